From an optimization exercise on the open Yosys and OpenROAD flow, aimed at small area, a short achievable clock period and few clock cycles; shortcuts taken in it are not production practice. Only simulation tests tie the RTL to the original design; equivalence was not proved. Order is by start time. A run may have started before the one above it ended, and the first run may already hold edits. The series may have gaps, and a smaller design here may also do less where the tests do not look.

==> design/flow/design.v <==
module zpid_fp_round #(parameter W = 28) (
    input  wire                s,
    input  wire signed [11:0]  e,
    input  wire [W-1:0]        m,
    output reg  [31:0]         r
);
    integer            i;
    reg [7:0]          lz;
    reg                found;
    reg [W-1:0]        mn;
    reg signed [11:0]  en;
    reg [11:0]         sh;
    reg [W-1:0]        mr;
    reg                sticky;
    reg [23:0]         m24;
    reg                g, st, rnd;
    reg [24:0]         m25;
    reg [23:0]         mf;
    reg signed [11:0]  ef;
    always @* begin
        lz = 8'd0;
        found = 1'b0;
        for (i = W-1; i >= 0; i = i - 1) begin
            if (!found) begin
                if (m[i]) found = 1'b1;
                else      lz = lz + 8'd1;
            end
        end
        mn = m << lz;
        en = e - $signed({4'd0, lz});
        sticky = 1'b0;
        mr = mn;
        if (en < 12'sd1) begin
            sh = 12'd1 - en;
            for (i = 0; i < W; i = i + 1)
                if (i < sh) sticky = sticky | mn[i];
            if (sh >= W) mr = {W{1'b0}};
            else         mr = mn >> sh;
            en = 12'sd1;
        end else begin
            sh = 12'd0;
        end
        m24 = mr[W-1 -: 24];
        g   = mr[W-25];
        st  = sticky | (|(mr & ((({{(W-1){1'b0}}, 1'b1}) << (W-25)) - 1)));
        rnd = g & (st | m24[0]);
        m25 = {1'b0, m24} + {24'd0, rnd};
        if (m25[24]) begin
            mf = m25[24:1];
            ef = en + 12'sd1;
        end else begin
            mf = m25[23:0];
            ef = en;
        end
        if (m == {W{1'b0}})
            r = {s, 31'd0};
        else if (ef >= 12'sd255)
            r = {s, 8'hff, 23'd0};
        else
            r = {s, (mf[23] ? ef[7:0] : 8'd0), mf[22:0]};
    end
endmodule
module zpid_fadd (
    input  wire [31:0] a,
    input  wire [31:0] b,
    output reg  [31:0] y
);
    wire       a_nan = (a[30:23] == 8'hff) && (a[22:0] != 0);
    wire       b_nan = (b[30:23] == 8'hff) && (b[22:0] != 0);
    wire       a_inf = (a[30:23] == 8'hff) && (a[22:0] == 0);
    wire       b_inf = (b[30:23] == 8'hff) && (b[22:0] == 0);
    wire       swap = (b[30:0] > a[30:0]);
    wire [31:0] x = swap ? b : a;
    wire [31:0] z = swap ? a : b;
    wire [7:0]  ex = (x[30:23] == 0) ? 8'd1 : x[30:23];
    wire [7:0]  ez = (z[30:23] == 0) ? 8'd1 : z[30:23];
    wire [26:0] mx = {(x[30:23] != 0), x[22:0], 3'b000};
    wire [26:0] mz = {(z[30:23] != 0), z[22:0], 3'b000};
    wire [7:0]  d  = ex - ez;
    reg  [26:0] mz_sh;
    reg         sticky;
    integer     i;
    always @* begin
        sticky = 1'b0;
        for (i = 0; i < 27; i = i + 1)
            if (i < d) sticky = sticky | mz[i];
        mz_sh = (d >= 8'd27) ? 27'd0 : (mz >> d);
        mz_sh[0] = mz_sh[0] | sticky;
    end
    wire        sub = x[31] ^ z[31];
    wire [27:0] sum = sub ? ({1'b0, mx} - {1'b0, mz_sh}) : ({1'b0, mx} + {1'b0, mz_sh});
    wire        rs  = (sub && sum == 28'd0) ? 1'b0 : x[31];
    wire [31:0] rr;
    zpid_fp_round #(.W(28)) u_round (
        .s(rs),
        .e($signed({4'd0, ex}) + 12'sd1),
        .m(sum),
        .r(rr)
    );
    always @* begin
        if (a_nan || b_nan || (a_inf && b_inf && (a[31] != b[31])))
            y = 32'h7fc00000;
        else if (a_inf)
            y = a;
        else if (b_inf)
            y = b;
        else
            y = rr;
    end
endmodule
module zpid_fmul (
    input  wire [31:0] a,
    input  wire [31:0] b,
    output reg  [31:0] y
);
    wire       a_nan  = (a[30:23] == 8'hff) && (a[22:0] != 0);
    wire       b_nan  = (b[30:23] == 8'hff) && (b[22:0] != 0);
    wire       a_inf  = (a[30:23] == 8'hff) && (a[22:0] == 0);
    wire       b_inf  = (b[30:23] == 8'hff) && (b[22:0] == 0);
    wire       a_zero = (a[30:0] == 0);
    wire       b_zero = (b[30:0] == 0);
    wire       s      = a[31] ^ b[31];
    wire [7:0]  ea = (a[30:23] == 0) ? 8'd1 : a[30:23];
    wire [7:0]  eb = (b[30:23] == 0) ? 8'd1 : b[30:23];
    wire [23:0] ma = {(a[30:23] != 0), a[22:0]};
    wire [23:0] mb = {(b[30:23] != 0), b[22:0]};
    wire [47:0] p  = ma * mb;
    wire [31:0] rr;
    zpid_fp_round #(.W(48)) u_round (
        .s(s),
        .e($signed({4'd0, ea}) + $signed({4'd0, eb}) - 12'sd126),
        .m(p),
        .r(rr)
    );
    always @* begin
        if (a_nan || b_nan || (a_inf && b_zero) || (b_inf && a_zero))
            y = 32'h7fc00000;
        else if (a_inf || b_inf)
            y = {s, 8'hff, 23'd0};
        else
            y = rr;
    end
endmodule
module zpid_i2f (
    input  wire [31:0] i,
    output wire [31:0] y
);
    wire        s   = i[31];
    wire [31:0] mag = s ? (~i + 32'd1) : i;
    zpid_fp_round #(.W(32)) u_round (
        .s(s),
        .e(12'sd158),
        .m(mag),
        .r(y)
    );
endmodule
module zpid_f2i (
    input  wire [31:0] x,
    output reg  [31:0] y
);
    wire [7:0]  ex = x[30:23];
    wire [23:0] mx = {1'b1, x[22:0]};
    reg  [31:0] mag;
    always @* begin
        if (ex >= 8'd150)
            mag = {8'd0, mx} << (ex - 8'd150);
        else
            mag = {8'd0, mx} >> (8'd150 - ex);
        if (ex >= 8'd158)
            y = 32'h80000000;
        else if (ex < 8'd127)
            y = 32'd0;
        else
            y = x[31] ? (~mag + 32'd1) : mag;
    end
endmodule
module zpid_fgt (
    input  wire [31:0] a,
    input  wire [31:0] b,
    output reg         gt
);
    wire a_nan = (a[30:23] == 8'hff) && (a[22:0] != 0);
    wire b_nan = (b[30:23] == 8'hff) && (b[22:0] != 0);
    always @* begin
        if (a_nan || b_nan)
            gt = 1'b0;
        else if (a[30:0] == 0 && b[30:0] == 0)
            gt = 1'b0;
        else if (!a[31] && !b[31])
            gt = a[30:0] > b[30:0];
        else if (!a[31] && b[31])
            gt = 1'b1;
        else if (a[31] && !b[31])
            gt = 1'b0;
        else
            gt = a[30:0] < b[30:0];
    end
endmodule
module zpid_clamp (
    input  wire [31:0] x,
    input  wire [31:0] m,
    output wire [31:0] y
);
    wire [31:0] lo = {~m[31], m[30:0]};
    wire        above, below;
    zpid_fgt u_hi (.a(x),  .b(m), .gt(above));
    zpid_fgt u_lo (.a(lo), .b(x), .gt(below));
    assign y = above ? m : (below ? lo : x);
endmodule
module zpid_pid (
    input  wire [31:0] kp,
    input  wire [31:0] ki,
    input  wire [31:0] kd,
    input  wire [31:0] iout_max,
    input  wire [31:0] out_max,
    input  wire [31:0] acc_in,
    input  wire [31:0] last_err,
    input  wire [31:0] feedback,
    input  wire [31:0] target,
    output wire [31:0] acc_out,
    output wire [31:0] err_out,
    output wire [31:0] out
);
    wire [31:0] e, acc, ki_acc, it, p, de, d, pi, u;
    zpid_fadd  u_err  (.a(target), .b({~feedback[31], feedback[30:0]}), .y(e));
    zpid_fadd  u_acc  (.a(acc_in), .b(e), .y(acc));
    zpid_fmul  u_imul (.a(ki), .b(acc), .y(ki_acc));
    zpid_clamp u_iclp (.x(ki_acc), .m(iout_max), .y(it));
    zpid_fmul  u_pmul (.a(kp), .b(e), .y(p));
    zpid_fadd  u_de   (.a(e), .b({~last_err[31], last_err[30:0]}), .y(de));
    zpid_fmul  u_dmul (.a(kd), .b(de), .y(d));
    zpid_fadd  u_pi   (.a(p), .b(it), .y(pi));
    zpid_fadd  u_sum  (.a(pi), .b(d), .y(u));
    zpid_clamp u_oclp (.x(u), .m(out_max), .y(out));
    assign acc_out = acc;
    assign err_out = e;
endmodule
module zpid_ctrl (
    input  wire         clk,
    input  wire         rst,
    input  wire         op_valid,
    input  wire [2:0]   op,
    output wire         op_ready,
    input  wire [127:0] fb_in,      
    input  wire [95:0]  tgt_in,     
    input  wire [319:0] gain_in,    
    output reg          done,
    output reg          cmd_valid,
    output wire [127:0] cmd_out,    
    output wire [95:0]  vel_out     
);
    localparam [2:0] OP_INIT  = 3'b001;
    localparam [2:0] OP_GAINS = 3'b010;
    localparam [2:0] OP_TICK  = 3'b011;
    localparam [1:0] S_IDLE  = 2'd0;
    localparam [1:0] S_OUTER = 2'd1;
    localparam [1:0] S_MIX   = 2'd2;
    localparam [1:0] S_INNER = 2'd3;
    localparam [31:0] F_ONE  = 32'h3f800000;
    localparam [31:0] F_500  = 32'h43fa0000;
    localparam [31:0] F_2000 = 32'h44fa0000;
    reg [1:0]  state;
    reg [1:0]  idx;
    reg        initialized;
    reg [31:0] g_kp   [0:1];
    reg [31:0] g_ki   [0:1];
    reg [31:0] g_kd   [0:1];
    reg [31:0] g_iout [0:1];
    reg [31:0] g_omax [0:1];
    reg [31:0] accum    [0:6];
    reg [31:0] last_err [0:6];
    reg [31:0] fb  [0:3];
    reg [31:0] vel [0:2];
    reg [31:0] tgt [0:2];
    reg [31:0] tv  [0:2];
    reg [31:0] tm  [0:3];
    reg [31:0] cmd [0:3];
    integer k;
    wire signed [33:0] m0 = {{2{fb_in[31]}},  fb_in[31:0]};
    wire signed [33:0] m1 = {{2{fb_in[63]}},  fb_in[63:32]};
    wire signed [33:0] m2 = {{2{fb_in[95]}},  fb_in[95:64]};
    wire signed [33:0] m3 = {{2{fb_in[127]}}, fb_in[127:96]};
    wire signed [33:0] sx =  m0 + m1 + m2 + m3;
    wire signed [33:0] sy = -m0 + m1 + m2 - m3;
    wire signed [33:0] sz = -m0 + m1 - m2 + m3;
    function [31:0] tdiv4;
        input signed [33:0] s;
        reg   signed [33:0] q;
        begin
            q = (s + (s[33] ? 34'sd3 : 34'sd0)) >>> 2;
            tdiv4 = q[31:0];
        end
    endfunction
    wire        inner = (state == S_INNER);
    wire [2:0]  axis  = inner ? (3'd3 + {1'b0, idx}) : {1'b0, idx};
    wire        grp   = inner;
    wire [31:0] fb_int = inner ? fb[idx] : vel[idx];
    wire [31:0] fb_flt;
    wire [31:0] pid_tgt = inner ? tm[idx] : tgt[idx];
    wire [31:0] pid_acc, pid_err, pid_out;
    wire [31:0] pid_cmd;
    zpid_i2f u_i2f (.i(fb_int), .y(fb_flt));
    zpid_pid u_pid (
        .kp(g_kp[grp]), .ki(g_ki[grp]), .kd(g_kd[grp]),
        .iout_max(g_iout[grp]), .out_max(g_omax[grp]),
        .acc_in(accum[axis]), .last_err(last_err[axis]),
        .feedback(fb_flt), .target(pid_tgt),
        .acc_out(pid_acc), .err_out(pid_err), .out(pid_out)
    );
    zpid_f2i u_f2i (.x(pid_out), .y(pid_cmd));
    wire        mix_vy_neg = (idx == 2'd0) || (idx == 2'd3);
    wire        mix_vz_neg = (idx == 2'd0) || (idx == 2'd2);
    wire [31:0] mix_a, mix_y;
    zpid_fadd u_mix1 (.a(tv[0]), .b({tv[1][31] ^ mix_vy_neg, tv[1][30:0]}), .y(mix_a));
    zpid_fadd u_mix2 (.a(mix_a), .b({tv[2][31] ^ mix_vz_neg, tv[2][30:0]}), .y(mix_y));
    assign op_ready = (state == S_IDLE);
    always @(posedge clk) begin
        if (rst) begin
            state       <= S_IDLE;
            idx         <= 2'd0;
            initialized <= 1'b0;
            done        <= 1'b0;
            cmd_valid   <= 1'b0;
            for (k = 0; k < 2; k = k + 1) begin
                g_kp[k]   <= F_ONE;
                g_ki[k]   <= F_ONE;
                g_kd[k]   <= F_ONE;
                g_iout[k] <= F_500;
                g_omax[k] <= F_2000;
            end
            for (k = 0; k < 7; k = k + 1) begin
                accum[k]    <= 32'd0;
                last_err[k] <= 32'd0;
            end
            for (k = 0; k < 4; k = k + 1) begin
                fb[k]  <= 32'd0;
                tm[k]  <= 32'd0;
                cmd[k] <= 32'd0;
            end
            for (k = 0; k < 3; k = k + 1) begin
                vel[k] <= 32'd0;
                tgt[k] <= 32'd0;
                tv[k]  <= 32'd0;
            end
        end else begin
            done <= 1'b0;
            case (state)
                S_IDLE: begin
                    if (op_valid) begin
                        case (op)
                            OP_INIT: initialized <= 1'b1;
                            OP_GAINS: begin
                                g_kp[0]   <= gain_in[0*32 +: 32];
                                g_ki[0]   <= gain_in[1*32 +: 32];
                                g_kd[0]   <= gain_in[2*32 +: 32];
                                g_iout[0] <= gain_in[3*32 +: 32];
                                g_omax[0] <= gain_in[4*32 +: 32];
                                g_kp[1]   <= gain_in[5*32 +: 32];
                                g_ki[1]   <= gain_in[6*32 +: 32];
                                g_kd[1]   <= gain_in[7*32 +: 32];
                                g_iout[1] <= gain_in[8*32 +: 32];
                                g_omax[1] <= gain_in[9*32 +: 32];
                            end
                            OP_TICK: begin
                                for (k = 0; k < 4; k = k + 1)
                                    fb[k] <= fb_in[32*k +: 32];
                                for (k = 0; k < 3; k = k + 1)
                                    tgt[k] <= tgt_in[32*k +: 32];
                                vel[0] <= tdiv4(sx);
                                vel[1] <= tdiv4(sy);
                                vel[2] <= tdiv4(sz);
                                idx <= 2'd0;
                                if (initialized) begin
                                    state <= S_OUTER;
                                end else begin
                                    done      <= 1'b1;
                                    cmd_valid <= 1'b0;
                                end
                            end
                            default: ;
                        endcase
                    end
                end
                S_OUTER: begin
                    accum[axis]    <= pid_acc;
                    last_err[axis] <= pid_err;
                    tv[idx]        <= pid_out;
                    if (idx == 2'd2) begin
                        idx   <= 2'd0;
                        state <= S_MIX;
                    end else begin
                        idx <= idx + 2'd1;
                    end
                end
                S_MIX: begin
                    tm[idx] <= mix_y;
                    idx     <= idx + 2'd1;
                    if (idx == 2'd3)
                        state <= S_INNER;
                end
                S_INNER: begin
                    accum[axis]    <= pid_acc;
                    last_err[axis] <= pid_err;
                    cmd[idx]       <= pid_cmd;
                    idx            <= idx + 2'd1;
                    if (idx == 2'd3) begin
                        state     <= S_IDLE;
                        done      <= 1'b1;
                        cmd_valid <= 1'b1;
                    end
                end
            endcase
        end
    end
    assign cmd_out = {cmd[3], cmd[2], cmd[1], cmd[0]};
    assign vel_out = {vel[2], vel[1], vel[0]};
endmodule
==> design/flow/run.sh <==
#!/bin/bash
# synth_recipe.tcl (not shown) runs the flow's synth.tcl, then flattens the netlist and writes it again
# the make line also repeats each setting of config.mk as NAME=value (left out here)
make -C /OpenROAD-flow-scripts/flow DESIGN_CONFIG=/design/flow/config.mk WORK_HOME=/design/flow/orfs CLKGATE_MAP_FILE= SYNTH_SCRIPT=/design/flow/synth_recipe.tcl finish
==> design/flow/config.mk <==
export PLATFORM = sky130hd
export DESIGN_NAME = zpid_ctrl
export DESIGN_NICKNAME = zpid_ctrl
export VERILOG_FILES = /design/flow/design.v
export SDC_FILE = /design/flow/constraint.sdc
export NUM_CORES = 8
export LEC_CHECK = 0
export ABC_CLOCK_PERIOD_IN_PS = 50000
export CAP_MARGIN = 20
export CORE_MARGIN = 2
export CORE_UTILIZATION = 30
export SLEW_MARGIN = 20
==> design/flow/constraint.sdc <==
create_clock -name core_clock -period 300.0 [get_ports {clk}]
set_input_delay 60.0000 -clock core_clock [delete_from_list [all_inputs] [get_ports {clk}]]
set_output_delay 60.0000 -clock core_clock [all_outputs]
set_load 0.01 [all_outputs]
==> results.py, run 1 <==
metrics = {
    "outcome": {
        "status": "complete, no violations",
    },
    "worst_setup_path": {
        "crit_slowest_cell": "nor4bb_2",
        "critPathMostFrequentCell": "ha_1",
        "crit_path_end_kind": "register",
        "rrSetupSlack_ns": 54.97,
        "worstSetupPathType": "register to register",
        "worst_ep_arrival_time_ns": 245.74,
        "path_delay_family": "adder cells",
        "crit_start": "idx[0]$_SDFFE_PP0P_",
        "reg2reg_depth": 1182,
        "cp-endpoint": "cmd[2][23]$_SDFFCE_PN0P_",
        "r2r_end": "cmd[2][23]$_SDFFCE_PN0P_",
        "cp_max_fo": 71,
        "cpPeakStageDelay_ns": 0.97,
        "cp_num_buf_inv": 57,
        "r2r_start": "idx[0]$_SDFFE_PP0P_",
        "cp.depth": 817,
        "crit_required_ns": 300.71,
        "crit_path_start_kind": "register",
    },
    "min_path": {
        "hold_class": "register to register",
        "worstHoldPathCells": 2,
        "worstHoldStart": "g_kd[0][16]$_SDFFE_PP0P_",
        "holdPathEnd": "g_kd[0][16]$_SDFFE_PP0P_",
    },
    "global_routing": {
        "grt_pass1_vias": 303505,
        "grt_max_degree": 185,
        "grt_usage_pct": 24.8,
        "antenna_found_initial": 59,
        "grt_overflow": 0,
        "grt_pass1_wl_um": 2030000,
    },
    "timing": {
        "period_minus_slack_ns": 245.03,
        "tightest_slew_ns": 1.32,
        "finalCritPeriodShare_pct": 81.7,
        "slew_headroom_pct": 11.6,
        "rsz0062_at_grt": "false",
        "clock_skew_ns": 0.244,
        "clock.fmax_ghz": 0.00408,
        "setup_tns_ns": 0,
        "final_hold_viol_count": 0,
        "maxSlewViolCount": 0,
        "setup_viol": 0,
    },
    "synth": {
        "synth_warnings": 24,
        "yosys.area.top_type": "fa_1",
        "synth_area_leaders": "fa_1, edfxtp_1, ha_1",
        "netlist.area_leader.share_pct": 10.2,
        "syn_area_per_cell_um2": 7.56,
        "synth_edf_count": 800,
        "yosys_register_bits": 1513,
        "ys_seq_area_share_pct": 12.1,
        "ys_types": 245,
        "synth_top_flop_cell": "edfxtp_1",
        "syn_area_um2": 316000,
        "syn_nets": 45916,
        "synthArstFlopShare_pct": 0,
        "synth_cells": 41859,
    },
    "final_layout": {
        "drive_above_1_share_pct": 10.1,
        "finish.net_count": 45490,
        "areaGrowthSynthToFinish_pct": 8.24,
    },
    "detailed_routing": {
        "drtIter0Drc": 36564,
        "wl_per_cell_um": 24.9,
        "wl_um": 1380000,
        "antenna_left": 0,
        "vias_per_cell": 5.77,
        "vias": 320784,
        "drc": 0,
        "dr.pass1.iters": 10,
    },
    "floorplan": {
        "num_rows": 377,
        "io-pin-count": 777,
        "fp.dieH_um": 1030,
        "core_area_um2": 1050000,
        "fp.dieW_um": 1030,
        "die_area_um2": 1060000,
        "initial_core_util_pct": 30.1,
    },
    "clock_network": {
        "clkTransAtPathRegs_ns": 0.07,
        "tritoncts": "done",
        "cts.sinks": 1513,
        "htree_levels": 4,
        "clock_latency_ns": 1.19,
        "cts.path.max_buffers": 5,
        "ctsHoldBuffers": 0,
        "cts_resized": 0,
        "post_cts_buffers": 0,
        "cts_made_buffers": 191,
        "cts_root_buf": "clkbuf_16",
    },
    "placement": {
        "routabilityCongestion": 1.05,
        "port_buffers": 776,
        "hpwl_um": 1090000,
    },
    "flow_run": {
        "maxCapViolations": 0,
    },
}
[cell usage after synthesis, types with 253 or more instances]
cell type	count
mux4_2	269
ha_1	1897
nor2b_1	253
and2_1	410
nand2b_1	341
nor4_1	341
xnor2_1	1283
mux2i_1	1070
xor2_1	722
nand3_1	1055
o211ai_1	264
nor2_1	4874
nand2_1	6028
a31oi_1	410
o21bai_1	374
nand4_1	453
dfxtp_1	713
clkbuf_8	272
nor3_1	900
a211oi_1	388
a21o_1	425
clkbuf_1	1474
fa_1	1610
o21ai_0	2069
and3_1	294
inv_1	3100
mux2_2	397
edfxtp_1	800
a21oi_1	3033
[registers in the layout (all words and copies together), names as in the netlist, named ones only]
signal       flops
accum          256
last_err       256
cmd            128
fb             128
tm             128
tgt             96
tv              96
vel             96
g_iout          64
g_kd            64
g_ki            64
g_kp            64
g_omax          64
idx              2
state            2
cmd_valid        1
done             1
initialized      1
[final cells by class]
| class | instances | area [um^2] |
|---|---|---|
| antenna | 32 | 80.1 |
| clock buffer | 246 | 5240 |
| clock inverter | 95 | 1140 |
| fill | 113586 | 710000 |
| inverter | 3184 | 12000 |
| multi-input combinational | 34824 | 253000 |
| sequential | 1513 | 38300 |
| tap | 14023 | 17500 |
| timing repair buffer | 1719 | 15000 |
[through the flow]
| stage | cell area (um^2) | setup slack [ns] | cells | hold WS (ns) | util, % |
|---|---|---|---|---|---|
| global route | 343000 | 35.06 | 55610 | 0.464 | 32.5 |
| detailed placement | 336000 | 59.95 | 55259 | 0.442 | 31.9 |
| floorplan | 316000 | 91.03 | 41859 | 0.431 | - |
| global placement | 336000 | 61.88 | 55255 | 0.440 | 31.9 |
| finish | 343000 | 54.97 | 55636 | 0.449 | 32.5 |
| CTS | 342000 | 58.95 | 55600 | 0.451 | 32.5 |
[kinds of logic after synthesis]
kind of cell	count (synthesis)	share of synthesized area, %
simple gates	16753	25.0
compound gates	10445	22.4
buf+inv	5522	8.41
fa+ha+maj	3547	17.8
xor+xnor	2239	7.07
mux	1840	7.20
flops	1513	12.1
[placed cells by master (no fill, tap or decap), types with 409 or more instances in the layout]
cell	synthesis	final
nand4_1	453	453
a21oi_1	3033	3014
xnor2_1	1283	1239
nor3_1	900	898
nand2_1	6028	6023
and2_1	410	409
inv_1	3100	3099
nor2_1	4874	4847
clkdlybuf4s50_1	1	775
mux2i_1	1070	1042
xor2_1	722	693
dfxtp_1	713	709
o21ai_0	2069	2062
edfxtp_1	800	800
ha_1	1897	1887
nand3_1	1055	1054
a21o_1	425	423
fa_1	1610	1607
buf_4	18	931
[routing by layer]
| metal | GRT usage [%] | routed length (um) |
|---|---|---|
| met5 | 0 | 94 |
| met4 | 13.3 | 88900 |
| met3 | 4.09 | 115000 |
| met2 | 39.0 | 607000 |
| met1 | 32.5 | 573000 |
Testbench counts, summed over its fixed seeds: cycles 23,072.
Power of run 1 is not shown: the default activity estimate is doubtful for this run.
==> run 2: changes to the inputs <==
==> design/flow/design.v (replaced) <==
module zf_b2u (
    input  wire [31:0] x,
    output wire [33:0] y
);
    wire [7:0] ex = x[30:23];
    wire [8:0] eb;
    wire       eb_co;
    zf_rca #(9) u_eb (.a({1'b0, ex}), .b(9'd23), .ci(1'b0), .s(eb), .co(eb_co));
    assign y = (ex == 8'hff) ? {x[31], 9'h1ff, 1'b1, x[22:0]} :
               (ex == 8'h00) ? {x[31], (x[22:0] == 0) ? 9'd0 : 9'd24, 1'b0, x[22:0]} :
                               {x[31], eb, 1'b1, x[22:0]};
endmodule
module zf_n2u (
    input  wire [32:0] x,
    output wire [33:0] y
);
    assign y = {x[32:23], (x[31:23] != 9'd0), x[22:0]};
endmodule
module zf_b2n (
    input  wire [31:0] x,
    output reg  [32:0] y
);
    wire [7:0] ex = x[30:23];
    reg  [22:0] t;
    reg  [4:0]  lz;
    always @* begin
        t = x[22:0];
        lz = 5'd0;
        if (t[22:7] == 0) begin t = t << 16; lz = lz + 5'd16; end
        if (t[22:15] == 0) begin t = t << 8; lz = lz + 5'd8; end
        if (t[22:19] == 0) begin t = t << 4; lz = lz + 5'd4; end
        if (t[22:21] == 0) begin t = t << 2; lz = lz + 5'd2; end
        if (t[22] == 0)    begin t = t << 1; lz = lz + 5'd1; end
        if (ex == 8'hff)
            y = {x[31], 9'h1ff, x[22:0]};
        else if (ex != 8'h00)
            y = {x[31], {1'b0, ex} + 9'd23, x[22:0]};
        else if (x[22:0] == 0)
            y = {x[31], 32'd0};
        else
            y = {x[31], 9'd23 - {4'd0, lz}, t[21:0], 1'b0};
    end
endmodule
module zf_add_front (
    input  wire [33:0] a,
    input  wire [33:0] b,
    output wire        swap,
    output wire [33:0] x,
    output wire        z_sp,      
    output reg  [25:0] t,
    output reg         st
);
    zf_gt #(33) u_cmp (.a(b[32:0]), .b(a[32:0]), .gt(swap));
    assign x = swap ? b : a;
    wire [33:0] z = swap ? a : b;
    assign z_sp = (z[32:24] == 9'h1ff);
    wire [8:0]  d;
    wire        d_co;
    zf_rca #(9) u_d (.a(x[32:24]), .b(~z[32:24]), .ci(1'b1), .s(d), .co(d_co));
    always @* begin
        t  = {z[23:0], 2'b00};
        st = 1'b0;
        if (d[0]) begin st = st | t[0];        t = t >> 1;  end
        if (d[1]) begin st = st | (|t[1:0]);   t = t >> 2;  end
        if (d[2]) begin st = st | (|t[3:0]);   t = t >> 4;  end
        if (d[3]) begin st = st | (|t[7:0]);   t = t >> 8;  end
        if (d[4]) begin st = st | (|t[15:0]);  t = t >> 16; end
        if (|d[8:5]) begin st = st | (|t);     t = 26'd0;   end
    end
endmodule
module zf_add_back (
    input  wire        xs,
    input  wire [32:0] x,         
    input  wire        z_sp,
    input  wire        sub,
    input  wire [25:0] t,
    input  wire        st,
    output reg  [32:0] y
);
    wire [27:0] ma  = {1'b0, x[23:0], 3'b000};
    wire [27:0] mb  = {1'b0, t, st};
    wire [27:0] sum;
    wire        s_co;
    zf_rca #(28) u_sum (.a(ma), .b(mb ^ {28{sub}}), .ci(sub), .s(sum), .co(s_co));
    reg  [27:0] n;
    reg  [4:0]  lz;
    always @* begin
        n  = sum;
        lz = 5'd0;
        if (n[27:12] == 0) begin n = n << 16; lz[4] = 1'b1; end
        if (n[27:20] == 0) begin n = n << 8;  lz[3] = 1'b1; end
        if (n[27:24] == 0) begin n = n << 4;  lz[2] = 1'b1; end
        if (n[27:26] == 0) begin n = n << 2;  lz[1] = 1'b1; end
        if (n[27] == 0)    begin n = n << 1;  lz[0] = 1'b1; end
    end
    wire [9:0]  e0;
    wire        e0_co;
    zf_rca #(10) u_e0 (.a({1'b0, x[32:24]}), .b(~{5'd0, lz}), .ci(1'b1), .s(e0), .co(e0_co));
    wire        inc = n[3] & ((|n[2:0]) | n[4]);
    wire [32:0] pk;
    wire        pk_co;
    wire [23:0] mr;
    wire        mr_co;
    zf_incf #(24, 6) u_mr (.a(n[27:4]), .ci(inc), .s(mr), .co(mr_co));
    zf_rca #(10) u_pke (.a(e0), .b(10'd1), .ci(mr_co), .s(pk[32:23]), .co(pk_co));
    assign pk[22:0] = mr[22:0];
    wire        ovf;
    zf_gt #(10) u_ovf (.a(pk[32:23]), .b(10'd277), .gt(ovf));
    always @* begin
        if (x[32:24] == 9'h1ff)
            y = {xs, 9'h1ff, x[22] | (sub & z_sp), x[21:0]};
        else if (sum == 28'd0)
            y = {xs & ~sub, 32'd0};
        else if (ovf)
            y = {xs, 9'h1ff, 23'd0};
        else
            y = {xs, pk[31:0]};
    end
endmodule
module zf_add (
    input  wire [33:0] a,
    input  wire [33:0] b,
    output wire [32:0] y
);
    wire        swap, z_sp, st;
    wire [33:0] x;
    wire [25:0] t;
    zf_add_front u_f (.a(a), .b(b), .swap(swap), .x(x), .z_sp(z_sp), .t(t), .st(st));
    zf_add_back  u_b (.xs(x[33]), .x(x[32:0]), .z_sp(z_sp), .sub(a[33] ^ b[33]),
                      .t(t), .st(st), .y(y));
endmodule
module zf_addsub (
    input  wire [33:0] a,
    input  wire [33:0] b,
    output wire [32:0] ys,        
    output wire [32:0] yd         
);
    wire        swap, z_sp, st;
    wire [33:0] x;
    wire [25:0] t;
    wire        sub = a[33] ^ b[33];
    zf_add_front u_f (.a(a), .b(b), .swap(swap), .x(x), .z_sp(z_sp), .t(t), .st(st));
    zf_add_back  u_s (.xs(x[33]), .x(x[32:0]), .z_sp(z_sp), .sub(sub),
                      .t(t), .st(st), .y(ys));
    zf_add_back  u_d (.xs(x[33] ^ swap), .x(x[32:0]), .z_sp(z_sp), .sub(~sub),
                      .t(t), .st(st), .y(yd));
endmodule
module zf_mul24 (
    input  wire [23:0] a,
    input  wire [23:0] b,
    output reg  [47:0] p
);
    reg [47:0] s, c, pp, ns, nc;
    reg        cy;
    integer    i, j;
    always @* begin
        s = 48'd0;
        c = 48'd0;
        for (i = 0; i < 24; i = i + 1) begin
            pp = {24'd0, a & {24{b[i]}}} << i;
            ns = s ^ c ^ pp;
            nc = (s & c) | (s & pp) | (c & pp);
            s  = ns;
            c  = {nc[46:0], 1'b0};
        end
        cy = 1'b0;
        for (j = 0; j < 48; j = j + 1) begin
            p[j] = s[j] ^ c[j] ^ cy;
            cy   = (s[j] & c[j]) | (s[j] & cy) | (c[j] & cy);
        end
    end
endmodule
module zf_mul (
    input  wire [32:0] a,
    input  wire [32:0] b,
    output reg  [32:0] y
);
    wire        s    = a[32] ^ b[32];
    wire        a_z  = (a[31:23] == 9'd0);
    wire        b_z  = (b[31:23] == 9'd0);
    wire        a_s  = (a[31:23] == 9'h1ff);
    wire        b_s  = (b[31:23] == 9'h1ff);
    wire        a_n  = a_s & (a[22:0] != 0);
    wire        b_n  = b_s & (b[22:0] != 0);
    wire [47:0] p;
    zf_mul24 u_m (.a({1'b1, a[22:0]}), .b({1'b1, b[22:0]}), .p(p));
    wire        hi = p[47];
    wire [24:0] v  = hi ? p[47:23] : p[46:22];
    wire        sb = hi ? (|p[22:0]) : (|p[21:0]);
    wire [10:0] esum;
    wire        es_co;
    zf_rca #(11) u_es (.a({2'd0, a[31:23]}), .b({2'd0, b[31:23]}), .ci(hi), .s(esum), .co(es_co));
    wire [10:0] en;
    wire        en_co;
    zf_rca #(11) u_en (.a(esum), .b(11'h76a), .ci(1'b0), .s(en), .co(en_co));    
    wire        neg_e   = en[10];
    wire        lt24;
    zf_gt #(10) u_lt24 (.a(10'd24), .b(en[9:0]), .gt(lt24));
    wire        sub_rng = neg_e | lt24;
    wire [4:0]  k25;
    wire        k25_co;
    zf_rca #(5) u_k25 (.a(5'd25), .b(~en[4:0]), .ci(1'b1), .s(k25), .co(k25_co));
    wire [4:0]  kp = sub_rng ? k25 : 5'd1;
    wire [25:0] th = ~(26'h3ffffff << kp);      
    wire [25:0] vk  = {1'b0, v};
    wire [25:0] th1 = {1'b0, th[25:1]};             
    wire [25:0] ohg = th & ~th1;                     
    wire [25:0] ohl = ~th & {th[24:0], 1'b0};        
    wire [25:0] kept = vk & ~th;
    wire        g   = |(vk & ohg);
    wire        st  = sb | (|(vk & th1));
    wire        lsb = |(vk & ohl);
    wire        inc = g & (st | lsb);
    wire [25:0] inj = ohl & {26{inc}};
    reg  [25:0] r;
    reg         c;
    integer     i;
    always @* begin
        c = 1'b0;
        for (i = 0; i < 26; i = i + 1) begin
            c    = c | inj[i];
            r[i] = kept[i] ^ c;
            c    = c & kept[i];
        end
    end
    wire [9:0]  ef;
    wire        ef_co;
    zf_inc #(10) u_ef (.a(en[9:0]), .ci(r[25]), .s(ef), .co(ef_co));
    wire [22:0] ff = r[25] ? 23'd0 : r[23:1];
    wire        ef_ovf;
    zf_gt #(10) u_eovf (.a(ef), .b(10'd277), .gt(ef_ovf));
    always @* begin
        if (a_n || b_n || (a_s && b_z) || (b_s && a_z))
            y = {1'b0, 9'h1ff, 23'h400000};
        else if (a_s || b_s)
            y = {s, 9'h1ff, 23'd0};
        else if (a_z || b_z || neg_e || r == 26'd0)
            y = {s, 32'd0};
        else if (ef_ovf)
            y = {s, 9'h1ff, 23'd0};
        else
            y = {s, ef[8:0], ff};
    end
endmodule
module zf_i2f (
    input  wire [31:0] i,
    output reg  [32:0] y
);
    wire        s = i[31];
    wire [31:0] m;
    wire        m_co;
    zf_inc #(32) u_neg (.a(i ^ {32{s}}), .ci(s), .s(m), .co(m_co));
    reg  [31:0] n;
    reg  [4:0]  lz;
    always @* begin
        n  = m;
        lz = 5'd0;
        if (n[31:16] == 0) begin n = n << 16; lz[4] = 1'b1; end
        if (n[31:24] == 0) begin n = n << 8;  lz[3] = 1'b1; end
        if (n[31:28] == 0) begin n = n << 4;  lz[2] = 1'b1; end
        if (n[31:30] == 0) begin n = n << 2;  lz[1] = 1'b1; end
        if (n[31] == 0)    begin n = n << 1;  lz[0] = 1'b1; end
    end
    wire [8:0]  e0;
    wire        e0_co;
    zf_rca #(9) u_e0 (.a(9'd149), .b({4'd0, ~lz}), .ci(1'b0), .s(e0), .co(e0_co));
    wire        inc = n[7] & ((|n[6:0]) | n[8]);
    wire [31:0] pk;
    wire        pk_co;
    zf_rca #(32) u_pk (.a({e0, 23'd0}), .b({8'd0, n[31:8]}), .ci(inc), .s(pk), .co(pk_co));
    always @* begin
        if (m == 32'd0) y = 33'd0;
        else            y = {s, pk};
    end
endmodule
module zf_f2i (
    input  wire [32:0] x,
    output reg  [31:0] y
);
    wire [8:0]  e = x[31:23];
    wire [4:0]  t;                            
    wire        t_co;
    zf_rca #(5) u_t (.a(e[4:0]), .b(5'd10), .ci(1'b0), .s(t), .co(t_co));
    wire        e_big, e_small;
    zf_gt #(9) u_big (.a(e), .b(9'd180), .gt(e_big));
    zf_gt #(9) u_sml (.a(9'd150), .b(e), .gt(e_small));
    wire [54:0] sh = {31'd0, 1'b1, x[22:0]} << t;
    wire [31:0] mag = sh[54:23];
    wire [31:0] sg;
    wire        sg_co;
    zf_inc #(32) u_neg (.a(mag ^ {32{x[32]}}), .ci(x[32]), .s(sg), .co(sg_co));
    always @* begin
        if (e_big)
            y = 32'h80000000;
        else if (e_small)
            y = 32'd0;
        else
            y = sg;
    end
endmodule
module zf_clamp (
    input  wire [32:0] x,
    input  wire [32:0] m,
    output wire [32:0] y
);
    wire nan = ((x[31:23] == 9'h1ff) && (x[22:0] != 0)) ||
               ((m[31:23] == 9'h1ff) && (m[22:0] != 0));
    wire gtm, ltm;
    zf_gt #(32) u_gt (.a(x[31:0]), .b(m[31:0]), .gt(gtm));
    zf_gt #(32) u_lt (.a(m[31:0]), .b(x[31:0]), .gt(ltm));
    wire bz  = (x[31:23] == 9'd0) && (m[31:23] == 9'd0);
    wire sx  = x[32];
    wire sm  = m[32];
    wire above = !nan && (sx ? (sm & ltm) : (sm ? !bz : gtm));
    wire below = !nan && (sx ? (sm ? !bz : gtm) : (sm & ltm));
    assign y = above ? m : (below ? {~m[32], m[31:0]} : x);
endmodule
module zf_rca #(parameter W = 8) (
    input  wire [W-1:0] a,
    input  wire [W-1:0] b,
    input  wire         ci,
    output wire [W-1:0] s,
    output wire         co
);
    wire [W:0]   c;
    wire [W-1:0] p = a ^ b;
    wire [W-1:0] g = a & b;
    assign c[0] = ci;
    genvar j;
    generate
        if (W <= 12) begin : g_small
            for (j = 0; j < W; j = j + 1) begin : g_b
                assign c[j+1] = (a[j] & b[j]) | (a[j] & c[j]) | (b[j] & c[j]);
            end
        end else begin : g_wide
            reg [W:0] cc;
            integer k;
            always @* begin
                cc[0] = ci;
                for (k = 0; k < W; k = k + 1)
                    cc[k+1] = g[k] | (p[k] & cc[k]);
            end
            assign c[W:1] = cc[W:1];
        end
    endgenerate
    assign s  = p ^ c[W-1:0];
    assign co = c[W];
endmodule
module zf_inc #(parameter W = 8) (
    input  wire [W-1:0] a,
    input  wire         ci,
    output wire [W-1:0] s,
    output wire         co
);
    reg [W:0] c;
    integer k;
    always @* begin
        c[0] = ci;
        for (k = 0; k < W; k = k + 1)
            c[k+1] = a[k] & c[k];
    end
    assign s  = a ^ c[W-1:0];
    assign co = c[W];
endmodule
module zf_gt #(parameter W = 8) (
    input  wire [W-1:0] a,
    input  wire [W-1:0] b,
    output wire         gt
);
    wire [W-1:0] g = a & ~b;
    wire [W-1:0] p = a | ~b;
    reg  [W:0]   c;
    integer k;
    always @* begin
        c[0] = 1'b0;
        for (k = 0; k < W; k = k + 1)
            c[k+1] = g[k] | (p[k] & c[k]);
    end
    assign gt = c[W];
endmodule
module zf_incf #(parameter W = 8, parameter B = 6) (
    input  wire [W-1:0] a,
    input  wire         ci,
    output wire [W-1:0] s,
    output reg          co
);
    reg  [W-1:0] pa;       
    reg  [W-1:0] c;
    reg          bc;       
    integer j;
    always @* begin
        bc = ci;
        for (j = 0; j < W; j = j + 1) begin
            if (j % B == 0) begin
                if (j > 0) bc = bc & pa[j-1] & a[j-1];
                pa[j] = 1'b1;
            end else begin
                pa[j] = pa[j-1] & a[j-1];
            end
            c[j] = bc & pa[j];
        end
        co = bc & pa[W-1] & a[W-1];
    end
    assign s = a ^ c;
endmodule
module zpid_pid_a (
    input  wire [32:0] kp,
    input  wire [32:0] ki,
    input  wire [32:0] kd,
    input  wire [32:0] acc_in,
    input  wire [32:0] last_err,
    input  wire [32:0] e,
    output wire [32:0] acc,
    output wire [32:0] p,
    output wire [32:0] i,
    output wire [32:0] d
);
    wire [32:0] de;
    wire [33:0] e_u, acc_in_u, nlast_u;
    zf_n2u c0 (.x(e), .y(e_u));
    zf_n2u c1 (.x(acc_in), .y(acc_in_u));
    zf_n2u c2 (.x({~last_err[32], last_err[31:0]}), .y(nlast_u));
    zf_add u_acc (.a(acc_in_u), .b(e_u), .y(acc));
    zf_add u_de  (.a(e_u), .b(nlast_u), .y(de));
    zf_mul u_pm  (.a(kp), .b(e), .y(p));
    zf_mul u_im  (.a(ki), .b(acc), .y(i));
    zf_mul u_dm  (.a(kd), .b(de), .y(d));
endmodule
module zpid_pid_b (
    input  wire [32:0] iout_max,
    input  wire [32:0] p,
    input  wire [32:0] i,
    output wire [32:0] pi
);
    wire [32:0] it;
    wire [33:0] p_u, it_u;
    zf_clamp u_ic (.x(i), .m(iout_max), .y(it));
    zf_n2u c0 (.x(p), .y(p_u));
    zf_n2u c1 (.x(it), .y(it_u));
    zf_add u_pi (.a(p_u), .b(it_u), .y(pi));
endmodule
module zpid_pid_c (
    input  wire [32:0] out_max,
    input  wire [32:0] pi,
    input  wire [32:0] d,
    output wire [32:0] out
);
    wire [32:0] u;
    wire [33:0] pi_u, d_u;
    zf_n2u c0 (.x(pi), .y(pi_u));
    zf_n2u c1 (.x(d), .y(d_u));
    zf_add u_u (.a(pi_u), .b(d_u), .y(u));
    zf_clamp u_oc (.x(u), .m(out_max), .y(out));
endmodule
module zpid_sum2 (
    input  wire [32:0] p,
    input  wire [32:0] it,
    output wire [32:0] pi
);
    wire [33:0] p_u, it_u;
    zf_n2u c0 (.x(p), .y(p_u));
    zf_n2u c1 (.x(it), .y(it_u));
    zf_add u_pi (.a(p_u), .b(it_u), .y(pi));
endmodule
module zpid_pid_e (
    input  wire [33:0] tgt_u,
    input  wire [32:0] fb,
    input  wire [32:0] acc_in,
    input  wire [32:0] last_err,
    output wire [32:0] e,
    output wire [32:0] acc,
    output wire [32:0] de
);
    wire [33:0] nfb_u, e_u, acc_u, nerr_u;
    zf_n2u c0 (.x({~fb[32], fb[31:0]}), .y(nfb_u));
    zf_add u_e (.a(tgt_u), .b(nfb_u), .y(e));
    zf_n2u c1 (.x(e), .y(e_u));
    zf_n2u c2 (.x(acc_in), .y(acc_u));
    zf_n2u c3 (.x({~last_err[32], last_err[31:0]}), .y(nerr_u));
    zf_add u_acc (.a(acc_u), .b(e_u), .y(acc));
    zf_add u_de  (.a(e_u), .b(nerr_u), .y(de));
endmodule
module zpid_pid_m (
    input  wire [32:0] kp,
    input  wire [32:0] ki,
    input  wire [32:0] kd,
    input  wire [32:0] iout_max,
    input  wire [32:0] e,
    input  wire [32:0] acc,
    input  wire [32:0] de,
    output wire [32:0] p,
    output wire [32:0] it,
    output wire [32:0] d
);
    wire [32:0] i;
    zf_mul u_pm (.a(kp), .b(e), .y(p));
    zf_mul u_im (.a(ki), .b(acc), .y(i));
    zf_mul u_dm (.a(kd), .b(de), .y(d));
    zf_clamp u_ic (.x(i), .m(iout_max), .y(it));
endmodule
module zpid_ctrl (
    input  wire         clk,
    input  wire         rst,
    input  wire         op_valid,
    input  wire [2:0]   op,
    output wire         op_ready,
    input  wire [127:0] fb_in,      
    input  wire [95:0]  tgt_in,     
    input  wire [319:0] gain_in,    
    output reg          done,
    output reg          cmd_valid,
    output reg  [127:0] cmd_out,    
    output reg  [95:0]  vel_out     
);
    localparam [2:0] OP_INIT  = 3'b001;
    localparam [2:0] OP_GAINS = 3'b010;
    localparam [2:0] OP_TICK  = 3'b011;
    localparam [33:0] U_ONE  = {1'b0, 9'd150, 1'b1, 23'd0};
    localparam [33:0] U_500  = {1'b0, 9'd158, 1'b1, 23'h7a0000};
    localparam [33:0] U_2000 = {1'b0, 9'd160, 1'b1, 23'h7a0000};
    genvar gk;
    integer k;
    reg        initialized;
    reg        pend;             
    reg [31:0] gp [0:9];         
    reg [33:0] gb0 [0:9];        
    reg [33:0] gb1 [0:9];        
    reg        cur;              
    reg [9:0]  v;                
    reg [9:0]  ph;               
    reg [9:0]  ini;              
    reg [9:0]  bk;               
    wire [33:0] gc [0:9];        
    wire [9:0]  g_sub, gp_sub;
    generate
        for (gk = 0; gk < 10; gk = gk + 1) begin : g_flags
            assign gc[gk]     = cur ? gb1[gk] : gb0[gk];
            assign g_sub[gk]  = !gc[gk][23] && (gc[gk][22:0] != 23'd0);
            assign gp_sub[gk] = (gp[gk][30:23] == 8'd0) && (gp[gk][22:0] != 23'd0);
        end
    endgenerate
    wire busy = |g_sub;
    wire used = |(v[7:1] & (bk[7:1] ^ {7{cur}}));
    wire xfer = pend && !used;
    wire s1a  = v[1] & ~ph[1];
    wire s5b  = v[5] & ph[5];
    wire s6a  = v[6] & ~ph[6];
    assign op_ready = !busy && !s1a && (!pend || (xfer && !(|gp_sub)));
    wire acc_op = op_valid && op_ready;
    wire a_tick = acc_op && (op == OP_TICK);
    wire a_gain = acc_op && (op == OP_GAINS);
    wire a_init = acc_op && (op == OP_INIT);
    wire [33:0] gp_u [0:9];
    wire [33:0] g_shl [0:9];     
    generate
        for (gk = 0; gk < 10; gk = gk + 1) begin : g_conv
            zf_b2u u_c (.x(gp[gk]), .y(gp_u[gk]));
            wire [8:0] dn;
            wire       dco;
            zf_inc #(9) u_d (.a(~gc[gk][32:24]), .ci(1'b1), .s(dn), .co(dco));
            assign g_shl[gk] = {gc[gk][33], ~dn, gc[gk][22:0], 1'b0};
        end
    endgenerate
    always @(posedge clk) begin
        if (rst) begin
            initialized <= 1'b0;
            pend        <= 1'b0;
            cur         <= 1'b0;
            v           <= 10'd0;
            gb0[0] <= U_ONE; gb0[1] <= U_ONE; gb0[2] <= U_ONE; gb0[3] <= U_500; gb0[4] <= U_2000;
            gb0[5] <= U_ONE; gb0[6] <= U_ONE; gb0[7] <= U_ONE; gb0[8] <= U_500; gb0[9] <= U_2000;
        end else begin
            if (a_init) initialized <= 1'b1;
            pend <= a_gain | (pend & ~xfer);
            v    <= {v[8:6], s5b | s6a, v[4:1], a_tick | s1a, 1'b0};
            if (xfer) cur <= ~cur;
            for (k = 0; k < 10; k = k + 1) begin
                if (xfer) begin
                    if (cur) gb0[k] <= gp_u[k];
                end else if (g_sub[k]) begin
                    if (!cur) gb0[k] <= g_shl[k];
                end
            end
        end
    end
    always @(posedge clk) begin
        for (k = 0; k < 10; k = k + 1) begin
            if (xfer) begin
                if (!cur) gb1[k] <= gp_u[k];
            end else if (g_sub[k]) begin
                if (cur) gb1[k] <= g_shl[k];
            end
        end
    end
    always @(posedge clk) begin
        ph  <= {ph[8:6],  s6a,    ph[4:1],  s1a,    1'b0};
        ini <= {ini[8:6], ini[5], ini[4:1], s1a ? ini[1] : initialized, 1'b0};
        bk  <= {bk[8:6],  bk[5],  bk[4:1],  s1a ? bk[1] : (cur ^ xfer), 1'b0};
        if (!pend || xfer)
            for (k = 0; k < 10; k = k + 1)
                gp[k] <= gain_in[32*k +: 32];
    end
    wire [32:0] g_n [0:9];
    generate
        for (gk = 0; gk < 10; gk = gk + 1) begin : g_n_fmt
            localparam integer ST = (gk < 4) ? 3 : (gk == 4) ? 4 : (gk < 9) ? 7 : 8;
            wire [33:0] gs = bk[ST] ? gb1[gk] : gb0[gk];
            assign g_n[gk] = {gs[33:24], gs[22:0]};
        end
    endgenerate
    reg [127:0] fb1;
    reg [95:0]  tgt1;
    always @(posedge clk) begin
        if (op_ready) begin
            fb1  <= fb_in;
            tgt1 <= tgt_in;
        end
    end
    wire [33:0] m0 = {{2{fb1[31]}},  fb1[31:0]};
    wire [33:0] m1 = {{2{fb1[63]}},  fb1[63:32]};
    wire [33:0] m2 = {{2{fb1[95]}},  fb1[95:64]};
    wire [33:0] m3 = {{2{fb1[127]}}, fb1[127:96]};
    wire [33:0] s01, s23, d10, d23, sx, sy, sz;
    wire [6:0]  vco;
    zf_rca #(34) u_s01 (.a(m0),  .b(m1),   .ci(1'b0), .s(s01), .co(vco[0]));
    zf_rca #(34) u_s23 (.a(m2),  .b(m3),   .ci(1'b0), .s(s23), .co(vco[1]));
    zf_rca #(34) u_d10 (.a(m1),  .b(~m0),  .ci(1'b1), .s(d10), .co(vco[2]));
    zf_rca #(34) u_d23 (.a(m2),  .b(~m3),  .ci(1'b1), .s(d23), .co(vco[3]));
    zf_rca #(34) u_sx  (.a(s01), .b(s23),  .ci(1'b0), .s(sx),  .co(vco[4]));
    zf_rca #(34) u_sy  (.a(d10), .b(d23),  .ci(1'b0), .s(sy),  .co(vco[5]));
    zf_rca #(34) u_sz  (.a(d10), .b(~d23), .ci(1'b1), .s(sz),  .co(vco[6]));
    wire [95:0] vel1;
    wire [2:0]  qco;
    zf_inc #(32) u_qx (.a(sx[33:2]), .ci(sx[33] & (|sx[1:0])), .s(vel1[31:0]),  .co(qco[0]));
    zf_inc #(32) u_qy (.a(sy[33:2]), .ci(sy[33] & (|sy[1:0])), .s(vel1[63:32]), .co(qco[1]));
    zf_inc #(32) u_qz (.a(sz[33:2]), .ci(sz[33] & (|sz[1:0])), .s(vel1[95:64]), .co(qco[2]));
    wire        h1 = ph[1];
    wire [31:0] vl0 = h1 ? vel1[95:64] : vel1[31:0];
    wire [32:0] vf1_0, vf1_1;
    zf_i2f u_i2f0 (.i(vl0), .y(vf1_0));
    zf_i2f u_i2f1 (.i(vel1[63:32]), .y(vf1_1));
    wire [127:0] sd1 = h1 ? {fb1[127:64], 32'd0, vel1[95:64]} : {fb1[63:0], vel1[63:0]};
    reg [32:0]  vf2_0, vf2_1;
    reg [31:0]  tg2_0, tg2_1;
    reg [127:0] sd2;
    always @(posedge clk) begin
        vf2_0 <= vf1_0;
        vf2_1 <= vf1_1;
        tg2_0 <= h1 ? tgt1[95:64] : tgt1[31:0];
        tg2_1 <= tgt1[63:32];
        sd2   <= sd1;
    end
    reg  [32:0] acc_st [0:6];
    reg  [32:0] err_st [0:6];
    wire        h2 = ph[2];
    wire [32:0] acc_in2_0 = h2 ? acc_st[2] : acc_st[0];
    wire [32:0] err_in2_0 = h2 ? err_st[2] : err_st[0];
    wire [33:0] t2_u0, t2_u1;
    zf_b2u u_t2_0 (.x(tg2_0), .y(t2_u0));
    zf_b2u u_t2_1 (.x(tg2_1), .y(t2_u1));
    wire [65:0] e_o2, acc_o2, de_o2;
    zpid_pid_e u_e2_0 (.tgt_u(t2_u0), .fb(vf2_0), .acc_in(acc_in2_0), .last_err(err_in2_0),
                       .e(e_o2[32:0]), .acc(acc_o2[32:0]), .de(de_o2[32:0]));
    zpid_pid_e u_e2_1 (.tgt_u(t2_u1), .fb(vf2_1), .acc_in(acc_st[1]), .last_err(err_st[1]),
                       .e(e_o2[65:33]), .acc(acc_o2[65:33]), .de(de_o2[65:33]));
    reg [65:0]  e_o3, acc_o3, de_o3;
    reg [127:0] sd3;
    always @(posedge clk) begin
        e_o3   <= e_o2;
        acc_o3 <= acc_o2;
        de_o3  <= de_o2;
        sd3    <= sd2;
    end
    wire [65:0] p_o3, it_o3, d_o3;
    generate
        for (gk = 0; gk < 2; gk = gk + 1) begin : g_s3
            zpid_pid_m u_m (.kp(g_n[0]), .ki(g_n[1]), .kd(g_n[2]), .iout_max(g_n[3]),
                            .e(e_o3[33*gk +: 33]), .acc(acc_o3[33*gk +: 33]), .de(de_o3[33*gk +: 33]),
                            .p(p_o3[33*gk +: 33]), .it(it_o3[33*gk +: 33]), .d(d_o3[33*gk +: 33]));
        end
    endgenerate
    reg [65:0]  p_o4, it_o4, d_o4;
    reg [127:0] sd4;
    always @(posedge clk) begin
        p_o4  <= p_o3;
        it_o4 <= it_o3;
        d_o4  <= d_o3;
        sd4   <= sd3;
    end
    wire [65:0] tv4;
    generate
        for (gk = 0; gk < 2; gk = gk + 1) begin : g_s4
            wire [32:0] pi;
            zpid_sum2 u_s (.p(p_o4[33*gk +: 33]), .it(it_o4[33*gk +: 33]), .pi(pi));
            zpid_pid_c u_c (.out_max(g_n[4]), .pi(pi), .d(d_o4[33*gk +: 33]), .out(tv4[33*gk +: 33]));
        end
    endgenerate
    reg [65:0]  tv5;
    reg [127:0] sd5;
    always @(posedge clk) begin
        tv5 <= tv4;
        sd5 <= sd4;
    end
    wire        h5 = ph[5];
    reg  [32:0] sa5, sb5;
    wire [33:0] x0_u, x1_u, tv2_u, sb_u;
    wire [32:0] r0s, r0d, r1s, r1d;
    zf_n2u c_x0 (.x(h5 ? sa5 : tv5[32:0]), .y(x0_u));
    zf_n2u c_x1 (.x(tv5[65:33]), .y(x1_u));
    zf_n2u c_t2 (.x(tv5[32:0]), .y(tv2_u));
    zf_n2u c_sb (.x(sb5), .y(sb_u));
    zf_addsub u_m0 (.a(x0_u), .b(h5 ? tv2_u : x1_u), .ys(r0s), .yd(r0d));
    zf_addsub u_m1 (.a(sb_u), .b(tv2_u), .ys(r1s), .yd(r1d));
    always @(posedge clk) begin
        if (!h5) begin
            sa5 <= r0s;
            sb5 <= r0d;
        end
    end
    wire [31:0] fl0 = sd5[95:64];
    wire [31:0] fl1 = sd5[127:96];
    wire [32:0] fbf5_0, fbf5_1;
    zf_i2f u_i2f5_0 (.i(fl0), .y(fbf5_0));
    zf_i2f u_i2f5_1 (.i(fl1), .y(fbf5_1));
    reg [131:0] tm6;
    reg [129:0] sd5d, sd6;
    always @(posedge clk) begin
        if (h5)
            tm6 <= {r0d, r1s, r0s, r1d};         
        sd5d <= {fbf5_1, fbf5_0, sd5[63:0]};
        sd6  <= sd5d;
    end
    wire        h6 = ph[6];
    wire [32:0] tm6_0 = h6 ? tm6[131:99] : tm6[32:0];
    wire [32:0] tm6_1 = h6 ? tm6[98:66]  : tm6[65:33];
    wire [32:0] acc_in6_0 = h6 ? acc_st[5] : acc_st[3];
    wire [32:0] err_in6_0 = h6 ? err_st[5] : err_st[3];
    wire [32:0] acc_in6_1 = h6 ? acc_st[6] : acc_st[4];
    wire [32:0] err_in6_1 = h6 ? err_st[6] : err_st[4];
    wire [33:0] tm6_u0, tm6_u1;
    zf_n2u c_tm0 (.x(tm6_0), .y(tm6_u0));
    zf_n2u c_tm1 (.x(tm6_1), .y(tm6_u1));
    wire [65:0] e_i6, acc_i6, de_i6;
    zpid_pid_e u_e6_0 (.tgt_u(tm6_u0), .fb(sd6[96:64]), .acc_in(acc_in6_0), .last_err(err_in6_0),
                       .e(e_i6[32:0]), .acc(acc_i6[32:0]), .de(de_i6[32:0]));
    zpid_pid_e u_e6_1 (.tgt_u(tm6_u1), .fb(sd6[129:97]), .acc_in(acc_in6_1), .last_err(err_in6_1),
                       .e(e_i6[65:33]), .acc(acc_i6[65:33]), .de(de_i6[65:33]));
    always @(posedge clk) begin
        if (rst) begin
            for (k = 0; k < 7; k = k + 1) begin
                acc_st[k] <= 33'd0;
                err_st[k] <= 33'd0;
            end
        end else begin
            if (v[2] && ini[2]) begin
                if (h2) begin
                    acc_st[2] <= acc_o2[32:0];
                    err_st[2] <= e_o2[32:0];
                end else begin
                    acc_st[0] <= acc_o2[32:0];
                    err_st[0] <= e_o2[32:0];
                    acc_st[1] <= acc_o2[65:33];
                    err_st[1] <= e_o2[65:33];
                end
            end
            if (v[6] && ini[6]) begin
                if (h6) begin
                    acc_st[5] <= acc_i6[32:0];
                    err_st[5] <= e_i6[32:0];
                    acc_st[6] <= acc_i6[65:33];
                    err_st[6] <= e_i6[65:33];
                end else begin
                    acc_st[3] <= acc_i6[32:0];
                    err_st[3] <= e_i6[32:0];
                    acc_st[4] <= acc_i6[65:33];
                    err_st[4] <= e_i6[65:33];
                end
            end
        end
    end
    reg [65:0] e_i7, acc_i7, de_i7;
    reg [63:0] vl7;
    always @(posedge clk) begin
        e_i7   <= e_i6;
        acc_i7 <= acc_i6;
        de_i7  <= de_i6;
        vl7    <= sd6[63:0];
    end
    wire [65:0] p_i7, it_i7, d_i7;
    generate
        for (gk = 0; gk < 2; gk = gk + 1) begin : g_s7
            zpid_pid_m u_m (.kp(g_n[5]), .ki(g_n[6]), .kd(g_n[7]), .iout_max(g_n[8]),
                            .e(e_i7[33*gk +: 33]), .acc(acc_i7[33*gk +: 33]), .de(de_i7[33*gk +: 33]),
                            .p(p_i7[33*gk +: 33]), .it(it_i7[33*gk +: 33]), .d(d_i7[33*gk +: 33]));
        end
    endgenerate
    reg [65:0] p_i8, it_i8, d_i8;
    reg [63:0] vl8;
    always @(posedge clk) begin
        p_i8  <= p_i7;
        it_i8 <= it_i7;
        d_i8  <= d_i7;
        vl8   <= vl7;
    end
    wire [65:0] o8;
    generate
        for (gk = 0; gk < 2; gk = gk + 1) begin : g_s8
            wire [32:0] pi;
            zpid_sum2 u_s (.p(p_i8[33*gk +: 33]), .it(it_i8[33*gk +: 33]), .pi(pi));
            zpid_pid_c u_c (.out_max(g_n[9]), .pi(pi), .d(d_i8[33*gk +: 33]), .out(o8[33*gk +: 33]));
        end
    endgenerate
    reg [65:0] o9;
    reg [63:0] vl9;
    always @(posedge clk) begin
        o9  <= o8;
        vl9 <= vl8;
    end
    wire [63:0] cmd9;
    zf_f2i u_f2i0 (.x(o9[32:0]),  .y(cmd9[31:0]));
    zf_f2i u_f2i1 (.x(o9[65:33]), .y(cmd9[63:32]));
    wire h9 = ph[9];
    always @(posedge clk) begin
        if (rst) begin
            done      <= 1'b0;
            cmd_valid <= 1'b0;
            cmd_out   <= 128'd0;
        end else begin
            done      <= v[9] & h9;
            cmd_valid <= ini[9];
            if (v[9]) begin
                if (h9) cmd_out[127:64] <= ini[9] ? cmd9 : 64'd0;
                else    cmd_out[63:0]   <= ini[9] ? cmd9 : 64'd0;
            end
        end
        if (v[9]) begin
            if (h9) vel_out[95:64] <= vl9[31:0];
            else    vel_out[63:0]  <= vl9;
        end
    end
endmodule
--- a/design/flow/config.mk
+++ b/design/flow/config.mk
@@ -6,7 +6,9 @@
 export NUM_CORES = 8
 export LEC_CHECK = 0
+export ABC_AREA = 1
 export ABC_CLOCK_PERIOD_IN_PS = 50000
 export CAP_MARGIN = 20
 export CORE_MARGIN = 2
-export CORE_UTILIZATION = 30
+export CORE_UTILIZATION = 55
+export PLACE_DENSITY = 0.65
 export SLEW_MARGIN = 20
==> results.py, run 2 <==
metrics = {
    "outcome": {
        "status": "complete, no violations",
    },
    "final_layout": {
        "layout_commonest_cell": "nand2_1",
        "finish.net_count": 80854,
        "areaGrowthSynthToFinish_pct": 7.46,
        "drive_above_1_share_pct": 4.27,
        "largestRegisters": "gb0 (340), gb1 (340), gp (320)",
        "layout_common_cells": "nand2_1, inv_1, o21ai_0, fa_1, nor2_1",
    },
    "timing": {
        "setup_viol": 0,
        "maxSlewViolCount": 0,
        "setup_ws_ns": 230.78,
        "tightest_slew_ns": 1.37,
        "setup_tns_ns": 0,
        "clock_skew_ns": 0.225,
        "clock.fmax_ghz": 0.0144,
        "slew_headroom_pct": 8.75,
        "period_minus_slack_ns": 69.22,
        "finalCritPeriodShare_pct": 23.1,
        "rsz0062_at_grt": "false",
        "final_hold_viol_count": 0,
    },
    "floorplan": {
        "num_rows": 358,
        "fp.dieH_um": 979,
        "die_area_um2": 958000,
        "initial_core_util_pct": 55.1,
        "core_area_um2": 949000,
        "io-pin-count": 777,
        "fp.dieW_um": 979,
    },
    "clock_network": {
        "cts_made_buffers": 483,
        "cts.path.max_buffers": 5,
        "cts.sinks": 4160,
        "post_cts_buffers": 0,
        "cts_resized": 0,
        "tritoncts": "done",
        "clock_latency_ns": 1.23,
        "ctsHoldBuffers": 0,
        "cts_root_buf": "clkbuf_16",
        "htree_levels": 5,
        "clkTransAtPathRegs_ns": 0.06,
    },
    "synth": {
        "yosys.area.top_type": "fa_1",
        "netlist_top_cells_count": "nand2_1, inv_1, o21ai_0",
        "synth-compound-area-share_pct": 11.7,
        "synth_warnings": 28,
        "synth_top_flop_cell": "dfxtp_1",
        "ys_types": 89,
        "ys_seq_area_share_pct": 18.2,
        "syn_area_per_cell_um2": 7.28,
        "synth_edf_count": 1180,
        "synthMuxAreaShare_pct": 0.354,
        "yosys.area_share.adder_pct": 33.9,
        "syn_nets": 82113,
        "synth_area_leaders": "fa_1, nand2_1, dfxtp_1",
        "synth_comb_area_leader": "adder cells",
        "yosys_register_bits": 4160,
        "synth_xor_area_share_pct": 1.36,
        "synthSimpleGateAreaFrac_pct": 23.5,
        "yosysMostFrequentCell": "nand2_1",
        "netlist.area_leader.share_pct": 28.1,
        "synthArstFlopShare_pct": 0,
        "syn_area_um2": 523000,
        "synth_cells": 71830,
    },
    "worst_setup_path": {
        "crit_path_end_kind": "output port",
        "cp_max_fo": 96,
        "crit_path_start_kind": "register",
        "worstSetupPathType": "register to output port",
        "crit_required_ns": 240.00,
        "worst_ep_arrival_time_ns": 9.22,
    },
    "global_routing": {
        "grt_overflow": 0,
        "antenna_found_initial": 282,
        "grt_pass1_wl_um": 2800000,
        "grt_pass1_vias": 450740,
        "grt_max_degree": 154,
        "grt_usage_pct": 38.6,
    },
    "placement": {
        "routabilityCongestion": 1.07,
        "hpwl_um": 1540000,
        "dp_slack_ns": 232.23,
        "port_buffers": 776,
    },
    "detailed_routing": {
        "wl_um": 1870000,
        "dr.pass1.iters": 10,
        "vias": 470758,
        "drc": 0,
        "drtIter0Drc": 43415,
        "antenna_left": 0,
        "vias_per_cell": 5.56,
        "wl_per_cell_um": 22.1,
    },
    "flow_run": {
        "maxCapViolations": 0,
    },
    "min_path": {
        "hold_class": "register to register",
    },
}
==> run 2: cell types whose count changed in the layout (fill, tap and decap cells not counted), moves of 518 or more <==
cell | before | now
fa_1 | 1607 | 7328
dfxtp_1 | 709 | 2944
inv_1 | 3099 | 11222
a21oi_1 | 3014 | 1549
mux2i_1 | 1042 | 177
xnor2_1 | 1239 | 176
nand2_1 | 6023 | 20901
diode_2 | 32 | 1083
nand3_1 | 1054 | 1879
o21ai_0 | 2062 | 7683
ha_1 | 1887 | 2405
==> run 2: worst max-delay path, cell delays in order (launching register included) <==
cell	delay [ns]
dfxtp_4	0.78
buf_4	0.66
buf_4	0.67
buf_4	0.55
buf_4	0.59
buf_12	0.37
buf_4	0.72
o21ai_0	0.31
nor2_1	0.18
nand3_1	0.08
nor4_1	0.25
nand3_1	0.29
o21ai_2	0.13
buf_4	0.41
nand4_1	0.26
a2111oi_2	0.37
buf_4	0.42
clkdlybuf4s50_1	0.63
==> run 2: final timing paths <==
path	startpoint	end	slack (ns)	depth (start not counted)
min	vl7[49]$_DFF_P_	vl8[49]$_DFF_P_	0.24	0
max reg2reg	ph[6]$_DFF_P_	de_i7[2]$_DFF_P_	236.56	318
max	cur$_SDFFE_PP0P_	op_ready	230.78	17
min reg2reg	vl7[49]$_DFF_P_	vl8[49]$_DFF_P_	0.24	0
==> run 2: cell families (layout without fill, tap and decap cells) <==
family	count (synthesis)	after routing
AND/OR/NAND/NOR	30323	30323
flip-flops	4160	4160
AO/OA/AOI/OAI	11374	11374
buffers and inverters	15217	14362
multiplexers	184	184
other	0	1083
adder cells (fa/ha/maj)	9760	9760
XOR/XNOR	812	812
==> run 2: final cells by class <==
cell class | instances | area [um^2]
fill | 91803 | 387000
multi-input combinational | 52453 | 371000
sequential | 4160 | 95200
inverter | 11504 | 43200
timing repair buffer | 1969 | 16800
tap | 12600 | 15800
clock buffer | 642 | 14000
clock inverter | 247 | 3030
antenna | 1083 | 2710
==> run 2: through the flow <==
| step | instances | utilization (%) | hold slack (ns) | area, um^2 |
|---|---|---|---|---|
| 3_5_place_dp | 82680 | 57.1 | 0.312 | 542000 |
| 6_report | 84658 | 59.2 | 0.241 | 562000 |
| 4_1_cts | 83569 | 58.9 | 0.224 | 559000 |
| 3_3_place_gp | 82675 | 57.1 | 0.310 | 542000 |
| 2_1_floorplan | 71830 | - | 0.310 | 523000 |
| 5_1_grt | 84584 | 59.2 | 0.236 | 562000 |
==> run 2: layer usage <==
metal	global-route usage, %	up-vias	share of wire [%]
li1	-	222601	-
met1	47.3	227733	38
met2	60.8	16427	45
met3	6.93	3913	7.6
met4	29.6	84	9.2
met5	0	-	0.031
Testbench counts for the RTL of run 2, summed over its fixed seeds: cycles 3,952.
Power of run 2 is left out: the tool's default activity adds up to more than one toggle a clock period on the data nets, which glitch-free logic cannot reach.
==> run 3: changes to the inputs <==
--- a/design/flow/design.v
+++ b/design/flow/design.v
@@ -524,27 +524,22 @@
     reg        pend;             
     reg [31:0] gp [0:9];         
-    reg [33:0] gb0 [0:9];        
-    reg [33:0] gb1 [0:9];        
-    reg        cur;              
+    reg [33:0] ga [0:9];         
     reg [9:0]  v;                
-    reg [9:0]  ph;               
+    reg [1:0]  q [1:9];          
     reg [9:0]  ini;              
-    reg [9:0]  bk;               
-    wire [33:0] gc [0:9];        
-    wire [9:0]  g_sub, gp_sub;
+    wire [9:0] g_sub, gp_sub;
     generate
         for (gk = 0; gk < 10; gk = gk + 1) begin : g_flags
-            assign gc[gk]     = cur ? gb1[gk] : gb0[gk];
-            assign g_sub[gk]  = !gc[gk][23] && (gc[gk][22:0] != 23'd0);
+            assign g_sub[gk]  = !ga[gk][23] && (ga[gk][22:0] != 23'd0);
             assign gp_sub[gk] = (gp[gk][30:23] == 8'd0) && (gp[gk][22:0] != 23'd0);
         end
     endgenerate
-    wire busy = |g_sub;
-    wire used = |(v[7:1] & (bk[7:1] ^ {7{cur}}));
-    wire xfer = pend && !used;
-    wire s1a  = v[1] & ~ph[1];
-    wire s5b  = v[5] & ph[5];
-    wire s6a  = v[6] & ~ph[6];
-    assign op_ready = !busy && !s1a && (!pend || (xfer && !(|gp_sub)));
+    wire busy  = |g_sub;
+    wire clear = !(|v[7:1]);      
+    wire xfer  = pend && clear;
+    wire s1n = v[1] & (q[1] != 2'd3);
+    wire s6s = v[5] & (q[5] == 2'd2);
+    wire s6n = v[6] & (q[6] != 2'd3);
+    assign op_ready = !busy && !s1n && (!pend || (clear && !(|gp_sub)));
     wire acc_op = op_valid && op_ready;
     wire a_tick = acc_op && (op == OP_TICK);
@@ -558,6 +553,6 @@
             wire [8:0] dn;
             wire       dco;
-            zf_inc #(9) u_d (.a(~gc[gk][32:24]), .ci(1'b1), .s(dn), .co(dco));
-            assign g_shl[gk] = {gc[gk][33], ~dn, gc[gk][22:0], 1'b0};
+            zf_inc #(9) u_d (.a(~ga[gk][32:24]), .ci(1'b1), .s(dn), .co(dco));
+            assign g_shl[gk] = {ga[gk][33], ~dn, ga[gk][22:0], 1'b0};
         end
     endgenerate
@@ -566,35 +561,25 @@
             initialized <= 1'b0;
             pend        <= 1'b0;
-            cur         <= 1'b0;
             v           <= 10'd0;
-            gb0[0] <= U_ONE; gb0[1] <= U_ONE; gb0[2] <= U_ONE; gb0[3] <= U_500; gb0[4] <= U_2000;
-            gb0[5] <= U_ONE; gb0[6] <= U_ONE; gb0[7] <= U_ONE; gb0[8] <= U_500; gb0[9] <= U_2000;
+            ga[0] <= U_ONE; ga[1] <= U_ONE; ga[2] <= U_ONE; ga[3] <= U_500; ga[4] <= U_2000;
+            ga[5] <= U_ONE; ga[6] <= U_ONE; ga[7] <= U_ONE; ga[8] <= U_500; ga[9] <= U_2000;
         end else begin
             if (a_init) initialized <= 1'b1;
             pend <= a_gain | (pend & ~xfer);
-            v    <= {v[8:6], s5b | s6a, v[4:1], a_tick | s1a, 1'b0};
-            if (xfer) cur <= ~cur;
+            v    <= {v[8:6], s6s | s6n, v[4:1], a_tick | s1n, 1'b0};
             for (k = 0; k < 10; k = k + 1) begin
-                if (xfer) begin
-                    if (cur) gb0[k] <= gp_u[k];
-                end else if (g_sub[k]) begin
-                    if (!cur) gb0[k] <= g_shl[k];
-                end
+                if (xfer)
+                    ga[k] <= gp_u[k];
+                else if (g_sub[k])
+                    ga[k] <= g_shl[k];
             end
         end
     end
     always @(posedge clk) begin
-        for (k = 0; k < 10; k = k + 1) begin
-            if (xfer) begin
-                if (!cur) gb1[k] <= gp_u[k];
-            end else if (g_sub[k]) begin
-                if (cur) gb1[k] <= g_shl[k];
-            end
-        end
-    end
-    always @(posedge clk) begin
-        ph  <= {ph[8:6],  s6a,    ph[4:1],  s1a,    1'b0};
-        ini <= {ini[8:6], ini[5], ini[4:1], s1a ? ini[1] : initialized, 1'b0};
-        bk  <= {bk[8:6],  bk[5],  bk[4:1],  s1a ? bk[1] : (cur ^ xfer), 1'b0};
+        q[1] <= s1n ? q[1] + 2'd1 : 2'd0;
+        q[2] <= q[1]; q[3] <= q[2]; q[4] <= q[3]; q[5] <= q[4];
+        q[6] <= s6n ? q[6] + 2'd1 : 2'd0;
+        q[7] <= q[6]; q[8] <= q[7]; q[9] <= q[8];
+        ini <= {ini[8:6], s6n ? ini[6] : ini[5], ini[4:1], s1n ? ini[1] : initialized, 1'b0};
         if (!pend || xfer)
             for (k = 0; k < 10; k = k + 1)
@@ -604,7 +589,5 @@
     generate
         for (gk = 0; gk < 10; gk = gk + 1) begin : g_n_fmt
-            localparam integer ST = (gk < 4) ? 3 : (gk == 4) ? 4 : (gk < 9) ? 7 : 8;
-            wire [33:0] gs = bk[ST] ? gb1[gk] : gb0[gk];
-            assign g_n[gk] = {gs[33:24], gs[22:0]};
+            assign g_n[gk] = {ga[gk][33:24], ga[gk][22:0]};
         end
     endgenerate
@@ -635,35 +618,31 @@
     zf_inc #(32) u_qy (.a(sy[33:2]), .ci(sy[33] & (|sy[1:0])), .s(vel1[63:32]), .co(qco[1]));
     zf_inc #(32) u_qz (.a(sz[33:2]), .ci(sz[33] & (|sz[1:0])), .s(vel1[95:64]), .co(qco[2]));
-    wire        h1 = ph[1];
-    wire [31:0] vl0 = h1 ? vel1[95:64] : vel1[31:0];
-    wire [32:0] vf1_0, vf1_1;
-    zf_i2f u_i2f0 (.i(vl0), .y(vf1_0));
-    zf_i2f u_i2f1 (.i(vel1[63:32]), .y(vf1_1));
-    wire [127:0] sd1 = h1 ? {fb1[127:64], 32'd0, vel1[95:64]} : {fb1[63:0], vel1[63:0]};
-    reg [32:0]  vf2_0, vf2_1;
-    reg [31:0]  tg2_0, tg2_1;
-    reg [127:0] sd2;
-    always @(posedge clk) begin
-        vf2_0 <= vf1_0;
-        vf2_1 <= vf1_1;
-        tg2_0 <= h1 ? tgt1[95:64] : tgt1[31:0];
-        tg2_1 <= tgt1[63:32];
-        sd2   <= sd1;
+    wire [1:0]  q1 = q[1];
+    wire [31:0] vq1 = (q1 == 2'd0) ? vel1[31:0] : (q1 == 2'd1) ? vel1[63:32] : vel1[95:64];
+    wire [31:0] tq1 = (q1 == 2'd0) ? tgt1[31:0] : (q1 == 2'd1) ? tgt1[63:32] : tgt1[95:64];
+    wire [31:0] fq1 = (q1 == 2'd0) ? fb1[63:32] : (q1 == 2'd1) ? fb1[95:64] :
+                      (q1 == 2'd2) ? fb1[127:96] : fb1[31:0];
+    wire [32:0] vf1;
+    zf_i2f u_i2f1 (.i(vq1), .y(vf1));
+    reg [32:0] vf2;
+    reg [31:0] tg2;
+    reg [63:0] sd2;
+    always @(posedge clk) begin
+        vf2 <= vf1;
+        tg2 <= tq1;
+        sd2 <= {fq1, vq1};
     end
     reg  [32:0] acc_st [0:6];
     reg  [32:0] err_st [0:6];
-    wire        h2 = ph[2];
-    wire [32:0] acc_in2_0 = h2 ? acc_st[2] : acc_st[0];
-    wire [32:0] err_in2_0 = h2 ? err_st[2] : err_st[0];
-    wire [33:0] t2_u0, t2_u1;
-    zf_b2u u_t2_0 (.x(tg2_0), .y(t2_u0));
-    zf_b2u u_t2_1 (.x(tg2_1), .y(t2_u1));
-    wire [65:0] e_o2, acc_o2, de_o2;
-    zpid_pid_e u_e2_0 (.tgt_u(t2_u0), .fb(vf2_0), .acc_in(acc_in2_0), .last_err(err_in2_0),
-                       .e(e_o2[32:0]), .acc(acc_o2[32:0]), .de(de_o2[32:0]));
-    zpid_pid_e u_e2_1 (.tgt_u(t2_u1), .fb(vf2_1), .acc_in(acc_st[1]), .last_err(err_st[1]),
-                       .e(e_o2[65:33]), .acc(acc_o2[65:33]), .de(de_o2[65:33]));
-    reg [65:0]  e_o3, acc_o3, de_o3;
-    reg [127:0] sd3;
+    wire [1:0]  q2 = q[2];
+    wire [32:0] acc_in2 = (q2 == 2'd0) ? acc_st[0] : (q2 == 2'd1) ? acc_st[1] : acc_st[2];
+    wire [32:0] err_in2 = (q2 == 2'd0) ? err_st[0] : (q2 == 2'd1) ? err_st[1] : err_st[2];
+    wire [33:0] t2_u;
+    zf_b2u u_t2 (.x(tg2), .y(t2_u));
+    wire [32:0] e_o2, acc_o2, de_o2;
+    zpid_pid_e u_e2 (.tgt_u(t2_u), .fb(vf2), .acc_in(acc_in2), .last_err(err_in2),
+                     .e(e_o2), .acc(acc_o2), .de(de_o2));
+    reg [32:0] e_o3, acc_o3, de_o3;
+    reg [63:0] sd3;
     always @(posedge clk) begin
         e_o3   <= e_o2;
@@ -672,14 +651,9 @@
         sd3    <= sd2;
     end
-    wire [65:0] p_o3, it_o3, d_o3;
-    generate
-        for (gk = 0; gk < 2; gk = gk + 1) begin : g_s3
-            zpid_pid_m u_m (.kp(g_n[0]), .ki(g_n[1]), .kd(g_n[2]), .iout_max(g_n[3]),
-                            .e(e_o3[33*gk +: 33]), .acc(acc_o3[33*gk +: 33]), .de(de_o3[33*gk +: 33]),
-                            .p(p_o3[33*gk +: 33]), .it(it_o3[33*gk +: 33]), .d(d_o3[33*gk +: 33]));
-        end
-    endgenerate
-    reg [65:0]  p_o4, it_o4, d_o4;
-    reg [127:0] sd4;
+    wire [32:0] p_o3, it_o3, d_o3;
+    zpid_pid_m u_m3 (.kp(g_n[0]), .ki(g_n[1]), .kd(g_n[2]), .iout_max(g_n[3]),
+                     .e(e_o3), .acc(acc_o3), .de(de_o3), .p(p_o3), .it(it_o3), .d(d_o3));
+    reg [32:0] p_o4, it_o4, d_o4;
+    reg [63:0] sd4;
     always @(posedge clk) begin
         p_o4  <= p_o3;
@@ -688,62 +662,44 @@
         sd4   <= sd3;
     end
-    wire [65:0] tv4;
-    generate
-        for (gk = 0; gk < 2; gk = gk + 1) begin : g_s4
-            wire [32:0] pi;
-            zpid_sum2 u_s (.p(p_o4[33*gk +: 33]), .it(it_o4[33*gk +: 33]), .pi(pi));
-            zpid_pid_c u_c (.out_max(g_n[4]), .pi(pi), .d(d_o4[33*gk +: 33]), .out(tv4[33*gk +: 33]));
-        end
-    endgenerate
-    reg [65:0]  tv5;
-    reg [127:0] sd5;
+    wire [32:0] pi4, tv4;
+    zpid_sum2  u_s4 (.p(p_o4), .it(it_o4), .pi(pi4));
+    zpid_pid_c u_c4 (.out_max(g_n[4]), .pi(pi4), .d(d_o4), .out(tv4));
+    reg [32:0] tv5;
+    reg [63:0] sd5;
     always @(posedge clk) begin
         tv5 <= tv4;
         sd5 <= sd4;
     end
-    wire        h5 = ph[5];
-    reg  [32:0] sa5, sb5;
-    wire [33:0] x0_u, x1_u, tv2_u, sb_u;
-    wire [32:0] r0s, r0d, r1s, r1d;
-    zf_n2u c_x0 (.x(h5 ? sa5 : tv5[32:0]), .y(x0_u));
-    zf_n2u c_x1 (.x(tv5[65:33]), .y(x1_u));
-    zf_n2u c_t2 (.x(tv5[32:0]), .y(tv2_u));
-    zf_n2u c_sb (.x(sb5), .y(sb_u));
-    zf_addsub u_m0 (.a(x0_u), .b(h5 ? tv2_u : x1_u), .ys(r0s), .yd(r0d));
-    zf_addsub u_m1 (.a(sb_u), .b(tv2_u), .ys(r1s), .yd(r1d));
-    always @(posedge clk) begin
-        if (!h5) begin
-            sa5 <= r0s;
-            sb5 <= r0d;
-        end
-    end
-    wire [31:0] fl0 = sd5[95:64];
-    wire [31:0] fl1 = sd5[127:96];
-    wire [32:0] fbf5_0, fbf5_1;
-    zf_i2f u_i2f5_0 (.i(fl0), .y(fbf5_0));
-    zf_i2f u_i2f5_1 (.i(fl1), .y(fbf5_1));
-    reg [131:0] tm6;
-    reg [129:0] sd5d, sd6;
-    always @(posedge clk) begin
-        if (h5)
-            tm6 <= {r0d, r1s, r0s, r1d};         
-        sd5d <= {fbf5_1, fbf5_0, sd5[63:0]};
-        sd6  <= sd5d;
-    end
-    wire        h6 = ph[6];
-    wire [32:0] tm6_0 = h6 ? tm6[131:99] : tm6[32:0];
-    wire [32:0] tm6_1 = h6 ? tm6[98:66]  : tm6[65:33];
-    wire [32:0] acc_in6_0 = h6 ? acc_st[5] : acc_st[3];
-    wire [32:0] err_in6_0 = h6 ? err_st[5] : err_st[3];
-    wire [32:0] acc_in6_1 = h6 ? acc_st[6] : acc_st[4];
-    wire [32:0] err_in6_1 = h6 ? err_st[6] : err_st[4];
-    wire [33:0] tm6_u0, tm6_u1;
-    zf_n2u c_tm0 (.x(tm6_0), .y(tm6_u0));
-    zf_n2u c_tm1 (.x(tm6_1), .y(tm6_u1));
-    wire [65:0] e_i6, acc_i6, de_i6;
-    zpid_pid_e u_e6_0 (.tgt_u(tm6_u0), .fb(sd6[96:64]), .acc_in(acc_in6_0), .last_err(err_in6_0),
-                       .e(e_i6[32:0]), .acc(acc_i6[32:0]), .de(de_i6[32:0]));
-    zpid_pid_e u_e6_1 (.tgt_u(tm6_u1), .fb(sd6[129:97]), .acc_in(acc_in6_1), .last_err(err_in6_1),
-                       .e(e_i6[65:33]), .acc(acc_i6[65:33]), .de(de_i6[65:33]));
+    wire [1:0]  q5 = q[5];
+    reg  [32:0] tv0h, tv2h, sbh, ms_sa;
+    reg  [32:0] tm1h, tm2h, tm3h, tm0h;
+    wire [33:0] xa_u, xb_u;
+    wire [32:0] ms, md;
+    zf_n2u c_xa (.x((q5 == 2'd1) ? tv0h : (q5 == 2'd2) ? ms_sa : sbh), .y(xa_u));
+    zf_n2u c_xb (.x((q5 == 2'd3) ? tv2h : tv5), .y(xb_u));
+    zf_addsub u_mx (.a(xa_u), .b(xb_u), .ys(ms), .yd(md));
+    always @(posedge clk) begin
+        if (q5 == 2'd0) tv0h <= tv5;
+        if (q5 == 2'd1) begin ms_sa <= ms; sbh <= md; end
+        if (q5 == 2'd2) begin tv2h <= tv5; tm1h <= ms; tm2h <= md; end
+        if (q5 == 2'd3) begin tm3h <= ms; tm0h <= md; end
+    end
+    wire [32:0] fbf5;
+    zf_i2f u_i2f5 (.i(sd5[63:32]), .y(fbf5));
+    reg [64:0] sd5d, sd5e, sd6;
+    always @(posedge clk) begin
+        sd5d <= {fbf5, sd5[31:0]};
+        sd5e <= sd5d;
+        sd6  <= sd5e;
+    end
+    wire [1:0]  q6 = q[6];
+    wire [32:0] tm6 = (q6 == 2'd0) ? tm1h : (q6 == 2'd1) ? tm2h : (q6 == 2'd2) ? tm3h : tm0h;
+    wire [32:0] acc_in6 = (q6 == 2'd0) ? acc_st[4] : (q6 == 2'd1) ? acc_st[5] : (q6 == 2'd2) ? acc_st[6] : acc_st[3];
+    wire [32:0] err_in6 = (q6 == 2'd0) ? err_st[4] : (q6 == 2'd1) ? err_st[5] : (q6 == 2'd2) ? err_st[6] : err_st[3];
+    wire [33:0] tm6_u;
+    zf_n2u c_tm (.x(tm6), .y(tm6_u));
+    wire [32:0] e_i6, acc_i6, de_i6;
+    zpid_pid_e u_e6 (.tgt_u(tm6_u), .fb(sd6[64:32]), .acc_in(acc_in6), .last_err(err_in6),
+                     .e(e_i6), .acc(acc_i6), .de(de_i6));
     always @(posedge clk) begin
         if (rst) begin
@@ -753,48 +709,31 @@
             end
         end else begin
-            if (v[2] && ini[2]) begin
-                if (h2) begin
-                    acc_st[2] <= acc_o2[32:0];
-                    err_st[2] <= e_o2[32:0];
-                end else begin
-                    acc_st[0] <= acc_o2[32:0];
-                    err_st[0] <= e_o2[32:0];
-                    acc_st[1] <= acc_o2[65:33];
-                    err_st[1] <= e_o2[65:33];
-                end
-            end
-            if (v[6] && ini[6]) begin
-                if (h6) begin
-                    acc_st[5] <= acc_i6[32:0];
-                    err_st[5] <= e_i6[32:0];
-                    acc_st[6] <= acc_i6[65:33];
-                    err_st[6] <= e_i6[65:33];
-                end else begin
-                    acc_st[3] <= acc_i6[32:0];
-                    err_st[3] <= e_i6[32:0];
-                    acc_st[4] <= acc_i6[65:33];
-                    err_st[4] <= e_i6[65:33];
-                end
-            end
+            if (v[2] && ini[2] && q2 != 2'd3)
+                for (k = 0; k < 3; k = k + 1)
+                    if (q2 == k) begin
+                        acc_st[k] <= acc_o2;
+                        err_st[k] <= e_o2;
+                    end
+            if (v[6] && ini[6])
+                for (k = 0; k < 4; k = k + 1)
+                    if (q6 == k) begin
+                        acc_st[3 + ((k + 1) % 4)] <= acc_i6;
+                        err_st[3 + ((k + 1) % 4)] <= e_i6;
+                    end
         end
     end
-    reg [65:0] e_i7, acc_i7, de_i7;
-    reg [63:0] vl7;
+    reg [32:0] e_i7, acc_i7, de_i7;
+    reg [31:0] vl7;
     always @(posedge clk) begin
         e_i7   <= e_i6;
         acc_i7 <= acc_i6;
         de_i7  <= de_i6;
-        vl7    <= sd6[63:0];
+        vl7    <= sd6[31:0];
     end
-    wire [65:0] p_i7, it_i7, d_i7;
-    generate
-        for (gk = 0; gk < 2; gk = gk + 1) begin : g_s7
-            zpid_pid_m u_m (.kp(g_n[5]), .ki(g_n[6]), .kd(g_n[7]), .iout_max(g_n[8]),
-                            .e(e_i7[33*gk +: 33]), .acc(acc_i7[33*gk +: 33]), .de(de_i7[33*gk +: 33]),
-                            .p(p_i7[33*gk +: 33]), .it(it_i7[33*gk +: 33]), .d(d_i7[33*gk +: 33]));
-        end
-    endgenerate
-    reg [65:0] p_i8, it_i8, d_i8;
-    reg [63:0] vl8;
+    wire [32:0] p_i7, it_i7, d_i7;
+    zpid_pid_m u_m7 (.kp(g_n[5]), .ki(g_n[6]), .kd(g_n[7]), .iout_max(g_n[8]),
+                     .e(e_i7), .acc(acc_i7), .de(de_i7), .p(p_i7), .it(it_i7), .d(d_i7));
+    reg [32:0] p_i8, it_i8, d_i8;
+    reg [31:0] vl8;
     always @(posedge clk) begin
         p_i8  <= p_i7;
@@ -803,22 +742,16 @@
         vl8   <= vl7;
     end
-    wire [65:0] o8;
-    generate
-        for (gk = 0; gk < 2; gk = gk + 1) begin : g_s8
-            wire [32:0] pi;
-            zpid_sum2 u_s (.p(p_i8[33*gk +: 33]), .it(it_i8[33*gk +: 33]), .pi(pi));
-            zpid_pid_c u_c (.out_max(g_n[9]), .pi(pi), .d(d_i8[33*gk +: 33]), .out(o8[33*gk +: 33]));
-        end
-    endgenerate
-    reg [65:0] o9;
-    reg [63:0] vl9;
+    wire [32:0] pi8, o8;
+    zpid_sum2  u_s8 (.p(p_i8), .it(it_i8), .pi(pi8));
+    zpid_pid_c u_c8 (.out_max(g_n[9]), .pi(pi8), .d(d_i8), .out(o8));
+    reg [32:0] o9;
+    reg [31:0] vl9;
     always @(posedge clk) begin
         o9  <= o8;
         vl9 <= vl8;
     end
-    wire [63:0] cmd9;
-    zf_f2i u_f2i0 (.x(o9[32:0]),  .y(cmd9[31:0]));
-    zf_f2i u_f2i1 (.x(o9[65:33]), .y(cmd9[63:32]));
-    wire h9 = ph[9];
+    wire [31:0] cmd9;
+    zf_f2i u_f2i (.x(o9), .y(cmd9));
+    wire [1:0] q9 = q[9];
     always @(posedge clk) begin
         if (rst) begin
@@ -827,15 +760,15 @@
             cmd_out   <= 128'd0;
         end else begin
-            done      <= v[9] & h9;
+            done      <= v[9] & (q9 == 2'd3);
             cmd_valid <= ini[9];
-            if (v[9]) begin
-                if (h9) cmd_out[127:64] <= ini[9] ? cmd9 : 64'd0;
-                else    cmd_out[63:0]   <= ini[9] ? cmd9 : 64'd0;
-            end
-        end
-        if (v[9]) begin
-            if (h9) vel_out[95:64] <= vl9[31:0];
-            else    vel_out[63:0]  <= vl9;
-        end
+            if (v[9])
+                for (k = 0; k < 4; k = k + 1)
+                    if (q9 == k)
+                        cmd_out[32 * ((k + 1) % 4) +: 32] <= ini[9] ? cmd9 : 32'd0;
+        end
+        if (v[9])
+            for (k = 0; k < 3; k = k + 1)
+                if (q9 == k)
+                    vel_out[32 * k +: 32] <= vl9;
     end
 endmodule
==> results.py, run 3 <==
metrics = {
    "synth": {
        "synth_cells": 39556,
        "netlist_top_cells_count": "nand2_1, inv_1, o21ai_0",
        "synth_edf_count": 906,
        "synthArstFlopShare_pct": 0,
        "netlist.area_leader.share_pct": 25.2,
        "ys_types": 98,
        "yosys.area.top_type": "fa_1",
        "syn_nets": 45228,
        "synth_top_flop_cell": "dfxtp_1",
        "ys_seq_area_share_pct": 22.7,
        "yosys_register_bits": 2944,
        "synth_warnings": 28,
        "syn_area_per_cell_um2": 7.57,
        "yosysMostFrequentCell": "nand2_1",
        "syn_area_um2": 300000,
        "synth_area_leaders": "fa_1, dfxtp_1, nand2_1",
    },
    "timing": {
        "period_minus_slack_ns": 65.65,
        "rsz0062_at_grt": "false",
        "setup_viol": 0,
        "final_hold_viol_count": 0,
        "finalCritPeriodShare_pct": 21.9,
        "hold_ws_ns": 0.295,
        "slew_headroom_pct": 16.6,
        "setup_tns_ns": 0,
        "tightest_slew_ns": 1.24,
        "clock.fmax_ghz": 0.0152,
        "clock_skew_ns": 0.0810,
        "maxSlewViolCount": 0,
    },
    "worst_setup_path": {
        "cp_max_fo": 24,
        "crit_path_start_kind": "register",
        "worstSetupPathType": "register to output port",
        "critPathMostFrequentCell": "nand4_1",
        "cp_num_buf_inv": 3,
        "path_cells": "inv_1, nand4_1, nor4_1, nand4_1, nand2_1, nand4_1, nor4b_4, buf_4, clkdlybuf4s50_1",
        "crit_slowest_cell": "clkdlybuf4s50_1",
        "cpPeakStageDelay_ns": 1.05,
        "path_delay_family": "simple AND/OR/NAND/NOR gates",
        "crit_required_ns": 240.00,
        "worst_ep_arrival_time_ns": 5.65,
        "crit_path_end_kind": "output port",
    },
    "clock_network": {
        "clock_latency_ns": 1.03,
        "ctsHoldBuffers": 0,
        "tritoncts": "done",
        "clkTransAtPathRegs_ns": 0.06,
        "cts_root_buf": "clkbuf_16",
        "post_cts_buffers": 0,
        "cts_resized": 0,
        "cts.sinks": 2944,
        "cts_made_buffers": 338,
        "cts.path.max_buffers": 4,
        "htree_levels": 5,
    },
    "global_routing": {
        "grt_pass1_vias": 256171,
        "grt_pass1_wl_um": 1510000,
        "grt_usage_pct": 35.5,
        "grt_max_degree": 155,
        "grt_overflow": 0,
        "antenna_found_initial": 50,
    },
    "floorplan": {
        "fp.dieH_um": 742,
        "fp.dieW_um": 742,
        "num_rows": 271,
        "die_area_um2": 551000,
        "core_area_um2": 544000,
        "initial_core_util_pct": 55.1,
        "io-pin-count": 777,
    },
    "detailed_routing": {
        "vias_per_cell": 5.60,
        "vias": 261026,
        "drc": 0,
        "antenna_left": 0,
        "dr.pass1.iters": 7,
        "wl_per_cell_um": 21.2,
        "drtIter0Drc": 23305,
        "wl_um": 990000,
    },
    "placement": {
        "routabilityCongestion": 1.01,
        "dp_cells": 45866,
        "hpwl_um": 786000,
        "port_buffers": 776,
        "place_area_um2": 312000,
    },
    "final_layout": {
        "finish.net_count": 44648,
        "largestRegisters": "ga (340), gp (320)",
        "final_area_um2": 324000,
        "largest-register": "ga",
        "layout_common_cells": "nand2_1, inv_1, o21ai_0, fa_1, nor2_1",
        "layout_commonest_cell": "nand2_1",
        "fin_cells": 46613,
        "drive_above_1_share_pct": 4.05,
        "areaGrowthSynthToFinish_pct": 8.05,
        "largest_reg_flops": 340,
    },
    "flow_run": {
        "maxCapViolations": 0,
    },
    "outcome": {
        "status": "complete, no violations",
    },
    "min_path": {
        "hold_class": "register to register",
    },
}
==> run 3: cell count changes in the layout (fill, tap and decap cells not counted), sizes merged, moves of 347 or more <==
cell,previous run,this run
nand2,20967,10551
inv,11437,6835
o21ai,8143,4093
fa,7328,3778
nor2,4795,2179
ha,2405,1344
diode,1083,112
nand3,1893,929
dfxtp,2980,2038
buf,1194,476
a21oi,1585,1166
xor2,629,282
==> run 3: per-layer routing <==
metal	global-route usage (%)	wire, um	up-vias
met2	59.1	465000	9380
met5	0	195	-
met1	44.7	395000	126145
met3	4.26	62100	2358
li1	-	-	123115
met4	20.5	68300	28
==> run 3: final timing paths <==
kind / startpoint / end / slack, ns / cells after the start
worst max-delay path: ga[6][6]$_SDFFE_PP0P_ / op_ready / 234.35 / 9
worst min-delay path: sd4[44]$_DFF_P_ / sd5[44]$_DFF_P_ / 0.30 / 0
worst max register to register: q[6][0]$_SDFF_PN0_ / de_i7[3]$_DFF_P_ / 238.03 / 301
worst min register to register: sd4[44]$_DFF_P_ / sd5[44]$_DFF_P_ / 0.30 / 0
==> run 3: worst register-to-register path, delay by kind of cell (launching register included) <==
kind,cells,cell delay [ns]
buffers and inverters,42,8.92
AOI/OAI and AO/OA,34,6.86
DFF,1,0.36
and+or+nand+nor,141,18.14
xor gates and xnor gates,1,0.13
adders and majority gates,82,27.14
muxes,1,0.23
==> run 3: final cells by class <==
| type | instances | area (um^2) |
|---|---|---|
| fillers | 50684 | 220000 |
| multi-input cells | 27600 | 197000 |
| flip-flops and latches | 2944 | 68000 |
| inverters | 6841 | 25700 |
| repair buffers | 1251 | 11500 |
| clock buffers | 438 | 9440 |
| well taps | 7234 | 9050 |
| clock inverters | 193 | 2230 |
| diodes | 112 | 280 |
==> run 3: metrics by stage <==
step / util [%] / worst slack (ns)
floorplan: - / 215.25
global placement: 57.3 / 235.51
detailed placement: 57.3 / 235.41
CTS: 59.5 / 234.30
global route: 59.5 / 232.21
finish: 59.5 / 234.35
==> run 3: logic make-up after synthesis <==
group / after synthesis / share of synthesized area (%)
fa+ha+maj: 5136 / 30.9
compound gates: 6821 / 12.8
buf+inv: 9012 / 11.5
simple gates: 15158 / 20.7
flops: 2944 / 22.7
mux: 81 / 0.274
xor+xnor: 404 / 1.19
Testbench counts for the RTL of run 3, summed over its fixed seeds: cycles 7,864.
Power of run 3 is left out for the same reason.
==> run 4: changes to the inputs <==
--- a/design/flow/design.v
+++ b/design/flow/design.v
@@ -499,4 +499,27 @@
     zf_clamp u_ic (.x(i), .m(iout_max), .y(it));
 endmodule
+module zpid_pid_ad (
+    input  wire [32:0] e,
+    input  wire [32:0] acc_in,
+    input  wire [32:0] last_err,
+    output wire [32:0] acc,
+    output wire [32:0] de
+);
+    wire [33:0] e_u, acc_u, nerr_u;
+    zf_n2u c1 (.x(e), .y(e_u));
+    zf_n2u c2 (.x(acc_in), .y(acc_u));
+    zf_n2u c3 (.x({~last_err[32], last_err[31:0]}), .y(nerr_u));
+    zf_add u_acc (.a(acc_u), .b(e_u), .y(acc));
+    zf_add u_de  (.a(e_u), .b(nerr_u), .y(de));
+endmodule
+module zpid_err (
+    input  wire [33:0] tgt_u,
+    input  wire [32:0] fb,
+    output wire [32:0] e
+);
+    wire [33:0] nfb_u;
+    zf_n2u c0 (.x({~fb[32], fb[31:0]}), .y(nfb_u));
+    zf_add u_e (.a(tgt_u), .b(nfb_u), .y(e));
+endmodule
 module zpid_ctrl (
     input  wire         clk,
@@ -524,22 +547,27 @@
     reg        pend;             
     reg [31:0] gp [0:9];         
-    reg [33:0] ga [0:9];         
-    reg [9:0]  v;                
-    reg [1:0]  q [1:9];          
-    reg [9:0]  ini;              
-    wire [9:0] g_sub, gp_sub;
+    reg [33:0] gb0 [0:9];        
+    reg [33:0] gb1 [0:9];        
+    reg        cur;              
+    reg [12:0] v;                
+    reg [12:0] ph;               
+    reg [12:0] ini;              
+    reg [12:0] bk;               
+    wire [33:0] gc [0:9];        
+    wire [9:0]  g_sub, gp_sub;
     generate
         for (gk = 0; gk < 10; gk = gk + 1) begin : g_flags
-            assign g_sub[gk]  = !ga[gk][23] && (ga[gk][22:0] != 23'd0);
+            assign gc[gk]     = cur ? gb1[gk] : gb0[gk];
+            assign g_sub[gk]  = !gc[gk][23] && (gc[gk][22:0] != 23'd0);
             assign gp_sub[gk] = (gp[gk][30:23] == 8'd0) && (gp[gk][22:0] != 23'd0);
         end
     endgenerate
-    wire busy  = |g_sub;
-    wire clear = !(|v[7:1]);      
-    wire xfer  = pend && clear;
-    wire s1n = v[1] & (q[1] != 2'd3);
-    wire s6s = v[5] & (q[5] == 2'd2);
-    wire s6n = v[6] & (q[6] != 2'd3);
-    assign op_ready = !busy && !s1n && (!pend || (clear && !(|gp_sub)));
+    wire busy = |g_sub;
+    wire used = |(v[11:1] & (bk[11:1] ^ {11{cur}}));
+    wire xfer = pend && !used;
+    wire s1a  = v[1] & ~ph[1];
+    wire s7b  = v[7] & ph[7];
+    wire s8a  = v[8] & ~ph[8];
+    assign op_ready = !busy && !s1a && (!pend || (xfer && !(|gp_sub)));
     wire acc_op = op_valid && op_ready;
     wire a_tick = acc_op && (op == OP_TICK);
@@ -553,6 +581,6 @@
             wire [8:0] dn;
             wire       dco;
-            zf_inc #(9) u_d (.a(~ga[gk][32:24]), .ci(1'b1), .s(dn), .co(dco));
-            assign g_shl[gk] = {ga[gk][33], ~dn, ga[gk][22:0], 1'b0};
+            zf_inc #(9) u_d (.a(~gc[gk][32:24]), .ci(1'b1), .s(dn), .co(dco));
+            assign g_shl[gk] = {gc[gk][33], ~dn, gc[gk][22:0], 1'b0};
         end
     endgenerate
@@ -561,25 +589,35 @@
             initialized <= 1'b0;
             pend        <= 1'b0;
-            v           <= 10'd0;
-            ga[0] <= U_ONE; ga[1] <= U_ONE; ga[2] <= U_ONE; ga[3] <= U_500; ga[4] <= U_2000;
-            ga[5] <= U_ONE; ga[6] <= U_ONE; ga[7] <= U_ONE; ga[8] <= U_500; ga[9] <= U_2000;
+            cur         <= 1'b0;
+            v           <= 13'd0;
+            gb0[0] <= U_ONE; gb0[1] <= U_ONE; gb0[2] <= U_ONE; gb0[3] <= U_500; gb0[4] <= U_2000;
+            gb0[5] <= U_ONE; gb0[6] <= U_ONE; gb0[7] <= U_ONE; gb0[8] <= U_500; gb0[9] <= U_2000;
         end else begin
             if (a_init) initialized <= 1'b1;
             pend <= a_gain | (pend & ~xfer);
-            v    <= {v[8:6], s6s | s6n, v[4:1], a_tick | s1n, 1'b0};
+            v    <= {v[11:8], s7b | s8a, v[6:1], a_tick | s1a, 1'b0};
+            if (xfer) cur <= ~cur;
             for (k = 0; k < 10; k = k + 1) begin
-                if (xfer)
-                    ga[k] <= gp_u[k];
-                else if (g_sub[k])
-                    ga[k] <= g_shl[k];
+                if (xfer) begin
+                    if (cur) gb0[k] <= gp_u[k];
+                end else if (g_sub[k]) begin
+                    if (!cur) gb0[k] <= g_shl[k];
+                end
+            end
+        end
+    end
+    always @(posedge clk) begin
+        for (k = 0; k < 10; k = k + 1) begin
+            if (xfer) begin
+                if (!cur) gb1[k] <= gp_u[k];
+            end else if (g_sub[k]) begin
+                if (cur) gb1[k] <= g_shl[k];
             end
         end
     end
     always @(posedge clk) begin
-        q[1] <= s1n ? q[1] + 2'd1 : 2'd0;
-        q[2] <= q[1]; q[3] <= q[2]; q[4] <= q[3]; q[5] <= q[4];
-        q[6] <= s6n ? q[6] + 2'd1 : 2'd0;
-        q[7] <= q[6]; q[8] <= q[7]; q[9] <= q[8];
-        ini <= {ini[8:6], s6n ? ini[6] : ini[5], ini[4:1], s1n ? ini[1] : initialized, 1'b0};
+        ph  <= {ph[11:8],  s8a,    ph[6:1],  s1a,    1'b0};
+        ini <= {ini[11:8], ini[7], ini[6:1], s1a ? ini[1] : initialized, 1'b0};
+        bk  <= {bk[11:8],  bk[7],  bk[6:1],  s1a ? bk[1] : (cur ^ xfer), 1'b0};
         if (!pend || xfer)
             for (k = 0; k < 10; k = k + 1)
@@ -589,5 +627,7 @@
     generate
         for (gk = 0; gk < 10; gk = gk + 1) begin : g_n_fmt
-            assign g_n[gk] = {ga[gk][33:24], ga[gk][22:0]};
+            localparam integer ST = (gk < 4) ? 4 : (gk == 4) ? 6 : (gk < 9) ? 10 : 12;
+            wire [33:0] gs = bk[ST] ? gb1[gk] : gb0[gk];
+            assign g_n[gk] = {gs[33:24], gs[22:0]};
         end
     endgenerate
@@ -618,88 +658,132 @@
     zf_inc #(32) u_qy (.a(sy[33:2]), .ci(sy[33] & (|sy[1:0])), .s(vel1[63:32]), .co(qco[1]));
     zf_inc #(32) u_qz (.a(sz[33:2]), .ci(sz[33] & (|sz[1:0])), .s(vel1[95:64]), .co(qco[2]));
-    wire [1:0]  q1 = q[1];
-    wire [31:0] vq1 = (q1 == 2'd0) ? vel1[31:0] : (q1 == 2'd1) ? vel1[63:32] : vel1[95:64];
-    wire [31:0] tq1 = (q1 == 2'd0) ? tgt1[31:0] : (q1 == 2'd1) ? tgt1[63:32] : tgt1[95:64];
-    wire [31:0] fq1 = (q1 == 2'd0) ? fb1[63:32] : (q1 == 2'd1) ? fb1[95:64] :
-                      (q1 == 2'd2) ? fb1[127:96] : fb1[31:0];
-    wire [32:0] vf1;
-    zf_i2f u_i2f1 (.i(vq1), .y(vf1));
-    reg [32:0] vf2;
-    reg [31:0] tg2;
-    reg [63:0] sd2;
-    always @(posedge clk) begin
-        vf2 <= vf1;
-        tg2 <= tq1;
-        sd2 <= {fq1, vq1};
+    wire        h1 = ph[1];
+    wire [31:0] vl0 = h1 ? vel1[95:64] : vel1[31:0];
+    wire [32:0] vf1_0, vf1_1;
+    zf_i2f u_i2f0 (.i(vl0), .y(vf1_0));
+    zf_i2f u_i2f1 (.i(vel1[63:32]), .y(vf1_1));
+    wire [127:0] sd1 = h1 ? {fb1[127:64], 32'd0, vel1[95:64]} : {fb1[63:0], vel1[63:0]};
+    reg [32:0]  vf2_0, vf2_1;
+    reg [31:0]  tg2_0, tg2_1;
+    reg [127:0] sd2;
+    always @(posedge clk) begin
+        vf2_0 <= vf1_0;
+        vf2_1 <= vf1_1;
+        tg2_0 <= h1 ? tgt1[95:64] : tgt1[31:0];
+        tg2_1 <= tgt1[63:32];
+        sd2   <= sd1;
+    end
+    wire [33:0] t2_u0, t2_u1;
+    zf_b2u u_t2_0 (.x(tg2_0), .y(t2_u0));
+    zf_b2u u_t2_1 (.x(tg2_1), .y(t2_u1));
+    wire [65:0] e_o2;
+    zpid_err u_e2_0 (.tgt_u(t2_u0), .fb(vf2_0), .e(e_o2[32:0]));
+    zpid_err u_e2_1 (.tgt_u(t2_u1), .fb(vf2_1), .e(e_o2[65:33]));
+    reg [65:0]  e_o3;
+    reg [127:0] sd3;
+    always @(posedge clk) begin
+        e_o3 <= e_o2;
+        sd3  <= sd2;
     end
     reg  [32:0] acc_st [0:6];
     reg  [32:0] err_st [0:6];
-    wire [1:0]  q2 = q[2];
-    wire [32:0] acc_in2 = (q2 == 2'd0) ? acc_st[0] : (q2 == 2'd1) ? acc_st[1] : acc_st[2];
-    wire [32:0] err_in2 = (q2 == 2'd0) ? err_st[0] : (q2 == 2'd1) ? err_st[1] : err_st[2];
-    wire [33:0] t2_u;
-    zf_b2u u_t2 (.x(tg2), .y(t2_u));
-    wire [32:0] e_o2, acc_o2, de_o2;
-    zpid_pid_e u_e2 (.tgt_u(t2_u), .fb(vf2), .acc_in(acc_in2), .last_err(err_in2),
-                     .e(e_o2), .acc(acc_o2), .de(de_o2));
-    reg [32:0] e_o3, acc_o3, de_o3;
-    reg [63:0] sd3;
-    always @(posedge clk) begin
-        e_o3   <= e_o2;
-        acc_o3 <= acc_o2;
-        de_o3  <= de_o2;
-        sd3    <= sd2;
-    end
-    wire [32:0] p_o3, it_o3, d_o3;
-    zpid_pid_m u_m3 (.kp(g_n[0]), .ki(g_n[1]), .kd(g_n[2]), .iout_max(g_n[3]),
-                     .e(e_o3), .acc(acc_o3), .de(de_o3), .p(p_o3), .it(it_o3), .d(d_o3));
-    reg [32:0] p_o4, it_o4, d_o4;
-    reg [63:0] sd4;
-    always @(posedge clk) begin
-        p_o4  <= p_o3;
-        it_o4 <= it_o3;
-        d_o4  <= d_o3;
-        sd4   <= sd3;
-    end
-    wire [32:0] pi4, tv4;
-    zpid_sum2  u_s4 (.p(p_o4), .it(it_o4), .pi(pi4));
-    zpid_pid_c u_c4 (.out_max(g_n[4]), .pi(pi4), .d(d_o4), .out(tv4));
-    reg [32:0] tv5;
-    reg [63:0] sd5;
-    always @(posedge clk) begin
-        tv5 <= tv4;
-        sd5 <= sd4;
-    end
-    wire [1:0]  q5 = q[5];
-    reg  [32:0] tv0h, tv2h, sbh, ms_sa;
-    reg  [32:0] tm1h, tm2h, tm3h, tm0h;
-    wire [33:0] xa_u, xb_u;
-    wire [32:0] ms, md;
-    zf_n2u c_xa (.x((q5 == 2'd1) ? tv0h : (q5 == 2'd2) ? ms_sa : sbh), .y(xa_u));
-    zf_n2u c_xb (.x((q5 == 2'd3) ? tv2h : tv5), .y(xb_u));
-    zf_addsub u_mx (.a(xa_u), .b(xb_u), .ys(ms), .yd(md));
-    always @(posedge clk) begin
-        if (q5 == 2'd0) tv0h <= tv5;
-        if (q5 == 2'd1) begin ms_sa <= ms; sbh <= md; end
-        if (q5 == 2'd2) begin tv2h <= tv5; tm1h <= ms; tm2h <= md; end
-        if (q5 == 2'd3) begin tm3h <= ms; tm0h <= md; end
-    end
-    wire [32:0] fbf5;
-    zf_i2f u_i2f5 (.i(sd5[63:32]), .y(fbf5));
-    reg [64:0] sd5d, sd5e, sd6;
-    always @(posedge clk) begin
-        sd5d <= {fbf5, sd5[31:0]};
-        sd5e <= sd5d;
-        sd6  <= sd5e;
-    end
-    wire [1:0]  q6 = q[6];
-    wire [32:0] tm6 = (q6 == 2'd0) ? tm1h : (q6 == 2'd1) ? tm2h : (q6 == 2'd2) ? tm3h : tm0h;
-    wire [32:0] acc_in6 = (q6 == 2'd0) ? acc_st[4] : (q6 == 2'd1) ? acc_st[5] : (q6 == 2'd2) ? acc_st[6] : acc_st[3];
-    wire [32:0] err_in6 = (q6 == 2'd0) ? err_st[4] : (q6 == 2'd1) ? err_st[5] : (q6 == 2'd2) ? err_st[6] : err_st[3];
-    wire [33:0] tm6_u;
-    zf_n2u c_tm (.x(tm6), .y(tm6_u));
-    wire [32:0] e_i6, acc_i6, de_i6;
-    zpid_pid_e u_e6 (.tgt_u(tm6_u), .fb(sd6[64:32]), .acc_in(acc_in6), .last_err(err_in6),
-                     .e(e_i6), .acc(acc_i6), .de(de_i6));
+    wire        h3 = ph[3];
+    wire [65:0] acc_o3, de_o3;
+    zpid_pid_ad u_a3_0 (.e(e_o3[32:0]), .acc_in(h3 ? acc_st[2] : acc_st[0]), .last_err(h3 ? err_st[2] : err_st[0]),
+                        .acc(acc_o3[32:0]), .de(de_o3[32:0]));
+    zpid_pid_ad u_a3_1 (.e(e_o3[65:33]), .acc_in(acc_st[1]), .last_err(err_st[1]),
+                        .acc(acc_o3[65:33]), .de(de_o3[65:33]));
+    reg [65:0]  e_o4, acc_o4, de_o4;
+    reg [127:0] sd4;
+    always @(posedge clk) begin
+        e_o4   <= e_o3;
+        acc_o4 <= acc_o3;
+        de_o4  <= de_o3;
+        sd4    <= sd3;
+    end
+    wire [65:0] p_o4, it_o4, d_o4;
+    generate
+        for (gk = 0; gk < 2; gk = gk + 1) begin : g_s4
+            zpid_pid_m u_m (.kp(g_n[0]), .ki(g_n[1]), .kd(g_n[2]), .iout_max(g_n[3]),
+                            .e(e_o4[33*gk +: 33]), .acc(acc_o4[33*gk +: 33]), .de(de_o4[33*gk +: 33]),
+                            .p(p_o4[33*gk +: 33]), .it(it_o4[33*gk +: 33]), .d(d_o4[33*gk +: 33]));
+        end
+    endgenerate
+    reg [65:0]  p_o5, it_o5, d_o5;
+    reg [127:0] sd5;
+    always @(posedge clk) begin
+        p_o5  <= p_o4;
+        it_o5 <= it_o4;
+        d_o5  <= d_o4;
+        sd5   <= sd4;
+    end
+    wire [65:0] pi_o5;
+    zpid_sum2 u_s5_0 (.p(p_o5[32:0]),  .it(it_o5[32:0]),  .pi(pi_o5[32:0]));
+    zpid_sum2 u_s5_1 (.p(p_o5[65:33]), .it(it_o5[65:33]), .pi(pi_o5[65:33]));
+    reg [65:0]  pi_o6, d_o6;
+    reg [127:0] sd6;
+    always @(posedge clk) begin
+        pi_o6 <= pi_o5;
+        d_o6  <= d_o5;
+        sd6   <= sd5;
+    end
+    wire [65:0] tv6;
+    zpid_pid_c u_c6_0 (.out_max(g_n[4]), .pi(pi_o6[32:0]),  .d(d_o6[32:0]),  .out(tv6[32:0]));
+    zpid_pid_c u_c6_1 (.out_max(g_n[4]), .pi(pi_o6[65:33]), .d(d_o6[65:33]), .out(tv6[65:33]));
+    reg [65:0]  tv7;
+    reg [127:0] sd7;
+    always @(posedge clk) begin
+        tv7 <= tv6;
+        sd7 <= sd6;
+    end
+    wire        h7 = ph[7];
+    reg  [32:0] sa7, sb7;
+    wire [33:0] x0_u, x1_u, tv2_u, sb_u;
+    wire [32:0] r0s, r0d, r1s, r1d;
+    zf_n2u c_x0 (.x(h7 ? sa7 : tv7[32:0]), .y(x0_u));
+    zf_n2u c_x1 (.x(tv7[65:33]), .y(x1_u));
+    zf_n2u c_t2 (.x(tv7[32:0]), .y(tv2_u));
+    zf_n2u c_sb (.x(sb7), .y(sb_u));
+    zf_addsub u_m0 (.a(x0_u), .b(h7 ? tv2_u : x1_u), .ys(r0s), .yd(r0d));
+    zf_addsub u_m1 (.a(sb_u), .b(tv2_u), .ys(r1s), .yd(r1d));
+    always @(posedge clk) begin
+        if (!h7) begin
+            sa7 <= r0s;
+            sb7 <= r0d;
+        end
+    end
+    wire [32:0] fbf7_0, fbf7_1;
+    zf_i2f u_i2f7_0 (.i(sd7[95:64]),  .y(fbf7_0));
+    zf_i2f u_i2f7_1 (.i(sd7[127:96]), .y(fbf7_1));
+    reg [65:0]  tm8, tmh;
+    reg [129:0] sd7d, sd8;
+    always @(posedge clk) begin
+        if (h7) begin
+            tm8 <= {r0s, r1d};                   
+            tmh <= {r1s, r0d};                   
+        end else begin
+            tm8 <= tmh;
+        end
+        sd7d <= {fbf7_1, fbf7_0, sd7[63:0]};
+        sd8  <= sd7d;
+    end
+    wire [33:0] tm8_u0, tm8_u1;
+    zf_n2u c_tm0 (.x(tm8[32:0]),  .y(tm8_u0));
+    zf_n2u c_tm1 (.x(tm8[65:33]), .y(tm8_u1));
+    wire [65:0] e_i8;
+    zpid_err u_e8_0 (.tgt_u(tm8_u0), .fb(sd8[96:64]),  .e(e_i8[32:0]));
+    zpid_err u_e8_1 (.tgt_u(tm8_u1), .fb(sd8[129:97]), .e(e_i8[65:33]));
+    reg [65:0] e_i9;
+    reg [63:0] vl9;
+    always @(posedge clk) begin
+        e_i9 <= e_i8;
+        vl9  <= sd8[63:0];
+    end
+    wire        h9 = ph[9];
+    wire [65:0] acc_i9, de_i9;
+    zpid_pid_ad u_a9_0 (.e(e_i9[32:0]), .acc_in(h9 ? acc_st[5] : acc_st[3]), .last_err(h9 ? err_st[5] : err_st[3]),
+                        .acc(acc_i9[32:0]), .de(de_i9[32:0]));
+    zpid_pid_ad u_a9_1 (.e(e_i9[65:33]), .acc_in(h9 ? acc_st[6] : acc_st[4]), .last_err(h9 ? err_st[6] : err_st[4]),
+                        .acc(acc_i9[65:33]), .de(de_i9[65:33]));
     always @(posedge clk) begin
         if (rst) begin
@@ -709,49 +793,71 @@
             end
         end else begin
-            if (v[2] && ini[2] && q2 != 2'd3)
-                for (k = 0; k < 3; k = k + 1)
-                    if (q2 == k) begin
-                        acc_st[k] <= acc_o2;
-                        err_st[k] <= e_o2;
-                    end
-            if (v[6] && ini[6])
-                for (k = 0; k < 4; k = k + 1)
-                    if (q6 == k) begin
-                        acc_st[3 + ((k + 1) % 4)] <= acc_i6;
-                        err_st[3 + ((k + 1) % 4)] <= e_i6;
-                    end
-        end
-    end
-    reg [32:0] e_i7, acc_i7, de_i7;
-    reg [31:0] vl7;
-    always @(posedge clk) begin
-        e_i7   <= e_i6;
-        acc_i7 <= acc_i6;
-        de_i7  <= de_i6;
-        vl7    <= sd6[31:0];
-    end
-    wire [32:0] p_i7, it_i7, d_i7;
-    zpid_pid_m u_m7 (.kp(g_n[5]), .ki(g_n[6]), .kd(g_n[7]), .iout_max(g_n[8]),
-                     .e(e_i7), .acc(acc_i7), .de(de_i7), .p(p_i7), .it(it_i7), .d(d_i7));
-    reg [32:0] p_i8, it_i8, d_i8;
-    reg [31:0] vl8;
-    always @(posedge clk) begin
-        p_i8  <= p_i7;
-        it_i8 <= it_i7;
-        d_i8  <= d_i7;
-        vl8   <= vl7;
-    end
-    wire [32:0] pi8, o8;
-    zpid_sum2  u_s8 (.p(p_i8), .it(it_i8), .pi(pi8));
-    zpid_pid_c u_c8 (.out_max(g_n[9]), .pi(pi8), .d(d_i8), .out(o8));
-    reg [32:0] o9;
-    reg [31:0] vl9;
-    always @(posedge clk) begin
-        o9  <= o8;
-        vl9 <= vl8;
-    end
-    wire [31:0] cmd9;
-    zf_f2i u_f2i (.x(o9), .y(cmd9));
-    wire [1:0] q9 = q[9];
+            if (v[3] && ini[3]) begin
+                if (h3) begin
+                    acc_st[2] <= acc_o3[32:0];
+                    err_st[2] <= e_o3[32:0];
+                end else begin
+                    acc_st[0] <= acc_o3[32:0];
+                    err_st[0] <= e_o3[32:0];
+                    acc_st[1] <= acc_o3[65:33];
+                    err_st[1] <= e_o3[65:33];
+                end
+            end
+            if (v[9] && ini[9]) begin
+                if (h9) begin
+                    acc_st[5] <= acc_i9[32:0];
+                    err_st[5] <= e_i9[32:0];
+                    acc_st[6] <= acc_i9[65:33];
+                    err_st[6] <= e_i9[65:33];
+                end else begin
+                    acc_st[3] <= acc_i9[32:0];
+                    err_st[3] <= e_i9[32:0];
+                    acc_st[4] <= acc_i9[65:33];
+                    err_st[4] <= e_i9[65:33];
+                end
+            end
+        end
+    end
+    reg [65:0] e_i10, acc_i10, de_i10;
+    reg [63:0] vl10;
+    always @(posedge clk) begin
+        e_i10   <= e_i9;
+        acc_i10 <= acc_i9;
+        de_i10  <= de_i9;
+        vl10    <= vl9;
+    end
+    wire [65:0] p_i10, it_i10, d_i10;
+    generate
+        for (gk = 0; gk < 2; gk = gk + 1) begin : g_s10
+            zpid_pid_m u_m (.kp(g_n[5]), .ki(g_n[6]), .kd(g_n[7]), .iout_max(g_n[8]),
+                            .e(e_i10[33*gk +: 33]), .acc(acc_i10[33*gk +: 33]), .de(de_i10[33*gk +: 33]),
+                            .p(p_i10[33*gk +: 33]), .it(it_i10[33*gk +: 33]), .d(d_i10[33*gk +: 33]));
+        end
+    endgenerate
+    reg [65:0] p_i11, it_i11, d_i11;
+    reg [63:0] vl11;
+    always @(posedge clk) begin
+        p_i11  <= p_i10;
+        it_i11 <= it_i10;
+        d_i11  <= d_i10;
+        vl11   <= vl10;
+    end
+    wire [65:0] pi_i11;
+    zpid_sum2 u_s11_0 (.p(p_i11[32:0]),  .it(it_i11[32:0]),  .pi(pi_i11[32:0]));
+    zpid_sum2 u_s11_1 (.p(p_i11[65:33]), .it(it_i11[65:33]), .pi(pi_i11[65:33]));
+    reg [65:0] pi_i12, d_i12;
+    reg [63:0] vl12;
+    always @(posedge clk) begin
+        pi_i12 <= pi_i11;
+        d_i12  <= d_i11;
+        vl12   <= vl11;
+    end
+    wire [65:0] o12;
+    zpid_pid_c u_c12_0 (.out_max(g_n[9]), .pi(pi_i12[32:0]),  .d(d_i12[32:0]),  .out(o12[32:0]));
+    zpid_pid_c u_c12_1 (.out_max(g_n[9]), .pi(pi_i12[65:33]), .d(d_i12[65:33]), .out(o12[65:33]));
+    wire [63:0] cmd12;
+    zf_f2i u_f2i0 (.x(o12[32:0]),  .y(cmd12[31:0]));
+    zf_f2i u_f2i1 (.x(o12[65:33]), .y(cmd12[63:32]));
+    wire h12 = ph[12];
     always @(posedge clk) begin
         if (rst) begin
@@ -760,15 +866,15 @@
             cmd_out   <= 128'd0;
         end else begin
-            done      <= v[9] & (q9 == 2'd3);
-            cmd_valid <= ini[9];
-            if (v[9])
-                for (k = 0; k < 4; k = k + 1)
-                    if (q9 == k)
-                        cmd_out[32 * ((k + 1) % 4) +: 32] <= ini[9] ? cmd9 : 32'd0;
-        end
-        if (v[9])
-            for (k = 0; k < 3; k = k + 1)
-                if (q9 == k)
-                    vel_out[32 * k +: 32] <= vl9;
+            done      <= v[12] & h12;
+            cmd_valid <= ini[12];
+            if (v[12]) begin
+                if (h12) cmd_out[127:64] <= ini[12] ? cmd12 : 64'd0;
+                else     cmd_out[63:0]   <= ini[12] ? cmd12 : 64'd0;
+            end
+        end
+        if (v[12]) begin
+            if (h12) vel_out[95:64] <= vl12[31:0];
+            else     vel_out[63:0]  <= vl12;
+        end
     end
 endmodule
--- a/design/flow/config.mk
+++ b/design/flow/config.mk
@@ -8,7 +8,8 @@
 export ABC_AREA = 1
 export ABC_CLOCK_PERIOD_IN_PS = 50000
-export CAP_MARGIN = 20
+export CAP_MARGIN = 10
 export CORE_MARGIN = 2
-export CORE_UTILIZATION = 55
-export PLACE_DENSITY = 0.65
-export SLEW_MARGIN = 20
+export CORE_UTILIZATION = 60
+export CTS_CLUSTER_SIZE = 40
+export PLACE_DENSITY = 0.68
+export SLEW_MARGIN = 10
==> results.py, run 4 <==
metrics = {
    "floorplan": {
        "fp.dieW_um": 945,
        "initial_core_util_pct": 60.2,
        "core_area_um2": 883000,
        "die_area_um2": 893000,
        "num_rows": 345,
        "io-pin-count": 777,
        "fp.dieH_um": 945,
    },
    "placement": {
        "dp_cells": 81419,
        "hpwl_um": 1600000,
        "port_buffers": 776,
        "routabilityCongestion": 1.08,
    },
    "timing": {
        "finalCritPeriodShare_pct": 22.7,
        "slew_headroom_pct": -2.74,
        "setup_viol": 0,
        "setup_tns_ns": 0,
        "clock.fmax_ghz": 0.0147,
        "period_minus_slack_ns": 68.23,
        "tightest_slew_ns": 1.52,
        "rsz0062_at_grt": "false",
        "final_hold_viol_count": 0,
        "maxSlewViolCount": 6,
        "clock_skew_ns": 0.131,
    },
    "detailed_routing": {
        "vias_per_cell": 5.86,
        "wl_um": 1960000,
        "antenna_left": 0,
        "drc": 0,
        "wl_per_cell_um": 23.7,
        "drtIter0Drc": 59100,
        "dr.pass1.iters": 12,
        "vias": 484533,
    },
    "global_routing": {
        "grt_pass1_wl_um": 2890000,
        "grt_usage_pct": 43.0,
        "grt_max_degree": 164,
        "grt_overflow": 0,
        "antenna_found_initial": 301,
        "grt_pass1_vias": 450483,
    },
    "synth": {
        "syn_nets": 81719,
        "synth_top_flop_cell": "dfxtp_1",
        "netlist.area_leader.share_pct": 27.6,
        "synthArstFlopShare_pct": 0,
        "synth_area_leaders": "fa_1, nand2_1, dfxtp_1",
        "synth_edf_count": 1114,
        "synth_cells": 71429,
        "ys_types": 84,
        "yosysMostFrequentCell": "nand2_1",
        "yosys.area.top_type": "fa_1",
        "yosys_register_bits": 4823,
        "netlist_top_cells_count": "nand2_1, inv_1, o21ai_0",
        "syn_area_per_cell_um2": 7.44,
        "ys_seq_area_share_pct": 20.3,
        "synth_warnings": 28,
        "syn_area_um2": 532000,
    },
    "worst_setup_path": {
        "crit_path_end_kind": "output port",
        "path_cells": "buf_4, buf_4, buf_4, a21oi_1, o21ai_0, nand2_1, a2111oi_0, nand3_1, nor2_4, buf_12, nand2_1, a2111oi_4, buf_4, clkdlybuf4s50_1",
        "worstSetupPathType": "register to output port",
        "critPathMostFrequentCell": "buf_4",
        "path_delay_family": "buffers and inverters",
        "cp_max_fo": 107,
        "cp_num_buf_inv": 6,
        "worst_ep_arrival_time_ns": 8.23,
        "crit_required_ns": 240.00,
        "crit_slowest_cell": "dfxtp_4",
        "cpPeakStageDelay_ns": 1.01,
        "crit_path_start_kind": "register",
    },
    "clock_network": {
        "ctsHoldBuffers": 0,
        "cts_root_buf": "clkbuf_16",
        "cts_made_buffers": 537,
        "htree_levels": 6,
        "tritoncts": "done",
        "cts.sinks": 4823,
        "clock_latency_ns": 1.25,
        "clkTransAtPathRegs_ns": 0.06,
        "post_cts_buffers": 0,
        "cts.path.max_buffers": 4,
        "cts_resized": 0,
    },
    "final_layout": {
        "drive_above_1_share_pct": 3.96,
        "layout_commonest_cell": "nand2_1",
        "multi_input_area_um2": 370000,
        "largestRegisters": "gb0 (340), gb1 (340), gp (320)",
        "areaGrowthSynthToFinish_pct": 7.06,
        "fillers": 79462,
        "finish.net_count": 80455,
        "regArea_um2": 108000,
        "layout_common_cells": "nand2_1, inv_1, o21ai_0, fa_1, nor2_1",
        "fin_cells": 82740,
    },
    "flow_run": {
        "maxCapViolations": 4,
    },
    "outcome": {
        "status": "finished with violations",
        "so_faults": "max-capacitance violations, max-slew violations",
    },
    "min_path": {
        "hold_class": "register to register",
    },
}
## run 4: changes by cell type in the layout (fill, tap and decap cells not counted), moves of 276 or more
cell | before | now
a211oi_1 | 353 | 77
a21oi_1 | 1152 | 1838
buf_4 | 466 | 1181
dfxtp_1 | 2020 | 3697
fa_1 | 3778 | 7332
ha_1 | 1338 | 2407
inv_1 | 6710 | 10550
nand2_1 | 10495 | 19873
nand3_1 | 911 | 1840
nand4_1 | 531 | 1055
nor2_1 | 2147 | 5060
o21ai_0 | 3961 | 8091
## run 4: final cells by class
class                   instances  area share, %
clock inverters               286          0.626
clock buffers                 697           2.65
repair buffers               1968           2.95
flip-flops and latches       4823           18.9
multi-input cells           52111           65.0
inverters                   10724           7.08
diodes                        333          0.146
well taps                   11798           2.59
## run 4: worst register-to-register path, delay by kind of cell, from the launching register on
| kind | cells | cell delay [ns] |
|---|---|---|
| adders and majority gates | 89 | 30.18 |
| AOI/OAI and AO/OA | 48 | 8.24 |
| and+or+nand+nor | 32 | 6.00 |
| buffers and inverters | 18 | 4.27 |
| DFF | 1 | 0.67 |
| xor gates and xnor gates | 1 | 0.15 |
## run 4: path summary, 6_finish.rpt
kind	startpoint	endpoint	slack (ns)	depth (start not counted)
worst min register to register	vl10[31]$_DFF_P_	vl11[31]$_DFF_P_	0.27	0
worst min-delay path	vl10[31]$_DFF_P_	vl11[31]$_DFF_P_	0.27	0
worst max register to register	bk[10]$_DFF_P_	it_i11[35]$_DFF_P_	250.33	188
worst max-delay path	cur$_SDFFE_PP0P_	op_ready	231.77	14
## run 4: stage by stage
stage	cell area, um^2	hold slack (ns)	setup slack, ns	utilization (%)
after floorplan	532000	0.310	201.59	-
after detailed placement	549000	0.312	233.20	62.2
after global routing	569000	0.275	231.64	64.4
after CTS	568000	0.269	231.95	64.4
final	569000	0.271	231.77	64.5
after global placement	549000	0.310	233.13	62.2
## run 4: cell families after synthesis
logic type	synth area share, %
flip-flops	20.3
AND/OR/NAND/NOR	22.5
multiplexers	0.320
buffers and inverters	10.3
XOR/XNOR	1.17
AO/OA/AOI/OAI	12.1
adder cells (fa/ha/maj)	33.3
## run 4: layer usage
metal / track usage (%) / routed length (um) / up-vias / share of wire (%)
li1: - / - / 222043 / -
met1: 57.8 / 769000 / 232213 / 39
met2: 60.5 / 792000 / 25577 / 40
met3: 15.1 / 263000 / 4562 / 13
met4: 24.1 / 135000 / 138 / 6.9
met5: 0.206 / 1010 / - / 0.051
Testbench counts for the RTL of run 4, summed over its fixed seeds: cycles 3,976.
Power of run 4 is left out for the same reason.
==> run 5: changes to the inputs <==
--- a/design/flow/design.v
+++ b/design/flow/design.v
@@ -563,11 +563,19 @@
         end
     endgenerate
-    wire busy = |g_sub;
+    reg  busy;                   
+    reg  gps;                    
+    reg  pnew;                   
     wire used = |(v[11:1] & (bk[11:1] ^ {11{cur}}));
-    wire xfer = pend && !used;
+    wire xfer = pend && !used && !pnew;
     wire s1a  = v[1] & ~ph[1];
     wire s7b  = v[7] & ph[7];
     wire s8a  = v[8] & ~ph[8];
-    assign op_ready = !busy && !s1a && (!pend || (xfer && !(|gp_sub)));
+    wire [9:0] g_left;
+    generate
+        for (gk = 0; gk < 10; gk = gk + 1) begin : g_lf
+            assign g_left[gk] = g_sub[gk] && !gc[gk][22] && (gc[gk][21:0] != 22'd0);
+        end
+    endgenerate
+    assign op_ready = !busy && !s1a && (!pend || (xfer && !gps));
     wire acc_op = op_valid && op_ready;
     wire a_tick = acc_op && (op == OP_TICK);
@@ -590,4 +598,6 @@
             pend        <= 1'b0;
             cur         <= 1'b0;
+            busy        <= 1'b0;
+            pnew        <= 1'b0;
             v           <= 13'd0;
             gb0[0] <= U_ONE; gb0[1] <= U_ONE; gb0[2] <= U_ONE; gb0[3] <= U_500; gb0[4] <= U_2000;
@@ -596,4 +606,6 @@
             if (a_init) initialized <= 1'b1;
             pend <= a_gain | (pend & ~xfer);
+            pnew <= a_gain;
+            busy <= xfer ? gps : |g_left;
             v    <= {v[11:8], s7b | s8a, v[6:1], a_tick | s1a, 1'b0};
             if (xfer) cur <= ~cur;
@@ -623,4 +635,5 @@
             for (k = 0; k < 10; k = k + 1)
                 gp[k] <= gain_in[32*k +: 32];
+        gps <= |gp_sub;
     end
     wire [32:0] g_n [0:9];
--- a/design/flow/config.mk
+++ b/design/flow/config.mk
@@ -8,8 +8,7 @@
 export ABC_AREA = 1
 export ABC_CLOCK_PERIOD_IN_PS = 50000
-export CAP_MARGIN = 10
+export CAP_MARGIN = 20
 export CORE_MARGIN = 2
-export CORE_UTILIZATION = 60
-export CTS_CLUSTER_SIZE = 40
-export PLACE_DENSITY = 0.68
-export SLEW_MARGIN = 10
+export CORE_UTILIZATION = 55
+export PLACE_DENSITY = 0.65
+export SLEW_MARGIN = 20
==> results.py, run 5 <==
metrics = {
    "worst_setup_path": {
        "reg2reg_depth": 175,
        "cp_max_fo": 86,
        "r2r_start": "bk[4]$_DFF_P_",
        "worst_ep_arrival_time_ns": 6.33,
        "worstSetupPathType": "register to output port",
        "r2r_end": "it_o5[3]$_DFF_P_",
        "path_delay_family": "buffers and inverters",
        "critPathMostFrequentCell": "buf_4",
        "crit_path_end_kind": "output port",
        "crit_required_ns": 240.00,
        "cpPeakStageDelay_ns": 0.71,
        "crit_slowest_cell": "dfxtp_4",
        "crit_path_start_kind": "register",
        "rrSetupSlack_ns": 253.28,
        "cp_num_buf_inv": 5,
        "path_cells": "buf_4, inv_4, o21ai_0, o211ai_1, a2111oi_0, nand2_4, inv_8, a21oi_1, nor3_2, buf_4, clkdlybuf4s50_1",
    },
    "synth": {
        "synth_cells": 71705,
        "synth_top_flop_cell": "dfxtp_1",
        "syn_area_per_cell_um2": 7.43,
        "ys_types": 83,
        "ys_seq_area_share_pct": 20.2,
        "synth_warnings": 28,
        "netlist.area_leader.share_pct": 27.6,
        "syn_nets": 81995,
        "synthArstFlopShare_pct": 0,
        "yosysMostFrequentCell": "nand2_1",
        "yosys.area.top_type": "fa_1",
        "synth_area_leaders": "fa_1, nand2_1, dfxtp_1",
        "synth_edf_count": 1114,
        "syn_area_um2": 533000,
        "yosys_register_bits": 4826,
        "netlist_top_cells_count": "nand2_1, inv_1, o21ai_0",
    },
    "floorplan": {
        "fp.dieW_um": 988,
        "initial_core_util_pct": 55.2,
        "core_area_um2": 966000,
        "num_rows": 361,
        "io-pin-count": 777,
        "fp.dieH_um": 988,
        "die_area_um2": 976000,
    },
    "clock_network": {
        "clkTransAtPathRegs_ns": 0.07,
        "htree_levels": 6,
        "cts.sinks": 4826,
        "cts_made_buffers": 572,
        "clock_latency_ns": 1.17,
        "cts.path.max_buffers": 5,
        "tritoncts": "done",
        "cts_root_buf": "clkbuf_16",
        "ctsHoldBuffers": 0,
        "cts_resized": 0,
        "post_cts_buffers": 0,
    },
    "timing": {
        "tightest_slew_ns": 1.52,
        "maxSlewViolCount": 12,
        "final_hold_viol_count": 0,
        "slew_headroom_pct": -2.34,
        "clock_skew_ns": 0.153,
        "setup_ws_ns": 233.67,
        "finalCritPeriodShare_pct": 22.1,
        "clock.fmax_ghz": 0.0151,
        "setup_tns_ns": 0,
        "setup_viol": 0,
        "period_minus_slack_ns": 66.33,
        "rsz0062_at_grt": "false",
    },
    "placement": {
        "place_area_um2": 552000,
        "dp_slack_ns": 234.76,
        "hpwl_um": 1560000,
        "routabilityCongestion": 1.04,
        "port_buffers": 776,
    },
    "detailed_routing": {
        "wl_per_cell_um": 22.4,
        "vias_per_cell": 5.58,
        "vias": 472434,
        "drtIter0Drc": 41966,
        "antenna_left": 0,
        "drc": 0,
        "wl_um": 1900000,
        "dr.pass1.iters": 10,
    },
    "global_routing": {
        "grt_pass1_vias": 453053,
        "grt_pass1_wl_um": 2830000,
        "grt_max_degree": 195,
        "grt_usage_pct": 38.2,
        "grt_overflow": 0,
        "antenna_found_initial": 188,
    },
    "final_layout": {
        "drive_above_1_share_pct": 4.12,
        "layout_common_cells": "nand2_1, inv_1, o21ai_0, fa_1, nor2_1",
        "areaGrowthSynthToFinish_pct": 7.72,
        "layout_commonest_cell": "nand2_1",
        "finish.net_count": 80766,
        "final_area_um2": 574000,
        "largestRegisters": "gb0 (340), gb1 (340), gp (320)",
    },
    "flow_run": {
        "maxCapViolations": 2,
    },
    "min_path": {
        "hold_class": "register to register",
        "worstHoldPathCells": 0,
        "holdPathEnd": "sd4[61]$_DFF_P_",
        "worstHoldStart": "sd3[61]$_DFF_P_",
    },
    "outcome": {
        "so_faults": "max-capacitance violations",
        "status": "finished with violations",
    },
}
[run 5: cell count changes after synthesis, moves of 52 or more]
| cell | previous run | this run |
|---|---|---|
| buf_1 | 309 | 257 |
| buf_2 | 120 | 192 |
| nand3_1 | 1846 | 1984 |
| inv_1 | 10561 | 10669 |
| nand2_1 | 19896 | 19967 |
| nor2_1 | 5087 | 4855 |
| xor2_1 | 532 | 448 |
| o21ai_1 | 147 | 351 |
[run 5: worst max path at each step]
stage	start	slack, ns	end	cells after the start
after floorplan	bk[6]$_DFF_P_	221.77	op_ready	14
after global placement	cur$_SDFFE_PP0P_	234.72	op_ready	11
after detailed placement	cur$_SDFFE_PP0P_	234.76	op_ready	11
after CTS	cur$_SDFFE_PP0P_	233.61	op_ready	11
after global routing	cur$_SDFFE_PP0P_	233.44	op_ready	11
final	cur$_SDFFE_PP0P_	233.67	op_ready	11
[run 5: cells by family after synthesis]
kind of cell | after synthesis | share of synthesized area (%)
simple gates | 29600 | 22.6
compound gates | 12142 | 12.2
xor+xnor | 596 | 0.980
buf+inv | 14577 | 10.3
mux | 203 | 0.384
fa+ha+maj | 9761 | 33.3
flops | 4826 | 20.2
[run 5: cell type report]
cell class,count,area (um^2)
repair buffers,1925,16600
clock inverters,299,3490
inverters,10849,40800
clock buffers,725,15900
diodes,847,2120
fillers,92690,392000
multi-input cells,52302,371000
well taps,12886,16100
flip-flops and latches,4826,108000
[run 5: per-stage QoR]
| step | util (%) | hold WS, ns | cells |
|---|---|---|---|
| after floorplan | - | 0.310 | 71705 |
| after CTS | 59.2 | 0.258 | 83805 |
| after detailed placement | 57.2 | 0.312 | 82781 |
| after global placement | 57.2 | 0.310 | 82779 |
| after global routing | 59.4 | 0.259 | 84602 |
| final | 59.4 | 0.261 | 84659 |
[run 5: layer usage]
layer / vias up / wire (um) / GRT usage, % / share of wire (%)
met5: - / 514 / 0 / 0.027
met4: 72 / 185000 / 29.6 / 9.8
met3: 4140 / 136000 / 6.48 / 7.2
met2: 16493 / 853000 / 61.1 / 45
met1: 227907 / 723000 / 46.1 / 38
li1: 223822 / - / - / -
Testbench counts for the RTL of run 5, summed over its fixed seeds: cycles 3,992.
Power of run 5 is left out for the same reason.
==> run 6: changes to the inputs <==
--- a/design/flow/design.v
+++ b/design/flow/design.v
@@ -577,5 +577,6 @@
         end
     endgenerate
-    assign op_ready = !busy && !s1a && (!pend || (xfer && !gps));
+    reg  ready_r;
+    assign op_ready = ready_r;
     wire acc_op = op_valid && op_ready;
     wire a_tick = acc_op && (op == OP_TICK);
@@ -593,6 +594,15 @@
         end
     endgenerate
+    wire        busy_n = xfer ? gps : |g_left;
+    wire        pend_n = a_gain | (pend & ~xfer);
+    wire        cur_n  = cur ^ xfer;
+    wire [11:1] v_n    = {v[10:8], s7b | s8a, v[6:1], a_tick | s1a};
+    wire [11:1] bk_n   = {bk[10:8], bk[7], bk[6:1], s1a ? bk[1] : cur_n};
+    wire        used_n = |(v_n & (bk_n ^ {11{cur_n}}));
+    wire        xfer_n = pend_n && !used_n && !a_gain;
+    wire        ready_n = !busy_n && !a_tick && (!pend_n || (xfer_n && !(|gp_sub)));
     always @(posedge clk) begin
         if (rst) begin
+            ready_r     <= 1'b1;
             initialized <= 1'b0;
             pend        <= 1'b0;
@@ -607,5 +617,6 @@
             pend <= a_gain | (pend & ~xfer);
             pnew <= a_gain;
-            busy <= xfer ? gps : |g_left;
+            busy <= busy_n;
+            ready_r <= ready_n;
             v    <= {v[11:8], s7b | s8a, v[6:1], a_tick | s1a, 1'b0};
             if (xfer) cur <= ~cur;
==> results.py, run 6 <==
metrics = {
    "clock_network": {
        "htree_levels": 6,
        "cts.sinks": 4826,
        "tritoncts": "done",
        "cts_root_buf": "clkbuf_16",
        "clock_latency_ns": 1.11,
        "clkTransAtPathRegs_ns": 0.07,
        "cts_resized": 0,
        "cts_made_buffers": 570,
        "cts.path.max_buffers": 5,
        "post_cts_buffers": 0,
        "ctsHoldBuffers": 0,
    },
    "synth": {
        "yosys_register_bits": 4826,
        "yosys.area_share.adder_pct": 33.1,
        "synth_top_flop_cell": "dfxtp_1",
        "netlist.area_leader.share_pct": 27.5,
        "synthMuxAreaShare_pct": 0.298,
        "synth_edf_count": 1113,
        "ys_types": 84,
        "synthArstFlopShare_pct": 0,
        "ys_seq_area_share_pct": 20.2,
        "yosys.area.top_type": "fa_1",
        "synth_comb_area_leader": "adder cells",
        "syn_area_um2": 534000,
        "synth-compound-area-share_pct": 12.1,
        "synth_area_leaders": "fa_1, nand2_1, dfxtp_1",
        "netlist_top_cells_count": "nand2_1, inv_1, o21ai_0",
        "synth_warnings": 28,
        "syn_nets": 82538,
        "yosysMostFrequentCell": "nand2_1",
        "synth_cells": 72248,
        "synth_xor_area_share_pct": 0.985,
        "synthSimpleGateAreaFrac_pct": 22.9,
        "syn_area_per_cell_um2": 7.39,
    },
    "final_layout": {
        "drive_above_1_share_pct": 4.02,
        "areaGrowthSynthToFinish_pct": 7.76,
        "largestRegisters": "gb0 (340), gb1 (340), gp (320)",
        "fillers": 92310,
        "finish.net_count": 81284,
        "layout_commonest_cell": "nand2_1",
        "layout_common_cells": "nand2_1, inv_1, o21ai_0, fa_1, nor2_1",
    },
    "floorplan": {
        "num_rows": 362,
        "fp.dieW_um": 990,
        "core_area_um2": 970000,
        "initial_core_util_pct": 55.1,
        "die_area_um2": 979000,
        "io-pin-count": 777,
        "fp.dieH_um": 990,
    },
    "detailed_routing": {
        "antenna_left": 0,
        "wl_um": 1920000,
        "vias_per_cell": 5.59,
        "vias": 477623,
        "wl_per_cell_um": 22.5,
        "dr.pass1.iters": 7,
        "drc": 0,
        "drtIter0Drc": 46010,
    },
    "timing": {
        "setup_tns_ns": 0,
        "rsz0062_at_grt": "false",
        "clock.fmax_ghz": 0.0160,
        "tightest_slew_ns": 1.33,
        "setup_viol": 0,
        "setup_ws_ns": 237.41,
        "period_minus_slack_ns": 62.59,
        "clock_skew_ns": 0.124,
        "slew_headroom_pct": 10.9,
        "maxSlewViolCount": 0,
        "finalCritPeriodShare_pct": 20.9,
        "final_hold_viol_count": 0,
    },
    "flow_run": {
        "maxCapViolations": 0,
    },
    "global_routing": {
        "top_usage_layer": "met2",
        "grt_pass1_wl_um": 2870000,
        "grt.met3_usage_pct": 7.48,
        "grt_usage_pct": 38.7,
        "use_met1_pct": 49.2,
        "antenna_found_initial": 176,
        "grt_overflow": 0,
        "grt_max_degree": 171,
        "grt_pass1_vias": 456081,
        "grt_use_met2_pct": 59.9,
    },
    "outcome": {
        "status": "complete, no violations",
    },
    "placement": {
        "port_buffers": 776,
        "dp_slack_ns": 236.52,
        "hpwl_um": 1570000,
        "routabilityCongestion": 1.05,
    },
    "worst_setup_path": {
        "path_delay_family": "buffers and inverters",
        "crit_path_end_kind": "register",
        "crit_slowest_cell": "buf_4",
        "cp_num_buf_inv": 5,
        "cp_max_fo": 170,
        "worstSetupPathType": "input port to register",
        "crit_required_ns": 300.94,
        "critPathMostFrequentCell": "buf_4",
        "cpPeakStageDelay_ns": 0.74,
        "crit_start": "rst",
        "worst_ep_arrival_time_ns": 63.53,
        "r2r_start": "bk[10]$_DFF_P_",
        "crit_path_start_kind": "input port",
        "path_cells": "buf_8, inv_8, buf_12, buf_4, buf_4, o21ai_0, a21oi_1",
    },
    "min_path": {
        "worstHoldStart": "sd8[23]$_DFF_P_",
        "hold_class": "register to register",
    },
}
==> run 6: cell types whose count changed after synthesis, sizes merged, moves of 78 or more <==
cell,before,now
clkbuf,3251,3409
o21ai,8581,8444
a21oi,1865,1770
nand4,1036,1114
buf,477,393
inv,10725,10877
a211oi,50,128
nand2,19987,20532
==> run 6: per-stage QoR <==
stage | hold WS, ns | utilization (%) | area, um^2 | instances
after floorplan | 0.310 | - | 534000 | 72248
after global placement | 0.310 | 57.1 | 554000 | 83332
after detailed placement | 0.312 | 57.1 | 554000 | 83334
after CTS | 0.194 | 59.1 | 573000 | 84353
after global routing | 0.206 | 59.3 | 575000 | 85252
final | 0.214 | 59.4 | 576000 | 85383
==> run 6: kinds of logic (layout without fill, tap and decap cells) <==
kind of cell | count (synthesis) | after routing
AO/OA/AOI/OAI | 11996 | 11996
XOR/XNOR | 600 | 600
adder cells (fa/ha/maj) | 9759 | 9759
buffers and inverters | 14802 | 13995
flip-flops | 4826 | 4826
multiplexers | 158 | 158
other | 0 | 1020
AND/OR/NAND/NOR | 30107 | 30107
==> run 6: final cells by class <==
| cell class | instances | area, um^2 | share of cell area, % |
|---|---|---|---|
| timing repair buffer | 1976 | 17000 | 2.95 |
| inverter | 11000 | 41300 | 7.18 |
| tap | 12922 | 16200 | 2.81 |
| multi-input combinational | 52620 | 372000 | 64.6 |
| clock buffer | 727 | 15900 | 2.77 |
| antenna | 1020 | 2550 | 0.443 |
| sequential | 4826 | 108000 | 18.7 |
| clock inverter | 292 | 3340 | 0.580 |
==> run 6: worst paths after layout <==
check / slack [ns] / cells past startpoint / end
hold reg to reg: 0.21 / 0 / vl9[23]$_DFF_P_
setup reg to reg: 252.48 / 191 / it_i11[62]$_DFF_P_
setup / recovery: 237.41 / 7 / gb0[7][18]$_SDFFE_PP0P_
hold / removal: 0.21 / 0 / vl9[23]$_DFF_P_
==> run 6: worst reg2reg max path: cells and delay by family (launching register included) <==
kind | cells | cell delay (ns)
AND/OR/NAND/NOR | 44 | 6.94
AO/OA/AOI/OAI | 39 | 6.09
flip-flops | 1 | 0.71
adder cells (fa/ha/maj) | 89 | 29.67
buffers and inverters | 18 | 3.79
XOR/XNOR | 1 | 0.16
==> run 6: layer usage <==
| metal | routed length [um] | vias up |
|---|---|---|
| li1 | - | 225433 |
| met1 | 755000 | 229855 |
| met2 | 843000 | 18243 |
| met3 | 161000 | 4034 |
| met4 | 162000 | 58 |
| met5 | 382 | - |
Testbench counts for the RTL of run 6, summed over its fixed seeds: cycles 3,992.
Power of run 6 is left out for the same reason.
==> run 7: changes to the inputs <==
--- a/design/flow/config.mk
+++ b/design/flow/config.mk
@@ -8,7 +8,7 @@
 export ABC_AREA = 1
 export ABC_CLOCK_PERIOD_IN_PS = 50000
-export CAP_MARGIN = 20
+export CAP_MARGIN = 30
 export CORE_MARGIN = 2
 export CORE_UTILIZATION = 55
 export PLACE_DENSITY = 0.65
-export SLEW_MARGIN = 20
+export SLEW_MARGIN = 30
==> results.py, run 7 <==
metrics = {
    "outcome": {
        "status": "complete, no violations",
    },
    "min_path": {
        "hold_class": "register to register",
    },
    "detailed_routing": {
        "vias": 478140,
        "wl_um": 1920000,
        "vias_per_cell": 5.60,
        "drtIter0Drc": 47562,
        "wl_per_cell_um": 22.5,
        "dr.pass1.iters": 9,
        "antenna_left": 0,
        "drc": 0,
    },
    "global_routing": {
        "top_usage_layer": "met2",
        "grt_pass1_wl_um": 2870000,
        "grt_max_degree": 171,
        "use_met1_pct": 49.5,
        "grt_use_met2_pct": 60.1,
        "grt_usage_pct": 38.7,
        "grt_pass1_vias": 455811,
        "grt.met3_usage_pct": 6.92,
        "antenna_found_initial": 182,
        "grt_overflow": 0,
    },
    "worst_setup_path": {
        "cp_max_fo": 170,
        "crit_path_end_kind": "register",
        "crit_path_start_kind": "input port",
        "crit_required_ns": 300.94,
        "worstSetupPathType": "input port to register",
        "worst_ep_arrival_time_ns": 63.55,
    },
    "clock_network": {
        "clkTransAtPathRegs_ns": 0.07,
        "cts.path.max_buffers": 5,
        "clock_latency_ns": 1.19,
        "tritoncts": "done",
        "cts_root_buf": "clkbuf_16",
        "post_cts_buffers": 0,
        "cts_resized": 0,
        "ctsHoldBuffers": 0,
        "htree_levels": 6,
        "cts.sinks": 4826,
        "cts_made_buffers": 570,
    },
    "synth": {
        "ys_types": 84,
        "yosys_register_bits": 4826,
        "yosys.area.top_type": "fa_1",
        "ys_seq_area_share_pct": 20.2,
        "syn_nets": 82538,
        "synth_area_leaders": "fa_1, nand2_1, dfxtp_1",
        "synth_cells": 72248,
        "syn_area_um2": 534000,
        "yosysMostFrequentCell": "nand2_1",
        "synth_warnings": 28,
        "netlist_top_cells_count": "nand2_1, inv_1, o21ai_0",
        "synth_top_flop_cell": "dfxtp_1",
        "synth_edf_count": 1113,
        "syn_area_per_cell_um2": 7.39,
        "netlist.area_leader.share_pct": 27.5,
        "synthArstFlopShare_pct": 0,
    },
    "placement": {
        "routabilityCongestion": 1.05,
        "hpwl_um": 1570000,
        "port_buffers": 776,
    },
    "timing": {
        "maxSlewViolCount": 0,
        "setup_tns_ns": 0,
        "slew_headroom_pct": 16.7,
        "clock.fmax_ghz": 0.0160,
        "tightest_slew_ns": 1.23,
        "clock_skew_ns": 0.136,
        "setup_viol": 0,
        "final_hold_viol_count": 0,
        "finalCritPeriodShare_pct": 20.9,
        "period_minus_slack_ns": 62.61,
        "rsz0062_at_grt": "false",
    },
    "final_layout": {
        "drive_above_1_share_pct": 4.17,
        "fillers": 91901,
        "largestRegisters": "gb0 (340), gb1 (340), gp (320)",
        "layout_common_cells": "nand2_1, inv_1, o21ai_0, fa_1, nor2_1",
        "finish.net_count": 81312,
        "multi_input_area_um2": 372000,
        "areaGrowthSynthToFinish_pct": 7.94,
        "layout_commonest_cell": "nand2_1",
        "regArea_um2": 108000,
    },
    "floorplan": {
        "initial_core_util_pct": 55.1,
        "num_rows": 362,
        "io-pin-count": 777,
        "die_area_um2": 979000,
        "fp.dieH_um": 990,
        "fp.dieW_um": 990,
        "core_area_um2": 970000,
    },
    "flow_run": {
        "maxCapViolations": 0,
    },
}
-- run 7: changes by cell type in the layout (fill, tap and decap cells not counted), sizes merged --
cell	before	now
clkbuf	729	745
clkinv	276	259
buf	1199	1225
inv	10945	10951
bufinv	39	47
diode	1020	925
clkinvlp	32	24
-- run 7: cell type report --
type	count	area share, %
Tap cell	12922	2.80
Inverter	11000	7.16
Multi-Input combinational cell	52620	64.5
Antenna cell	925	0.401
Sequential cell	4826	18.7
Clock inverter	281	0.604
Clock buffer	741	2.78
Timing Repair Buffer	2004	3.05
-- run 7: through the flow --
step	worst slack (ns)	utilization [%]	hold WS (ns)	std cells	cell area [um^2]
after floorplan	234.72	-	0.310	72248	534000
after global placement	236.52	57.1	0.310	83332	554000
after CTS	237.55	59.2	0.187	84375	574000
after global routing	237.29	59.4	0.196	85247	577000
final	237.39	59.5	0.198	85319	577000
after detailed placement	236.51	57.2	0.312	83353	554000
-- run 7: cell families after synthesis --
group	Yosys count	share of synthesized area, %
DFF	4826	20.2
adders and majority gates	9759	33.1
and+or+nand+nor	30107	22.9
xor gates and xnor gates	600	0.985
muxes	158	0.298
buffers and inverters	14802	10.4
AOI/OAI and AO/OA	11996	12.1
-- run 7: path summary, 6_finish.rpt --
path	from	to	slack, ns	depth (start not counted)
setup / recovery	rst	gb0[7][16]$_SDFFE_PP0P_	237.39	7
hold / removal	sd8[22]$_DFF_P_	vl9[22]$_DFF_P_	0.20	0
setup reg to reg	bk[10]$_DFF_P_	it_i11[50]$_DFF_P_	252.88	190
hold reg to reg	sd8[22]$_DFF_P_	vl9[22]$_DFF_P_	0.20	0
-- run 7: worst max-delay path, stage by stage --
cell	delay [ns]
buf_8	0.19
inv_8	0.53
buf_12	0.54
buf_4	0.73
buf_4	0.69
o21ai_0	0.21
a21oi_1	0.15
-- run 7: layer usage --
metal / wire length, um / part of all wire [%] / vias to the layer above
li1: - / - / 225315
met1: 759000 / 39 / 230298
met2: 844000 / 44 / 18513
met3: 157000 / 8.2 / 3958
met4: 161000 / 8.4 / 56
met5: 377 / 0.020 / -
Power of run 7 is left out for the same reason.
==> run 8: changes to the inputs <==
--- a/design/flow/config.mk
+++ b/design/flow/config.mk
@@ -8,7 +8,8 @@
 export ABC_AREA = 1
 export ABC_CLOCK_PERIOD_IN_PS = 50000
-export CAP_MARGIN = 30
+export CAP_MARGIN = 20
 export CORE_MARGIN = 2
-export CORE_UTILIZATION = 55
-export PLACE_DENSITY = 0.65
-export SLEW_MARGIN = 30
+export CORE_UTILIZATION = 58
+export CTS_CLUSTER_SIZE = 40
+export PLACE_DENSITY = 0.66
+export SLEW_MARGIN = 20
==> results.py, run 8 <==
metrics = {
    "clock_network": {
        "cts_resized": 0,
        "ctsHoldBuffers": 0,
        "cts.sinks": 4826,
        "cts_root_buf": "clkbuf_16",
        "post_cts_buffers": 0,
        "clock_latency_ns": 1.18,
        "cts_made_buffers": 568,
        "tritoncts": "done",
        "cts.path.max_buffers": 5,
        "htree_levels": 6,
        "clkTransAtPathRegs_ns": 0.07,
    },
    "synth": {
        "netlist_top_cells_count": "nand2_1, inv_1, o21ai_0",
        "netlist.area_leader.share_pct": 27.5,
        "syn_area_per_cell_um2": 7.39,
        "ys_seq_area_share_pct": 20.2,
        "yosys_register_bits": 4826,
        "synthMuxAreaShare_pct": 0.298,
        "synth_area_leaders": "fa_1, nand2_1, dfxtp_1",
        "synth_edf_count": 1113,
        "synth_xor_area_share_pct": 0.985,
        "synth_cells": 72248,
        "synthArstFlopShare_pct": 0,
        "synth_warnings": 28,
        "synth-compound-area-share_pct": 12.1,
        "synth_top_flop_cell": "dfxtp_1",
        "yosysMostFrequentCell": "nand2_1",
        "yosys.area_share.adder_pct": 33.1,
        "ys_types": 84,
        "synth_comb_area_leader": "adder cells",
        "syn_nets": 82538,
        "synthSimpleGateAreaFrac_pct": 22.9,
        "syn_area_um2": 534000,
        "yosys.area.top_type": "fa_1",
    },
    "worst_setup_path": {
        "r2r_end": "it_i11[52]$_DFF_P_",
        "crit_required_ns": 300.99,
        "cp_num_buf_inv": 5,
        "rrSetupSlack_ns": 252.25,
        "worstSetupPathType": "input port to register",
        "reg2reg_depth": 190,
        "crit_path_end_kind": "register",
        "crit_slowest_cell": "buf_4",
        "worst_ep_arrival_time_ns": 63.79,
        "critPathMostFrequentCell": "buf_4",
        "cp_max_fo": 143,
        "cp.depth": 7,
        "r2r_start": "bk[10]$_DFF_P_",
        "cpPeakStageDelay_ns": 0.81,
        "crit_path_start_kind": "input port",
        "path_delay_family": "buffers and inverters",
        "cp-endpoint": "cmd_out[80]$_SDFFE_PP0P_",
        "crit_start": "rst",
        "path_cells": "buf_8, inv_8, buf_4, buf_4, buf_4, o21ai_0, a21oi_1",
    },
    "timing": {
        "setup_viol": 0,
        "maxSlewViolCount": 10,
        "rsz0062_at_grt": "false",
        "finalCritPeriodShare_pct": 20.9,
        "period_minus_slack_ns": 62.80,
        "setup_tns_ns": 0,
        "clock_skew_ns": 0.164,
        "tightest_slew_ns": 1.58,
        "clock.fmax_ghz": 0.0159,
        "slew_headroom_pct": -6.08,
        "final_hold_viol_count": 0,
        "setup_ws_ns": 237.20,
    },
    "final_layout": {
        "layout_common_cells": "nand2_1, inv_1, o21ai_0, fa_1, nor2_1",
        "areaGrowthSynthToFinish_pct": 7.24,
        "largestRegisters": "gb0 (340), gb1 (340), gp (320)",
        "drive_above_1_share_pct": 3.83,
        "fillers": 84963,
        "finish.net_count": 81172,
        "fin_cells": 84070,
        "final_area_um2": 573000,
        "layout_commonest_cell": "nand2_1",
    },
    "floorplan": {
        "fp.dieH_um": 964,
        "num_rows": 352,
        "fp.dieW_um": 964,
        "initial_core_util_pct": 58.2,
        "die_area_um2": 929000,
        "io-pin-count": 777,
        "core_area_um2": 918000,
    },
    "detailed_routing": {
        "drc": 0,
        "wl_per_cell_um": 22.2,
        "antenna_left": 0,
        "vias": 477539,
        "drtIter0Drc": 45851,
        "dr.pass1.iters": 9,
        "vias_per_cell": 5.68,
        "wl_um": 1870000,
    },
    "placement": {
        "dp_cells": 82517,
        "place_area_um2": 552000,
        "dp_slack_ns": 236.25,
        "routabilityCongestion": 1.06,
        "port_buffers": 776,
        "hpwl_um": 1530000,
    },
    "global_routing": {
        "grt_max_degree": 203,
        "grt_overflow": 0,
        "antenna_found_initial": 213,
        "grt_usage_pct": 39.8,
        "grt_pass1_vias": 458548,
        "grt_pass1_wl_um": 2810000,
    },
    "min_path": {
        "hold_class": "register to register",
    },
    "flow_run": {
        "maxCapViolations": 1,
    },
    "outcome": {
        "so_faults": "max-capacitance violations, max-slew violations",
        "status": "finished with violations",
    },
}
==> run 8: cell families (layout without fill, tap and decap cells) <==
group / Yosys count / in the layout
adders and majority gates: 9759 / 9759
xor gates and xnor gates: 600 / 600
and+or+nand+nor: 30107 / 30107
DFF: 4826 / 4826
AOI/OAI and AO/OA: 11996 / 11996
buffers and inverters: 14802 / 13883
other: 0 / 528
muxes: 158 / 158
==> run 8: metrics by stage <==
stage | hold WS (ns) | util, %
6_report | 0.204 | 62.4
5_1_grt | 0.210 | 62.4
4_1_cts | 0.197 | 62.2
3_5_place_dp | 0.312 | 60.1
3_3_place_gp | 0.310 | 60.1
2_1_floorplan | 0.310 | -
==> run 8: cell type report <==
type	count	area (um^2)	share of cell area, %
clock inverters	259	3300	0.576
flip-flops and latches	4826	108000	18.8
diodes	528	1320	0.231
well taps	12213	15300	2.67
inverters	11000	41300	7.21
repair buffers	1866	16000	2.80
multi-input cells	52620	372000	64.9
clock buffers	758	16300	2.85
==> run 8: how the worst min path moves through the flow <==
stage | start | end | slack (ns) | cells past startpoint
finish | sd4[39]$_DFF_P_ | sd5[39]$_DFF_P_ | 0.20 | 0
CTS | sd4[39]$_DFF_P_ | sd5[39]$_DFF_P_ | 0.20 | 0
global placement | vl9[52]$_DFF_P_ | vl10[52]$_DFF_P_ | 0.31 | 0
global route | sd4[39]$_DFF_P_ | sd5[39]$_DFF_P_ | 0.21 | 0
floorplan | d_i11[0]$_SDFF_PP0_ | d_i12[0]$_DFF_P_ | 0.31 | 0
detailed placement | sd3[27]$_DFF_P_ | sd4[27]$_DFF_P_ | 0.31 | 0
==> run 8: per-layer routing <==
metal | global-route usage, % | share of wire [%] | vias up
li1 | - | - | 224623
met1 | 48.9 | 38 | 229253
met2 | 62.5 | 44 | 18993
met3 | 7.32 | 8.3 | 4592
met4 | 30.6 | 9.5 | 78
met5 | 0 | 0.028 | -
Power of run 8 is left out for the same reason.

## separate check: timing with driven ports
How much do the figures lean on ideal ports? The routed layouts below were timed once more, with nothing changed but the port constraints.
Step 1 sets driving cells, clkbuf_16 on the clock port and buf_2 on the other inputs (assumed; they add their load-dependent delay and slew).
Step 2 times the ports against the registers' clock, not the clock port: input delays grow and output delays shrink by t, the midpoint of the rising clock arrivals with the driver on.
Three values: no drivers, after step 1, after step 2; two values: the first two.
run	shift t [ns]	setup slack, ns	slew at the worst register clock pin (ns)
run 1	1.219	54.972 / 54.973 / 54.973	0.07 / 0.07
run 2	1.298	230.780 / 230.602 / 231.900	0.08 / 0.08
run 3	1.127	234.349 / 234.212 / 235.339	0.07 / 0.07
run 4	1.353	231.769 / 231.597 / 232.949	0.09 / 0.09
run 5	1.240	233.674 / 233.511 / 234.751	0.08 / 0.08
run 6	1.256	237.408 / 237.340 / 236.278	0.09 / 0.09
run 7	1.270	237.394 / 237.389 / 236.251	0.08 / 0.08
run 8	1.270	237.199 / 237.342 / 236.072	0.08 / 0.08
For run 7, which loses most, drivers alone change the setup slack by -0.005 ns; drivers and shift together by -1.143 ns.
